From an optimization exercise on the open Yosys and OpenROAD flow, aimed at small area and few clock cycles; shortcuts taken in it are not production practice. Where RTL was checked, it was by simulation tests only, not by an equivalence proof against the original. The runs stand in the order in which they began. Some may have run side by side, so a run need not build on the results above it, and the first need not be the original design. Some runs may be left out. An edit can pass the tests and still lose a function that they never use. For run 1, only the layout was checked, not whether the RTL still works. No activity file was given, so power comes from the tool's default toggle rates.

$ cat flow/design.v
module tic_decoder (
    input  wire        clk,
    input  wire        rst,
    input  wire        start,       
    input  wire        byte_valid,  
    input  wire [7:0]  byte_in,
    input  wire        finish,      
    input  wire        chg_clr,     
    output reg  [2:0]  res_kind,
    output reg  [4:0]  res_field,
    output reg         res_changed,
    output reg  [31:0] res_value,
    output reg  [31:0] rec_easf01,
    output reg  [31:0] rec_easf02,
    output reg  [31:0] rec_irms1,
    output reg  [31:0] rec_urms1,
    output reg  [31:0] rec_pref,
    output reg  [31:0] rec_sinsts,
    output reg  [31:0] rec_ntarf,
    output reg  [1:0]  rec_ltarf,
    output reg         peak,
    output reg  [17:0] chg,
    output reg  [31:0] unk_cnt
);
    localparam [7:0] SEP = 8'h09;
    localparam [2:0] EV_UNKNOWN = 3'd4;
    localparam [2:0] EV_REJECT  = 3'd5;
    localparam [2:0] EV_ACCEPT  = 3'd6;
    localparam [1:0] LT_NONE    = 2'd0;
    localparam [1:0] LT_PEAK    = 2'd1;
    localparam [1:0] LT_OFFPEAK = 2'd2;
    function [63:0] tag_name;
        input integer f;
        case (f)
            0:  tag_name = "ADSC";
            1:  tag_name = "VTIC";
            2:  tag_name = "DATE";
            3:  tag_name = "NGTF";
            4:  tag_name = "LTARF";
            5:  tag_name = "EASF01";
            6:  tag_name = "EASF02";
            7:  tag_name = "IRMS1";
            8:  tag_name = "URMS1";
            9:  tag_name = "PREF";
            10: tag_name = "SINSTS";
            11: tag_name = "SMAXSN";
            12: tag_name = "SMAXSN-1";
            13: tag_name = "CCASN";
            14: tag_name = "CCASN-1";
            15: tag_name = "PRM";
            default: tag_name = "NTARF";
        endcase
    endfunction
    function [3:0] tag_len;
        input integer f;
        case (f)
            0, 1, 2, 3, 9:      tag_len = 4'd4;
            4, 7, 8, 13, 16:    tag_len = 4'd5;
            5, 6, 10, 11:       tag_len = 4'd6;
            14:                 tag_len = 4'd7;
            12:                 tag_len = 4'd8;
            default:            tag_len = 4'd3;
        endcase
    endfunction
    localparam [95:0] LIT_PEAK    = "HEURE PLEINE";
    localparam [95:0] LIT_OFFPEAK = "HEURE CREUSE";
    function is_digit;
        input [7:0] c;
        is_digit = (c >= 8'h30) && (c <= 8'h39);
    endfunction
    function is_season;
        input [7:0] c;
        is_season = (c == "E") || (c == "H") || (c == "e") || (c == "h");
    endfunction
    reg        cut;           
    reg [1:0]  tok;           
    reg [5:0]  pos;           
    reg [16:0] tag_m;         
    reg [16:0] tag_hit;       
    reg [5:0]  t1_len;
    reg        t1_digits;     
    reg        t1_season;     
    reg        t1_rest;       
    reg [31:0] t1_x;          
    reg        t1_ovf;        
    reg        t1_peak_m;     
    reg        t1_off_m;      
    reg        t2_present;
    reg [5:0]  t2_len;
    reg        t2_season;
    reg        t2_rest;
    wire       is_sep = byte_in == SEP;
    wire       dig   = is_digit(byte_in);
    wire [16:0] tag_m_next;
    wire [16:0] tag_end_hit;
    genvar k;
    generate
        for (k = 0; k < 17; k = k + 1) begin : g_tag
            wire [63:0] nm = tag_name(k);
            wire [3:0]  ln = tag_len(k);
            wire [7:0]  ch = nm[8 * (ln - 1 - pos[3:0]) +: 8];
            assign tag_m_next[k]  = tag_m[k] && (pos < {2'b00, ln}) && (ch == byte_in);
            assign tag_end_hit[k] = tag_m[k] && (pos == {2'b00, ln});
        end
    endgenerate
    wire [7:0] lit_pk_ch  = LIT_PEAK[8 * (11 - pos[3:0]) +: 8];
    wire [7:0] lit_off_ch = LIT_OFFPEAK[8 * (11 - pos[3:0]) +: 8];
    wire [35:0] x_mul = {4'd0, t1_x} * 36'd10 + {32'd0, byte_in[3:0]};
    wire [5:0]  pos_inc = (pos == 6'd63) ? pos : pos + 6'd1;
    always @(posedge clk) begin
        if (start) begin
            cut        <= 1'b0;
            tok        <= 2'd0;
            pos        <= 6'd0;
            tag_m      <= {17{1'b1}};
            tag_hit    <= 17'd0;
            t1_len     <= 6'd0;
            t1_digits  <= 1'b1;
            t1_season  <= 1'b0;
            t1_rest    <= 1'b1;
            t1_x       <= 32'd0;
            t1_ovf     <= 1'b0;
            t1_peak_m  <= 1'b1;
            t1_off_m   <= 1'b1;
            t2_present <= 1'b0;
            t2_len     <= 6'd0;
            t2_season  <= 1'b0;
            t2_rest    <= 1'b1;
        end else if (byte_valid && !cut) begin
            if (byte_in == 8'h00) begin
                cut <= 1'b1;
            end else if (is_sep) begin
                if (tok == 2'd0)
                    tag_hit <= tag_end_hit;
                if (tok == 2'd1)
                    t2_present <= 1'b1;
                if (tok != 2'd3)
                    tok <= tok + 2'd1;
                pos <= 6'd0;
            end else begin
                pos <= pos_inc;
                case (tok)
                    2'd0: tag_m <= tag_m_next;
                    2'd1: begin
                        t1_len <= pos_inc;
                        if (!dig)
                            t1_digits <= 1'b0;
                        if (pos == 6'd0)
                            t1_season <= is_season(byte_in);
                        else if (!dig)
                            t1_rest <= 1'b0;
                        if (x_mul[35:32] != 4'd0)
                            t1_ovf <= 1'b1;
                        t1_x <= x_mul[31:0];
                        if (pos >= 6'd12 || lit_pk_ch != byte_in)
                            t1_peak_m <= 1'b0;
                        if (pos >= 6'd12 || lit_off_ch != byte_in)
                            t1_off_m <= 1'b0;
                    end
                    2'd2: begin
                        t2_len <= pos_inc;
                        if (pos == 6'd0)
                            t2_season <= is_season(byte_in);
                        else if (!dig)
                            t2_rest <= 1'b0;
                    end
                    default: ;
                endcase
            end
        end
    end
    wire [16:0] hit = (tok == 2'd0) ? tag_end_hit : tag_hit;
    reg  [4:0]  f;
    reg         known;
    integer     i;
    always @* begin
        f = 5'd0;
        known = 1'b0;
        for (i = 16; i >= 0; i = i - 1)
            if (hit[i]) begin
                f = i[4:0];
                known = 1'b1;
            end
    end
    wire        parse_ok = (t1_len != 6'd0) && t1_digits && !t1_ovf;
    wire [31:0] x        = t1_x;
    wire        t1_shape = (t1_len == 6'd13) && t1_season && t1_rest;
    wire        t2_shape = t2_present && (t2_len == 6'd13) && t2_season && t2_rest;
    wire        lit_peak = t1_peak_m && (t1_len == 6'd12);
    wire        lit_off  = t1_off_m  && (t1_len == 6'd12);
    wire [31:0] v_diff = (x >= rec_urms1) ? x - rec_urms1 : rec_urms1 - x;
    wire        v_ok   = (x > 32'd150) &&
                         ((rec_urms1 == 32'd0) || ({v_diff, 2'b00} <= {2'b00, rec_urms1}));
    wire [63:0] est    = rec_irms1 * rec_urms1;
    wire [63:0] x64    = {32'd0, x};
    wire [63:0] p_diff = (x64 >= est) ? x64 - est : est - x64;
    wire        p_ok   = {p_diff, 2'b00} <= {2'b00, est};
    reg         ok;
    reg  [31:0] old;
    reg         numeric;
    reg  [31:0] acc_value;
    always @* begin
        ok        = 1'b0;
        old       = 32'd0;
        numeric   = 1'b0;
        acc_value = 32'd0;
        case (f)
            5'd0:  ok = (t1_len == 6'd12) && t1_digits;
            5'd1:  ok = 1'b1;
            5'd2:  ok = t1_shape;
            5'd3:  ok = 1'b1;
            5'd4:  begin ok = lit_peak || lit_off;
                         acc_value = {30'd0, lit_peak ? LT_PEAK : LT_OFFPEAK}; end
            5'd5:  begin ok = parse_ok && x >= rec_easf01; old = rec_easf01; numeric = 1'b1; end
            5'd6:  begin ok = parse_ok && x >= rec_easf02; old = rec_easf02; numeric = 1'b1; end
            5'd7:  begin ok = parse_ok && x != 32'd0;      old = rec_irms1;  numeric = 1'b1; end
            5'd8:  begin ok = parse_ok && v_ok;            old = rec_urms1;  numeric = 1'b1; end
            5'd9:  begin ok = parse_ok && x != 32'd0 && x != 32'd99;
                         old = rec_pref; numeric = 1'b1; end
            5'd10: begin ok = parse_ok && p_ok;            old = rec_sinsts; numeric = 1'b1; end
            5'd11, 5'd12, 5'd13, 5'd14:
                   begin ok = parse_ok && t2_shape; acc_value = x; end
            5'd15: ok = (t1_len == 6'd14) && t1_digits;
            default: begin ok = parse_ok && x != 32'd0; old = rec_ntarf; numeric = 1'b1; end
        endcase
        if (numeric)
            acc_value = x;
    end
    wire [1:0] lt_new     = lit_peak ? LT_PEAK : LT_OFFPEAK;
    wire       changed    = numeric ? (x != old) :
                            (f == 5'd4) ? (lt_new != rec_ltarf) : 1'b0;
    wire       peak_new   = lit_peak;
    wire       peak_flip  = (f == 5'd4) && changed && (peak_new != peak);
    always @* begin
        res_field   = 5'd0;
        res_changed = 1'b0;
        res_value   = 32'd0;
        if (!known) begin
            res_kind = EV_UNKNOWN;
        end else if (!ok) begin
            res_kind  = EV_REJECT;
            res_field = f;
        end else begin
            res_kind    = EV_ACCEPT;
            res_field   = f;
            res_changed = changed;
            res_value   = acc_value;
        end
    end
    reg [17:0] set_bits;
    always @* begin
        set_bits = 18'd0;
        if (finish && known && ok && changed) begin
            set_bits[f] = 1'b1;
            if (peak_flip)
                set_bits[17] = 1'b1;
        end
    end
    always @(posedge clk) begin
        if (rst) begin
            rec_easf01 <= 32'd0;
            rec_easf02 <= 32'd0;
            rec_irms1  <= 32'd0;
            rec_urms1  <= 32'd0;
            rec_pref   <= 32'd0;
            rec_sinsts <= 32'd0;
            rec_ntarf  <= 32'd0;
            rec_ltarf  <= LT_NONE;
            peak       <= 1'b0;
            chg        <= 18'd0;
            unk_cnt    <= 32'd0;
        end else begin
            chg <= (chg_clr ? 18'd0 : chg) | set_bits;
            if (finish) begin
                if (!known)
                    unk_cnt <= unk_cnt + 32'd1;
                else if (ok && changed) begin
                    case (f)
                        5'd4:  rec_ltarf  <= lt_new;
                        5'd5:  rec_easf01 <= x;
                        5'd6:  rec_easf02 <= x;
                        5'd7:  rec_irms1  <= x;
                        5'd8:  rec_urms1  <= x;
                        5'd9:  rec_pref   <= x;
                        5'd10: rec_sinsts <= x;
                        5'd16: rec_ntarf  <= x;
                        default: ;
                    endcase
                    if (peak_flip)
                        peak <= peak_new;
                end
            end
        end
    end
endmodule
module tic_rx (
    input  wire        clk,
    input  wire        rst,
    input  wire        in_valid,
    input  wire [7:0]  in_data,
    output wire        in_ready,
    input  wire        chg_clr,
    output reg         ev_valid,
    output reg  [2:0]  ev_kind,
    output reg  [4:0]  ev_field,
    output reg         ev_changed,
    output reg  [31:0] ev_value,
    output wire [31:0] rec_easf01,
    output wire [31:0] rec_easf02,
    output wire [31:0] rec_irms1,
    output wire [31:0] rec_urms1,
    output wire [31:0] rec_pref,
    output wire [31:0] rec_sinsts,
    output wire [31:0] rec_ntarf,
    output wire [1:0]  rec_ltarf,
    output wire        peak,
    output wire [17:0] chg,
    output wire [31:0] unk_cnt
);
    localparam [7:0] SOF = 8'h02;
    localparam [7:0] SOG = 8'h0A;
    localparam [7:0] EOG = 8'h0D;
    localparam integer BUF_CAP       = 64;
    localparam integer MIN_GROUP_LEN = 8;
    localparam [2:0] EV_OVERFLOW = 3'd1;
    localparam [2:0] EV_SHORT    = 3'd2;
    localparam [2:0] EV_CKFAIL   = 3'd3;
    localparam [1:0] ST_IDLE = 2'd0;    
    localparam [1:0] ST_RECV = 2'd1;    
    localparam [1:0] ST_DEC  = 2'd2;    
    reg  [1:0] state;
    reg        sof_seen;
    reg  [5:0] cursor;                  
    reg  [7:0] sum;                     
    reg  [7:0] last;                    
    reg  [7:0] gbuf [0:BUF_CAP-1];
    reg  [5:0] rd_idx;
    reg  [5:0] str_len;                 
    assign in_ready = (state != ST_DEC);
    wire   take     = in_valid && in_ready;
    wire [7:0] expect_ck = {2'b00, sum[5:0]} + 8'h20;
    wire        dec_start  = take && state == ST_RECV && in_data == EOG &&
                             cursor >= MIN_GROUP_LEN && last == expect_ck;
    wire        dec_byte_v = (state == ST_DEC) && (rd_idx != str_len);
    wire        dec_finish = (state == ST_DEC) && (rd_idx == str_len);
    wire [7:0]  dec_byte   = gbuf[rd_idx];
    wire [2:0]  res_kind;
    wire [4:0]  res_field;
    wire        res_changed;
    wire [31:0] res_value;
    tic_decoder u_dec (
        .clk        (clk),
        .rst        (rst),
        .start      (dec_start),
        .byte_valid (dec_byte_v),
        .byte_in    (dec_byte),
        .finish     (dec_finish),
        .chg_clr    (chg_clr),
        .res_kind   (res_kind),
        .res_field  (res_field),
        .res_changed(res_changed),
        .res_value  (res_value),
        .rec_easf01 (rec_easf01),
        .rec_easf02 (rec_easf02),
        .rec_irms1  (rec_irms1),
        .rec_urms1  (rec_urms1),
        .rec_pref   (rec_pref),
        .rec_sinsts (rec_sinsts),
        .rec_ntarf  (rec_ntarf),
        .rec_ltarf  (rec_ltarf),
        .peak       (peak),
        .chg        (chg),
        .unk_cnt    (unk_cnt)
    );
    always @(posedge clk) begin
        if (take && state == ST_RECV && in_data != EOG)
            gbuf[cursor] <= in_data;
    end
    always @(posedge clk) begin
        if (rst) begin
            state      <= ST_IDLE;
            sof_seen   <= 1'b0;
            cursor     <= 6'd0;
            sum        <= 8'd0;
            last       <= 8'd0;
            rd_idx     <= 6'd0;
            str_len    <= 6'd0;
            ev_valid   <= 1'b0;
            ev_kind    <= 3'd0;
            ev_field   <= 5'd0;
            ev_changed <= 1'b0;
            ev_value   <= 32'd0;
        end else begin
            ev_valid   <= 1'b0;
            ev_field   <= 5'd0;
            ev_changed <= 1'b0;
            case (state)
                ST_IDLE: if (take) begin
                    if (in_data == SOF)
                        sof_seen <= 1'b1;
                    else if (in_data == SOG && sof_seen) begin
                        state  <= ST_RECV;
                        cursor <= 6'd0;
                        sum    <= 8'd0;
                        last   <= 8'd0;
                    end
                end
                ST_RECV: if (take) begin
                    if (in_data == EOG) begin
                        cursor <= 6'd0;
                        state  <= ST_IDLE;
                        if (cursor < MIN_GROUP_LEN) begin
                            ev_valid <= 1'b1;
                            ev_kind  <= EV_SHORT;
                            ev_value <= {26'd0, cursor};
                        end else if (last != expect_ck) begin
                            ev_valid <= 1'b1;
                            ev_kind  <= EV_CKFAIL;
                            ev_value <= {10'd0, cursor, expect_ck, last};
                        end else begin
                            state   <= ST_DEC;
                            rd_idx  <= 6'd0;
                            str_len <= cursor - 6'd2;
                        end
                    end else begin
                        if (cursor != 6'd0)
                            sum <= sum + last;
                        last <= in_data;
                        if (cursor == BUF_CAP - 2) begin
                            cursor   <= 6'd0;
                            state    <= ST_IDLE;
                            ev_valid <= 1'b1;
                            ev_kind  <= EV_OVERFLOW;
                            ev_value <= 32'd0;
                        end else begin
                            cursor <= cursor + 6'd1;
                        end
                    end
                end
                ST_DEC: begin
                    if (dec_finish) begin
                        state      <= ST_IDLE;
                        ev_valid   <= 1'b1;
                        ev_kind    <= res_kind;
                        ev_field   <= res_field;
                        ev_changed <= res_changed;
                        ev_value   <= res_value;
                    end else begin
                        rd_idx <= rd_idx + 6'd1;
                    end
                end
                default: state <= ST_IDLE;
            endcase
        end
    end
endmodule
$ cat flow/run.sh
#!/bin/bash
# synth_recipe.tcl (not shown) runs the flow's synth.tcl, then flattens the netlist and writes it again
# the make line also repeats each setting of config.mk as NAME=value (left out here)
make -C /OpenROAD-flow-scripts/flow DESIGN_CONFIG=/design/flow/config.mk WORK_HOME=/design/flow/orfs CLKGATE_MAP_FILE= SYNTH_SCRIPT=/design/flow/synth_recipe.tcl finish
$ cat flow/config.mk
export PLATFORM = sky130hd
export DESIGN_NAME = tic_rx
export DESIGN_NICKNAME = tic_rx
export VERILOG_FILES = /design/flow/design.v
export SDC_FILE = /design/flow/constraint.sdc
export NUM_CORES = 4
export LEC_CHECK = 0
export CAP_MARGIN = 20
export CORE_MARGIN = 2
export CORE_UTILIZATION = 40
export SLEW_MARGIN = 20
$ cat flow/constraint.sdc
create_clock -name core_clock -period 20.0 [get_ports {clk}]
set_input_delay 4.0000 -clock core_clock [delete_from_list [all_inputs] [get_ports {clk}]]
set_output_delay 4.0000 -clock core_clock [all_outputs]
set_load 0.01 [all_outputs]
==> results of run 1 <==
## worst paths after layout
kind	start	to	slack (ns)	depth (start not counted)
hold reg to reg	u_dec.chg[9]	u_dec.chg[9]	0.46	2
hold / removal	u_dec.chg[9]	u_dec.chg[9]	0.46	2
setup reg to reg	u_dec.rec_irms1[19]	u_dec.rec_urms1[30]	3.83	48
setup / recovery	u_dec.rec_irms1[19]	u_dec.rec_urms1[30]	3.83	48
## synthesized netlist by cell type (48+ instances only)
cell         n  area [um2]
inv_1     1185        4450
nand2_1    979        3670
fa_1       903       18100
ha_1       641        8020
and2_1     633        3960
nor2_1     579        2170
edfxtp_1   512       15400
clkbuf_1   501        1880
a21oi_1    481        2410
dfxtp_1    456        9130
o21ai_0    343        1720
nand3_1    217        1090
xnor2_1    203        1780
mux2i_1    193        1930
mux4_2     169        3810
a21o_1     143        1070
nor3_1     127         636
xor2_1     124        1090
nand4_1    101         632
a211oi_1    85         638
and3_1      65         407
a22oi_1     60         450
nor4_1      59         369
o211ai_1    57         428
o21bai_1    48         360
## cells by family (layout without fill, tap and decap cells)
| kind of cell | after synthesis | in the layout | synth area share (%) |
|---|---|---|---|
| simple gates | 2968 | 2968 | 16.0 |
| buf+inv | 1756 | 1878 | 7.40 |
| fa+ha+maj | 1547 | 1547 | 28.9 |
| compound gates | 1540 | 1540 | 10.9 |
| flops | 968 | 968 | 27.1 |
| mux | 369 | 369 | 6.44 |
| xor+xnor | 329 | 329 | 3.22 |
| other cells | 0 | 6 | 0 |
## critical path, delay by kind of cell, from the launching register on
| family | cells | cell delay [ns] |
|---|---|---|
| adders and majority gates | 12 | 5.67 |
| and+or+nand+nor | 12 | 3.91 |
| AOI/OAI and AO/OA | 14 | 3.33 |
| buffers and inverters | 7 | 1.38 |
| xor gates and xnor gates | 2 | 0.87 |
| DFF | 1 | 0.50 |
| muxes | 1 | 0.29 |
## metrics by stage
stage | worst slack (ns) | utilization, % | area [um2]
final | 3.83 | 44.4 | 99800
after global routing | 3.14 | 44.4 | 99800
after CTS | 4.15 | 44.4 | 99800
after detailed placement | 4.22 | 43.0 | 96500
after global placement | 4.42 | 43.0 | 96500
after floorplan | 6.77 | - | 90300
## metal layers
metal | wire length, um | share of wire [%] | vias to the layer above | GRT usage, %
met5 | 67 | 0.020 | - | 0
met4 | 17500 | 5.2 | 10 | 13.5
met3 | 26300 | 7.9 | 651 | 4.72
met2 | 150000 | 45 | 3248 | 45.4
met1 | 141000 | 42 | 37300 | 39.0
li1 | - | - | 32000 | -
## final cells by class
class / instances / share of cell area (%)
antenna: 6 / 0.0150
clock inverter: 43 / 0.529
timing repair buffer: 508 / 4.61
inverter: 1190 / 4.48
sequential: 968 / 24.6
multi-input combinational: 6753 / 59.3
clock buffer: 137 / 2.75
tap: 2992 / 3.75
## sequential cells by signal, summed over array words and instances, names as in the netlist, 5 cells and up, named ones only
name,flops
u_dec.t1_x,32
u_dec.rec_urms1,32
u_dec.unk_cnt,32
u_dec.rec_easf01,32
sum,6
u_dec.tag_m,17
rd_idx,6
u_dec.rec_ntarf,32
u_dec.rec_easf02,32
u_dec.rec_sinsts,32
u_dec.t1_len,6
gbuf,512
u_dec.chg,18
u_dec.tag_hit,17
ev_value,32
str_len,6
cursor,6
u_dec.pos,6
u_dec.t2_len,6
last,8
u_dec.rec_pref,32
ev_field,5
u_dec.rec_irms1,32
==> results.cfg, run 1 <==
[finish]
layout_commonest_cell = inv_1
final_cell_mix = inv_1, nand2_1, fa_1
regArea_um2 = 24600
layout-drive-gt1-share_pct = 6.35
final_cells = 12600
multi_input_area_um2 = 59200
area_growth_pct = 10.6
finalNetCount = 11100
nFillCells = 21500

[yosys]
synth_edf_count = 512
avgSynthCellArea_um2 = 9.52
synthArstFlopShare_pct = 0
synth_warnings = 2
synth_cells = 9477
synth-seq-cells = 968
synth-seq-area-share_pct = 27.1
synth_cell_types = 101
synth_ff_type = edfxtp_1
syn_area_um2 = 90300

[clock_tree]
cts_buffers = 96
cts_tree = built
clock_latency_ns = 0.75
cts_root_buf = clkbuf_16
path_clk_slew_ns = 0.06
cts-resized-gates = 0
cts-htree-levels = 3
holdBufCountCts = 0
clock_path_buffers = 3
cts_setup_buffers = 0
cts_sinks = 968

[routing]
wl_per_cell_um = 26.6
drt-total-wl_um = 335000
vias = 73200
drtIter0Drc = 7226
dr.pass1.iters = 8
routed_via_density = 5.81
antenna_left = 0
remaining_drc_errors = 0

[die]
die_h_um = 479
die_x_um = 479
core_um2 = 225000
row_count = 174
num_io_pins = 332
dieArea_um2 = 229000
initial_core_util_pct = 40.2

[place]
io_buffer_count = 331
place_inst = 12400
hpwl_um = 255000
gp_congestion = 1.03

[setup_path]
crit_type = flop to flop
crit_top_cell = fa_1
crit_arrival_ns = 16.81
critical_path.max_stage_delay_ns = 0.80
slowest_stage = and2_4
start_kind = flop
end_kind = flop
worst-endpoint-required_ns = 20.64
cp_max_fo = 33

[global_routing]
grt_max_degree = 83
grt_usage_pct = 28.9
grt_pass1_wl_um = 497000
grt_overflow = 0
antenna_found_initial = 21
grt_pass1_vias = 74500

[timing]
fin_skew_ns = 0.0653
whs_ns = 0.456
setup_viol = 0
slew_viol_final = 0
rsz0062_at_grt = no
hold_viol = 0
min_period_ns = 16.17
fmax_mhz = 61.9
final.setup.tns_ns = 0
worstMarginPinSlew_ns = 1.19
slew_headroom_pct = 19.5
post-route-period-util_pct = 80.8

[min_path]
hold_class = flop to flop

[job]
max-cap-violations = 0

[run_status]
outcome = complete, no violations
Power of run 1 is not shown: the default activity estimate is doubtful for this run.
==> inputs of run 2 (changes only) <==
==> flow/design.v (replaced) <==
module tic_decoder (
    input  wire        clk,
    input  wire        rst,
    input  wire        start,       
    input  wire        byte_valid,  
    input  wire [7:0]  byte_in,
    input  wire        finish,      
    input  wire        in_grp,      
    input  wire        chg_clr,     
    output wire        stall,       
    output reg  [2:0]  res_kind,
    output wire        res_changed,
    input  wire [2:0]  ev_kind,
    output wire [4:0]  ev_field,
    output reg  [31:0] acc_value,
    output reg  [31:0] rec_easf01,
    output reg  [31:0] rec_easf02,
    output reg  [31:0] rec_irms1,
    output reg  [31:0] rec_urms1,
    output reg  [31:0] rec_pref,
    output reg  [31:0] rec_sinsts,
    output reg  [31:0] rec_ntarf,
    output reg  [1:0]  rec_ltarf,
    output reg         peak,
    output wire [17:0] chg,
    output reg  [31:0] unk_cnt
);
    localparam [7:0] SEP = 8'h09;
    localparam [2:0] EV_UNKNOWN = 3'd4;
    localparam [2:0] EV_REJECT  = 3'd5;
    localparam [2:0] EV_ACCEPT  = 3'd6;
    localparam [1:0] LT_NONE    = 2'd0;
    localparam [1:0] LT_PEAK    = 2'd1;
    localparam [1:0] LT_OFFPEAK = 2'd2;
    localparam [6:0] TRIE_ROOT = 7'd17;
    localparam [6:0] TRIE_DEAD = 7'd127;
    function [6:0] trie_next;
        input [6:0] s;
        input [7:0] c;
        begin
            trie_next = TRIE_DEAD;
            case (s)
                7'd11: case (c)
                    "-": trie_next = 7'd59;
                    default: trie_next = TRIE_DEAD;
                endcase
                7'd13: case (c)
                    "-": trie_next = 7'd64;
                    default: trie_next = TRIE_DEAD;
                endcase
                7'd17: case (c)
                    "A": trie_next = 7'd18;
                    "C": trie_next = 7'd60;
                    "D": trie_next = 7'd24;
                    "E": trie_next = 7'd34;
                    "I": trie_next = 7'd39;
                    "L": trie_next = 7'd30;
                    "N": trie_next = 7'd27;
                    "P": trie_next = 7'd47;
                    "S": trie_next = 7'd50;
                    "U": trie_next = 7'd43;
                    "V": trie_next = 7'd21;
                    default: trie_next = TRIE_DEAD;
                endcase
                7'd18: case (c)
                    "D": trie_next = 7'd19;
                    default: trie_next = TRIE_DEAD;
                endcase
                7'd19: case (c)
                    "S": trie_next = 7'd20;
                    default: trie_next = TRIE_DEAD;
                endcase
                7'd20: case (c)
                    "C": trie_next = 7'd0;
                    default: trie_next = TRIE_DEAD;
                endcase
                7'd21: case (c)
                    "T": trie_next = 7'd22;
                    default: trie_next = TRIE_DEAD;
                endcase
                7'd22: case (c)
                    "I": trie_next = 7'd23;
                    default: trie_next = TRIE_DEAD;
                endcase
                7'd23: case (c)
                    "C": trie_next = 7'd1;
                    default: trie_next = TRIE_DEAD;
                endcase
                7'd24: case (c)
                    "A": trie_next = 7'd25;
                    default: trie_next = TRIE_DEAD;
                endcase
                7'd25: case (c)
                    "T": trie_next = 7'd26;
                    default: trie_next = TRIE_DEAD;
                endcase
                7'd26: case (c)
                    "E": trie_next = 7'd2;
                    default: trie_next = TRIE_DEAD;
                endcase
                7'd27: case (c)
                    "G": trie_next = 7'd28;
                    "T": trie_next = 7'd65;
                    default: trie_next = TRIE_DEAD;
                endcase
                7'd28: case (c)
                    "T": trie_next = 7'd29;
                    default: trie_next = TRIE_DEAD;
                endcase
                7'd29: case (c)
                    "F": trie_next = 7'd3;
                    default: trie_next = TRIE_DEAD;
                endcase
                7'd30: case (c)
                    "T": trie_next = 7'd31;
                    default: trie_next = TRIE_DEAD;
                endcase
                7'd31: case (c)
                    "A": trie_next = 7'd32;
                    default: trie_next = TRIE_DEAD;
                endcase
                7'd32: case (c)
                    "R": trie_next = 7'd33;
                    default: trie_next = TRIE_DEAD;
                endcase
                7'd33: case (c)
                    "F": trie_next = 7'd4;
                    default: trie_next = TRIE_DEAD;
                endcase
                7'd34: case (c)
                    "A": trie_next = 7'd35;
                    default: trie_next = TRIE_DEAD;
                endcase
                7'd35: case (c)
                    "S": trie_next = 7'd36;
                    default: trie_next = TRIE_DEAD;
                endcase
                7'd36: case (c)
                    "F": trie_next = 7'd37;
                    default: trie_next = TRIE_DEAD;
                endcase
                7'd37: case (c)
                    "0": trie_next = 7'd38;
                    default: trie_next = TRIE_DEAD;
                endcase
                7'd38: case (c)
                    "1": trie_next = 7'd5;
                    "2": trie_next = 7'd6;
                    default: trie_next = TRIE_DEAD;
                endcase
                7'd39: case (c)
                    "R": trie_next = 7'd40;
                    default: trie_next = TRIE_DEAD;
                endcase
                7'd40: case (c)
                    "M": trie_next = 7'd41;
                    default: trie_next = TRIE_DEAD;
                endcase
                7'd41: case (c)
                    "S": trie_next = 7'd42;
                    default: trie_next = TRIE_DEAD;
                endcase
                7'd42: case (c)
                    "1": trie_next = 7'd7;
                    default: trie_next = TRIE_DEAD;
                endcase
                7'd43: case (c)
                    "R": trie_next = 7'd44;
                    default: trie_next = TRIE_DEAD;
                endcase
                7'd44: case (c)
                    "M": trie_next = 7'd45;
                    default: trie_next = TRIE_DEAD;
                endcase
                7'd45: case (c)
                    "S": trie_next = 7'd46;
                    default: trie_next = TRIE_DEAD;
                endcase
                7'd46: case (c)
                    "1": trie_next = 7'd8;
                    default: trie_next = TRIE_DEAD;
                endcase
                7'd47: case (c)
                    "R": trie_next = 7'd48;
                    default: trie_next = TRIE_DEAD;
                endcase
                7'd48: case (c)
                    "E": trie_next = 7'd49;
                    "M": trie_next = 7'd15;
                    default: trie_next = TRIE_DEAD;
                endcase
                7'd49: case (c)
                    "F": trie_next = 7'd9;
                    default: trie_next = TRIE_DEAD;
                endcase
                7'd50: case (c)
                    "I": trie_next = 7'd51;
                    "M": trie_next = 7'd55;
                    default: trie_next = TRIE_DEAD;
                endcase
                7'd51: case (c)
                    "N": trie_next = 7'd52;
                    default: trie_next = TRIE_DEAD;
                endcase
                7'd52: case (c)
                    "S": trie_next = 7'd53;
                    default: trie_next = TRIE_DEAD;
                endcase
                7'd53: case (c)
                    "T": trie_next = 7'd54;
                    default: trie_next = TRIE_DEAD;
                endcase
                7'd54: case (c)
                    "S": trie_next = 7'd10;
                    default: trie_next = TRIE_DEAD;
                endcase
                7'd55: case (c)
                    "A": trie_next = 7'd56;
                    default: trie_next = TRIE_DEAD;
                endcase
                7'd56: case (c)
                    "X": trie_next = 7'd57;
                    default: trie_next = TRIE_DEAD;
                endcase
                7'd57: case (c)
                    "S": trie_next = 7'd58;
                    default: trie_next = TRIE_DEAD;
                endcase
                7'd58: case (c)
                    "N": trie_next = 7'd11;
                    default: trie_next = TRIE_DEAD;
                endcase
                7'd59: case (c)
                    "1": trie_next = 7'd12;
                    default: trie_next = TRIE_DEAD;
                endcase
                7'd60: case (c)
                    "C": trie_next = 7'd61;
                    default: trie_next = TRIE_DEAD;
                endcase
                7'd61: case (c)
                    "A": trie_next = 7'd62;
                    default: trie_next = TRIE_DEAD;
                endcase
                7'd62: case (c)
                    "S": trie_next = 7'd63;
                    default: trie_next = TRIE_DEAD;
                endcase
                7'd63: case (c)
                    "N": trie_next = 7'd13;
                    default: trie_next = TRIE_DEAD;
                endcase
                7'd64: case (c)
                    "1": trie_next = 7'd14;
                    default: trie_next = TRIE_DEAD;
                endcase
                7'd65: case (c)
                    "A": trie_next = 7'd66;
                    default: trie_next = TRIE_DEAD;
                endcase
                7'd66: case (c)
                    "R": trie_next = 7'd67;
                    default: trie_next = TRIE_DEAD;
                endcase
                7'd67: case (c)
                    "F": trie_next = 7'd16;
                    default: trie_next = TRIE_DEAD;
                endcase
                default: trie_next = TRIE_DEAD;
            endcase
        end
    endfunction
    localparam [95:0] LIT_PEAK    = "HEURE PLEINE";
    localparam [95:0] LIT_OFFPEAK = "HEURE CREUSE";
    function is_digit;
        input [7:0] c;
        is_digit = (c >= 8'h30) && (c <= 8'h39);
    endfunction
    function is_season;
        input [7:0] c;
        is_season = (c == "E") || (c == "H") || (c == "e") || (c == "h");
    endfunction
    reg        cut;           
    reg [1:0]  tok;           
    reg [3:0]  pos;           
    reg [6:0]  ts;            
    reg [3:0]  t1_len;        
    reg        t1_dig0;       
    reg        t1_season;     
    reg        t1_rest;       
    reg [31:0] t1_x;          
    reg        t1_ovf;        
    reg        t1_peak_m;     
    reg        t1_off_m;      
    reg        t2_13;         
    reg        t2_season;
    reg        t2_rest;
    wire       is_sep  = byte_in == SEP;
    wire       dig     = is_digit(byte_in);
    wire [3:0] pos_inc = (pos == 4'd15) ? pos : pos + 4'd1;
    wire [7:0]  lit_pk_ch  = LIT_PEAK[8 * (11 - pos) +: 8];
    wire [7:0]  lit_off_ch = LIT_OFFPEAK[8 * (11 - pos) +: 8];
    wire [35:0] x_mul = {t1_x, 3'b000} + {t1_x, 1'b0} + {32'd0, byte_in[3:0]};
    always @(posedge clk) begin
        if (start) begin
            cut        <= 1'b0;
            tok        <= 2'd0;
            pos        <= 4'd0;
            ts         <= TRIE_ROOT;
            t1_len     <= 4'd0;
            t1_dig0    <= 1'b0;
            t1_season  <= 1'b0;
            t1_rest    <= 1'b1;
            t1_x       <= 32'd0;
            t1_ovf     <= 1'b0;
            t1_peak_m  <= 1'b1;
            t1_off_m   <= 1'b1;
            t2_13      <= 1'b0;
            t2_season  <= 1'b0;
            t2_rest    <= 1'b1;
        end else if (byte_valid && !cut) begin
            if (byte_in == 8'h00) begin
                cut <= 1'b1;
            end else if (is_sep) begin
                if (tok != 2'd3)
                    tok <= tok + 2'd1;
                pos <= 4'd0;
            end else begin
                pos <= pos_inc;
                case (tok)
                    2'd0: ts <= trie_next(ts, byte_in);
                    2'd1: begin
                        t1_len <= pos_inc;
                        if (pos == 4'd0) begin
                            t1_dig0   <= dig;
                            t1_season <= is_season(byte_in);
                        end else if (!dig)
                            t1_rest <= 1'b0;
                        if (x_mul[35:32] != 4'd0)
                            t1_ovf <= 1'b1;
                        t1_x <= x_mul[31:0];
                        if (lit_pk_ch != byte_in)
                            t1_peak_m <= 1'b0;
                        if (lit_off_ch != byte_in)
                            t1_off_m <= 1'b0;
                    end
                    2'd2: begin
                        t2_13 <= pos_inc == 4'd13;
                        if (pos == 4'd0)
                            t2_season <= is_season(byte_in);
                        else if (!dig)
                            t2_rest <= 1'b0;
                    end
                    default: ;
                endcase
            end
        end
    end
    reg  [33:0] est;
    reg         est_big;      
    reg  [4:0]  est_bit;
    reg         est_busy;
    wire [35:0] est_step = {1'b0, est, 1'b0} +
                           {4'd0, rec_urms1[est_bit] ? rec_irms1 : 32'd0};
    assign stall = est_busy && in_grp && (ts == 7'd10);
    wire [4:0]  f     = ts[4:0];
    wire        known = ts < 7'd17;
    wire        t1_digits = t1_dig0 && t1_rest;
    wire        parse_ok  = (t1_len != 4'd0) && t1_digits && !t1_ovf;
    wire [31:0] x         = t1_x;
    wire        t1_shape  = (t1_len == 4'd13) && t1_season && t1_rest;
    wire        t2_shape  = (tok[1]) && t2_13 && t2_season && t2_rest;
    wire        lit_peak  = t1_peak_m && (t1_len == 4'd12);
    wire        lit_off   = t1_off_m  && (t1_len == 4'd12);
    wire [33:0] e_val  = (f == 5'd8) ? {2'b00, rec_urms1} : est;
    wire [35:0] e3     = {2'b00, e_val} + {1'b0, e_val, 1'b0};
    wire [36:0] e5     = {3'b000, e_val} + {1'b0, e_val, 2'b00};
    wire [33:0] x4     = {x, 2'b00};
    wire        near   = (e3 <= {2'b00, x4}) && ({3'b000, x4} <= e5);
    reg  [31:0] old;
    always @* begin
        case (f)
            5'd5:    old = rec_easf01;
            5'd6:    old = rec_easf02;
            5'd7:    old = rec_irms1;
            5'd8:    old = rec_urms1;
            5'd9:    old = rec_pref;
            5'd10:   old = rec_sinsts;
            default: old = rec_ntarf;
        endcase
    end
    wire numeric = (f >= 5'd5 && f <= 5'd10) || f == 5'd16;
    reg ok;
    always @* begin
        case (f)
            5'd0:  ok = (t1_len == 4'd12) && t1_digits;
            5'd1:  ok = 1'b1;
            5'd2:  ok = t1_shape;
            5'd3:  ok = 1'b1;
            5'd4:  ok = lit_peak || lit_off;
            5'd5, 5'd6:
                   ok = parse_ok && x >= old;
            5'd7:  ok = parse_ok && x != 32'd0;
            5'd8:  ok = parse_ok && x > 32'd150 && (rec_urms1 == 32'd0 || near);
            5'd9:  ok = parse_ok && x != 32'd0 && x != 32'd99;
            5'd10: ok = parse_ok && !est_big && near;
            5'd11, 5'd12, 5'd13, 5'd14:
                   ok = parse_ok && t2_shape;
            5'd15: ok = (t1_len == 4'd14) && t1_digits;
            default: ok = parse_ok && x != 32'd0;
        endcase
    end
    wire [1:0] lt_new    = lit_peak ? LT_PEAK : LT_OFFPEAK;
    wire       changed   = numeric ? (x != old) :
                           (f == 5'd4) ? (lt_new != rec_ltarf) : 1'b0;
    wire       peak_flip = (f == 5'd4) && changed && (lit_peak != peak);
    wire       upd       = finish && known && ok;
    always @* begin
        if (!known)
            res_kind = EV_UNKNOWN;
        else if (!ok)
            res_kind = EV_REJECT;
        else
            res_kind = EV_ACCEPT;
    end
    assign res_changed = known && ok && changed;
    assign ev_field = (ev_kind == EV_REJECT || ev_kind == EV_ACCEPT) ? f : 5'd0;
    always @* begin
        if (f == 5'd4)
            acc_value = {30'd0, lt_new};
        else if (f <= 5'd3 || f == 5'd15)
            acc_value = 32'd0;
        else
            acc_value = x;
    end
    reg [8:0] chg_r;          
    assign chg = {chg_r[8:7], 5'd0, chg_r[6:0], 4'd0};
    reg [8:0] set_bits;
    always @* begin
        set_bits = 9'd0;
        if (upd && changed) begin
            case (f)
                5'd4:  set_bits[0] = 1'b1;
                5'd5:  set_bits[1] = 1'b1;
                5'd6:  set_bits[2] = 1'b1;
                5'd7:  set_bits[3] = 1'b1;
                5'd8:  set_bits[4] = 1'b1;
                5'd9:  set_bits[5] = 1'b1;
                5'd10: set_bits[6] = 1'b1;
                5'd16: set_bits[7] = 1'b1;
                default: ;
            endcase
            if (peak_flip)
                set_bits[8] = 1'b1;
        end
    end
    always @(posedge clk) begin
        if (rst) begin
            rec_easf01 <= 32'd0;
            rec_easf02 <= 32'd0;
            rec_irms1  <= 32'd0;
            rec_urms1  <= 32'd0;
            rec_pref   <= 32'd0;
            rec_sinsts <= 32'd0;
            rec_ntarf  <= 32'd0;
            rec_ltarf  <= LT_NONE;
            peak       <= 1'b0;
            chg_r      <= 9'd0;
            unk_cnt    <= 32'd0;
            est        <= 34'd0;
            est_big    <= 1'b0;
            est_bit    <= 5'd0;
            est_busy   <= 1'b0;
        end else begin
            chg_r <= (chg_clr ? 9'd0 : chg_r) | set_bits;
            if (finish && !known)
                unk_cnt <= unk_cnt + 32'd1;
            if (upd) begin
                case (f)
                    5'd4:  rec_ltarf  <= lt_new;
                    5'd5:  rec_easf01 <= x;
                    5'd6:  rec_easf02 <= x;
                    5'd7:  rec_irms1  <= x;
                    5'd8:  rec_urms1  <= x;
                    5'd9:  rec_pref   <= x;
                    5'd10: rec_sinsts <= x;
                    5'd16: rec_ntarf  <= x;
                    default: ;
                endcase
                if (peak_flip)
                    peak <= lit_peak;
            end
            if (upd && changed && (f == 5'd7 || f == 5'd8)) begin
                est      <= 34'd0;
                est_big  <= 1'b0;
                est_bit  <= 5'd31;
                est_busy <= 1'b1;
            end else if (est_busy) begin
                est     <= est_step[33:0];
                if (est_step[35:34] != 2'b00)
                    est_big <= 1'b1;
                est_bit <= est_bit - 5'd1;
                if (est_bit == 5'd0)
                    est_busy <= 1'b0;
            end
        end
    end
endmodule
module tic_rx (
    input  wire        clk,
    input  wire        rst,
    input  wire        in_valid,
    input  wire [7:0]  in_data,
    output wire        in_ready,
    input  wire        chg_clr,
    output reg         ev_valid,
    output reg  [2:0]  ev_kind,
    output wire [4:0]  ev_field,
    output reg         ev_changed,
    output wire [31:0] ev_value,
    output wire [31:0] rec_easf01,
    output wire [31:0] rec_easf02,
    output wire [31:0] rec_irms1,
    output wire [31:0] rec_urms1,
    output wire [31:0] rec_pref,
    output wire [31:0] rec_sinsts,
    output wire [31:0] rec_ntarf,
    output wire [1:0]  rec_ltarf,
    output wire        peak,
    output wire [17:0] chg,
    output wire [31:0] unk_cnt
);
    localparam [7:0] SOF = 8'h02;
    localparam [7:0] SOG = 8'h0A;
    localparam [7:0] EOG = 8'h0D;
    localparam [2:0] EV_OVERFLOW = 3'd1;
    localparam [2:0] EV_SHORT    = 3'd2;
    localparam [2:0] EV_CKFAIL   = 3'd3;
    localparam [2:0] EV_ACCEPT   = 3'd6;
    reg        in_grp;                  
    reg        sof_seen;
    reg  [5:0] cursor;                  
    reg  [5:0] sum;                     
    reg  [7:0] last;                    
    reg  [7:0] prev;                    
    wire       stall;
    assign in_ready = !stall;
    wire       take     = in_valid && !stall;
    wire [7:0] expect_ck = {2'b00, sum} + 8'h20;
    wire       is_eog   = in_data == EOG;
    wire       start    = take && !in_grp && sof_seen && in_data == SOG;
    wire       store    = take && in_grp && !is_eog;
    wire       grp_end  = take && in_grp && is_eog;
    wire       is_short = cursor[5:3] == 3'd0;
    wire       ck_ok    = last == expect_ck;
    wire       finish   = grp_end && !is_short && ck_ok;
    wire       feed     = store && cursor[5:1] != 5'd0;
    wire       ovf      = store && cursor == 6'd62;
    wire [2:0]  res_kind;
    wire        res_changed;
    wire [31:0] res_value;
    tic_decoder u_dec (
        .clk        (clk),
        .rst        (rst),
        .start      (start),
        .byte_valid (feed),
        .byte_in    (prev),
        .finish     (finish),
        .in_grp     (in_grp),
        .chg_clr    (chg_clr),
        .stall      (stall),
        .res_kind   (res_kind),
        .res_changed(res_changed),
        .ev_kind    (ev_kind),
        .ev_field   (ev_field),
        .acc_value  (res_value),
        .rec_easf01 (rec_easf01),
        .rec_easf02 (rec_easf02),
        .rec_irms1  (rec_irms1),
        .rec_urms1  (rec_urms1),
        .rec_pref   (rec_pref),
        .rec_sinsts (rec_sinsts),
        .rec_ntarf  (rec_ntarf),
        .rec_ltarf  (rec_ltarf),
        .peak       (peak),
        .chg        (chg),
        .unk_cnt    (unk_cnt)
    );
    assign ev_value = (ev_kind == EV_ACCEPT)   ? res_value :
                      (ev_kind == EV_CKFAIL)   ? {8'd0, 2'b00, cursor, expect_ck, last} :
                      (ev_kind == EV_SHORT)    ? {26'd0, cursor} : 32'd0;
    always @(posedge clk) begin
        if (rst) begin
            in_grp     <= 1'b0;
            sof_seen   <= 1'b0;
            cursor     <= 6'd0;
            sum        <= 6'd0;
            last       <= 8'd0;
            prev       <= 8'd0;
            ev_valid   <= 1'b0;
            ev_kind    <= 3'd0;
            ev_changed <= 1'b0;
        end else begin
            ev_valid   <= 1'b0;
            ev_changed <= 1'b0;
            if (take && !in_grp) begin
                if (in_data == SOF)
                    sof_seen <= 1'b1;
                if (start) begin
                    in_grp <= 1'b1;
                    cursor <= 6'd0;
                    sum    <= 6'd0;
                    last   <= 8'd0;
                end
            end
            if (grp_end) begin
                in_grp   <= 1'b0;
                ev_valid <= 1'b1;
                if (is_short)
                    ev_kind <= EV_SHORT;
                else if (!ck_ok)
                    ev_kind <= EV_CKFAIL;
                else begin
                    ev_kind    <= res_kind;
                    ev_changed <= res_changed;
                end
            end
            if (store) begin
                if (cursor != 6'd0)
                    sum <= sum + last[5:0];
                last   <= in_data;
                prev   <= last;
                cursor <= cursor + 6'd1;
                if (ovf) begin
                    in_grp   <= 1'b0;
                    ev_valid <= 1'b1;
                    ev_kind  <= EV_OVERFLOW;
                end
            end
        end
    end
endmodule
==> results.cfg, run 2 <==
[routing]
drtIter0Drc = 3726
remaining_drc_errors = 0
wl_per_cell_um = 26.1
vias = 31200
routed_via_density = 6.17
drt-total-wl_um = 132000
dr.pass1.iters = 7
antenna_left = 0

[clock_tree]
cts_tree = built
cts-resized-gates = 0
clock_latency_ns = 0.62
cts_sinks = 411
clock_path_buffers = 3
cts_buffers = 48
cts-htree-levels = 2
cts_setup_buffers = 0
holdBufCountCts = 0
path_clk_slew_ns = 0.06
cts_root_buf = clkbuf_16

[setup_path]
r2r_slack_ns = 10.47
cp_top_family = simple AND/OR/NAND/NOR gates
slowest_stage = buf_4
critical_path.max_stage_delay_ns = 0.71
cp_max_fo = 60
crit_arrival_ns = 10.01
end_kind = flop
critPathBufInv = 3
start_kind = flop
worst-endpoint-required_ns = 20.48
crit_type = flop to flop

[yosys]
synth_cell_types = 100
netlist_top_cells_area = dfxtp_1, ha_1, mux2i_1
yosysMostFrequentCell = nand2_1
avgSynthCellArea_um2 = 7.84
synth-seq-cells = 411
synth_edf_count = 0
synth_comb_area_leader = simple AND/OR/NAND/NOR gates
synthArstFlopShare_pct = 0
synth-compound-area-share_pct = 20.9
synth_ff_type = dfxtp_1
synth_common_cells = nand2_1, dfxtp_1, nor2_1, a21oi_1, ha_1
yosys.area.top_type = dfxtp_1
muxShareOfSynthArea_pct = 7.65
synth_cells = 3840
synth_xor_area_share_pct = 5.04
synth-seq-area-share_pct = 27.3
syn_area_um2 = 30100
synth-simple-area-share_pct = 22.7
synth_top_cell_area_share_pct = 27.3
synthAdderAreaFrac_pct = 11.6
synth_warnings = 2

[timing]
setup_viol = 0
fmax_mhz = 105
rsz0062_at_grt = no
post-route-period-util_pct = 47.6
min_period_ns = 9.53
slew_viol_final = 0
slew_headroom_pct = 21.2
worstMarginPinSlew_ns = 1.15
hold_viol = 0
final.setup.tns_ns = 0
fin_skew_ns = 0.0226

[run_status]
outcome = complete, no violations

[die]
core_um2 = 74400
num_io_pins = 332
initial_core_util_pct = 40.4
row_count = 100
die_h_um = 278
dieArea_um2 = 77400
die_x_um = 278

[finish]
regArea_um2 = 8230
final_cell_mix = nand2_1, dfxtp_1, nor2_1
multi_input_area_um2 = 20500
nFillCells = 7394
finalNetCount = 4335
layout_commonest_cell = nand2_1
layout-drive-gt1-share_pct = 5.73
area_growth_pct = 19.1
largest_register = u_dec.est
largest_reg_flops = 34

[place]
hpwl_um = 97500
gp_congestion = 1.05
io_buffer_count = 322

[global_routing]
grt_pass1_vias = 28600
grt_usage_pct = 32.6
grt_pass1_wl_um = 192000
grt_max_degree = 86
grt_overflow = 0
antenna_found_initial = 7

[min_path]
hold_class = flop to flop

[job]
max-cap-violations = 0
[run 2: logic make-up after synthesis]
kind of cell	after synthesis
and+or+nand+nor	1436
AOI/OAI and AO/OA	974
DFF	411
buffers and inverters	350
adders and majority gates	278
muxes	217
xor gates and xnor gates	173
other	1
[run 2: final cells by class]
cell class	count	share of cell area [%]
sequential	411	23.0
clock inverter	25	0.848
timing repair buffer	402	10.7
inverter	98	1.04
antenna	3	0.0209
multi-input combinational	3087	57.3
tap	969	3.38
clock buffer	62	3.75
[run 2: layer usage]
metal,part of all wire (%),vias to the layer above,wire [um],track usage (%)
li1,-,14300,-,-
met1,43,14800,56700,46.1
met2,42,1753,55000,47.9
met3,12,280,15300,8.59
met4,3.7,6,4860,10.9
met5,0.058,-,77,0
[run 2: stage by stage]
step | setup slack [ns] | instances | util (%) | hold slack (ns) | instance area, um2
after floorplan | 12.64 | 3848 | - | 0.418 | 30100
after global placement | 11.16 | 4967 | 45.9 | 0.430 | 34200
after detailed placement | 10.80 | 4967 | 45.9 | 0.439 | 34200
after CTS | 10.75 | 5054 | 48.1 | 0.444 | 35800
after global routing | 9.95 | 5055 | 48.1 | 0.471 | 35800
final | 10.47 | 5057 | 48.1 | 0.446 | 35800
[run 2: worst register-to-register path, delay by kind of cell (launching register included)]
kind | cells | cell delay [ns]
compound gates | 10 | 2.92
xor+xnor | 1 | 0.12
fa+ha+maj | 2 | 0.65
buf+inv | 3 | 1.60
flops | 1 | 0.30
mux | 1 | 0.31
simple gates | 14 | 3.51
[run 2: final timing paths]
kind	startpoint	end	cells after the start
worst max-delay path	u_dec.ts[3]	u_dec.rec_easf01[19]	31
worst min-delay path	u_dec.t1_off_m	u_dec.t1_off_m	2
worst max register to register	u_dec.ts[3]	u_dec.rec_easf01[19]	31
worst min register to register	u_dec.t1_off_m	u_dec.t1_off_m	2
Testbench counts for the RTL of run 2, summed over its fixed seeds: cycles 20,863.
Power of run 2 is not shown: the default activity estimate is doubtful for this run.
==> inputs of run 3 (changes only) <==
==> flow/design.v (replaced) <==
module tic_decoder (
    input  wire        clk,
    input  wire        rst,
    input  wire        start,       
    input  wire        byte_valid,  
    input  wire [7:0]  byte_in,
    input  wire        finish,      
    input  wire        decide,      
    input  wire        in_grp,      
    input  wire        chg_clr,     
    output wire        stall,       
    output reg  [2:0]  res_kind,
    output wire        res_changed,
    input  wire [2:0]  ev_kind,
    output wire [4:0]  ev_field,
    output wire [31:0] ev_value,
    output reg  [31:0] rec_easf01,
    output reg  [31:0] rec_easf02,
    output reg  [31:0] rec_irms1,
    output reg  [31:0] rec_urms1,
    output reg  [31:0] rec_pref,
    output reg  [31:0] rec_sinsts,
    output reg  [31:0] rec_ntarf,
    output reg  [1:0]  rec_ltarf,
    output reg         peak,
    output wire [17:0] chg,
    output reg  [31:0] unk_cnt
);
    localparam [7:0] SEP = 8'h09;
    localparam [2:0] EV_UNKNOWN = 3'd4;
    localparam [2:0] EV_REJECT  = 3'd5;
    localparam [2:0] EV_ACCEPT  = 3'd6;
    localparam [1:0] LT_NONE    = 2'd0;
    localparam [1:0] LT_PEAK    = 2'd1;
    localparam [1:0] LT_OFFPEAK = 2'd2;
    wire [4:0] tag_first =
        ({5{byte_in == 8'h41}} & 5'd0) |
        ({5{byte_in == 8'h43}} & 5'd13) |
        ({5{byte_in == 8'h44}} & 5'd2) |
        ({5{byte_in == 8'h45}} & 5'd5) |
        ({5{byte_in == 8'h49}} & 5'd7) |
        ({5{byte_in == 8'h4c}} & 5'd4) |
        ({5{byte_in == 8'h4e}} & 5'd3) |
        ({5{byte_in == 8'h50}} & 5'd9) |
        ({5{byte_in == 8'h53}} & 5'd10) |
        ({5{byte_in == 8'h55}} & 5'd8) |
        ({5{byte_in == 8'h56}} & 5'd1) |
        ({5{byte_in != 8'h41 && byte_in != 8'h43 && byte_in != 8'h44 && byte_in != 8'h45 && byte_in != 8'h49 && byte_in != 8'h4c && byte_in != 8'h4e && byte_in != 8'h50 && byte_in != 8'h53 && byte_in != 8'h55 && byte_in != 8'h56}} & 5'd31);
    wire [7:0] tag_char =
        ({8{cand == 5'd0 && pos == 4'd1}} & 8'h44) |
        ({8{cand == 5'd0 && pos == 4'd2}} & 8'h53) |
        ({8{cand == 5'd0 && pos == 4'd3}} & 8'h43) |
        ({8{cand == 5'd1 && pos == 4'd1}} & 8'h54) |
        ({8{cand == 5'd1 && pos == 4'd2}} & 8'h49) |
        ({8{cand == 5'd1 && pos == 4'd3}} & 8'h43) |
        ({8{cand == 5'd2 && pos == 4'd1}} & 8'h41) |
        ({8{cand == 5'd2 && pos == 4'd2}} & 8'h54) |
        ({8{cand == 5'd2 && pos == 4'd3}} & 8'h45) |
        ({8{cand == 5'd3 && pos == 4'd1}} & 8'h47) |
        ({8{cand == 5'd3 && pos == 4'd2}} & 8'h54) |
        ({8{cand == 5'd3 && pos == 4'd3}} & 8'h46) |
        ({8{cand == 5'd4 && pos == 4'd1}} & 8'h54) |
        ({8{cand == 5'd4 && pos == 4'd2}} & 8'h41) |
        ({8{cand == 5'd4 && pos == 4'd3}} & 8'h52) |
        ({8{cand == 5'd4 && pos == 4'd4}} & 8'h46) |
        ({8{cand == 5'd5 && pos == 4'd1}} & 8'h41) |
        ({8{cand == 5'd5 && pos == 4'd2}} & 8'h53) |
        ({8{cand == 5'd5 && pos == 4'd3}} & 8'h46) |
        ({8{cand == 5'd5 && pos == 4'd4}} & 8'h30) |
        ({8{cand == 5'd5 && pos == 4'd5}} & 8'h31) |
        ({8{cand == 5'd6 && pos == 4'd1}} & 8'h41) |
        ({8{cand == 5'd6 && pos == 4'd2}} & 8'h53) |
        ({8{cand == 5'd6 && pos == 4'd3}} & 8'h46) |
        ({8{cand == 5'd6 && pos == 4'd4}} & 8'h30) |
        ({8{cand == 5'd6 && pos == 4'd5}} & 8'h32) |
        ({8{cand == 5'd7 && pos == 4'd1}} & 8'h52) |
        ({8{cand == 5'd7 && pos == 4'd2}} & 8'h4d) |
        ({8{cand == 5'd7 && pos == 4'd3}} & 8'h53) |
        ({8{cand == 5'd7 && pos == 4'd4}} & 8'h31) |
        ({8{cand == 5'd8 && pos == 4'd1}} & 8'h52) |
        ({8{cand == 5'd8 && pos == 4'd2}} & 8'h4d) |
        ({8{cand == 5'd8 && pos == 4'd3}} & 8'h53) |
        ({8{cand == 5'd8 && pos == 4'd4}} & 8'h31) |
        ({8{cand == 5'd9 && pos == 4'd1}} & 8'h52) |
        ({8{cand == 5'd9 && pos == 4'd2}} & 8'h45) |
        ({8{cand == 5'd9 && pos == 4'd3}} & 8'h46) |
        ({8{cand == 5'd10 && pos == 4'd1}} & 8'h49) |
        ({8{cand == 5'd10 && pos == 4'd2}} & 8'h4e) |
        ({8{cand == 5'd10 && pos == 4'd3}} & 8'h53) |
        ({8{cand == 5'd10 && pos == 4'd4}} & 8'h54) |
        ({8{cand == 5'd10 && pos == 4'd5}} & 8'h53) |
        ({8{cand == 5'd11 && pos == 4'd1}} & 8'h4d) |
        ({8{cand == 5'd11 && pos == 4'd2}} & 8'h41) |
        ({8{cand == 5'd11 && pos == 4'd3}} & 8'h58) |
        ({8{cand == 5'd11 && pos == 4'd4}} & 8'h53) |
        ({8{cand == 5'd11 && pos == 4'd5}} & 8'h4e) |
        ({8{cand == 5'd12 && pos == 4'd1}} & 8'h4d) |
        ({8{cand == 5'd12 && pos == 4'd2}} & 8'h41) |
        ({8{cand == 5'd12 && pos == 4'd3}} & 8'h58) |
        ({8{cand == 5'd12 && pos == 4'd4}} & 8'h53) |
        ({8{cand == 5'd12 && pos == 4'd5}} & 8'h4e) |
        ({8{cand == 5'd12 && pos == 4'd6}} & 8'h2d) |
        ({8{cand == 5'd12 && pos == 4'd7}} & 8'h31) |
        ({8{cand == 5'd13 && pos == 4'd1}} & 8'h43) |
        ({8{cand == 5'd13 && pos == 4'd2}} & 8'h41) |
        ({8{cand == 5'd13 && pos == 4'd3}} & 8'h53) |
        ({8{cand == 5'd13 && pos == 4'd4}} & 8'h4e) |
        ({8{cand == 5'd14 && pos == 4'd1}} & 8'h43) |
        ({8{cand == 5'd14 && pos == 4'd2}} & 8'h41) |
        ({8{cand == 5'd14 && pos == 4'd3}} & 8'h53) |
        ({8{cand == 5'd14 && pos == 4'd4}} & 8'h4e) |
        ({8{cand == 5'd14 && pos == 4'd5}} & 8'h2d) |
        ({8{cand == 5'd14 && pos == 4'd6}} & 8'h31) |
        ({8{cand == 5'd15 && pos == 4'd1}} & 8'h52) |
        ({8{cand == 5'd15 && pos == 4'd2}} & 8'h4d) |
        ({8{cand == 5'd16 && pos == 4'd1}} & 8'h54) |
        ({8{cand == 5'd16 && pos == 4'd2}} & 8'h41) |
        ({8{cand == 5'd16 && pos == 4'd3}} & 8'h52) |
        ({8{cand == 5'd16 && pos == 4'd4}} & 8'h46);
    wire [7:0] alt_ch =
        ({8{cand == 5'd3 && pos == 4'd1}} & 8'h54) |
        ({8{cand == 5'd5 && pos == 4'd5}} & 8'h32) |
        ({8{cand == 5'd9 && pos == 4'd2}} & 8'h4d) |
        ({8{cand == 5'd10 && pos == 4'd1}} & 8'h4d) |
        ({8{cand == 5'd11 && pos == 4'd6}} & 8'h2d) |
        ({8{cand == 5'd13 && pos == 4'd5}} & 8'h2d);
    wire [4:0] alt_f =
        ({5{cand == 5'd3 && pos == 4'd1}} & 5'd16) |
        ({5{cand == 5'd5 && pos == 4'd5}} & 5'd6) |
        ({5{cand == 5'd9 && pos == 4'd2}} & 5'd15) |
        ({5{cand == 5'd10 && pos == 4'd1}} & 5'd11) |
        ({5{cand == 5'd11 && pos == 4'd6}} & 5'd12) |
        ({5{cand == 5'd13 && pos == 4'd5}} & 5'd14) |
        ({5{!(cand == 5'd3 && pos == 4'd1) && !(cand == 5'd5 && pos == 4'd5) && !(cand == 5'd9 && pos == 4'd2) && !(cand == 5'd10 && pos == 4'd1) && !(cand == 5'd11 && pos == 4'd6) && !(cand == 5'd13 && pos == 4'd5)}} & 5'd31);
    wire tag_end =
        (pos == 4'd3 && (cand == 5'd15)) ||
        (pos == 4'd4 && (cand == 5'd0 || cand == 5'd1 || cand == 5'd2 || cand == 5'd3 || cand == 5'd9)) ||
        (pos == 4'd5 && (cand == 5'd4 || cand == 5'd7 || cand == 5'd8 || cand == 5'd13 || cand == 5'd16)) ||
        (pos == 4'd6 && (cand == 5'd5 || cand == 5'd6 || cand == 5'd10 || cand == 5'd11)) ||
        (pos == 4'd7 && (cand == 5'd14)) ||
        (pos == 4'd8 && (cand == 5'd12));
    function is_digit;
        input [7:0] c;
        is_digit = (c[7:4] == 4'h3) && (c[3:0] <= 4'd9);
    endfunction
    function is_season;
        input [7:0] c;
        is_season = (c == "E") || (c == "H") || (c == "e") || (c == "h");
    endfunction
    reg        cut;           
    reg [1:0]  tok;           
    reg [3:0]  pos;           
    reg [4:0]  cand;          
    reg        tag_ok;        
    reg [3:0]  t1_len;        
    reg        t1_dig0;       
    reg        t1_season;     
    reg        t1_rest;       
    reg [31:0] t1_x;          
    reg        t1_ovf;        
    reg        t1_peak_m;     
    reg        t1_off_m;      
    reg        t2_13;         
    reg        t2_season;
    reg        t2_rest;
    wire       is_sep  = byte_in == SEP;
    wire       dig     = is_digit(byte_in);
    wire       first   = pos == 4'd0;
    wire [3:0] pos_inc = (pos == 4'd15) ? pos : pos + 4'd1;
    wire [31:0] x_in  = first ? 32'd0 : t1_x;
    wire [2:0]  x_lo;
    wire        x_lo_c;
    wire [32:0] x_hi;
    wire        x_hi_c;
    tic_radd #(3)  u_xlo (.a(byte_in[2:0]), .b({x_in[1:0], 1'b0}), .ci(1'b0),
                          .s(x_lo), .co(x_lo_c));
    tic_radd #(33) u_xhi (.a({1'b0, x_in}), .b({3'd0, x_in[31:2]}), .ci(x_lo_c | byte_in[3]),
                          .s(x_hi), .co(x_hi_c));
    wire [35:0] x_mul = {x_hi, x_lo};
    wire [4:0]  cand_next = first                ? tag_first :
                            (byte_in == tag_char) ? cand :
                            (byte_in == alt_ch)   ? alt_f : 5'd31;
    wire [7:0]  lit_pk_ch =
        ({8{pos == 4'd0}} & 8'h48) |
        ({8{pos == 4'd1}} & 8'h45) |
        ({8{pos == 4'd2}} & 8'h55) |
        ({8{pos == 4'd3}} & 8'h52) |
        ({8{pos == 4'd4}} & 8'h45) |
        ({8{pos == 4'd5}} & 8'h20) |
        ({8{pos == 4'd6}} & 8'h50) |
        ({8{pos == 4'd7}} & 8'h4c) |
        ({8{pos == 4'd8}} & 8'h45) |
        ({8{pos == 4'd9}} & 8'h49) |
        ({8{pos == 4'd10}} & 8'h4e) |
        ({8{pos == 4'd11}} & 8'h45);
    wire [7:0]  lit_off_ch =
        ({8{pos == 4'd0}} & 8'h48) |
        ({8{pos == 4'd1}} & 8'h45) |
        ({8{pos == 4'd2}} & 8'h55) |
        ({8{pos == 4'd3}} & 8'h52) |
        ({8{pos == 4'd4}} & 8'h45) |
        ({8{pos == 4'd5}} & 8'h20) |
        ({8{pos == 4'd6}} & 8'h43) |
        ({8{pos == 4'd7}} & 8'h52) |
        ({8{pos == 4'd8}} & 8'h45) |
        ({8{pos == 4'd9}} & 8'h55) |
        ({8{pos == 4'd10}} & 8'h53) |
        ({8{pos == 4'd11}} & 8'h45);
    wire tok_char = byte_valid && !cut && byte_in != 8'h00 && !is_sep;
    wire t1_char  = tok_char && tok == 2'd1;
    wire t2_char  = tok_char && tok == 2'd2;
    always @(posedge clk) begin
        if (start) begin
            cut    <= 1'b0;
            tok    <= 2'd0;
            pos    <= 4'd0;
            t1_len <= 4'd0;
            t2_13  <= 1'b0;
        end else if (byte_valid && !cut) begin
            if (byte_in == 8'h00) begin
                cut <= 1'b1;
            end else if (is_sep) begin
                if (tok != 2'd3)
                    tok <= tok + 2'd1;
                if (tok == 2'd0)
                    tag_ok <= tag_end;
                pos <= 4'd0;
            end else begin
                pos <= pos_inc;
                if (tok == 2'd0)
                    cand <= cand_next;
                if (tok == 2'd1)
                    t1_len <= pos_inc;
                if (tok == 2'd2)
                    t2_13 <= pos_inc == 4'd13;
            end
        end
    end
    always @(posedge clk) begin
        if (t1_char) begin
            t1_x      <= x_mul[31:0];
            t1_ovf    <= (x_mul[35:32] != 4'd0) || (!first && t1_ovf);
            t1_peak_m <= (lit_pk_ch == byte_in) && (first || t1_peak_m);
            t1_off_m  <= (lit_off_ch == byte_in) && (first || t1_off_m);
            t1_rest   <= first || (t1_rest && dig);
            if (first) begin
                t1_dig0   <= dig;
                t1_season <= is_season(byte_in);
            end
        end
        if (t2_char) begin
            t2_rest <= first || (t2_rest && dig);
            if (first)
                t2_season <= is_season(byte_in);
        end
    end
    reg  [33:0] est;
    reg         est_big;      
    reg  [4:0]  est_bit;
    reg         est_busy;
    wire        est_go;       
    wire [35:0] est_step;
    wire        est_c;
    tic_radd #(36) u_est (.a({1'b0, est, 1'b0}), .b({4'd0, rec_urms1[est_bit] ? rec_irms1 : 32'd0}),
                          .ci(1'b0), .s(est_step), .co(est_c));
    always @(posedge clk) begin
        if (rst || est_go || est_busy) begin
            est     <= (rst || est_go) ? 34'd0 : est_step[33:0];
            est_big <= !(rst || est_go) && (est_big || est_step[35:34] != 2'b00);
        end
        if (rst) begin
            est_busy <= 1'b0;
        end else if (est_go) begin
            est_busy <= 1'b1;
            est_bit  <= 5'd31;
        end else if (est_busy) begin
            est_bit <= est_bit - 5'd1;
            if (est_bit == 5'd0)
                est_busy <= 1'b0;
        end
    end
    wire [4:0]  f     = cand;
    wire        known = (tok == 2'd0) ? tag_end : tag_ok;
    assign stall = est_busy && in_grp && known && (f == 5'd10);
    wire        t1_digits = t1_dig0 && t1_rest;
    wire        parse_ok  = (t1_len != 4'd0) && t1_digits && !t1_ovf;
    wire [31:0] x         = t1_x;
    wire        t1_shape  = (t1_len == 4'd13) && t1_season && t1_rest;
    wire        t2_shape  = tok[1] && t2_13 && t2_season && t2_rest;
    wire        lit_peak  = t1_peak_m && (t1_len == 4'd12);
    wire        lit_off   = t1_off_m  && (t1_len == 4'd12);
    wire [33:0] e_val  = (f == 5'd8) ? {2'b00, rec_urms1} : est;
    wire [35:0] d_s;
    wire [37:0] d_lo, d_hi;
    wire        d_sc, d_loc, d_hic;
    tic_radd #(36) u_ds  (.a({4'd0, x}), .b(~{2'b00, e_val}), .ci(1'b1), .s(d_s), .co(d_sc));
    tic_radd #(38) u_dlo (.a({d_s, 2'b00}), .b({4'd0, e_val}), .ci(1'b0), .s(d_lo), .co(d_loc));
    tic_radd #(38) u_dhi (.a({4'd0, e_val}), .b(~{d_s, 2'b00}), .ci(1'b1), .s(d_hi), .co(d_hic));
    wire        near_c = !d_lo[37] && !d_hi[37];
    reg         near;
    always @(posedge clk)
        if (finish)
            near <= near_c;
    reg  [31:0] old;
    always @* begin
        case (f)
            5'd5:    old = rec_easf01;
            5'd6:    old = rec_easf02;
            5'd7:    old = rec_irms1;
            5'd8:    old = rec_urms1;
            5'd9:    old = rec_pref;
            5'd10:   old = rec_sinsts;
            default: old = rec_ntarf;
        endcase
    end
    wire numeric = (f >= 5'd5 && f <= 5'd10) || f == 5'd16;
    wire [31:0] x_old;
    wire        x_ge_old;
    tic_radd #(32) u_xold (.a(x), .b(~old), .ci(1'b1), .s(x_old), .co(x_ge_old));
    wire x_ne_old = x != old;
    reg ok;
    always @* begin
        case (f)
            5'd0:  ok = (t1_len == 4'd12) && t1_digits;
            5'd1:  ok = 1'b1;
            5'd2:  ok = t1_shape;
            5'd3:  ok = 1'b1;
            5'd4:  ok = lit_peak || lit_off;
            5'd5, 5'd6:
                   ok = parse_ok && x_ge_old;
            5'd7:  ok = parse_ok && x != 32'd0;
            5'd8:  ok = parse_ok && x > 32'd150 && (rec_urms1 == 32'd0 || near);
            5'd9:  ok = parse_ok && x != 32'd0 && x != 32'd99;
            5'd10: ok = parse_ok && !est_big && near;
            5'd11, 5'd12, 5'd13, 5'd14:
                   ok = parse_ok && t2_shape;
            5'd15: ok = (t1_len == 4'd14) && t1_digits;
            default: ok = parse_ok && x != 32'd0;
        endcase
    end
    wire [1:0] lt_new    = lit_peak ? LT_PEAK : LT_OFFPEAK;
    wire       changed   = numeric ? x_ne_old :
                           (f == 5'd4) ? (lt_new != rec_ltarf) : 1'b0;
    wire       peak_flip = (f == 5'd4) && changed && (lit_peak != peak);
    wire       upd       = decide && known && ok;
    always @* begin
        if (!known)
            res_kind = EV_UNKNOWN;
        else if (!ok)
            res_kind = EV_REJECT;
        else
            res_kind = EV_ACCEPT;
    end
    assign res_changed = known && ok && changed;
    assign est_go = upd && changed && (f == 5'd7 || f == 5'd8);
    assign ev_field = (ev_kind == EV_REJECT || ev_kind == EV_ACCEPT) ? f : 5'd0;
    assign ev_value = (ev_kind != EV_ACCEPT || f <= 5'd3 || f == 5'd15) ? 32'd0 :
                      (f == 5'd4) ? {30'd0, lt_new} : x;
    reg [8:0] chg_r;          
    assign chg = {chg_r[8:7], 5'd0, chg_r[6:0], 4'd0};
    reg [8:0] set_bits;
    always @* begin
        set_bits = 9'd0;
        if (upd && changed) begin
            case (f)
                5'd4:  set_bits[0] = 1'b1;
                5'd5:  set_bits[1] = 1'b1;
                5'd6:  set_bits[2] = 1'b1;
                5'd7:  set_bits[3] = 1'b1;
                5'd8:  set_bits[4] = 1'b1;
                5'd9:  set_bits[5] = 1'b1;
                5'd10: set_bits[6] = 1'b1;
                5'd16: set_bits[7] = 1'b1;
                default: ;
            endcase
            if (peak_flip)
                set_bits[8] = 1'b1;
        end
    end
    wire [31:0] x_w = x & {32{~rst}};
    always @(posedge clk) begin
        if (rst || (upd && f == 5'd5))  rec_easf01 <= x_w;
        if (rst || (upd && f == 5'd6))  rec_easf02 <= x_w;
        if (rst || (upd && f == 5'd7))  rec_irms1  <= x_w;
        if (rst || (upd && f == 5'd8))  rec_urms1  <= x_w;
        if (rst || (upd && f == 5'd9))  rec_pref   <= x_w;
        if (rst || (upd && f == 5'd10)) rec_sinsts <= x_w;
        if (rst || (upd && f == 5'd16)) rec_ntarf  <= x_w;
    end
    wire [32:0] unk_c;
    wire [31:0] unk_inc = unk_cnt ^ unk_c[31:0];
    assign unk_c[0] = 1'b1;
    genvar k;
    generate
        for (k = 0; k < 32; k = k + 1) begin : g_unk
            assign unk_c[k + 1] = unk_c[k] & unk_cnt[k];
        end
    endgenerate
    always @(posedge clk)
        if (rst || (decide && !known))
            unk_cnt <= unk_inc & {32{~rst}};
    always @(posedge clk) begin
        if (rst) begin
            rec_ltarf <= LT_NONE;
            peak      <= 1'b0;
            chg_r     <= 9'd0;
        end else begin
            chg_r <= (chg_clr ? 9'd0 : chg_r) | set_bits;
            if (upd && f == 5'd4)
                rec_ltarf <= lt_new;
            if (upd && peak_flip)
                peak <= lit_peak;
        end
    end
endmodule
module tic_radd #(parameter W = 8) (
    input  wire [W-1:0] a,
    input  wire [W-1:0] b,
    input  wire         ci,
    output wire [W-1:0] s,
    output wire         co
);
    wire [W:0] c;
    assign c[0] = ci;
    genvar i;
    generate
        for (i = 0; i < W; i = i + 1) begin : g_bit
            assign c[i + 1] = (a[i] & b[i]) | ((a[i] ^ b[i]) & c[i]);
        end
    endgenerate
    assign s  = a ^ b ^ c[W-1:0];
    assign co = c[W];
endmodule
module tic_rx (
    input  wire        clk,
    input  wire        rst,
    input  wire        in_valid,
    input  wire [7:0]  in_data,
    output wire        in_ready,
    input  wire        chg_clr,
    output reg         ev_valid,
    output reg  [2:0]  ev_kind,
    output wire [4:0]  ev_field,
    output reg         ev_changed,
    output wire [31:0] ev_value,
    output wire [31:0] rec_easf01,
    output wire [31:0] rec_easf02,
    output wire [31:0] rec_irms1,
    output wire [31:0] rec_urms1,
    output wire [31:0] rec_pref,
    output wire [31:0] rec_sinsts,
    output wire [31:0] rec_ntarf,
    output wire [1:0]  rec_ltarf,
    output wire        peak,
    output wire [17:0] chg,
    output wire [31:0] unk_cnt
);
    localparam [7:0] SOF = 8'h02;
    localparam [7:0] SOG = 8'h0A;
    localparam [7:0] EOG = 8'h0D;
    localparam [2:0] EV_OVERFLOW = 3'd1;
    localparam [2:0] EV_SHORT    = 3'd2;
    localparam [2:0] EV_CKFAIL   = 3'd3;
    reg        in_grp;                  
    reg        sof_seen;
    reg  [5:0] cursor;                  
    reg  [5:0] sum;                     
    reg  [7:0] last;                    
    reg  [7:0] prev;                    
    reg        dec_p;                   
    wire       stall;
    assign in_ready = !stall;
    wire       take     = in_valid && !stall;
    wire [7:0] expect_ck = {1'b0, sum[5], ~sum[5], sum[4:0]};
    wire       is_eog   = in_data == EOG;
    wire       start    = take && !in_grp && sof_seen && in_data == SOG;
    wire       store    = take && in_grp && !is_eog;
    wire       grp_end  = take && in_grp && is_eog;
    wire       is_short = cursor[5:3] == 3'd0;
    wire       ck_ok    = last == expect_ck;
    wire       finish   = grp_end && !is_short && ck_ok;
    wire       feed     = store && cursor[5:1] != 5'd0;
    wire       dstart   = store && cursor == 6'd1;
    wire       ovf      = store && cursor == 6'd62;
    wire [2:0]  res_kind;
    wire        res_changed;
    wire [31:0] dec_value;
    tic_decoder u_dec (
        .clk        (clk),
        .rst        (rst),
        .start      (dstart),
        .byte_valid (feed),
        .byte_in    (prev),
        .finish     (finish),
        .decide     (dec_p),
        .in_grp     (in_grp),
        .chg_clr    (chg_clr),
        .stall      (stall),
        .res_kind   (res_kind),
        .res_changed(res_changed),
        .ev_kind    (ev_kind),
        .ev_field   (ev_field),
        .ev_value   (dec_value),
        .rec_easf01 (rec_easf01),
        .rec_easf02 (rec_easf02),
        .rec_irms1  (rec_irms1),
        .rec_urms1  (rec_urms1),
        .rec_pref   (rec_pref),
        .rec_sinsts (rec_sinsts),
        .rec_ntarf  (rec_ntarf),
        .rec_ltarf  (rec_ltarf),
        .peak       (peak),
        .chg        (chg),
        .unk_cnt    (unk_cnt)
    );
    assign ev_value = (ev_kind == EV_CKFAIL) ? {16'd0, 2'b00, cursor, expect_ck, last} :
                      (ev_kind == EV_SHORT)  ? {26'd0, cursor} : dec_value;
    always @(posedge clk) begin
        if (rst) begin
            in_grp   <= 1'b0;
            sof_seen <= 1'b0;
            ev_valid <= 1'b0;
            dec_p    <= 1'b0;
        end else begin
            ev_valid <= dec_p;
            dec_p    <= finish;
            if (take && !in_grp && in_data == SOF)
                sof_seen <= 1'b1;
            if (start)
                in_grp <= 1'b1;
            if (grp_end || ovf) begin
                in_grp   <= 1'b0;
                ev_valid <= !finish;
            end
        end
    end
    always @(posedge clk) begin
        if (grp_end)
            ev_kind <= is_short ? EV_SHORT : EV_CKFAIL;
        else if (ovf)
            ev_kind <= EV_OVERFLOW;
        else if (dec_p)
            ev_kind <= res_kind;
        ev_changed <= dec_p && res_changed;
        if (start) begin
            cursor <= 6'd0;
            sum    <= 6'd0;
        end else if (store) begin
            if (cursor != 6'd0)
                sum <= sum + last[5:0];
            cursor <= cursor + 6'd1;
        end
        if (store) begin
            last <= in_data;
            prev <= last;
        end
    end
endmodule
==> flow/flow/run.sh (new file) <==
#!/bin/bash
# Standard layout, with the port buffers made from the smallest buffer cell.
set -euo pipefail
export BUFFER_PORTS_ARGS="-buffer_cell sky130_fd_sc_hd__buf_1"
bash standard.sh > standard.log 2>&1
==> flow/standard.sh (new file) <==
#!/bin/bash
# synth_recipe.tcl (not shown) runs the flow's synth.tcl, then flattens the netlist and writes it again
# the make line also repeats each setting of config.mk as NAME=value (left out here)
make -C /OpenROAD-flow-scripts/flow DESIGN_CONFIG=/design/flow/config.mk WORK_HOME=/design/flow/orfs CLKGATE_MAP_FILE= SYNTH_SCRIPT=/design/flow/synth_recipe.tcl "${@:-finish}"
removed: flow/run.sh
==> results.cfg, run 3 <==
[setup_path]
critPathBufInv = 2
regToRegEndpoint = u_dec.est_big
r2r_slack_ns = 3.08
cp_top_family = adder cells
worst_r2r_path_depth = 41
crit_arrival_ns = 17.23
slowest_stage = edfxtp_1
crit_top_cell = fa_1
worst-endpoint-required_ns = 20.32
end_kind = flop
start_kind = flop
cp_max_fo = 19
critical_path.max_stage_delay_ns = 0.86
rr_startpoint = u_dec.est_bit[0]
crit_type = flop to flop

[timing]
slew_headroom_pct = 23.4
hold_viol = 0
worstMarginPinSlew_ns = 1.15
fin_skew_ns = 0.0268
slew_viol_final = 0
fmax_mhz = 59.1
whs_ns = 0.460
final.setup.tns_ns = 0
post-route-period-util_pct = 84.6
min_period_ns = 16.92
rsz0062_at_grt = no
setup_viol = 0

[routing]
wl_per_cell_um = 26.2
drtIter0Drc = 1744
drt-total-wl_um = 85500
dr.pass1.iters = 6
antenna_left = 0
vias = 19100
remaining_drc_errors = 0
routed_via_density = 5.83

[global_routing]
grt_max_degree = 69
grt_overflow = 0
antenna_found_initial = 0
grt_usage_pct = 26.9
grt_pass1_vias = 19000
grt_pass1_wl_um = 126000

[min_path]
hold_end = sof_seen
hold_class = flop to flop
whs_path_depth = 2
hp-start = sof_seen

[yosys]
synth-seq-area-share_pct = 49.1
synthArstFlopShare_pct = 0
netlist_top_cells_area = edfxtp_1, ha_1, fa_1
synth_cells = 2137
synth_warnings = 2
synth_cell_types = 96
yosysMostFrequentCell = edfxtp_1
avgSynthCellArea_um2 = 11.3
syn_area_um2 = 24200
synth_common_cells = edfxtp_1, nand2_1, ha_1, nor2_1, inv_1
synth_edf_count = 362
yosys.area.top_type = edfxtp_1
synth-seq-cells = 412
synth_ff_type = edfxtp_1
synth_top_cell_area_share_pct = 45.0

[clock_tree]
clock_latency_ns = 0.60
cts_sinks = 412
clock_path_buffers = 3
cts_root_buf = clkbuf_16
cts-htree-levels = 2
holdBufCountCts = 0
cts_tree = built
cts-resized-gates = 0
cts_setup_buffers = 0
cts_buffers = 49
path_clk_slew_ns = 0.07

[die]
dieArea_um2 = 62400
row_count = 90
core_um2 = 60000
num_io_pins = 332
initial_core_util_pct = 40.3
die_x_um = 250
die_h_um = 250

[finish]
layout-drive-gt1-share_pct = 7.33
final_cell_mix = edfxtp_1, buf_1, nand2_1
finalNetCount = 2704
largest_reg_flops = 34
layout_commonest_cell = edfxtp_1
area_growth_pct = 16.0
largest_register = u_dec.est

[power_and_ir_drop]
switching_share_pct = 24.3
p_sw_uw = 519
clockPowerShare_pct = 44.6
comb_power_share_pct = 8.9
p_per_area_nw_per_um2 = 76.1
internal_power_uw = 1610
ir_drop_uv = 65.7
p_leak_uw = 0.0107
pwr-share-seq_pct = 46.5

[job]
max-cap-violations = 0

[place]
io_buffer_count = 322
gp_congestion = 0.965
hpwl_um = 65200

[run_status]
outcome = complete, no violations
-- run 3: worst max path at each step --
stage,endpoint,startpoint,slack (ns),cells past startpoint
4_1_cts,u_dec.est_big,u_dec.est_bit[0],2.91,41
6_report,u_dec.est_big,u_dec.est_bit[0],3.08,41
3_5_place_dp,u_dec.est_big,u_dec.est_bit[0],3.01,41
2_1_floorplan,u_dec.near,u_dec.cand[2],4.11,46
5_1_grt,u_dec.est_big,u_dec.est_bit[0],2.44,41
3_3_place_gp,u_dec.est[33],u_dec.est_bit[0],3.25,40
-- run 3: metrics by stage --
| stage | area (um2) | instances | util, % | total power, uW | worst slack (ns) |
|---|---|---|---|---|---|
| after floorplan | 24200 | 2145 | - | 1120 | 4.11 |
| after global placement | 26300 | 3175 | 43.8 | 1190 | 3.25 |
| after detailed placement | 26300 | 3176 | 43.8 | 1200 | 3.01 |
| after CTS | 28000 | 3265 | 46.7 | 2150 | 2.91 |
| after global routing | 28000 | 3266 | 46.7 | 2200 | 2.44 |
| final | 28000 | 3268 | 46.7 | 2130 | 3.08 |
-- run 3: final cells by class --
type	count	area [um2]
Clock buffer	57	1280
Tap cell	782	978
Sequential cell	412	11900
Multi-Input combinational cell	1500	11500
Inverter	118	443
Timing Repair Buffer	365	1560
Fill cell	5545	32000
Clock inverter	32	428
Antenna cell	2	5.00
-- run 3: logic make-up after synthesis --
kind of cell / Yosys count / synth area share [%]
buffers and inverters: 233 / 4.04
XOR/XNOR: 34 / 1.26
AO/OA/AOI/OAI: 413 / 11.5
other: 1 / 0.0155
adder cells (fa/ha/maj): 246 / 15.6
flip-flops: 412 / 49.1
AND/OR/NAND/NOR: 765 / 16.5
multiplexers: 33 / 1.91
-- run 3: power by group through the flow --
stage | registers [uW] | logic, uW | clock network, uW
after floorplan | 1020 | 110 | 0
after global placement | 1010 | 184 | 0
after detailed placement | 1010 | 188 | 0
after CTS | 991 | 189 | 967
after global routing | 995 | 213 | 996
final | 992 | 189 | 951
-- run 3: tightest hold or removal path, cell delays in order, from the launching register on --
cell and delay (ns):
dfxtp_1 0.32, a21oi_1 0.04, nor2_1 0.07
-- run 3: layer usage --
metal,vias to the layer above,global-route usage [%],part of all wire [%]
met5,-,0,0
met4,0,11.4,4.4
met3,170,5.67,8.6
met2,933,43.0,46
met1,9475,35.6,41
li1,8486,-,-
Testbench counts for the RTL of run 3, summed over its fixed seeds: cycles 20,863.
==> inputs of run 4 (changes only) <==
--- a/flow/config.mk
+++ b/flow/config.mk
@@ -9,3 +9,5 @@
 export CORE_MARGIN = 2
 export CORE_UTILIZATION = 40
+export CTS_CLUSTER_DIAMETER = 100
+export CTS_CLUSTER_SIZE = 22
 export SLEW_MARGIN = 20
==> results.cfg, run 4 <==
[finish]
largest_reg_flops = 34
regArea_um2 = 11900
final_cell_mix = edfxtp_1, buf_1, nand2_1
layout_commonest_cell = edfxtp_1
finalNetCount = 2681
nFillCells = 5635
area_growth_pct = 12.7
largest_register = u_dec.est
layout-drive-gt1-share_pct = 5.77
multi_input_area_um2 = 11500

[die]
core_um2 = 60000
die_h_um = 250
dieArea_um2 = 62400
initial_core_util_pct = 40.3
num_io_pins = 332
die_x_um = 250
row_count = 90

[power_and_ir_drop]
p_per_area_nw_per_um2 = 66.2
power_uw = 1800
ir_drop_uv = 71.0
p_leak_uw = 0.0103

[setup_path]
critPathBufInv = 2
cp_top_family = adder cells
crit_arrival_ns = 17.31
slowest_stage = edfxtp_1
crit_top_cell = fa_1
crit_type = flop to flop
critical_path.max_stage_delay_ns = 0.90
start_kind = flop
worst-endpoint-required_ns = 20.33
cp_max_fo = 19
end_kind = flop

[clock_tree]
holdBufCountCts = 0
cts_sinks = 412
cts-resized-gates = 0
cts_root_buf = clkbuf_16
cts_setup_buffers = 0
cts_tree = built
clock_latency_ns = 0.62
cts_buffers = 26
cts-htree-levels = 1
clock_path_buffers = 3
path_clk_slew_ns = 0.10

[global_routing]
antenna_found_initial = 0
grt_max_degree = 69
grt_overflow = 0
grt_pass1_wl_um = 125000
grt_pass1_vias = 18800
grt_usage_pct = 26.7

[yosys]
netlist_top_cells_area = edfxtp_1, ha_1, fa_1
synth-seq-area-share_pct = 49.1
yosysMostFrequentCell = edfxtp_1
synth_top_cell_area_share_pct = 45.0
yosys.area.top_type = edfxtp_1
avgSynthCellArea_um2 = 11.3
synth-seq-cells = 412
synth_cell_types = 96
synth_cells = 2137
synth_common_cells = edfxtp_1, nand2_1, ha_1, nor2_1, inv_1
synth_edf_count = 362
synth_warnings = 2
syn_area_um2 = 24200
synth_ff_type = edfxtp_1
synthArstFlopShare_pct = 0

[routing]
routed_via_density = 5.90
antenna_left = 0
dr.pass1.iters = 8
wl_per_cell_um = 26.5
remaining_drc_errors = 0
drtIter0Drc = 1808
vias = 19000
drt-total-wl_um = 85400

[job]
max-cap-violations = 0

[timing]
post-route-period-util_pct = 84.9
min_period_ns = 16.98
final.setup.tns_ns = 0
fmax_mhz = 58.9
setup_viol = 0
slew_headroom_pct = 28.6
worstMarginPinSlew_ns = 1.06
slew_viol_final = 0
rsz0062_at_grt = no
hold_viol = 0
fin_skew_ns = 0.0391

[place]
io_buffer_count = 322
gp_congestion = 0.965
hpwl_um = 65200

[run_status]
outcome = complete, no violations

[min_path]
hold_class = flop to flop
## run 4: cell counts after synthesis
Identical to the previous run, type by type.
## run 4: metrics by stage
step / worst slack (ns) / std cells / cell area [um2] / utilization (%) / hold slack (ns)
floorplan: 4.11 / 2145 / 24200 / - / 0.429
global placement: 3.25 / 3175 / 26300 / 43.8 / 0.446
detailed placement: 3.01 / 3176 / 26300 / 43.8 / 0.448
CTS: 2.91 / 3224 / 27200 / 45.3 / 0.468
global route: 2.45 / 3225 / 27200 / 45.4 / 0.486
finish: 3.02 / 3226 / 27200 / 45.4 / 0.465
## run 4: cell families after synthesis
| family | share of synthesized area (%) |
|---|---|
| other | 0.0155 |
| AND/OR/NAND/NOR | 16.5 |
| XOR/XNOR | 1.26 |
| adder cells (fa/ha/maj) | 15.6 |
| buffers and inverters | 4.04 |
| flip-flops | 49.1 |
| AO/OA/AOI/OAI | 11.5 |
| multiplexers | 1.91 |
## run 4: worst min-delay path, delay by kind of cell, from the launching register on
| kind | cells | cell delay [ns] |
|---|---|---|
| compound gates | 1 | 0.04 |
| flops | 1 | 0.33 |
| simple gates | 1 | 0.07 |
## run 4: final cells by class
| class | count | share of cell area [%] |
|---|---|---|
| Antenna cell | 1 | 0.00919 |
| Clock buffer | 37 | 2.62 |
| Clock inverter | 11 | 0.698 |
| Inverter | 118 | 1.63 |
| Multi-Input combinational cell | 1500 | 42.1 |
| Sequential cell | 412 | 43.6 |
| Tap cell | 782 | 3.59 |
| Timing Repair Buffer | 365 | 5.72 |
## run 4: power by group
part           internal [uW]  switching, uW  leakage (uW)
sequential               966           23.4       0.00401
clock                    298            324      0.000437
combinational           68.1            121       0.00582
## run 4: metal layers
layer / share of wire (%) / vias to the layer above / global-route usage (%)
li1: - / 8410 / -
met1: 41 / 9555 / 35.7
met2: 46 / 918 / 42.8
met3: 8.2 / 149 / 5.06
met4: 4.2 / 0 / 10.7
met5: 0 / - / 0
## run 4: path summary, 6_finish.rpt
path / startpoint / end / cells after the start / slack [ns]
worst min-delay path: sof_seen / sof_seen / 2 / 0.47
worst min register to register: sof_seen / sof_seen / 2 / 0.47
worst max-delay path: u_dec.est_bit[0] / u_dec.est_big / 41 / 3.02
worst max register to register: u_dec.est_bit[0] / u_dec.est_big / 41 / 3.02
==> inputs of run 5 (changes only) <==
--- a/flow/design.v
+++ b/flow/design.v
@@ -255,17 +255,17 @@
         end
     end
-    reg  [33:0] est;
+    reg  [32:0] est;
     reg         est_big;      
     reg  [4:0]  est_bit;
     reg         est_busy;
     wire        est_go;       
-    wire [35:0] est_step;
+    wire [34:0] est_step;
     wire        est_c;
-    tic_radd #(36) u_est (.a({1'b0, est, 1'b0}), .b({4'd0, rec_urms1[est_bit] ? rec_irms1 : 32'd0}),
+    tic_radd #(35) u_est (.a({1'b0, est, 1'b0}), .b({3'd0, rec_urms1[est_bit] ? rec_irms1 : 32'd0}),
                           .ci(1'b0), .s(est_step), .co(est_c));
     always @(posedge clk) begin
         if (rst || est_go || est_busy) begin
-            est     <= (rst || est_go) ? 34'd0 : est_step[33:0];
-            est_big <= !(rst || est_go) && (est_big || est_step[35:34] != 2'b00);
+            est     <= (rst || est_go) ? 33'd0 : est_step[32:0];
+            est_big <= !(rst || est_go) && (est_big || est_step[34:33] != 2'b00);
         end
         if (rst) begin
@@ -290,12 +290,12 @@
     wire        lit_peak  = t1_peak_m && (t1_len == 4'd12);
     wire        lit_off   = t1_off_m  && (t1_len == 4'd12);
-    wire [33:0] e_val  = (f == 5'd8) ? {2'b00, rec_urms1} : est;
-    wire [35:0] d_s;
-    wire [37:0] d_lo, d_hi;
+    wire [32:0] e_val  = (f == 5'd8) ? {1'b0, rec_urms1} : est;
+    wire [34:0] d_s;
+    wire [36:0] d_lo, d_hi;
     wire        d_sc, d_loc, d_hic;
-    tic_radd #(36) u_ds  (.a({4'd0, x}), .b(~{2'b00, e_val}), .ci(1'b1), .s(d_s), .co(d_sc));
-    tic_radd #(38) u_dlo (.a({d_s, 2'b00}), .b({4'd0, e_val}), .ci(1'b0), .s(d_lo), .co(d_loc));
-    tic_radd #(38) u_dhi (.a({4'd0, e_val}), .b(~{d_s, 2'b00}), .ci(1'b1), .s(d_hi), .co(d_hic));
-    wire        near_c = !d_lo[37] && !d_hi[37];
+    tic_radd #(35) u_ds  (.a({3'd0, x}), .b(~{2'b00, e_val}), .ci(1'b1), .s(d_s), .co(d_sc));
+    tic_radd #(37) u_dlo (.a({d_s, 2'b00}), .b({4'd0, e_val}), .ci(1'b0), .s(d_lo), .co(d_loc));
+    tic_radd #(37) u_dhi (.a({4'd0, e_val}), .b(~{d_s, 2'b00}), .ci(1'b1), .s(d_hi), .co(d_hic));
+    wire        near_c = !d_lo[36] && !d_hi[36];
     reg         near;
     always @(posedge clk)
@@ -388,7 +388,7 @@
         if (rst || (upd && f == 5'd16)) rec_ntarf  <= x_w;
     end
+    wire        unk_inc_en = decide && !known;
     wire [32:0] unk_c;
-    wire [31:0] unk_inc = unk_cnt ^ unk_c[31:0];
-    assign unk_c[0] = 1'b1;
+    assign unk_c[0] = unk_inc_en;
     genvar k;
     generate
@@ -398,6 +398,5 @@
     endgenerate
     always @(posedge clk)
-        if (rst || (decide && !known))
-            unk_cnt <= unk_inc & {32{~rst}};
+        unk_cnt <= (unk_cnt ^ unk_c[31:0]) & {32{~rst}};
     always @(posedge clk) begin
         if (rst) begin
@@ -426,5 +425,5 @@
     generate
         for (i = 0; i < W; i = i + 1) begin : g_bit
-            assign c[i + 1] = (a[i] & b[i]) | ((a[i] ^ b[i]) & c[i]);
+            assign c[i + 1] = (a[i] & b[i]) | (a[i] & c[i]) | (b[i] & c[i]);
         end
     endgenerate
--- a/flow/config.mk
+++ b/flow/config.mk
@@ -6,4 +6,5 @@
 export NUM_CORES = 4
 export LEC_CHECK = 0
+export ABC_AREA = 1
 export CAP_MARGIN = 20
 export CORE_MARGIN = 2
==> results.cfg, run 5 <==
[clock_tree]
path_clk_slew_ns = 0.10
cts_setup_buffers = 0
clock_path_buffers = 3
cts-resized-gates = 0
holdBufCountCts = 0
cts_buffers = 25
cts_tree = built
cts-htree-levels = 1
cts_sinks = 411
clock_latency_ns = 0.60
cts_root_buf = clkbuf_16

[routing]
drt-total-wl_um = 84400
drtIter0Drc = 2178
antenna_left = 0
routed_via_density = 5.58
remaining_drc_errors = 0
vias = 19700
wl_per_cell_um = 23.9
dr.pass1.iters = 6

[finish]
nFillCells = 5622
area_growth_pct = 12.3
multi_input_area_um2 = 10000
fin_util_pct = 45.3
finalNetCount = 2947
layout_commonest_cell = nand2_1
final_cell_mix = nand2_1, inv_1, edfxtp_1
stdcell_area_um2 = 26000
regArea_um2 = 11500
largest_register = u_dec.est
layout-drive-gt1-share_pct = 5.57
largest_reg_flops = 33

[timing]
slew_viol_final = 0
hold_viol = 0
fmax_mhz = 61.9
rsz0062_at_grt = no
whs_ns = 0.472
worstMarginPinSlew_ns = 1.05
min_period_ns = 16.15
final.setup.tns_ns = 0
fin_skew_ns = 0.0262
slew_headroom_pct = 29.7
post-route-period-util_pct = 80.7
setup_viol = 0

[yosys]
synth_warnings = 2
synth_common_cells = nand2_1, inv_1, edfxtp_1, nor2_1, o21ai_0
yosysMostFrequentCell = nand2_1
synth_cell_types = 59
synth_cells = 2451
synth_edf_count = 329
avgSynthCellArea_um2 = 9.46
synth_ff_type = edfxtp_1
syn_area_um2 = 23200
netlist_top_cells_area = edfxtp_1, fa_1, dfxtp_1
synthArstFlopShare_pct = 0
synth-seq-area-share_pct = 49.7
synth_top_cell_area_share_pct = 42.6
synth-seq-cells = 411
yosys.area.top_type = edfxtp_1

[die]
initial_core_util_pct = 40.4
core_um2 = 57500
row_count = 88
die_h_um = 245
dieArea_um2 = 59900
die_x_um = 245
num_io_pins = 332

[power_and_ir_drop]
ir_drop_uv = 56.7
p_leak_uw = 0.0105
p_per_area_nw_per_um2 = 64.4

[run_status]
outcome = complete, no violations

[place]
hpwl_um = 64800
gp_congestion = 0.994
io_buffer_count = 322
placed_cell_area_um2 = 25200

[setup_path]
worst-endpoint-required_ns = 20.46
crit_arrival_ns = 16.61
worst_r2r_path_depth = 43
crit_top_cell = fa_1
regToRegEndpoint = u_dec.near
cp_max_fo = 69
critical_path.max_stage_delay_ns = 0.60
r2r_slack_ns = 3.85
slowest_stage = buf_4
rr_startpoint = u_dec.cand[4]
end_kind = flop
crit_type = flop to flop
start_kind = flop

[global_routing]
grt_overflow = 0
antenna_found_initial = 1
grt_usage_pct = 27.6
grt_max_degree = 70
grt_pass1_vias = 19100
grt_pass1_wl_um = 124000

[min_path]
hp-start = u_dec.chg_r[2]
hold_end = u_dec.chg_r[2]
whs_path_depth = 2
hold_class = flop to flop

[job]
max-cap-violations = 0
[run 5: where the power goes]
part	internal, uW	switching [uW]	total (uW)
logic	46.0	99.5	146
registers	944	18.5	963
clock network	260	309	569
total	1250	427	1680
[run 5: final cells by class]
| cell class | instances | area share [%] |
|---|---|---|
| sequential | 411 | 44.2 |
| multi-input combinational | 1606 | 38.4 |
| timing repair buffer | 348 | 5.40 |
| inverter | 362 | 5.22 |
| tap | 765 | 3.68 |
| clock buffer | 29 | 2.58 |
| clock inverter | 9 | 0.452 |
| antenna | 2 | 0.0192 |
[run 5: worst max path at each step]
stage                  startpoint          to  slack (ns)  depth (start not counted)
finish              u_dec.cand[4]  u_dec.near        3.85                         43
detailed placement  u_dec.cand[4]  u_dec.near        3.76                         43
CTS                 u_dec.cand[4]  u_dec.near        3.78                         43
global placement    u_dec.cand[4]  u_dec.near        4.02                         43
floorplan           u_dec.cand[4]  u_dec.near        3.26                         49
global route        u_dec.cand[4]  u_dec.near        3.10                         43
[run 5: per-stage QoR]
stage / setup WS [ns] / cells / power [uW]
6_report: 3.85 / 3532 / 1680
5_1_grt: 3.10 / 3530 / 1730
4_1_cts: 3.78 / 3530 / 1690
3_5_place_dp: 3.76 / 3492 / 1130
3_3_place_gp: 4.02 / 3492 / 1120
2_1_floorplan: 3.26 / 2459 / 1070
[run 5: critical path, delay by kind of cell (launching register included)]
| family | cells | cell delay, ns |
|---|---|---|
| compound gates | 1 | 0.18 |
| flops | 1 | 0.47 |
| buf+inv | 3 | 0.79 |
| fa+ha+maj | 33 | 13.83 |
| simple gates | 6 | 0.74 |
[run 5: logic make-up after synthesis]
family                     synth area share, %
AOI/OAI and AO/OA                         9.57
xor gates and xnor gates                 0.869
adders and majority gates                 12.8
buffers and inverters                     7.52
DFF                                       49.7
other                                   0.0162
and+or+nand+nor                           19.5
[run 5: layer usage]
layer	GRT usage, %	up-vias	routed length (um)
li1	-	8899	-
met1	38.2	9722	35800
met2	44.2	954	38600
met3	4.90	128	7300
met4	8.55	0	2750
met5	0	-	0
Testbench counts for the RTL of run 5, summed over its fixed seeds: cycles 20,863.
==> inputs of run 6 (changes only) <==
--- a/flow/config.mk
+++ b/flow/config.mk
@@ -9,6 +9,6 @@
 export CAP_MARGIN = 20
 export CORE_MARGIN = 2
-export CORE_UTILIZATION = 40
-export CTS_CLUSTER_DIAMETER = 100
-export CTS_CLUSTER_SIZE = 22
+export CORE_UTILIZATION = 55
+export CTS_CLUSTER_DIAMETER = 60
+export CTS_CLUSTER_SIZE = 28
 export SLEW_MARGIN = 20
==> results.cfg, run 6 <==
[finish]
finalNetCount = 2950
nFillCells = 3655
n_antenna_cell = 0
regArea_um2 = 11500
largest_reg_flops = 33
layout_commonest_cell = nand2_1
area_growth_pct = 12.9
stdcell_area_um2 = 26200
layout-drive-gt1-share_pct = 6.11
largest_register = u_dec.est
final_cell_mix = nand2_1, inv_1, edfxtp_1
multi_input_area_um2 = 10000

[yosys]
synth-seq-cells = 411
synth_edf_count = 329
syn_area_um2 = 23200
synthArstFlopShare_pct = 0
synth-compound-area-share_pct = 9.57
synth_top_cell_area_share_pct = 42.6
netlist_top_cells_area = edfxtp_1, fa_1, dfxtp_1
synth-seq-area-share_pct = 49.7
synth_common_cells = nand2_1, inv_1, edfxtp_1, nor2_1, o21ai_0
synthAdderAreaFrac_pct = 12.8
synth_comb_area_leader = simple AND/OR/NAND/NOR gates
synth_cell_types = 59
synth_xor_area_share_pct = 0.869
yosysMostFrequentCell = nand2_1
yosys.area.top_type = edfxtp_1
muxShareOfSynthArea_pct = 0
synth_ff_type = edfxtp_1
synth_cells = 2451
avgSynthCellArea_um2 = 9.46
synth_warnings = 2
synth-simple-area-share_pct = 19.5

[die]
die_h_um = 209
die_x_um = 209
row_count = 75
num_io_pins = 332
core_um2 = 41800
dieArea_um2 = 43800
initial_core_util_pct = 55.5

[place]
gp_congestion = 1.01
placed_cell_area_um2 = 24900
io_buffer_count = 322
hpwl_um = 56400

[timing]
worstMarginPinSlew_ns = 1.04
slew_viol_final = 0
min_period_ns = 16.47
post-route-period-util_pct = 82.4
setup_viol = 0
slew_headroom_pct = 30.8
fmax_mhz = 60.7
final.setup.tns_ns = 0
hold_viol = 0
fin_skew_ns = 0.0445
rsz0062_at_grt = no

[setup_path]
r2r_slack_ns = 3.53
crit_arrival_ns = 16.79
regToRegEndpoint = u_dec.est_big
start_kind = flop
cp_max_fo = 31
end_kind = flop
slowest_stage = edfxtp_1
cp-startpoint = u_dec.est_bit[0]
crit_type = flop to flop
crit_path_end = u_dec.est_big
crit_top_cell = fa_1
worst_r2r_path_depth = 42
worst-endpoint-required_ns = 20.32
rr_startpoint = u_dec.est_bit[0]
critical_path.max_stage_delay_ns = 0.79

[run_status]
outcome = complete, no violations

[power_and_ir_drop]
switching_share_pct = 26.6
comb_power_share_pct = 7.7
pwr-share-seq_pct = 52.0
p_sw_uw = 493
ir_drop_uv = 97.6
p_per_area_nw_per_um2 = 70.6
internal_power_uw = 1360
clockPowerShare_pct = 40.3
p_leak_uw = 0.0107

[routing]
vias = 19700
antenna_left = 0
dr.pass1.iters = 6
routed_via_density = 5.94
remaining_drc_errors = 0
wl_per_cell_um = 22.9
drt-total-wl_um = 75900
drtIter0Drc = 2156

[job]
max-cap-violations = 0

[clock_tree]
cts_setup_buffers = 0
cts_buffers = 34
holdBufCountCts = 0
cts_sinks = 411
clock_latency_ns = 0.60
cts-htree-levels = 2
clock_path_buffers = 3
path_clk_slew_ns = 0.08
cts-resized-gates = 0
cts_tree = built
cts_root_buf = clkbuf_16

[min_path]
hold_class = flop to flop

[global_routing]
grt_pass1_vias = 18800
grt_max_degree = 47
grt_overflow = 0
grt_pass1_wl_um = 114000
grt_usage_pct = 34.6
antenna_found_initial = 0
[run 6: cell counts after synthesis]
Identical to the previous run, type by type.
[run 6: critical path: cells and delay by family, from the launching register on]
family          cells  cell delay, ns
simple gates        6            0.80
buf+inv             2            0.77
compound gates      2            0.28
fa+ha+maj          32           13.56
flops               1            0.79
[run 6: how the worst min path moves through the flow]
stage | end | slack (ns) | depth (start not counted) | from
after global routing | u_dec.cut | 0.48 | 2 | u_dec.cut
after floorplan | u_dec.cut | 0.44 | 2 | u_dec.cut
after detailed placement | u_dec.cut | 0.45 | 2 | u_dec.cut
final | u_dec.cut | 0.47 | 2 | u_dec.cut
after global placement | u_dec.cut | 0.44 | 2 | u_dec.cut
after CTS | u_dec.cut | 0.46 | 2 | u_dec.cut
[run 6: logic make-up after synthesis]
| family | Yosys count |
|---|---|
| other | 1 |
| DFF | 411 |
| and+or+nand+nor | 1031 |
| adders and majority gates | 182 |
| buffers and inverters | 442 |
| xor gates and xnor gates | 23 |
| AOI/OAI and AO/OA | 361 |
[run 6: power by group through the flow]
stage / Sequential [uW] / Combinational, uW / Clock, uW
after floorplan: 984 / 88.9 / 0
after global placement: 981 / 138 / 0
after detailed placement: 981 / 141 / 0
after CTS: 962 / 142 / 748
after global routing: 965 / 158 / 775
final: 962 / 143 / 745
[run 6: final cells by class]
| class | count | share of cell area [%] |
|---|---|---|
| Timing Repair Buffer | 342 | 5.27 |
| Tap cell | 539 | 2.57 |
| Inverter | 362 | 5.19 |
| Clock buffer | 38 | 3.43 |
| Clock inverter | 24 | 1.30 |
| Sequential cell | 411 | 44.0 |
| Multi-Input combinational cell | 1606 | 38.3 |
[run 6: layer usage]
| metal | vias to the layer above | routed length, um | track usage (%) |
|---|---|---|---|
| met5 | - | 0 | 0 |
| met4 | 0 | 2800 | 13.3 |
| met3 | 159 | 6810 | 5.10 |
| met2 | 1032 | 35100 | 54.9 |
| met1 | 9618 | 31200 | 48.6 |
| li1 | 8938 | - | - |
[run 6: stage by stage]
step / hold slack [ns] / utilization [%] / setup WS [ns] / power [uW] / cells
2_1_floorplan: 0.436 / - / 3.26 / 1070 / 2459
3_3_place_gp: 0.444 / 59.6 / 3.89 / 1120 / 3259
3_5_place_dp: 0.453 / 59.7 / 3.59 / 1120 / 3259
4_1_cts: 0.464 / 62.6 / 3.51 / 1850 / 3321
5_1_grt: 0.479 / 62.7 / 2.84 / 1900 / 3322
6_report: 0.465 / 62.7 / 3.53 / 1850 / 3322
==> inputs of run 7 (changes only) <==
--- a/flow/config.mk
+++ b/flow/config.mk
@@ -9,6 +9,6 @@
 export CAP_MARGIN = 20
 export CORE_MARGIN = 2
-export CORE_UTILIZATION = 55
-export CTS_CLUSTER_DIAMETER = 60
-export CTS_CLUSTER_SIZE = 28
+export CORE_UTILIZATION = 40
+export CTS_CLUSTER_DIAMETER = 120
+export CTS_CLUSTER_SIZE = 26
 export SLEW_MARGIN = 20
==> results.cfg, run 7 <==
[run_status]
outcome = complete, no violations

[setup_path]
r2r_slack_ns = 3.83
slowest_stage = buf_4
end_kind = flop
cp_max_fo = 69
crit_type = flop to flop
critical_path.max_stage_delay_ns = 0.60
crit_top_cell = fa_1
crit_arrival_ns = 16.63
start_kind = flop
worst-endpoint-required_ns = 20.46

[min_path]
hold_class = flop to flop

[yosys]
syn_area_um2 = 23200
synth_common_cells = nand2_1, inv_1, edfxtp_1, nor2_1, o21ai_0
yosysMostFrequentCell = nand2_1
synth_edf_count = 329
yosys.area.top_type = edfxtp_1
synthArstFlopShare_pct = 0
netlist_top_cells_area = edfxtp_1, fa_1, dfxtp_1
synth_top_cell_area_share_pct = 42.6
synth-seq-area-share_pct = 49.7
synth_ff_type = edfxtp_1
synth_cells = 2451
synth_cell_types = 59
synth_warnings = 2
synth-seq-cells = 411
avgSynthCellArea_um2 = 9.46

[die]
num_io_pins = 332
die_h_um = 245
die_x_um = 245
core_um2 = 57500
row_count = 88
dieArea_um2 = 59900
initial_core_util_pct = 40.4

[place]
gp_congestion = 0.994
hpwl_um = 64800
io_buffer_count = 322
place_inst = 3492

[global_routing]
grt_max_degree = 70
grt_usage_pct = 27.7
antenna_found_initial = 1
grt_pass1_vias = 19000
grt_overflow = 0
grt_pass1_wl_um = 124000

[finish]
layout-drive-gt1-share_pct = 5.15
finalNetCount = 2942
largest_register = u_dec.est
nFillCells = 5635
largest_reg_flops = 33
layout_commonest_cell = nand2_1
area_growth_pct = 11.5
final_cell_mix = nand2_1, inv_1, edfxtp_1
final_cells = 3523

[routing]
wl_per_cell_um = 24.0
met3_wirelength_um = 7110
drtIter0Drc = 2329
dr.pass1.iters = 6
vias = 19600
top_layer_used = met5
wl_met1_um = 35700
met2_length_um = 39000
remaining_drc_errors = 0
antenna_left = 0
routed_via_density = 5.58
drt-total-wl_um = 84400

[timing]
hold_viol = 0
post-route-period-util_pct = 80.8
fmax_mhz = 61.9
worstMarginPinSlew_ns = 1.05
whs_ns = 0.475
fin_skew_ns = 0.0251
final.setup.tns_ns = 0
slew_viol_final = 0
rsz0062_at_grt = no
slew_headroom_pct = 29.7
min_period_ns = 16.17
setup_viol = 0

[power_and_ir_drop]
internal_power_uw = 1190
p_leak_uw = 0.0104
comb_power_share_pct = 9.1
p_sw_uw = 406
clockPowerShare_pct = 30.7
ir_drop_uv = 60.0
switching_share_pct = 25.4
p_per_area_nw_per_um2 = 61.9
pwr-share-seq_pct = 60.2

[clock_tree]
cts-htree-levels = 1
cts_setup_buffers = 0
clock_path_buffers = 3
cts_sinks = 411
clock_latency_ns = 0.58
cts_tree = built
holdBufCountCts = 0
cts-resized-gates = 0
path_clk_slew_ns = 0.11
cts_buffers = 20
cts_root_buf = clkbuf_16

[job]
max-cap-violations = 0
[run 7: cell count changes in the layout (fill, tap and decap cells not counted), sizes merged]
cell	delta
buf	+6
bufinv	-1
clkbuf	-12
clkinv	-9
diode	+2
inv	-11
[run 7: layout make-up]
type                            count  area, um2  area share (%)
Multi-Input combinational cell   1606      10000            38.7
Clock inverter                      3       36.3           0.140
Inverter                          362       1360            5.26
Clock buffer                       26        566            2.19
Tap cell                          765        957            3.70
Timing Repair Buffer              348       1410            5.43
Sequential cell                   411      11500            44.6
Antenna cell                        2       5.00          0.0194
[run 7: kinds of logic (layout without fill, tap and decap cells)]
| family | count (synthesis) | after routing | share of synthesized area, % |
|---|---|---|---|
| buf+inv | 442 | 739 | 7.52 |
| compound gates | 361 | 361 | 9.57 |
| other cells | 1 | 11 | 0.0162 |
| xor+xnor | 23 | 23 | 0.869 |
| fa+ha+maj | 182 | 182 | 12.8 |
| flops | 411 | 411 | 49.7 |
| simple gates | 1031 | 1031 | 19.5 |
[run 7: through the flow]
| step | util, % | total power [uW] | setup WS [ns] | instance area, um2 |
|---|---|---|---|---|
| floorplan | - | 1070 | 3.26 | 23200 |
| global placement | 43.9 | 1120 | 4.02 | 25200 |
| detailed placement | 43.9 | 1130 | 3.76 | 25200 |
| CTS | 45.0 | 1610 | 3.79 | 25800 |
| global route | 45.0 | 1660 | 3.11 | 25800 |
| finish | 45.0 | 1600 | 3.83 | 25900 |
[run 7: power by group through the flow]
stage                     registers, uW  logic (uW)  clock network [uW]
after detailed placement            982         145                   0
after CTS                           963         146                 504
after global placement              981         143                   0
final                               963         145                 492
after floorplan                     984        88.9                   0
after global routing                965         162                 530
[run 7: worst paths after layout]
kind | start | end | cells after the start
worst max register to register | u_dec.cand[4] | u_dec.near | 43
worst min-delay path | flop | u_dec.chg_r[4] | 2
worst min register to register | flop | u_dec.chg_r[4] | 2
worst max-delay path | u_dec.cand[4] | u_dec.near | 43
[run 7: routing by layer]
metal / up-vias / GRT usage, %
li1: 8894 / -
met1: 9697 / 38.3
met2: 924 / 44.5
met3: 125 / 4.93
met4: 6 / 7.91
met5: - / 0
[run 7: critical path, delay by kind of cell (launching register included)]
| kind | cells | cell delay [ns] |
|---|---|---|
| and+or+nand+nor | 6 | 0.74 |
| AOI/OAI and AO/OA | 1 | 0.18 |
| adders and majority gates | 33 | 13.82 |
| buffers and inverters | 3 | 0.79 |
| DFF | 1 | 0.48 |
==> inputs of run 8 (changes only) <==
==> flow/flow/run.sh (replaced) <==
#!/bin/bash
# Standard layout, with the port buffers made from the smallest buffer cell and a
# clock tree of larger sink clusters without dummy loads.
set -euo pipefail
export BUFFER_PORTS_ARGS="-buffer_cell sky130_fd_sc_hd__buf_1"
export CTS_ARGS="-sink_clustering_enable -repair_clock_nets -sink_clustering_size 26 -sink_clustering_max_diameter 120 -dont_use_dummy_load"
bash standard.sh > standard.log 2>&1
--- a/flow/config.mk
+++ b/flow/config.mk
@@ -10,5 +10,3 @@
 export CORE_MARGIN = 2
 export CORE_UTILIZATION = 40
-export CTS_CLUSTER_DIAMETER = 120
-export CTS_CLUSTER_SIZE = 26
 export SLEW_MARGIN = 20
==> results.cfg, run 8 <==
[routing]
routed_via_density = 5.56
met3_wirelength_um = 7450
wl_per_cell_um = 24.0
top_layer_used = met5
wl_met1_um = 35500
met2_length_um = 38800
dr.pass1.iters = 6
remaining_drc_errors = 0
drtIter0Drc = 2225
antenna_left = 0
drt-total-wl_um = 84400
vias = 19500

[job]
max-cap-violations = 0

[setup_path]
worst_r2r_path_depth = 41
crit_type = flop to flop
r2r_slack_ns = 3.86
cp_max_fo = 22
worst-endpoint-required_ns = 20.32
end_kind = flop
rr_startpoint = u_dec.est_bit[0]
start_kind = flop
crit_top_cell = fa_1
crit_arrival_ns = 16.46
regToRegEndpoint = u_dec.est_big
slowest_stage = edfxtp_1
critical_path.max_stage_delay_ns = 0.86

[finish]
layout_commonest_cell = nand2_1
layout-drive-gt1-share_pct = 5.02
final_cell_mix = nand2_1, inv_1, edfxtp_1
largest_register = u_dec.est
n_antenna_cell = 0
area_growth_pct = 11.0
stdcell_area_um2 = 25700
fin_util_pct = 44.8
largest_reg_flops = 33
finalNetCount = 2942

[die]
row_count = 88
core_um2 = 57500
dieArea_um2 = 59900
die_h_um = 245
num_io_pins = 332
die_x_um = 245
initial_core_util_pct = 40.4

[clock_tree]
holdBufCountCts = 0
cts_root_buf = clkbuf_16
cts_setup_buffers = 0
cts_tree = built
cts-htree-levels = 1
cts_sinks = 411
clock_latency_ns = 0.58
cts_buffers = 20
clock_path_buffers = 3
cts-resized-gates = 0
path_clk_slew_ns = 0.11

[run_status]
outcome = complete, no violations

[place]
hpwl_um = 64800
gp_congestion = 0.994
io_buffer_count = 322
post-place-ws_ns = 3.76
placed_cell_area_um2 = 25200

[yosys]
synth_cells = 2451
synthArstFlopShare_pct = 0
synth_edf_count = 329
synth-seq-cells = 411
synth_cell_types = 59
synth_top_cell_area_share_pct = 42.6
synth_common_cells = nand2_1, inv_1, edfxtp_1, nor2_1, o21ai_0
netlist_top_cells_area = edfxtp_1, fa_1, dfxtp_1
synth_ff_type = edfxtp_1
synth_warnings = 2
yosys.area.top_type = edfxtp_1
avgSynthCellArea_um2 = 9.46
syn_area_um2 = 23200
yosysMostFrequentCell = nand2_1
synth-seq-area-share_pct = 49.7

[global_routing]
grt_pass1_wl_um = 124000
antenna_found_initial = 1
grt_max_degree = 70
grt_usage_pct = 27.6
grt_pass1_vias = 19000
grt_overflow = 0

[timing]
setup_viol = 0
min_period_ns = 16.14
fmax_mhz = 61.9
post-route-period-util_pct = 80.7
final.setup.tns_ns = 0
slew_headroom_pct = 29.0
fin_skew_ns = 0.0598
rsz0062_at_grt = no
fin_ws_ns = 3.86
hold_viol = 0
worstMarginPinSlew_ns = 1.06
slew_viol_final = 0

[min_path]
hold_class = flop to flop
whs_path_depth = 2
hold_end = u_dec.chg_r[2]
hp-start = u_dec.chg_r[2]

[power_and_ir_drop]
ir_drop_uv = 59.9
power_uw = 1560
p_per_area_nw_per_um2 = 60.7
p_leak_uw = 0.0104
[run 8: cell counts after synthesis]
No cell type changed its count.
[run 8: worst max path at each step]
stage,from,cells past startpoint,slack (ns),end
6_report,u_dec.est_bit[0],41,3.86,u_dec.est_big
3_5_place_dp,u_dec.cand[4],43,3.76,u_dec.near
3_3_place_gp,u_dec.cand[4],43,4.02,u_dec.near
4_1_cts,u_dec.cand[4],43,3.81,u_dec.near
5_1_grt,u_dec.cand[4],43,3.13,u_dec.near
2_1_floorplan,u_dec.cand[4],49,3.26,u_dec.near
[run 8: stage by stage]
step | hold slack [ns] | instances
3_3_place_gp | 0.446 | 3492
4_1_cts | 0.478 | 3512
3_5_place_dp | 0.460 | 3492
2_1_floorplan | 0.436 | 2459
6_report | 0.475 | 3512
5_1_grt | 0.489 | 3512
[run 8: report_power, final]
part	total (uW)	switching, uW	internal [uW]
Sequential	963	18.5	944
Combinational	145	99.2	46.1
Clock	456	276	180
Total	1560	394	1170
[run 8: layout make-up]
type                            count  area [um2]
Timing Repair Buffer              348        1410
Inverter                          362        1360
Clock buffer                       20         500
Multi-Input combinational cell   1606       10000
Sequential cell                   411       11500
Fill cell                        5652       31700
Tap cell                          765         957
[run 8: cells by family (layout without fill, tap and decap cells)]
group                      count (synthesis)  in the layout  synth area share [%]
other                                      1              9                0.0162
xor gates and xnor gates                  23             23                 0.869
adders and majority gates                182            182                  12.8
buffers and inverters                    442            730                  7.52
AOI/OAI and AO/OA                        361            361                  9.57
DFF                                      411            411                  49.7
and+or+nand+nor                         1031           1031                  19.5
[run 8: per-layer routing]
layer | GRT usage, % | vias to the layer above
met5 | 0 | -
met4 | 7.75 | 6
met3 | 5.01 | 136
met2 | 44.5 | 936
met1 | 38.2 | 9598
li1 | - | 8867
[run 8: critical path: cells and delay by family, from the launching register on]
family	cells	cell delay, ns
AOI/OAI and AO/OA	2	0.29
adders and majority gates	32	13.34
buffers and inverters	1	0.45
DFF	1	0.86
and+or+nand+nor	6	0.94
==> inputs of run 9 (changes only) <==
--- a/flow/design.v
+++ b/flow/design.v
@@ -47,75 +47,92 @@
         ({5{byte_in == 8'h56}} & 5'd1) |
         ({5{byte_in != 8'h41 && byte_in != 8'h43 && byte_in != 8'h44 && byte_in != 8'h45 && byte_in != 8'h49 && byte_in != 8'h4c && byte_in != 8'h4e && byte_in != 8'h50 && byte_in != 8'h53 && byte_in != 8'h55 && byte_in != 8'h56}} & 5'd31);
-    wire [7:0] tag_char =
-        ({8{cand == 5'd0 && pos == 4'd1}} & 8'h44) |
-        ({8{cand == 5'd0 && pos == 4'd2}} & 8'h53) |
-        ({8{cand == 5'd0 && pos == 4'd3}} & 8'h43) |
-        ({8{cand == 5'd1 && pos == 4'd1}} & 8'h54) |
-        ({8{cand == 5'd1 && pos == 4'd2}} & 8'h49) |
-        ({8{cand == 5'd1 && pos == 4'd3}} & 8'h43) |
-        ({8{cand == 5'd2 && pos == 4'd1}} & 8'h41) |
-        ({8{cand == 5'd2 && pos == 4'd2}} & 8'h54) |
-        ({8{cand == 5'd2 && pos == 4'd3}} & 8'h45) |
-        ({8{cand == 5'd3 && pos == 4'd1}} & 8'h47) |
-        ({8{cand == 5'd3 && pos == 4'd2}} & 8'h54) |
-        ({8{cand == 5'd3 && pos == 4'd3}} & 8'h46) |
-        ({8{cand == 5'd4 && pos == 4'd1}} & 8'h54) |
-        ({8{cand == 5'd4 && pos == 4'd2}} & 8'h41) |
-        ({8{cand == 5'd4 && pos == 4'd3}} & 8'h52) |
-        ({8{cand == 5'd4 && pos == 4'd4}} & 8'h46) |
-        ({8{cand == 5'd5 && pos == 4'd1}} & 8'h41) |
-        ({8{cand == 5'd5 && pos == 4'd2}} & 8'h53) |
-        ({8{cand == 5'd5 && pos == 4'd3}} & 8'h46) |
-        ({8{cand == 5'd5 && pos == 4'd4}} & 8'h30) |
-        ({8{cand == 5'd5 && pos == 4'd5}} & 8'h31) |
-        ({8{cand == 5'd6 && pos == 4'd1}} & 8'h41) |
-        ({8{cand == 5'd6 && pos == 4'd2}} & 8'h53) |
-        ({8{cand == 5'd6 && pos == 4'd3}} & 8'h46) |
-        ({8{cand == 5'd6 && pos == 4'd4}} & 8'h30) |
-        ({8{cand == 5'd6 && pos == 4'd5}} & 8'h32) |
-        ({8{cand == 5'd7 && pos == 4'd1}} & 8'h52) |
-        ({8{cand == 5'd7 && pos == 4'd2}} & 8'h4d) |
-        ({8{cand == 5'd7 && pos == 4'd3}} & 8'h53) |
-        ({8{cand == 5'd7 && pos == 4'd4}} & 8'h31) |
-        ({8{cand == 5'd8 && pos == 4'd1}} & 8'h52) |
-        ({8{cand == 5'd8 && pos == 4'd2}} & 8'h4d) |
-        ({8{cand == 5'd8 && pos == 4'd3}} & 8'h53) |
-        ({8{cand == 5'd8 && pos == 4'd4}} & 8'h31) |
-        ({8{cand == 5'd9 && pos == 4'd1}} & 8'h52) |
-        ({8{cand == 5'd9 && pos == 4'd2}} & 8'h45) |
-        ({8{cand == 5'd9 && pos == 4'd3}} & 8'h46) |
-        ({8{cand == 5'd10 && pos == 4'd1}} & 8'h49) |
-        ({8{cand == 5'd10 && pos == 4'd2}} & 8'h4e) |
-        ({8{cand == 5'd10 && pos == 4'd3}} & 8'h53) |
-        ({8{cand == 5'd10 && pos == 4'd4}} & 8'h54) |
-        ({8{cand == 5'd10 && pos == 4'd5}} & 8'h53) |
-        ({8{cand == 5'd11 && pos == 4'd1}} & 8'h4d) |
-        ({8{cand == 5'd11 && pos == 4'd2}} & 8'h41) |
-        ({8{cand == 5'd11 && pos == 4'd3}} & 8'h58) |
-        ({8{cand == 5'd11 && pos == 4'd4}} & 8'h53) |
-        ({8{cand == 5'd11 && pos == 4'd5}} & 8'h4e) |
-        ({8{cand == 5'd12 && pos == 4'd1}} & 8'h4d) |
-        ({8{cand == 5'd12 && pos == 4'd2}} & 8'h41) |
-        ({8{cand == 5'd12 && pos == 4'd3}} & 8'h58) |
-        ({8{cand == 5'd12 && pos == 4'd4}} & 8'h53) |
-        ({8{cand == 5'd12 && pos == 4'd5}} & 8'h4e) |
-        ({8{cand == 5'd12 && pos == 4'd6}} & 8'h2d) |
-        ({8{cand == 5'd12 && pos == 4'd7}} & 8'h31) |
-        ({8{cand == 5'd13 && pos == 4'd1}} & 8'h43) |
-        ({8{cand == 5'd13 && pos == 4'd2}} & 8'h41) |
-        ({8{cand == 5'd13 && pos == 4'd3}} & 8'h53) |
-        ({8{cand == 5'd13 && pos == 4'd4}} & 8'h4e) |
-        ({8{cand == 5'd14 && pos == 4'd1}} & 8'h43) |
-        ({8{cand == 5'd14 && pos == 4'd2}} & 8'h41) |
-        ({8{cand == 5'd14 && pos == 4'd3}} & 8'h53) |
-        ({8{cand == 5'd14 && pos == 4'd4}} & 8'h4e) |
-        ({8{cand == 5'd14 && pos == 4'd5}} & 8'h2d) |
-        ({8{cand == 5'd14 && pos == 4'd6}} & 8'h31) |
-        ({8{cand == 5'd15 && pos == 4'd1}} & 8'h52) |
-        ({8{cand == 5'd15 && pos == 4'd2}} & 8'h4d) |
-        ({8{cand == 5'd16 && pos == 4'd1}} & 8'h54) |
-        ({8{cand == 5'd16 && pos == 4'd2}} & 8'h41) |
-        ({8{cand == 5'd16 && pos == 4'd3}} & 8'h52) |
-        ({8{cand == 5'd16 && pos == 4'd4}} & 8'h46);
+    wire is_m = byte_in == 8'h2d;
+    wire is_0 = byte_in == 8'h30;
+    wire is_1 = byte_in == 8'h31;
+    wire is_2 = byte_in == 8'h32;
+    wire is_A = byte_in == 8'h41;
+    wire is_C = byte_in == 8'h43;
+    wire is_D = byte_in == 8'h44;
+    wire is_E = byte_in == 8'h45;
+    wire is_F = byte_in == 8'h46;
+    wire is_G = byte_in == 8'h47;
+    wire is_I = byte_in == 8'h49;
+    wire is_M = byte_in == 8'h4d;
+    wire is_N = byte_in == 8'h4e;
+    wire is_R = byte_in == 8'h52;
+    wire is_S = byte_in == 8'h53;
+    wire is_T = byte_in == 8'h54;
+    wire is_X = byte_in == 8'h58;
+    wire tag_match =
+        (cand == 5'd0 && pos == 4'd1 && is_D) ||
+        (cand == 5'd0 && pos == 4'd2 && is_S) ||
+        (cand == 5'd0 && pos == 4'd3 && is_C) ||
+        (cand == 5'd1 && pos == 4'd1 && is_T) ||
+        (cand == 5'd1 && pos == 4'd2 && is_I) ||
+        (cand == 5'd1 && pos == 4'd3 && is_C) ||
+        (cand == 5'd2 && pos == 4'd1 && is_A) ||
+        (cand == 5'd2 && pos == 4'd2 && is_T) ||
+        (cand == 5'd2 && pos == 4'd3 && is_E) ||
+        (cand == 5'd3 && pos == 4'd1 && is_G) ||
+        (cand == 5'd3 && pos == 4'd2 && is_T) ||
+        (cand == 5'd3 && pos == 4'd3 && is_F) ||
+        (cand == 5'd4 && pos == 4'd1 && is_T) ||
+        (cand == 5'd4 && pos == 4'd2 && is_A) ||
+        (cand == 5'd4 && pos == 4'd3 && is_R) ||
+        (cand == 5'd4 && pos == 4'd4 && is_F) ||
+        (cand == 5'd5 && pos == 4'd1 && is_A) ||
+        (cand == 5'd5 && pos == 4'd2 && is_S) ||
+        (cand == 5'd5 && pos == 4'd3 && is_F) ||
+        (cand == 5'd5 && pos == 4'd4 && is_0) ||
+        (cand == 5'd5 && pos == 4'd5 && is_1) ||
+        (cand == 5'd6 && pos == 4'd1 && is_A) ||
+        (cand == 5'd6 && pos == 4'd2 && is_S) ||
+        (cand == 5'd6 && pos == 4'd3 && is_F) ||
+        (cand == 5'd6 && pos == 4'd4 && is_0) ||
+        (cand == 5'd6 && pos == 4'd5 && is_2) ||
+        (cand == 5'd7 && pos == 4'd1 && is_R) ||
+        (cand == 5'd7 && pos == 4'd2 && is_M) ||
+        (cand == 5'd7 && pos == 4'd3 && is_S) ||
+        (cand == 5'd7 && pos == 4'd4 && is_1) ||
+        (cand == 5'd8 && pos == 4'd1 && is_R) ||
+        (cand == 5'd8 && pos == 4'd2 && is_M) ||
+        (cand == 5'd8 && pos == 4'd3 && is_S) ||
+        (cand == 5'd8 && pos == 4'd4 && is_1) ||
+        (cand == 5'd9 && pos == 4'd1 && is_R) ||
+        (cand == 5'd9 && pos == 4'd2 && is_E) ||
+        (cand == 5'd9 && pos == 4'd3 && is_F) ||
+        (cand == 5'd10 && pos == 4'd1 && is_I) ||
+        (cand == 5'd10 && pos == 4'd2 && is_N) ||
+        (cand == 5'd10 && pos == 4'd3 && is_S) ||
+        (cand == 5'd10 && pos == 4'd4 && is_T) ||
+        (cand == 5'd10 && pos == 4'd5 && is_S) ||
+        (cand == 5'd11 && pos == 4'd1 && is_M) ||
+        (cand == 5'd11 && pos == 4'd2 && is_A) ||
+        (cand == 5'd11 && pos == 4'd3 && is_X) ||
+        (cand == 5'd11 && pos == 4'd4 && is_S) ||
+        (cand == 5'd11 && pos == 4'd5 && is_N) ||
+        (cand == 5'd12 && pos == 4'd1 && is_M) ||
+        (cand == 5'd12 && pos == 4'd2 && is_A) ||
+        (cand == 5'd12 && pos == 4'd3 && is_X) ||
+        (cand == 5'd12 && pos == 4'd4 && is_S) ||
+        (cand == 5'd12 && pos == 4'd5 && is_N) ||
+        (cand == 5'd12 && pos == 4'd6 && is_m) ||
+        (cand == 5'd12 && pos == 4'd7 && is_1) ||
+        (cand == 5'd13 && pos == 4'd1 && is_C) ||
+        (cand == 5'd13 && pos == 4'd2 && is_A) ||
+        (cand == 5'd13 && pos == 4'd3 && is_S) ||
+        (cand == 5'd13 && pos == 4'd4 && is_N) ||
+        (cand == 5'd14 && pos == 4'd1 && is_C) ||
+        (cand == 5'd14 && pos == 4'd2 && is_A) ||
+        (cand == 5'd14 && pos == 4'd3 && is_S) ||
+        (cand == 5'd14 && pos == 4'd4 && is_N) ||
+        (cand == 5'd14 && pos == 4'd5 && is_m) ||
+        (cand == 5'd14 && pos == 4'd6 && is_1) ||
+        (cand == 5'd15 && pos == 4'd1 && is_R) ||
+        (cand == 5'd15 && pos == 4'd2 && is_M) ||
+        (cand == 5'd16 && pos == 4'd1 && is_T) ||
+        (cand == 5'd16 && pos == 4'd2 && is_A) ||
+        (cand == 5'd16 && pos == 4'd3 && is_R) ||
+        (cand == 5'd16 && pos == 4'd4 && is_F);
     wire [7:0] alt_ch =
         ({8{cand == 5'd3 && pos == 4'd1}} & 8'h54) |
@@ -179,32 +196,32 @@
     wire [35:0] x_mul = {x_hi, x_lo};
     wire [4:0]  cand_next = first                ? tag_first :
-                            (byte_in == tag_char) ? cand :
+                            tag_match             ? cand :
                             (byte_in == alt_ch)   ? alt_f : 5'd31;
-    wire [7:0]  lit_pk_ch =
-        ({8{pos == 4'd0}} & 8'h48) |
-        ({8{pos == 4'd1}} & 8'h45) |
-        ({8{pos == 4'd2}} & 8'h55) |
-        ({8{pos == 4'd3}} & 8'h52) |
-        ({8{pos == 4'd4}} & 8'h45) |
-        ({8{pos == 4'd5}} & 8'h20) |
-        ({8{pos == 4'd6}} & 8'h50) |
-        ({8{pos == 4'd7}} & 8'h4c) |
-        ({8{pos == 4'd8}} & 8'h45) |
-        ({8{pos == 4'd9}} & 8'h49) |
-        ({8{pos == 4'd10}} & 8'h4e) |
-        ({8{pos == 4'd11}} & 8'h45);
-    wire [7:0]  lit_off_ch =
-        ({8{pos == 4'd0}} & 8'h48) |
-        ({8{pos == 4'd1}} & 8'h45) |
-        ({8{pos == 4'd2}} & 8'h55) |
-        ({8{pos == 4'd3}} & 8'h52) |
-        ({8{pos == 4'd4}} & 8'h45) |
-        ({8{pos == 4'd5}} & 8'h20) |
-        ({8{pos == 4'd6}} & 8'h43) |
-        ({8{pos == 4'd7}} & 8'h52) |
-        ({8{pos == 4'd8}} & 8'h45) |
-        ({8{pos == 4'd9}} & 8'h55) |
-        ({8{pos == 4'd10}} & 8'h53) |
-        ({8{pos == 4'd11}} & 8'h45);
+    wire lit_pk_hit =
+        (pos == 4'd0 && byte_in == 8'h48) ||
+        (pos == 4'd1 && byte_in == 8'h45) ||
+        (pos == 4'd2 && byte_in == 8'h55) ||
+        (pos == 4'd3 && byte_in == 8'h52) ||
+        (pos == 4'd4 && byte_in == 8'h45) ||
+        (pos == 4'd5 && byte_in == 8'h20) ||
+        (pos == 4'd6 && byte_in == 8'h50) ||
+        (pos == 4'd7 && byte_in == 8'h4c) ||
+        (pos == 4'd8 && byte_in == 8'h45) ||
+        (pos == 4'd9 && byte_in == 8'h49) ||
+        (pos == 4'd10 && byte_in == 8'h4e) ||
+        (pos == 4'd11 && byte_in == 8'h45);
+    wire lit_off_hit =
+        (pos == 4'd0 && byte_in == 8'h48) ||
+        (pos == 4'd1 && byte_in == 8'h45) ||
+        (pos == 4'd2 && byte_in == 8'h55) ||
+        (pos == 4'd3 && byte_in == 8'h52) ||
+        (pos == 4'd4 && byte_in == 8'h45) ||
+        (pos == 4'd5 && byte_in == 8'h20) ||
+        (pos == 4'd6 && byte_in == 8'h43) ||
+        (pos == 4'd7 && byte_in == 8'h52) ||
+        (pos == 4'd8 && byte_in == 8'h45) ||
+        (pos == 4'd9 && byte_in == 8'h55) ||
+        (pos == 4'd10 && byte_in == 8'h53) ||
+        (pos == 4'd11 && byte_in == 8'h45);
     wire tok_char = byte_valid && !cut && byte_in != 8'h00 && !is_sep;
     wire t1_char  = tok_char && tok == 2'd1;
@@ -241,6 +258,6 @@
             t1_x      <= x_mul[31:0];
             t1_ovf    <= (x_mul[35:32] != 4'd0) || (!first && t1_ovf);
-            t1_peak_m <= (lit_pk_ch == byte_in) && (first || t1_peak_m);
-            t1_off_m  <= (lit_off_ch == byte_in) && (first || t1_off_m);
+            t1_peak_m <= lit_pk_hit && (first || t1_peak_m);
+            t1_off_m  <= lit_off_hit && (first || t1_off_m);
             t1_rest   <= first || (t1_rest && dig);
             if (first) begin
==> results.cfg, run 9 <==
[global_routing]
gr-usage-met2_pct = 43.0
grt_max_degree = 82
antenna_found_initial = 0
grt_overflow = 0
use_met1_pct = 37.3
grt_pass1_vias = 18200
grt_pass1_wl_um = 118000
busiest_layer = met2
grt_usage_pct = 26.3
use_met3_pct = 3.64

[yosys]
synth-seq-cells = 411
synth_top_cell_area_share_pct = 42.9
synth_common_cells = nand2_1, inv_1, edfxtp_1, nor2_1, o21ai_0
yosys.area.top_type = edfxtp_1
synth_warnings = 2
synth-seq-area-share_pct = 50.1
synthArstFlopShare_pct = 0
synth_cells = 2373
synth_ff_type = edfxtp_1
syn_area_um2 = 23000
synth_cell_types = 63
yosysMostFrequentCell = nand2_1
synth_edf_count = 329
netlist_top_cells_area = edfxtp_1, fa_1, dfxtp_1
avgSynthCellArea_um2 = 9.70

[clock_tree]
cts_sinks = 411
holdBufCountCts = 0
clock_latency_ns = 0.58
cts_setup_buffers = 0
cts_buffers = 19
cts-htree-levels = 1
path_clk_slew_ns = 0.12
cts_root_buf = clkbuf_16
cts-resized-gates = 0
clock_path_buffers = 3
cts_tree = built

[timing]
min_period_ns = 16.56
rsz0062_at_grt = no
setup_viol = 0
worstMarginPinSlew_ns = 1.06
slew_viol_final = 0
final.setup.tns_ns = 0
hold_viol = 0
post-route-period-util_pct = 82.8
slew_headroom_pct = 28.9
fin_skew_ns = 0.0504
whs_ns = 0.457
fmax_mhz = 60.4
fin_ws_ns = 3.44

[finish]
area_growth_pct = 10.9
layout_commonest_cell = nand2_1
finalNetCount = 2867
final_cell_mix = nand2_1, inv_1, edfxtp_1
n_antenna_cell = 0
largest_reg_flops = 33
nFillCells = 5593
layout-drive-gt1-share_pct = 5.13
largest_register = u_dec.est
fin_util_pct = 45.1
stdcell_area_um2 = 25500

[setup_path]
crit_arrival_ns = 16.89
cp_top_family = adder cells
start_kind = flop
worst-endpoint-required_ns = 20.33
cp_max_fo = 18
slowest_stage = edfxtp_1
crit_type = flop to flop
critPathBufInv = 1
critical_path.max_stage_delay_ns = 0.71
crit_top_cell = fa_1
end_kind = flop

[job]
max-cap-violations = 0

[run_status]
outcome = complete, no violations

[die]
die_h_um = 244
die_x_um = 244
row_count = 87
dieArea_um2 = 59500
core_um2 = 56600
initial_core_util_pct = 40.7
num_io_pins = 332

[routing]
remaining_drc_errors = 0
antenna_left = 0
routed_via_density = 5.48
drtIter0Drc = 1801
wl_per_cell_um = 23.4
drt-total-wl_um = 80100
dr.pass1.iters = 7
vias = 18800

[place]
post-place-ws_ns = 3.47
hpwl_um = 61600
io_buffer_count = 322
placed_cell_area_um2 = 25000
gp_congestion = 0.966

[power_and_ir_drop]
p_per_area_nw_per_um2 = 64.0
p_leak_uw = 0.00998
ir_drop_uv = 59.9

[min_path]
hold_class = flop to flop
## run 9: changes by cell type in the layout (fill, tap and decap cells not counted), moves of 8 or more
cell	before	now
nor3_1	42	31
nor4_1	44	26
a21oi_1	85	77
nor2_4	4	34
nor2_2	35	4
nor2_1	305	294
nand2_1	416	393
## run 9: layer usage
| layer | vias to the layer above | share of wire (%) | wire (um) |
|---|---|---|---|
| li1 | 8596 | - | - |
| met1 | 9355 | 43 | 34800 |
| met2 | 769 | 47 | 37400 |
| met3 | 74 | 7.7 | 6200 |
| met4 | 0 | 2.1 | 1670 |
| met5 | - | 0 | 0 |
## run 9: power by group
group / total (uW) / switching [uW] / internal [uW]
clock: 443 / 271 / 172
sequential: 980 / 24.6 / 955
combinational: 211 / 141 / 70.0
total: 1630 / 437 / 1200
## run 9: logic make-up after synthesis
kind of cell	count (synthesis)	synth area share (%)
and+or+nand+nor	972	19.3
buffers and inverters	442	7.67
DFF	411	50.1
AOI/OAI and AO/OA	346	9.29
adders and majority gates	184	13.0
xor gates and xnor gates	16	0.609
other	1	0.0163
muxes	1	0.0435
## run 9: tightest hold or removal path, stage by stage (launching register included)
cell,delay (ns)
dfxtp_1,0.32
inv_1,0.04
a21oi_1,0.05
## run 9: final cells by class
cell class	instances	area, um2	share of cell area, %
timing repair buffer	343	1380	5.41
clock buffer	19	475	1.86
multi-input combinational	1528	9800	38.4
sequential	411	11500	45.1
tap	756	946	3.71
inverter	371	1400	5.48
## run 9: per-stage QoR
stage,instances,total power (uW)
2_1_floorplan,2381,1140
3_3_place_gp,3408,1200
3_5_place_dp,3408,1210
4_1_cts,3427,1640
5_1_grt,3428,1700
6_report,3428,1630
## run 9: path summary, 6_finish.rpt
path	from	endpoint	slack, ns	cells past startpoint
max	u_dec.est_bit[0]	u_dec.est_big	3.44	41
min	sof_seen	sof_seen	0.46	2
max reg2reg	u_dec.est_bit[0]	u_dec.est_big	3.44	41
min reg2reg	sof_seen	sof_seen	0.46	2
Testbench counts for the RTL of run 9, summed over its fixed seeds: cycles 20,863.
==> inputs of run 10 (changes only) <==
==> flow/flow/run.sh (replaced) <==
#!/bin/bash
# The standard layout (standard.sh), changed in three ways:
#  - synthesis maps the logic with a stronger ABC area script (flow/area.abc);
#    everything else in synthesis, the registers included, is the standard flow's own;
#  - the port buffers are the smallest buffer cell;
#  - the clock tree uses larger sink clusters and no dummy loads.
set -euo pipefail
here=$PWD
export FLOW_SYNTH_TCL=$here/synth_recipe.tcl
export TIC_ABC_SCRIPT=$here/flow/area.abc
export BUFFER_PORTS_ARGS="-buffer_cell sky130_fd_sc_hd__buf_1"
export CTS_ARGS="-sink_clustering_enable -repair_clock_nets -sink_clustering_size 30 -sink_clustering_max_diameter 90 -dont_use_dummy_load"
sed "s#SYNTH_SCRIPT=[^ ]*#SYNTH_SCRIPT=$here/flow/abc_synth.tcl#" standard.sh > flow_standard.sh
grep -q "SYNTH_SCRIPT=$here/flow/abc_synth.tcl" flow_standard.sh
bash flow_standard.sh > standard.log 2>&1
==> flow/flow/abc_synth.tcl (new file) <==
# The standard flow's synthesis script, with ABC's technology mapping run on the area script
# named by TIC_ABC_SCRIPT instead of ORFS's abc_area.script (combinational logic only).
proc abc {args} {
  set i [lsearch $args -script]
  if {$i >= 0} { lset args [expr {$i + 1}] $::env(TIC_ABC_SCRIPT) }
  yosys abc {*}$args
}
source $::env(FLOW_SYNTH_TCL)
==> flow/flow/area.abc (new file) <==
strash
&get -n
&fraig -x
&put
scorr
dc2
strash
dch -f
map -a
mfs2
strash
dch -f
map -a
mfs2
strash
dch -f
map -a
mfs2
strash
dch -f
map -a
mfs2
strash
dch -f
map -a
topo
stime -c
dnsize -c
==> results.cfg, run 10 <==
[timing]
slew_viol_final = 0
hold_viol = 0
slew_headroom_pct = 29.5
worstMarginPinSlew_ns = 1.06
setup_viol = 0
final.setup.tns_ns = 0
min_period_ns = 17.34
whs_ns = 0.412
post-route-period-util_pct = 86.7
fin_skew_ns = 0.120
fmax_mhz = 57.7
rsz0062_at_grt = no

[yosys]
synth_edf_count = 329
synth-seq-cells = 411
synth-simple-area-share_pct = 12.9
muxShareOfSynthArea_pct = 0
synthArstFlopShare_pct = 0
synth_top_cell_area_share_pct = 45.7
avgSynthCellArea_um2 = 10.3
synthAdderAreaFrac_pct = 13.7
synth_ff_type = edfxtp_1
synth_xor_area_share_pct = 0.365
synth_common_cells = nor2_1, clkinv_1, edfxtp_1, a21oi_1, nand2_1
syn_area_um2 = 21600
synth_warnings = 2
synth-compound-area-share_pct = 13.3
synth-seq-area-share_pct = 53.3
yosysMostFrequentCell = nor2_1
netlist_top_cells_area = edfxtp_1, fa_1, dfxtp_1
yosys.area.top_type = edfxtp_1
synth_cell_types = 43
synth_comb_area_leader = adder cells
synth_cells = 2091

[clock_tree]
cts_buffers = 23
clock_path_buffers = 3
cts-resized-gates = 0
cts_setup_buffers = 0
cts_sinks = 411
holdBufCountCts = 0
clock_latency_ns = 0.61
path_clk_slew_ns = 0.11
cts-htree-levels = 1
cts_tree = built
cts_root_buf = clkbuf_16

[place]
gp_congestion = 0.981
hpwl_um = 59700
io_buffer_count = 322

[routing]
dr.pass1.iters = 5
remaining_drc_errors = 0
wl_per_cell_um = 24.6
drt-total-wl_um = 77600
antenna_left = 0
vias = 18000
routed_via_density = 5.69
drtIter0Drc = 1828

[setup_path]
crit_top_cell = fa_1
crit_arrival_ns = 17.66
slowest_stage = edfxtp_1
cp_max_fo = 23
cp_top_family = adder cells
critPathBufInv = 2
crit_type = flop to flop
start_kind = flop
worst_r2r_path_depth = 42
r2r_slack_ns = 2.66
regToRegEndpoint = u_dec.est_big
rr_startpoint = u_dec.est_bit[2]
end_kind = flop
worst-endpoint-required_ns = 20.32
critical_path.max_stage_delay_ns = 0.77

[die]
dieArea_um2 = 55900
core_um2 = 53600
row_count = 85
die_x_um = 236
num_io_pins = 332
initial_core_util_pct = 40.3
die_h_um = 236

[finish]
layout-drive-gt1-share_pct = 2.89
area_growth_pct = 13.7
nFillCells = 5119
largest_register = u_dec.est
regArea_um2 = 11500
multi_input_area_um2 = 8850
largest_reg_flops = 33
layout_commonest_cell = nor2_1
final_cell_mix = nor2_1, clkinv_1, edfxtp_1
finalNetCount = 2656

[power_and_ir_drop]
ir_drop_uv = 63.4
p_per_area_nw_per_um2 = 65.6
p_leak_uw = 0.00884

[job]
max-cap-violations = 0

[global_routing]
grt_pass1_vias = 17800
grt_max_degree = 56
grt_usage_pct = 27.2
grt_overflow = 0
antenna_found_initial = 2
grt_pass1_wl_um = 114000

[run_status]
outcome = complete, no violations

[min_path]
hold_end = u_dec.chg_r[3]
whs_path_depth = 2
hold_class = flop to flop
## run 10: tightest hold or removal path, cell delays in order, from the launching register on
cell	delay [ns]
dfxtp_1	0.32
a22oi_1	0.07
nor2_1	0.08
## run 10: cell families after synthesis
| family | Yosys count |
|---|---|
| xor+xnor | 9 |
| compound gates | 461 |
| buf+inv | 362 |
| simple gates | 666 |
| fa+ha+maj | 181 |
| other cells | 1 |
| flops | 411 |
## run 10: final cells by class
| cell class | count | area share (%) |
|---|---|---|
| timing repair buffer | 348 | 5.80 |
| inverter | 353 | 5.39 |
| sequential | 411 | 46.9 |
| clock buffer | 23 | 2.34 |
| multi-input combinational | 1326 | 36.0 |
| tap | 696 | 3.54 |
| antenna | 1 | 0.0102 |
## run 10: report_power, final
part	internal (uW)	switching, uW
combinational	55.2	109
clock	205	272
sequential	950	20.0
total	1210	401
## run 10: stage by stage
step                      setup slack [ns]  utilization [%]  instances  cell area, um2  total power, uW
final                                 2.66             45.8       3158           24600             1610
after global routing                  1.81             45.8       3157           24600             1660
after CTS                             2.57             45.8       3157           24600             1620
after detailed placement              2.68             44.8       3134           24000             1150
after global placement                2.78             44.7       3133           24000             1150
after floorplan                       2.96                -       2099           21600             1090
## run 10: per-layer routing
layer / global-route usage, % / up-vias / wire, um / part of all wire, %
met2: 46.6 / 806 / 37800 / 49
met4: 7.50 / 0 / 2180 / 2.8
met5: 0 / - / 0 / 0
met3: 4.27 / 120 / 5640 / 7.3
met1: 35.9 / 8926 / 32000 / 41
li1: - / 8103 / - / -
## run 10: worst max-delay path by stage
stage / start / end / slack [ns] / depth (start not counted)
floorplan: u_dec.est_bit[2] / u_dec.est_big / 2.96 / 41
global placement: u_dec.est_bit[2] / u_dec.est_big / 2.78 / 42
detailed placement: u_dec.est_bit[2] / u_dec.est_big / 2.68 / 42
CTS: u_dec.est_bit[2] / u_dec.est_big / 2.57 / 42
global route: u_dec.est_bit[2] / u_dec.est_big / 1.81 / 42
finish: u_dec.est_bit[2] / u_dec.est_big / 2.66 / 42
==> inputs of run 11 (changes only) <==
--- a/flow/design.v
+++ b/flow/design.v
@@ -376,23 +376,9 @@
     reg [8:0] chg_r;          
     assign chg = {chg_r[8:7], 5'd0, chg_r[6:0], 4'd0};
-    reg [8:0] set_bits;
-    always @* begin
-        set_bits = 9'd0;
-        if (upd && changed) begin
-            case (f)
-                5'd4:  set_bits[0] = 1'b1;
-                5'd5:  set_bits[1] = 1'b1;
-                5'd6:  set_bits[2] = 1'b1;
-                5'd7:  set_bits[3] = 1'b1;
-                5'd8:  set_bits[4] = 1'b1;
-                5'd9:  set_bits[5] = 1'b1;
-                5'd10: set_bits[6] = 1'b1;
-                5'd16: set_bits[7] = 1'b1;
-                default: ;
-            endcase
-            if (peak_flip)
-                set_bits[8] = 1'b1;
-        end
-    end
+    wire       set_ok   = upd && changed;
+    wire [8:0] set_bits = {set_ok && peak_flip,
+                           set_ok && f == 5'd16, set_ok && f == 5'd10, set_ok && f == 5'd9,
+                           set_ok && f == 5'd8,  set_ok && f == 5'd7,  set_ok && f == 5'd6,
+                           set_ok && f == 5'd5,  set_ok && f == 5'd4};
     wire [31:0] x_w = x & {32{~rst}};
     always @(posedge clk) begin
--- a/flow/flow/run.sh
+++ b/flow/flow/run.sh
@@ -10,5 +10,5 @@
 export TIC_ABC_SCRIPT=$here/flow/area.abc
 export BUFFER_PORTS_ARGS="-buffer_cell sky130_fd_sc_hd__buf_1"
-export CTS_ARGS="-sink_clustering_enable -repair_clock_nets -sink_clustering_size 30 -sink_clustering_max_diameter 90 -dont_use_dummy_load"
+export CTS_ARGS="-sink_clustering_enable -repair_clock_nets -sink_clustering_size 26 -sink_clustering_max_diameter 120 -dont_use_dummy_load"
 sed "s#SYNTH_SCRIPT=[^ ]*#SYNTH_SCRIPT=$here/flow/abc_synth.tcl#" standard.sh > flow_standard.sh
 grep -q "SYNTH_SCRIPT=$here/flow/abc_synth.tcl" flow_standard.sh
==> results.cfg, run 11 <==
[routing]
dr.pass1.iters = 6
routed_via_density = 5.71
met2_length_um = 37600
drtIter0Drc = 1650
wl_met1_um = 31700
remaining_drc_errors = 0
wl_per_cell_um = 24.8
top_layer_used = met4
met3_wirelength_um = 6310
vias = 17900
antenna_left = 0
drt-total-wl_um = 77700

[timing]
slew_headroom_pct = 22.8
worstMarginPinSlew_ns = 1.13
rsz0062_at_grt = no
setup_viol = 0
min_period_ns = 16.33
post-route-period-util_pct = 81.7
slew_viol_final = 0
fin_ws_ns = 3.67
final.setup.tns_ns = 0
fin_skew_ns = 0.114
fmax_mhz = 61.2
hold_viol = 0

[global_routing]
grt_overflow = 0
grt_max_degree = 52
grt_pass1_vias = 17600
grt_pass1_wl_um = 114000
antenna_found_initial = 0
grt_usage_pct = 27.4

[yosys]
synth-seq-area-share_pct = 53.2
netlist_top_cells_area = edfxtp_1, fa_1, dfxtp_1
synth_top_cell_area_share_pct = 46.2
syn_area_um2 = 21400
synth_cells = 2068
yosys.area.top_type = edfxtp_1
synth-seq-cells = 403
avgSynthCellArea_um2 = 10.3
synthArstFlopShare_pct = 0
yosysMostFrequentCell = nor2_1
synth_warnings = 2
synth_cell_types = 42
synth_edf_count = 329
synth_common_cells = nor2_1, clkinv_1, edfxtp_1, nand2_1, a21oi_1
synth_ff_type = edfxtp_1

[die]
die_h_um = 235
num_io_pins = 332
row_count = 84
die_x_um = 235
dieArea_um2 = 55300
initial_core_util_pct = 40.6
core_um2 = 52700

[finish]
layout-drive-gt1-share_pct = 2.87
largest_reg_flops = 33
largest_register = u_dec.est
finalNetCount = 2635
final_cell_mix = nor2_1, clkinv_1, edfxtp_1
n_antenna_cell = 0
final_cells = 3127
area_growth_pct = 13.6
layout_commonest_cell = nor2_1

[clock_tree]
cts_setup_buffers = 0
clock_latency_ns = 0.58
path_clk_slew_ns = 0.12
cts_buffers = 20
cts_tree = built
cts_sinks = 403
cts_root_buf = clkbuf_16
cts-resized-gates = 0
holdBufCountCts = 0
cts-htree-levels = 1
clock_path_buffers = 3

[place]
place_inst = 3107
hpwl_um = 59700
io_buffer_count = 322
gp_congestion = 0.966
post-place-ws_ns = 3.66

[setup_path]
slowest_stage = o22ai_2
start_kind = flop
end_kind = flop
crit_top_cell = fa_1
critical_path.max_stage_delay_ns = 0.74
cp_max_fo = 19
crit_type = flop to flop
worst-endpoint-required_ns = 20.35
crit_arrival_ns = 16.68

[job]
max-cap-violations = 0

[min_path]
hold_class = flop to flop

[power_and_ir_drop]
ir_drop_uv = 50.2
p_leak_uw = 0.00867
p_per_area_nw_per_um2 = 64.2

[run_status]
outcome = complete, no violations
[run 11: final timing paths]
kind                         start              end  slack, ns  cells past startpoint
hold reg to reg    u_dec.t1_len[2]  u_dec.t1_len[2]       0.48                      2
setup reg to reg  u_dec.est_bit[0]    u_dec.est_big       3.67                     41
setup / recovery  u_dec.est_bit[0]    u_dec.est_big       3.67                     41
hold / removal     u_dec.t1_len[2]  u_dec.t1_len[2]       0.48                      2
[run 11: cell type report]
type / count / area [um2]
well taps: 688 / 861
multi-input cells: 1319 / 8790
flip-flops and latches: 403 / 11400
clock buffers: 20 / 500
inverters: 345 / 1290
fillers: 5072 / 28400
repair buffers: 352 / 1460
[run 11: logic make-up (layout without fill, tap and decap cells)]
| logic type | count (synthesis) | count (layout) | synth area share, % |
|---|---|---|---|
| buffers and inverters | 354 | 717 | 6.38 |
| XOR/XNOR | 8 | 8 | 0.328 |
| AO/OA/AOI/OAI | 471 | 471 | 13.7 |
| other | 1 | 9 | 0.0176 |
| adder cells (fa/ha/maj) | 182 | 182 | 13.9 |
| flip-flops | 403 | 403 | 53.2 |
| AND/OR/NAND/NOR | 649 | 649 | 12.4 |
[run 11: per-layer routing]
layer  vias up  track usage, %
met2       841            46.2
li1       8014               -
met1      8892            36.6
met3       108            4.74
met4         0            6.69
met5         -               0
[run 11: where the power goes]
| group | internal [uW] | switching (uW) |
|---|---|---|
| logic | 51.4 | 104 |
| clock network | 180 | 268 |
| registers | 934 | 20.7 |
[run 11: critical path: cells and delay by family (launching register included)]
kind	cells	cell delay, ns
AO/OA/AOI/OAI	2	0.83
adder cells (fa/ha/maj)	32	13.49
buffers and inverters	1	0.27
flip-flops	1	0.63
AND/OR/NAND/NOR	6	0.85
[run 11: per-stage QoR]
step                      hold WS [ns]  power (uW)  util (%)  cell area, um2
after floorplan                  0.434        1070         -           21400
after global placement           0.449        1120      45.1           23700
after detailed placement         0.460        1130      45.1           23800
after CTS                        0.480        1570      46.1           24300
after global routing             0.503        1610      46.1           24300
final                            0.476        1560      46.1           24300
Testbench counts for the RTL of run 11, summed over its fixed seeds: cycles 20,863.
==> inputs of run 12 (changes only) <==
--- a/flow/design.v
+++ b/flow/design.v
@@ -307,11 +307,22 @@
     wire        lit_peak  = t1_peak_m && (t1_len == 4'd12);
     wire        lit_off   = t1_off_m  && (t1_len == 4'd12);
-    wire [32:0] e_val  = (f == 5'd8) ? {1'b0, rec_urms1} : est;
+    reg  [32:0] old;
+    always @* begin
+        case (f)
+            5'd5:    old = {1'b0, rec_easf01};
+            5'd6:    old = {1'b0, rec_easf02};
+            5'd7:    old = {1'b0, rec_irms1};
+            5'd8:    old = {1'b0, rec_urms1};
+            5'd9:    old = {1'b0, rec_pref};
+            5'd10:   old = decide ? {1'b0, rec_sinsts} : est;
+            default: old = {1'b0, rec_ntarf};
+        endcase
+    end
     wire [34:0] d_s;
     wire [36:0] d_lo, d_hi;
     wire        d_sc, d_loc, d_hic;
-    tic_radd #(35) u_ds  (.a({3'd0, x}), .b(~{2'b00, e_val}), .ci(1'b1), .s(d_s), .co(d_sc));
-    tic_radd #(37) u_dlo (.a({d_s, 2'b00}), .b({4'd0, e_val}), .ci(1'b0), .s(d_lo), .co(d_loc));
-    tic_radd #(37) u_dhi (.a({4'd0, e_val}), .b(~{d_s, 2'b00}), .ci(1'b1), .s(d_hi), .co(d_hic));
+    tic_radd #(35) u_ds  (.a({3'd0, x}), .b(~{2'b00, old}), .ci(1'b1), .s(d_s), .co(d_sc));
+    tic_radd #(37) u_dlo (.a({d_s, 2'b00}), .b({4'd0, old}), .ci(1'b0), .s(d_lo), .co(d_loc));
+    tic_radd #(37) u_dhi (.a({4'd0, old}), .b(~{d_s, 2'b00}), .ci(1'b1), .s(d_hi), .co(d_hic));
     wire        near_c = !d_lo[36] && !d_hi[36];
     reg         near;
@@ -319,21 +330,7 @@
         if (finish)
             near <= near_c;
-    reg  [31:0] old;
-    always @* begin
-        case (f)
-            5'd5:    old = rec_easf01;
-            5'd6:    old = rec_easf02;
-            5'd7:    old = rec_irms1;
-            5'd8:    old = rec_urms1;
-            5'd9:    old = rec_pref;
-            5'd10:   old = rec_sinsts;
-            default: old = rec_ntarf;
-        endcase
-    end
-    wire numeric = (f >= 5'd5 && f <= 5'd10) || f == 5'd16;
-    wire [31:0] x_old;
-    wire        x_ge_old;
-    tic_radd #(32) u_xold (.a(x), .b(~old), .ci(1'b1), .s(x_old), .co(x_ge_old));
-    wire x_ne_old = x != old;
+    wire numeric  = (f >= 5'd5 && f <= 5'd10) || f == 5'd16;
+    wire x_ge_old = !d_s[34];
+    wire x_ne_old = d_s != 35'd0;
     reg ok;
     always @* begin
==> results.cfg, run 12 <==
[run_status]
outcome = complete, no violations

[setup_path]
cp_top_family = adder cells
critPathBufInv = 7
end_kind = flop
crit_type = flop to flop
worst-endpoint-required_ns = 20.26
cp_max_fo = 24
crit_top_cell = fa_1
start_kind = flop
crit_arrival_ns = 19.13
critical_path.max_stage_delay_ns = 0.56
slowest_stage = nand2_2

[timing]
post-route-period-util_pct = 94.4
fin_skew_ns = 0.0366
fmax_mhz = 53.0
setup_viol = 0
slew_headroom_pct = 38.8
min_period_ns = 18.87
worstMarginPinSlew_ns = 0.910
hold_viol = 0
final.setup.tns_ns = 0
rsz0062_at_grt = no
slew_viol_final = 0

[finish]
largest_reg_flops = 33
final_cell_mix = nor2_1, edfxtp_1, buf_1
finalNetCount = 2484
layout-drive-gt1-share_pct = 3.06
nFillCells = 4883
area_growth_pct = 14.0
multi_input_area_um2 = 8200
fin_util_pct = 45.9
largest_register = u_dec.est
n_antenna_cell = 0
regArea_um2 = 11400
layout_commonest_cell = nor2_1

[routing]
drtIter0Drc = 1896
wl_per_cell_um = 25.0
vias = 17300
dr.pass1.iters = 5
drt-total-wl_um = 75100
remaining_drc_errors = 0
routed_via_density = 5.77
antenna_left = 0

[yosys]
synth_edf_count = 329
synth_cell_types = 44
yosys.area.top_type = edfxtp_1
yosysMostFrequentCell = nor2_1
synth_top_cell_area_share_pct = 47.9
synthArstFlopShare_pct = 0
synth_warnings = 2
synth-seq-area-share_pct = 55.1
synth_ff_type = edfxtp_1
synth_common_cells = nor2_1, edfxtp_1, clkinv_1, nand2_1, fa_1
syn_area_um2 = 20600
avgSynthCellArea_um2 = 10.6
netlist_top_cells_area = edfxtp_1, fa_1, dfxtp_1
synth_cells = 1951
synth-seq-cells = 403

[die]
die_x_um = 231
core_um2 = 51200
initial_core_util_pct = 40.3
num_io_pins = 332
dieArea_um2 = 53400
row_count = 83
die_h_um = 231

[clock_tree]
cts-resized-gates = 0
cts-htree-levels = 1
cts_setup_buffers = 0
cts_sinks = 403
cts_root_buf = clkbuf_16
cts_tree = built
clock_latency_ns = 0.56
clock_path_buffers = 3
path_clk_slew_ns = 0.11
cts_buffers = 19
holdBufCountCts = 0

[global_routing]
grt_overflow = 0
antenna_found_initial = 0
grt_usage_pct = 27.5
grt_pass1_wl_um = 110000
grt_max_degree = 54
grt_pass1_vias = 16800

[power_and_ir_drop]
ir_drop_uv = 45.6
p_per_area_nw_per_um2 = 64.4
p_leak_uw = 0.00829

[place]
hpwl_um = 57600
gp_congestion = 0.956
io_buffer_count = 322

[min_path]
hold_class = flop to flop

[job]
max-cap-violations = 0
## run 12: layout make-up
cell class	count	share of cell area [%]
Sequential cell	403	48.3
Multi-Input combinational cell	1240	34.9
Timing Repair Buffer	352	6.24
Inverter	307	4.90
Tap cell	680	3.62
Clock buffer	19	2.02
## run 12: cell families (layout without fill, tap and decap cells)
kind of cell | after synthesis | in the layout | share of synthesized area, %
xor+xnor | 6 | 6 | 0.255
compound gates | 414 | 414 | 13.0
other cells | 1 | 9 | 0.0182
mux | 2 | 2 | 0.0971
simple gates | 660 | 660 | 13.2
flops | 403 | 403 | 55.1
fa+ha+maj | 149 | 149 | 12.4
buf+inv | 316 | 678 | 5.91
## run 12: where the power goes
group | switching (uW) | internal, uW | total, uW
registers | 24.3 | 934 | 959
clock network | 258 | 172 | 429
logic | 85.3 | 40.9 | 126
## run 12: worst paths after layout
check                startpoint  slack, ns            end  cells past startpoint
setup / recovery  u_dec.cand[4]       1.13  u_dec.est[11]                     55
hold / removal         sof_seen       0.46       sof_seen                      2
hold reg to reg        sof_seen       0.46       sof_seen                      2
setup reg to reg  u_dec.cand[4]       1.13  u_dec.est[11]                     55
## run 12: through the flow
step	cells	worst slack [ns]	total power, uW	hold slack, ns	instance area, um2
4_1_cts	3000	1.14	1520	0.460	23500
5_1_grt	3001	0.115	1560	0.490	23500
2_1_floorplan	1959	0.120	1050	0.420	20700
3_3_place_gp	2979	1.24	1100	0.434	23000
6_report	3001	1.13	1510	0.461	23500
3_5_place_dp	2981	1.18	1100	0.445	23000
## run 12: worst reg2reg max path, delay by kind of cell, from the launching register on
kind                     cells  cell delay, ns
buffers and inverters        7            1.11
flip-flops                   1            0.49
adder cells (fa/ha/maj)     33           13.47
AO/OA/AOI/OAI                4            0.64
AND/OR/NAND/NOR             11            2.86
## run 12: per-layer routing
layer  up-vias  global-route usage (%)  wire, um
met2       969                    46.1     35800
met5         -                       0         0
met3       141                    4.69      6950
met4         0                    8.02      2320
met1      8574                    36.9     30000
li1       7641                       -         -
Testbench counts for the RTL of run 12, summed over its fixed seeds: cycles 20,863.
==> inputs of run 13 (changes only) <==
--- a/flow/design.v
+++ b/flow/design.v
@@ -185,14 +185,16 @@
     wire       first   = pos == 4'd0;
     wire [3:0] pos_inc = (pos == 4'd15) ? pos : pos + 4'd1;
-    wire [31:0] x_in  = first ? 32'd0 : t1_x;
+    wire        t1_char;
+    wire [31:0] x_in  = (first && t1_char) ? 32'd0 : t1_x;
     wire [2:0]  x_lo;
     wire        x_lo_c;
-    wire [32:0] x_hi;
-    wire        x_hi_c;
+    wire [32:0] add_b;
+    wire [32:0] add_s;
+    wire        add_co;
     tic_radd #(3)  u_xlo (.a(byte_in[2:0]), .b({x_in[1:0], 1'b0}), .ci(1'b0),
                           .s(x_lo), .co(x_lo_c));
-    tic_radd #(33) u_xhi (.a({1'b0, x_in}), .b({3'd0, x_in[31:2]}), .ci(x_lo_c | byte_in[3]),
-                          .s(x_hi), .co(x_hi_c));
-    wire [35:0] x_mul = {x_hi, x_lo};
+    tic_radd #(33) u_add (.a({1'b0, x_in}), .b(add_b), .ci(t1_char ? (x_lo_c | byte_in[3]) : 1'b1),
+                          .s(add_s), .co(add_co));
+    wire [35:0] x_mul = {add_s, x_lo};
     wire [4:0]  cand_next = first                ? tag_first :
                             tag_match             ? cand :
@@ -225,5 +227,5 @@
         (pos == 4'd11 && byte_in == 8'h45);
     wire tok_char = byte_valid && !cut && byte_in != 8'h00 && !is_sep;
-    wire t1_char  = tok_char && tok == 2'd1;
+    assign t1_char = tok_char && tok == 2'd1;
     wire t2_char  = tok_char && tok == 2'd2;
     always @(posedge clk) begin
@@ -319,8 +321,8 @@
         endcase
     end
-    wire [34:0] d_s;
+    assign add_b = t1_char ? {3'd0, x_in[31:2]} : ~old;
+    wire [34:0] d_s = {{2{~add_co}}, add_s};
     wire [36:0] d_lo, d_hi;
-    wire        d_sc, d_loc, d_hic;
-    tic_radd #(35) u_ds  (.a({3'd0, x}), .b(~{2'b00, old}), .ci(1'b1), .s(d_s), .co(d_sc));
+    wire        d_loc, d_hic;
     tic_radd #(37) u_dlo (.a({d_s, 2'b00}), .b({4'd0, old}), .ci(1'b0), .s(d_lo), .co(d_loc));
     tic_radd #(37) u_dhi (.a({4'd0, old}), .b(~{d_s, 2'b00}), .ci(1'b1), .s(d_hi), .co(d_hic));
==> results.cfg, run 13 <==
[finish]
regArea_um2 = 11400
finalNetCount = 2600
largest_register = u_dec.est
multi_input_area_um2 = 8100
final_cell_mix = nor2_1, clkinv_1, edfxtp_1
area_growth_pct = 17.2
nFillCells = 4735
fin_util_pct = 47.7
layout-drive-gt1-share_pct = 6.00
largest_reg_flops = 33
layout_commonest_cell = nor2_1
n_antenna_cell = 0

[timing]
worstMarginPinSlew_ns = 1.02
min_period_ns = 19.34
fin_skew_ns = 0.0430
setup_viol = 0
slew_headroom_pct = 31.9
post-route-period-util_pct = 96.7
final.setup.tns_ns = 0
fmax_mhz = 51.7
hold_viol = 0
slew_viol_final = 0

[yosys]
synth_common_cells = nor2_1, clkinv_1, edfxtp_1, nand2_1, o21ai_0
synthArstFlopShare_pct = 0
synth_cells = 2051
synth_cell_types = 39
avgSynthCellArea_um2 = 10.0
synthAdderAreaFrac_pct = 9.54
synth-seq-area-share_pct = 55.4
netlist_top_cells_area = edfxtp_1, dfxtp_1, nor2_1
synth-simple-area-share_pct = 14.5
yosys.area.top_type = edfxtp_1
synth_top_cell_area_share_pct = 48.2
synth_warnings = 2
synth-seq-cells = 403
synth_edf_count = 329
synth-compound-area-share_pct = 13.5
syn_area_um2 = 20500
synth_xor_area_share_pct = 0.512
synth_comb_area_leader = simple AND/OR/NAND/NOR gates
synth_ff_type = edfxtp_1
yosysMostFrequentCell = nor2_1
muxShareOfSynthArea_pct = 0.0976

[power_and_ir_drop]
ir_drop_uv = 56.4
p_per_area_nw_per_um2 = 63.1
p_leak_uw = 0.00842
p_sw_uw = 368
switching_share_pct = 24.3
pwr-share-seq_pct = 62.9
internal_power_uw = 1150
clockPowerShare_pct = 28.5
comb_power_share_pct = 8.6

[global_routing]
use_met1_pct = 39.9
grt_max_degree = 53
antenna_found_initial = 0
grt_pass1_vias = 17600
grt_pass1_wl_um = 114000
grt_overflow = 0
busiest_layer = met2
use_met3_pct = 4.19
grt_usage_pct = 28.9
gr-usage-met2_pct = 46.7

[clock_tree]
cts_root_buf = clkbuf_16
clock_path_buffers = 3
cts_sinks = 403
cts_buffers = 19
cts-htree-levels = 1
path_clk_slew_ns = 0.12
clock_latency_ns = 0.55
cts_tree = built
holdBufCountCts = 0

[run_status]
outcome = complete, no violations

[die]
row_count = 82
dieArea_um2 = 53100
core_um2 = 50400
initial_core_util_pct = 40.7
die_h_um = 230
num_io_pins = 332
die_x_um = 230

[place]
gp_congestion = 0.980
hpwl_um = 60200
io_buffer_count = 322

[min_path]
hold_class = flop to flop

[setup_path]
crit_arrival_ns = 19.74
end_kind = flop
cp_max_fo = 21
start_kind = primary input
worst-endpoint-required_ns = 20.40
critical_path.max_stage_delay_ns = 0.40
crit_top_cell = fa_1
slowest_stage = fa_1
crit_type = primary input to flop

[routing]
remaining_drc_errors = 0
drt-total-wl_um = 78200
drtIter0Drc = 1825
wl_per_cell_um = 24.9
routed_via_density = 5.73
antenna_left = 0
vias = 18000
dr.pass1.iters = 5

[job]
max-cap-violations = 0
[run 13: cell families after synthesis]
| kind of cell | Yosys count |
|---|---|
| buf+inv | 344 |
| compound gates | 442 |
| flops | 403 |
| fa+ha+maj | 118 |
| other cells | 1 |
| xor+xnor | 12 |
| mux | 2 |
| simple gates | 729 |
[run 13: cell type report]
class / instances / share of cell area [%]
flip-flops and latches: 403 / 47.3
multi-input cells: 1312 / 33.7
inverters: 335 / 5.29
repair buffers: 399 / 8.28
clock buffers: 19 / 1.98
well taps: 672 / 3.50
[run 13: timing repair]
action | 4_1_cts | 5_1_grt
pin swaps | 0 | 6
gates cloned | 0 | 0
gates resized for setup | 1 | 24
endpoints found under the setup margin | 34 | 318
setup buffers | 0 | 1
[run 13: path summary, 6_finish.rpt]
path	slack (ns)	startpoint	cells after the start	endpoint
min	0.46	sof_seen	2	sof_seen
min reg2reg	0.46	sof_seen	2	sof_seen
max reg2reg	1.66	u_dec.cand[3]	71	u_dec.est[0]
max	0.66	in_data[4]	64	u_dec.est[0]
[run 13: worst max-delay path, delay by kind of cell]
family	cells	cell delay, ns
buf+inv	10	0.92
simple gates	17	2.23
compound gates	2	0.16
fa+ha+maj	35	12.37
[run 13: through the flow]
stage / power, uW / setup WS (ns) / instance area [um2] / hold slack, ns / std cells
floorplan: 1040 / 0.0242 / 20700 / 0.420 / 2059
detailed placement: 1100 / -0.578 / 23500 / 0.439 / 3120
global route: 1560 / -0.0366 / 24000 / 0.468 / 3140
global placement: 1100 / -0.354 / 23500 / 0.434 / 3120
finish: 1520 / 0.659 / 24000 / 0.457 / 3140
CTS: 1520 / 0.0173 / 24000 / 0.454 / 3139
[run 13: power by group through the flow]
stage                     sequential [uW]  combinational [uW]  clock, uW
after detailed placement              974                 128          0
final                                 955                 130        432
after CTS                             955                 129        441
after floorplan                       974                63.9          0
after global routing                  958                 143        463
after global placement                974                 126          0
[run 13: routing by layer]
| metal | vias up | part of all wire, % |
|---|---|---|
| met5 | - | 0 |
| met2 | 955 | 46 |
| met1 | 8863 | 41 |
| met3 | 155 | 8.8 |
| li1 | 8017 | - |
| met4 | 0 | 3.7 |
Testbench counts for the RTL of run 13, summed over its fixed seeds: cycles 20,863.
==> inputs of run 14 (changes only) <==
--- a/flow/design.v
+++ b/flow/design.v
@@ -329,7 +329,10 @@
     wire        near_c = !d_lo[36] && !d_hi[36];
     reg         near;
+    reg         ge_r;         
     always @(posedge clk)
-        if (finish)
+        if (finish) begin
             near <= near_c;
+            ge_r <= x_ge_old;
+        end
     wire numeric  = (f >= 5'd5 && f <= 5'd10) || f == 5'd16;
     wire x_ge_old = !d_s[34];
@@ -344,5 +347,5 @@
             5'd4:  ok = lit_peak || lit_off;
             5'd5, 5'd6:
-                   ok = parse_ok && x_ge_old;
+                   ok = parse_ok && ge_r;
             5'd7:  ok = parse_ok && x != 32'd0;
             5'd8:  ok = parse_ok && x > 32'd150 && (rec_urms1 == 32'd0 || near);
@@ -369,5 +372,5 @@
     end
     assign res_changed = known && ok && changed;
-    assign est_go = upd && changed && (f == 5'd7 || f == 5'd8);
+    assign est_go = upd && (f == 5'd7 || f == 5'd8);
     assign ev_field = (ev_kind == EV_REJECT || ev_kind == EV_ACCEPT) ? f : 5'd0;
     assign ev_value = (ev_kind != EV_ACCEPT || f <= 5'd3 || f == 5'd15) ? 32'd0 :
==> results.cfg, run 14 <==
[yosys]
synth_cell_types = 40
synth-seq-area-share_pct = 55.5
synthArstFlopShare_pct = 0
synth_common_cells = nor2_1, clkinv_1, edfxtp_1, nand2_1, o21ai_0
synth_ff_type = edfxtp_1
netlist_top_cells_area = edfxtp_1, dfxtp_1, nor2_1
yosys.area.top_type = edfxtp_1
avgSynthCellArea_um2 = 10.0
synth_top_cell_area_share_pct = 48.3
yosysMostFrequentCell = nor2_1
synth_warnings = 2
syn_area_um2 = 20500
synth-seq-cells = 404
synth_cells = 2047
synth_edf_count = 330

[global_routing]
use_met3_pct = 4.68
gr-usage-met2_pct = 47.9
antenna_found_initial = 0
grt_overflow = 0
grt_max_degree = 74
busiest_layer = met2
use_met1_pct = 38.2
grt_usage_pct = 28.9
grt_pass1_wl_um = 113000
grt_pass1_vias = 17100

[clock_tree]
cts-htree-levels = 1
clock_latency_ns = 0.58
cts_buffers = 20
holdBufCountCts = 0
path_clk_slew_ns = 0.10
cts_root_buf = clkbuf_16
cts_sinks = 404
cts_tree = built
clock_path_buffers = 3

[finish]
n_antenna_cell = 0
final_cell_mix = nor2_1, clkinv_1, edfxtp_1
layout_commonest_cell = nor2_1
largest_reg_flops = 33
layout-drive-gt1-share_pct = 4.07
largest_register = u_dec.est
finalNetCount = 2564
final_cells = 3105
area_growth_pct = 14.8

[power_and_ir_drop]
switching_share_pct = 24.7
clockPowerShare_pct = 29.4
p_per_area_nw_per_um2 = 64.9
p_leak_uw = 0.00816
power_uw = 1530
pwr-share-seq_pct = 62.6
p_sw_uw = 377
comb_power_share_pct = 8.0
internal_power_uw = 1150
ir_drop_uv = 74.2

[setup_path]
cp_top_family = adder cells
crit_top_cell = fa_1
start_kind = primary input
worst-endpoint-required_ns = 20.37
cp_max_fo = 4
critical_path.max_stage_delay_ns = 0.45
slowest_stage = fa_1
critPathBufInv = 6
crit_type = primary input to flop
crit_arrival_ns = 19.71
end_kind = flop

[timing]
hold_viol = 0
post-route-period-util_pct = 96.7
worstMarginPinSlew_ns = 1.08
fin_ws_ns = 0.661
setup_viol = 0
whs_ns = 0.451
fin_skew_ns = 0.0703
slew_viol_final = 0
slew_headroom_pct = 27.9
min_period_ns = 19.34
fmax_mhz = 51.7
final.setup.tns_ns = 0

[die]
dieArea_um2 = 53100
initial_core_util_pct = 40.7
die_x_um = 230
core_um2 = 50400
die_h_um = 230
row_count = 82
num_io_pins = 332

[place]
post-place-ws_ns = -0.262
hpwl_um = 59600
io_buffer_count = 322
place_inst = 3084
gp_congestion = 0.972

[routing]
dr.pass1.iters = 7
drt-total-wl_um = 78300
vias = 17800
wl_per_cell_um = 25.2
remaining_drc_errors = 0
drtIter0Drc = 1842
routed_via_density = 5.72
antenna_left = 0

[job]
max-cap-violations = 0

[min_path]
hold_class = flop to flop

[run_status]
outcome = complete, no violations
## run 14: path summary, 6_finish.rpt
kind	from	end	slack [ns]	depth (start not counted)
worst min-delay path	sof_seen	sof_seen	0.45	2
worst max-delay path	in_data[4]	u_dec.chg_r[8]	0.66	59
worst max register to register	u_dec.cand[4]	u_dec.chg_r[8]	1.59	63
worst min register to register	sof_seen	sof_seen	0.45	2
## run 14: power by group through the flow
stage	registers, uW	clock network [uW]	logic [uW]
after detailed placement	976	0	120
after CTS	957	456	120
after floorplan	978	0	59.7
after global routing	960	479	133
final	958	449	122
after global placement	976	0	118
## run 14: cells by family (layout without fill, tap and decap cells)
| group | count (synthesis) | in the layout | share of synthesized area (%) |
|---|---|---|---|
| other | 1 | 9 | 0.0183 |
| and+or+nand+nor | 717 | 717 | 14.2 |
| DFF | 404 | 404 | 55.5 |
| adders and majority gates | 117 | 117 | 9.48 |
| xor gates and xnor gates | 10 | 10 | 0.427 |
| buffers and inverters | 348 | 726 | 6.53 |
| AOI/OAI and AO/OA | 450 | 450 | 13.8 |
## run 14: area by class of cell
type                       instances  area [um2]
tap                              672         841
sequential                       404       11400
timing repair buffer             367        1570
multi-input combinational       1303        7970
fill                            4835       26800
clock buffer                      20         500
inverter                         339        1280
## run 14: stage by stage
| step | area, um2 | utilization [%] |
|---|---|---|
| floorplan | 20600 | - |
| global placement | 23000 | 45.6 |
| detailed placement | 23000 | 45.7 |
| CTS | 23500 | 46.6 |
| global route | 23500 | 46.7 |
| finish | 23500 | 46.7 |
## run 14: repair_timing
item	in CTS	in global routing
setup buffers	0	1
endpoints found under the setup margin	0	11
gates resized for setup	0	13
## run 14: worst reg2reg max path, delay by kind of cell, from the launching register on
kind	cells	cell delay (ns)
buffers and inverters	6	1.16
adder cells (fa/ha/maj)	34	12.76
AO/OA/AOI/OAI	5	0.82
AND/OR/NAND/NOR	18	2.94
flip-flops	1	0.54
## run 14: layer usage
metal | vias up | wire (um)
li1 | 7924 | -
met1 | 8702 | 30800
met2 | 991 | 37500
met3 | 139 | 6830
met4 | 0 | 3190
met5 | - | 0
Testbench counts for the RTL of run 14, summed over its fixed seeds: cycles 20,863.
==> inputs of run 15 (changes only) <==
--- a/flow/design.v
+++ b/flow/design.v
@@ -5,5 +5,6 @@
     input  wire        byte_valid,  
     input  wire [7:0]  byte_in,
-    input  wire        finish,      
+    input  wire        mul_mode,    
+    input  wire        check,       
     input  wire        decide,      
     input  wire        in_grp,      
@@ -186,5 +187,5 @@
     wire [3:0] pos_inc = (pos == 4'd15) ? pos : pos + 4'd1;
     wire        t1_char;
-    wire [31:0] x_in  = (first && t1_char) ? 32'd0 : t1_x;
+    wire [31:0] x_in  = (first && mul_mode) ? 32'd0 : t1_x;
     wire [2:0]  x_lo;
     wire        x_lo_c;
@@ -194,5 +195,5 @@
     tic_radd #(3)  u_xlo (.a(byte_in[2:0]), .b({x_in[1:0], 1'b0}), .ci(1'b0),
                           .s(x_lo), .co(x_lo_c));
-    tic_radd #(33) u_add (.a({1'b0, x_in}), .b(add_b), .ci(t1_char ? (x_lo_c | byte_in[3]) : 1'b1),
+    tic_radd #(33) u_add (.a({1'b0, x_in}), .b(add_b), .ci(mul_mode ? (x_lo_c | byte_in[3]) : 1'b1),
                           .s(add_s), .co(add_co));
     wire [35:0] x_mul = {add_s, x_lo};
@@ -321,5 +322,5 @@
         endcase
     end
-    assign add_b = t1_char ? {3'd0, x_in[31:2]} : ~old;
+    assign add_b = mul_mode ? {3'd0, x_in[31:2]} : ~old;
     wire [34:0] d_s = {{2{~add_co}}, add_s};
     wire [36:0] d_lo, d_hi;
@@ -331,5 +332,5 @@
     reg         ge_r;         
     always @(posedge clk)
-        if (finish) begin
+        if (check) begin
             near <= near_c;
             ge_r <= x_ge_old;
@@ -473,4 +474,6 @@
     reg  [7:0] prev;                    
     reg        dec_p;                   
+    reg        dec_p2;                  
+    reg        short_p;                 
     wire       stall;
     assign in_ready = !stall;
@@ -487,4 +490,5 @@
     wire       dstart   = store && cursor == 6'd1;
     wire       ovf      = store && cursor == 6'd62;
+    wire       mul_mode = in_grp && cursor[5:1] != 5'd0;
     wire [2:0]  res_kind;
     wire        res_changed;
@@ -496,6 +500,7 @@
         .byte_valid (feed),
         .byte_in    (prev),
-        .finish     (finish),
-        .decide     (dec_p),
+        .mul_mode   (mul_mode),
+        .check      (dec_p),
+        .decide     (dec_p2),
         .in_grp     (in_grp),
         .chg_clr    (chg_clr),
@@ -526,7 +531,11 @@
             ev_valid <= 1'b0;
             dec_p    <= 1'b0;
+            dec_p2   <= 1'b0;
+            short_p  <= 1'b0;
         end else begin
-            ev_valid <= dec_p;
+            ev_valid <= dec_p2 || short_p;
             dec_p    <= finish;
+            dec_p2   <= dec_p;
+            short_p  <= 1'b0;
             if (take && !in_grp && in_data == SOF)
                 sof_seen <= 1'b1;
@@ -534,17 +543,24 @@
                 in_grp <= 1'b1;
             if (grp_end || ovf) begin
-                in_grp   <= 1'b0;
-                ev_valid <= !finish;
+                in_grp <= 1'b0;
+                if (!finish) begin
+                    if (dec_p2)
+                        short_p  <= 1'b1;
+                    else
+                        ev_valid <= 1'b1;
+                end
             end
         end
     end
     always @(posedge clk) begin
-        if (grp_end)
+        if (dec_p2)
+            ev_kind <= res_kind;
+        else if (short_p)
+            ev_kind <= EV_SHORT;
+        else if (grp_end)
             ev_kind <= is_short ? EV_SHORT : EV_CKFAIL;
         else if (ovf)
             ev_kind <= EV_OVERFLOW;
-        else if (dec_p)
-            ev_kind <= res_kind;
-        ev_changed <= dec_p && res_changed;
+        ev_changed <= dec_p2 && res_changed;
         if (start) begin
             cursor <= 6'd0;
==> results.cfg, run 15 <==
[setup_path]
crit_top_cell = fa_1
worst_r2r_path_depth = 55
cp-startpoint = cursor[3]
critical_path.max_stage_delay_ns = 0.52
slowest_stage = clkinv_1
cp_max_fo = 57
regToRegEndpoint = u_dec.chg_r[4]
start_kind = flop
r2r_slack_ns = 2.40
crit_arrival_ns = 18.03
rr_startpoint = cursor[3]
crit_type = flop to flop
end_kind = flop
worst-endpoint-required_ns = 20.43

[job]
max-cap-violations = 0

[power_and_ir_drop]
clockPowerShare_pct = 28.4
p_sw_uw = 388
switching_share_pct = 25.1
p_leak_uw = 0.00823
comb_power_share_pct = 9.1
pwr-share-seq_pct = 62.6
ir_drop_uv = 59.3
internal_power_uw = 1160
p_per_area_nw_per_um2 = 65.9

[die]
dieArea_um2 = 53000
row_count = 82
die_h_um = 230
die_x_um = 230
num_io_pins = 332
initial_core_util_pct = 40.7
core_um2 = 50400

[routing]
drt-total-wl_um = 80900
antenna_left = 0
remaining_drc_errors = 0
wl_per_cell_um = 26.2
drtIter0Drc = 1936
vias = 17900
routed_via_density = 5.81
dr.pass1.iters = 7

[place]
post-place-ws_ns = 2.68
io_buffer_count = 322
gp_congestion = 0.995
hpwl_um = 61100

[finish]
area_growth_pct = 14.3
finalNetCount = 2546
layout_commonest_cell = nor2_1
layout-drive-gt1-share_pct = 3.19
nFillCells = 4800
regArea_um2 = 11400
largest_reg_flops = 33
final_cell_mix = nor2_1, clkinv_1, edfxtp_1
largest_register = u_dec.est
multi_input_area_um2 = 7890

[timing]
hold_viol = 0
fin_ws_ns = 2.40
min_period_ns = 17.60
fin_skew_ns = 0.0223
post-route-period-util_pct = 88.0
worstMarginPinSlew_ns = 0.995
setup_viol = 0
rsz0062_at_grt = no
slew_headroom_pct = 33.5
final.setup.tns_ns = 0
fmax_mhz = 56.8
slew_viol_final = 0

[clock_tree]
cts_setup_buffers = 0
cts_root_buf = clkbuf_16
cts_sinks = 406
holdBufCountCts = 0
cts-resized-gates = 0
path_clk_slew_ns = 0.10
clock_path_buffers = 3
cts-htree-levels = 1
cts_buffers = 19
cts_tree = built
clock_latency_ns = 0.56

[global_routing]
grt_pass1_wl_um = 117000
antenna_found_initial = 1
grt_pass1_vias = 17200
grt_overflow = 0
grt_usage_pct = 29.9
grt_max_degree = 58

[yosys]
netlist_top_cells_area = edfxtp_1, dfxtp_1, nor2_1
synth-seq-area-share_pct = 55.8
synth_common_cells = nor2_1, clkinv_1, edfxtp_1, nand2_1, o21ai_0
yosys.area.top_type = edfxtp_1
synth_top_cell_area_share_pct = 48.4
yosysMostFrequentCell = nor2_1
avgSynthCellArea_um2 = 10.1
synth_cells = 2035
syn_area_um2 = 20500
synth_warnings = 2
synth_ff_type = edfxtp_1
synthArstFlopShare_pct = 0
synth-seq-cells = 406
synth_edf_count = 330
synth_cell_types = 39

[min_path]
hold_class = flop to flop
hp-start = sof_seen
whs_path_depth = 2
hold_end = sof_seen

[run_status]
outcome = complete, no violations
## run 15: changes by cell type after synthesis, sizes merged, moves of 6 or more
cell and change:
a221oi +36, a22oi -37, a31oi +9, nand2 -15, nand3 +19, nand4 +8, nor2 +15, nor3 -14
nor4 -6, o211ai -15, o21ai -24, o22ai +12
## run 15: how the worst max path moves through the flow
stage | cells past startpoint | end
floorplan | 47 | u_dec.chg_r[5]
global route | 55 | u_dec.chg_r[5]
detailed placement | 55 | u_dec.chg_r[4]
CTS | 55 | u_dec.chg_r[4]
global placement | 55 | u_dec.chg_r[1]
finish | 55 | u_dec.chg_r[4]
## run 15: cell type report
class,instances,share of cell area (%)
well taps,672,3.59
diodes,1,0.0107
multi-input cells,1291,33.7
repair buffers,361,6.43
flip-flops and latches,406,48.8
clock buffers,19,2.03
inverters,337,5.40
## run 15: metrics by stage
| stage | util, % | hold WS (ns) | instance area, um2 | instances | total power (uW) |
|---|---|---|---|---|---|
| after floorplan | - | 0.419 | 20500 | 2043 | 1060 |
| after global placement | 45.5 | 0.431 | 22900 | 3067 | 1120 |
| after detailed placement | 45.5 | 0.442 | 22900 | 3067 | 1120 |
| after CTS | 46.5 | 0.457 | 23400 | 3086 | 1550 |
| after global routing | 46.5 | 0.464 | 23400 | 3086 | 1590 |
| final | 46.5 | 0.457 | 23400 | 3087 | 1540 |
## run 15: layer usage
layer / share of wire [%] / routed length (um) / up-vias / global-route usage (%)
met5: 0.016 / 13 / - / 0
met4: 3.2 / 2610 / 2 / 9.05
met3: 9.2 / 7440 / 164 / 5.02
met2: 48 / 38700 / 1020 / 50.2
met1: 40 / 32100 / 8852 / 39.7
li1: - / - / 7890 / -
## run 15: power groups by stage
stage	Sequential, uW	Combinational [uW]	Clock (uW)
2_1_floorplan	985	74.0	0
3_3_place_gp	983	137	0
3_5_place_dp	983	139	0
4_1_cts	964	139	445
5_1_grt	968	154	467
6_report	965	140	437
## run 15: kinds of logic (layout without fill, tap and decap cells)
group                    count (synthesis)  in the layout  share of synthesized area (%)
AO/OA/AOI/OAI                          431            431                           13.3
XOR/XNOR                                 8              8                          0.342
buffers and inverters                  346            717                           6.51
flip-flops                             406            406                           55.8
AND/OR/NAND/NOR                        725            725                           14.4
other                                    1             10                         0.0183
adder cells (fa/ha/maj)                118            118                           9.55
## run 15: critical path, delay by kind of cell (launching register included)
family | cells | cell delay, ns
flops | 1 | 0.37
buf+inv | 7 | 1.51
simple gates | 13 | 2.14
fa+ha+maj | 33 | 13.05
compound gates | 2 | 0.34
Testbench counts for the RTL of run 15, summed over its fixed seeds: cycles 20,888.
==> inputs of run 16 (changes only) <==
--- a/flow/flow/run.sh
+++ b/flow/flow/run.sh
@@ -10,5 +10,5 @@
 export TIC_ABC_SCRIPT=$here/flow/area.abc
 export BUFFER_PORTS_ARGS="-buffer_cell sky130_fd_sc_hd__buf_1"
-export CTS_ARGS="-sink_clustering_enable -repair_clock_nets -sink_clustering_size 26 -sink_clustering_max_diameter 120 -dont_use_dummy_load"
+export CTS_ARGS="-sink_clustering_enable -repair_clock_nets -sink_clustering_size 24 -sink_clustering_max_diameter 140 -dont_use_dummy_load"
 sed "s#SYNTH_SCRIPT=[^ ]*#SYNTH_SCRIPT=$here/flow/abc_synth.tcl#" standard.sh > flow_standard.sh
 grep -q "SYNTH_SCRIPT=$here/flow/abc_synth.tcl" flow_standard.sh
==> results.cfg, run 16 <==
[run_status]
outcome = complete, no violations

[yosys]
synth_common_cells = nor2_1, clkinv_1, edfxtp_1, nand2_1, o21ai_0
synth_warnings = 2
synth_top_cell_area_share_pct = 48.4
synth-seq-area-share_pct = 55.8
yosys.area.top_type = edfxtp_1
synthArstFlopShare_pct = 0
yosysMostFrequentCell = nor2_1
synth-seq-cells = 406
synth_cells = 2035
syn_area_um2 = 20500
synth_ff_type = edfxtp_1
avgSynthCellArea_um2 = 10.1
synth_edf_count = 330
synth_cell_types = 39
netlist_top_cells_area = edfxtp_1, dfxtp_1, nor2_1

[finish]
nFillCells = 4804
area_growth_pct = 14.4
final_cell_mix = nor2_1, clkinv_1, edfxtp_1
largest_register = u_dec.est
layout_commonest_cell = nor2_1
largest_reg_flops = 33
finalNetCount = 2547
layout-drive-gt1-share_pct = 3.23

[min_path]
hold_end = sof_seen
whs_path_depth = 2
hold_class = flop to flop
hp-start = sof_seen

[place]
gp_congestion = 0.995
post-place-ws_ns = 2.68
hpwl_um = 61100
io_buffer_count = 322

[timing]
final.setup.tns_ns = 0
slew_headroom_pct = 32.5
whs_ns = 0.460
fin_ws_ns = 2.39
post-route-period-util_pct = 88.1
min_period_ns = 17.61
rsz0062_at_grt = no
fmax_mhz = 56.8
setup_viol = 0
hold_viol = 0
worstMarginPinSlew_ns = 1.01
slew_viol_final = 0
fin_skew_ns = 0.0282

[setup_path]
slowest_stage = clkinv_1
crit_top_cell = fa_1
worst-endpoint-required_ns = 20.42
worst_r2r_path_depth = 55
r2r_slack_ns = 2.39
crit_type = flop to flop
critical_path.max_stage_delay_ns = 0.52
rr_startpoint = cursor[3]
regToRegEndpoint = u_dec.chg_r[4]
cp_max_fo = 57
end_kind = flop
crit_arrival_ns = 18.03
start_kind = flop

[power_and_ir_drop]
ir_drop_uv = 57.8
power_uw = 1560
p_per_area_nw_per_um2 = 66.4
p_leak_uw = 0.00824

[die]
row_count = 82
die_h_um = 230
die_x_um = 230
core_um2 = 50400
num_io_pins = 332
initial_core_util_pct = 40.7
dieArea_um2 = 53000

[routing]
vias = 18100
dr.pass1.iters = 6
remaining_drc_errors = 0
wl_per_cell_um = 26.3
routed_via_density = 5.85
drt-total-wl_um = 81300
drtIter0Drc = 1963
antenna_left = 0

[global_routing]
grt_overflow = 0
grt_pass1_vias = 17400
grt_max_degree = 58
grt_usage_pct = 30.0
antenna_found_initial = 1
grt_pass1_wl_um = 117000

[clock_tree]
path_clk_slew_ns = 0.10
cts_root_buf = clkbuf_16
cts_sinks = 406
cts_setup_buffers = 0
cts_tree = built
clock_latency_ns = 0.57
cts-htree-levels = 1
holdBufCountCts = 0
cts_buffers = 20
clock_path_buffers = 3
cts-resized-gates = 0

[job]
max-cap-violations = 0
==> run 16: cell types whose count changed in the layout (fill, tap and decap cells not counted), sizes merged <==
cell	change
clkbuf	+1
==> run 16: layout make-up <==
type	count	area, um2	share of cell area (%)
Tap cell	672	841	3.59
Clock buffer	20	500	2.14
Antenna cell	1	2.50	0.0107
Inverter	337	1260	5.40
Sequential cell	406	11400	48.8
Timing Repair Buffer	361	1510	6.42
Multi-Input combinational cell	1291	7890	33.7
==> run 16: how the worst max path moves through the flow <==
stage	from	to	cells after the start
3_3_place_gp	cursor[3]	u_dec.chg_r[1]	55
3_5_place_dp	cursor[3]	u_dec.chg_r[4]	55
2_1_floorplan	u_dec.cand[4]	u_dec.chg_r[5]	47
5_1_grt	cursor[3]	u_dec.chg_r[5]	55
6_report	cursor[3]	u_dec.chg_r[4]	55
4_1_cts	cursor[3]	u_dec.chg_r[4]	55
==> run 16: cells by family after synthesis <==
logic type | after synthesis | share of synthesized area (%)
DFF | 406 | 55.8
AOI/OAI and AO/OA | 431 | 13.3
buffers and inverters | 346 | 6.51
other | 1 | 0.0183
xor gates and xnor gates | 8 | 0.342
and+or+nand+nor | 725 | 14.4
adders and majority gates | 118 | 9.55
==> run 16: report_power, final <==
group	internal, uW	switching [uW]	total [uW]
Combinational	42.1	98.8	141
Clock	180	270	450
Sequential	941	24.0	965
Total	1160	392	1560
==> run 16: metrics by stage <==
| step | cell area, um2 | cells | util (%) |
|---|---|---|---|
| floorplan | 20500 | 2043 | - |
| global placement | 22900 | 3067 | 45.5 |
| detailed placement | 22900 | 3067 | 45.5 |
| CTS | 23400 | 3087 | 46.5 |
| global route | 23400 | 3087 | 46.5 |
| finish | 23400 | 3088 | 46.5 |
==> run 16: worst max-delay path, delay by kind of cell, from the launching register on <==
family	cells	cell delay [ns]
fa+ha+maj	33	13.02
simple gates	13	2.12
buf+inv	7	1.54
flops	1	0.37
compound gates	2	0.37
==> run 16: metal layers <==
layer / track usage, % / vias up / share of wire [%]
met5: 0 / - / 0
met4: 10.3 / 0 / 3.5
met3: 5.05 / 155 / 9.0
met2: 50.0 / 1043 / 48
met1: 39.6 / 8970 / 40
li1: - / 7891 / -
==> inputs of run 17 (changes only) <==
--- a/flow/flow/run.sh
+++ b/flow/flow/run.sh
@@ -10,5 +10,5 @@
 export TIC_ABC_SCRIPT=$here/flow/area.abc
 export BUFFER_PORTS_ARGS="-buffer_cell sky130_fd_sc_hd__buf_1"
-export CTS_ARGS="-sink_clustering_enable -repair_clock_nets -sink_clustering_size 24 -sink_clustering_max_diameter 140 -dont_use_dummy_load"
+export CTS_ARGS="-sink_clustering_enable -repair_clock_nets -sink_clustering_size 26 -sink_clustering_max_diameter 120 -dont_use_dummy_load"
 sed "s#SYNTH_SCRIPT=[^ ]*#SYNTH_SCRIPT=$here/flow/abc_synth.tcl#" standard.sh > flow_standard.sh
 grep -q "SYNTH_SCRIPT=$here/flow/abc_synth.tcl" flow_standard.sh
--- a/flow/config.mk
+++ b/flow/config.mk
@@ -7,6 +7,6 @@
 export LEC_CHECK = 0
 export ABC_AREA = 1
-export CAP_MARGIN = 20
+export CAP_MARGIN = 0
 export CORE_MARGIN = 2
 export CORE_UTILIZATION = 40
-export SLEW_MARGIN = 20
+export SLEW_MARGIN = 0
==> results.cfg, run 17 <==
[timing]
rsz0062_at_grt = no
worstMarginPinSlew_ns = 1.20
slew_headroom_pct = 18.1
fin_skew_ns = 0.0257
post-route-period-util_pct = 87.8
min_period_ns = 17.56
fmax_mhz = 56.9
final.setup.tns_ns = 0
hold_viol = 0
slew_viol_final = 0
setup_viol = 0
fin_ws_ns = 2.44

[setup_path]
crit_path_end = u_dec.chg_r[6]
worst-endpoint-required_ns = 20.43
start_kind = flop
cp_max_fo = 57
cp_top_family = adder cells
cp.depth = 55
worst_r2r_path_depth = 55
critical_path.max_stage_delay_ns = 0.50
r2r_slack_ns = 2.44
crit_type = flop to flop
slowest_stage = clkinv_1
cp-startpoint = cursor[3]
end_kind = flop
critPathBufInv = 7
rr_startpoint = cursor[3]
regToRegEndpoint = u_dec.chg_r[6]
crit_arrival_ns = 17.99
crit_top_cell = fa_1

[finish]
layout_commonest_cell = nor2_1
largest_reg_flops = 33
layout-drive-gt1-share_pct = 3.19
stdcell_area_um2 = 23400
final_cell_mix = nor2_1, clkinv_1, edfxtp_1
n_antenna_cell = 0
finalNetCount = 2546
area_growth_pct = 14.3
largest_register = u_dec.est

[global_routing]
grt_pass1_vias = 17100
grt_pass1_wl_um = 117000
antenna_found_initial = 0
grt_max_degree = 58
grt_overflow = 0
grt_usage_pct = 29.8

[die]
initial_core_util_pct = 40.7
die_h_um = 230
dieArea_um2 = 53000
num_io_pins = 332
row_count = 82
die_x_um = 230
core_um2 = 50400

[power_and_ir_drop]
ir_drop_uv = 50.4
p_leak_uw = 0.00823
power_uw = 1550
p_per_area_nw_per_um2 = 66.1

[yosys]
synth-seq-area-share_pct = 55.8
syn_area_um2 = 20500
muxShareOfSynthArea_pct = 0
synth_common_cells = nor2_1, clkinv_1, edfxtp_1, nand2_1, o21ai_0
synth_ff_type = edfxtp_1
synth_xor_area_share_pct = 0.342
synth_warnings = 2
yosys.area.top_type = edfxtp_1
synth_top_cell_area_share_pct = 48.4
synth_comb_area_leader = simple AND/OR/NAND/NOR gates
synth-seq-cells = 406
yosysMostFrequentCell = nor2_1
synth-compound-area-share_pct = 13.3
synth_edf_count = 330
synth_cell_types = 39
avgSynthCellArea_um2 = 10.1
synth_cells = 2035
synth-simple-area-share_pct = 14.4
netlist_top_cells_area = edfxtp_1, dfxtp_1, nor2_1
synthArstFlopShare_pct = 0
synthAdderAreaFrac_pct = 9.55

[min_path]
hold_class = flop to flop

[place]
hpwl_um = 61000
placed_cell_area_um2 = 22900
io_buffer_count = 322
gp_congestion = 0.995
post-place-ws_ns = 2.70

[clock_tree]
cts_setup_buffers = 0
holdBufCountCts = 0
path_clk_slew_ns = 0.11
clock_path_buffers = 3
cts_buffers = 19
clock_latency_ns = 0.56
cts_root_buf = clkbuf_16
cts_tree = built
cts_sinks = 406
cts-resized-gates = 0
cts-htree-levels = 1

[routing]
antenna_left = 0
wl_per_cell_um = 26.2
drt-total-wl_um = 81000
drtIter0Drc = 2009
vias = 18000
routed_via_density = 5.82
dr.pass1.iters = 6
remaining_drc_errors = 0

[run_status]
outcome = complete, no violations

[job]
max-cap-violations = 0
==> run 17: cell counts after synthesis <==
No cell type changed its count.
==> run 17: worst min path at each step <==
stage	slack [ns]	depth (start not counted)	to	from
4_1_cts	0.46	2	sof_seen	sof_seen
3_3_place_gp	0.43	2	sof_seen	sof_seen
2_1_floorplan	0.42	2	sof_seen	sof_seen
5_1_grt	0.46	2	sof_seen	sof_seen
6_report	0.46	2	sof_seen	sof_seen
3_5_place_dp	0.44	2	sof_seen	sof_seen
==> run 17: logic make-up (layout without fill, tap and decap cells) <==
logic type | after synthesis | after routing
buf+inv | 346 | 717
simple gates | 725 | 725
other cells | 1 | 9
compound gates | 431 | 431
fa+ha+maj | 118 | 118
xor+xnor | 8 | 8
flops | 406 | 406
==> run 17: worst reg2reg max path: cells and delay by family (launching register included) <==
kind / cells / cell delay, ns
simple gates: 13 / 2.10
buf+inv: 7 / 1.52
fa+ha+maj: 33 / 13.05
flops: 1 / 0.37
compound gates: 2 / 0.35
==> run 17: power breakdown <==
| group | internal (uW) | switching, uW | leakage [uW] |
|---|---|---|---|
| combinational | 42.1 | 98.5 | 0.00408 |
| clock | 172 | 269 | 0.000234 |
| sequential | 941 | 24.0 | 0.00391 |
| total | 1160 | 391 | 0.00823 |
==> run 17: per-layer routing <==
layer | wire, um | vias up | part of all wire (%) | track usage, %
met5 | 0 | - | 0 | 0
met4 | 2440 | 0 | 3.0 | 8.41
met3 | 7320 | 155 | 9.0 | 4.94
met2 | 38800 | 1010 | 48 | 50.2
met1 | 32400 | 8897 | 40 | 39.8
li1 | - | 7891 | - | -
==> run 17: final cells by class <==
| cell class | count | area, um2 |
|---|---|---|
| Fill cell | 4785 | 27000 |
| Sequential cell | 406 | 11400 |
| Multi-Input combinational cell | 1291 | 7890 |
| Timing Repair Buffer | 361 | 1510 |
| Inverter | 337 | 1260 |
| Tap cell | 672 | 841 |
| Clock buffer | 19 | 475 |
==> run 17: per-stage QoR <==
stage                     util, %  hold WS [ns]  std cells
after global placement       45.5         0.431       3067
final                        46.5         0.457       3086
after detailed placement     45.5         0.442       3067
after CTS                    46.5         0.456       3086
after floorplan                 -         0.419       2043
after global routing         46.5         0.464       3086
==> inputs of run 18 (changes only) <==
--- a/flow/config.mk
+++ b/flow/config.mk
@@ -7,6 +7,7 @@
 export LEC_CHECK = 0
 export ABC_AREA = 1
-export CAP_MARGIN = 0
+export CAP_MARGIN = 20
 export CORE_MARGIN = 2
 export CORE_UTILIZATION = 40
-export SLEW_MARGIN = 0
+export GPL_TIMING_DRIVEN = 0
+export SLEW_MARGIN = 20
==> results.cfg, run 18 <==
[yosys]
synth-seq-cells = 406
avgSynthCellArea_um2 = 10.1
synth_cells = 2035
synth_cell_types = 39
synth_edf_count = 330
syn_area_um2 = 20500
yosys.area.top_type = edfxtp_1
synth_top_cell_area_share_pct = 48.4
synth_ff_type = edfxtp_1
synth-seq-area-share_pct = 55.8
yosysMostFrequentCell = nor2_1
synth_common_cells = nor2_1, clkinv_1, edfxtp_1, nand2_1, o21ai_0
synth_warnings = 2
synthArstFlopShare_pct = 0
netlist_top_cells_area = edfxtp_1, dfxtp_1, nor2_1

[finish]
finalNetCount = 2556
final_cell_mix = nor2_1, clkinv_1, edfxtp_1
regArea_um2 = 11400
layout-drive-gt1-share_pct = 3.92
n_antenna_cell = 0
area_growth_pct = 17.4
largest_reg_flops = 33
stdcell_area_um2 = 24000
largest_register = u_dec.est
nFillCells = 4832
layout_commonest_cell = nor2_1
multi_input_area_um2 = 7910

[setup_path]
critical_path.max_stage_delay_ns = 0.58
crit_top_cell = fa_1
r2r_slack_ns = 2.10
crit_type = flop to flop
end_kind = flop
worst-endpoint-required_ns = 20.45
crit_arrival_ns = 18.35
start_kind = flop
cp_max_fo = 36
slowest_stage = clkinv_1

[clock_tree]
cts_root_buf = clkbuf_16
cts_setup_buffers = 0
cts_buffers = 20
clock_path_buffers = 3
path_clk_slew_ns = 0.11
cts-htree-levels = 1
cts_sinks = 406
holdBufCountCts = 0
clock_latency_ns = 0.58
cts-resized-gates = 0
cts_tree = built

[routing]
remaining_drc_errors = 0
met3_wirelength_um = 6630
antenna_left = 0
wl_met1_um = 32400
routed_via_density = 5.71
drt-total-wl_um = 78300
drtIter0Drc = 1909
wl_per_cell_um = 25.3
dr.pass1.iters = 5
vias = 17700
top_layer_used = met4
met2_length_um = 37300

[timing]
fin_skew_ns = 0.0759
worstMarginPinSlew_ns = 1.15
setup_viol = 0
rsz0062_at_grt = no
post-route-period-util_pct = 89.5
fmax_mhz = 55.9
min_period_ns = 17.90
slew_headroom_pct = 23.0
whs_ns = 0.467
hold_viol = 0
fin_ws_ns = 2.10
slew_viol_final = 0

[power_and_ir_drop]
p_per_area_nw_per_um2 = 65.1
ir_drop_uv = 55.3
p_leak_uw = 0.00847

[global_routing]
antenna_found_initial = 0
grt_pass1_vias = 16900
grt_usage_pct = 29.0
grt_pass1_wl_um = 114000
grt_overflow = 0
grt_max_degree = 39

[min_path]
hold_class = flop to flop

[place]
io_buffer_count = 322
post-place-ws_ns = 2.36
hpwl_um = 60800
placed_cell_area_um2 = 23500
gp_congestion = 0.958

[die]
dieArea_um2 = 53000
row_count = 82
die_x_um = 230
core_um2 = 50400
die_h_um = 230
initial_core_util_pct = 40.7
num_io_pins = 332

[run_status]
outcome = complete, no violations

[job]
max-cap-violations = 0
[run 18: stage by stage]
step                      TNS [ns]  cells  util, %  total power [uW]
after CTS                        0   3095     47.7              1570
after global placement      -61.34   3037     44.8              1120
after detailed placement         0   3075     46.7              1130
after global routing             0   3096     47.7              1610
final                            0   3096     47.7              1560
after floorplan                  0   2043        -              1060
[run 18: cells by family after synthesis]
kind of cell	Yosys count	synth area share, %
buffers and inverters	346	6.51
xor gates and xnor gates	8	0.342
AOI/OAI and AO/OA	431	13.3
DFF	406	55.8
and+or+nand+nor	725	14.4
adders and majority gates	118	9.55
other	1	0.0183
[run 18: power by group]
group | internal [uW] | total [uW] | switching (uW)
Clock | 180 | 450 | 270
Combinational | 50.8 | 152 | 101
Sequential | 941 | 963 | 21.9
[run 18: final cells by class]
class	instances	share of cell area, %
buffer	9	0.281
timing repair buffer	361	8.42
tap	672	3.50
inverter	337	5.28
clock buffer	20	2.08
sequential	406	47.5
multi-input combinational	1291	32.9
[run 18: routing by layer]
metal	vias to the layer above	global-route usage, %
met3	95	4.51
met2	878	48.0
met4	0	7.46
met5	-	0
met1	8772	39.7
li1	7937	-
[run 18: path summary, 6_finish.rpt]
kind              startpoint             end  cells after the start
setup / recovery   cursor[3]  u_dec.chg_r[3]                     55
hold / removal      sof_seen        sof_seen                      2
setup reg to reg   cursor[3]  u_dec.chg_r[3]                     55
hold reg to reg     sof_seen        sof_seen                      2
[run 18: worst max-delay path: cells and delay by family, from the launching register on]
| kind | cells | cell delay [ns] |
|---|---|---|
| flip-flops | 1 | 0.37 |
| AO/OA/AOI/OAI | 2 | 0.45 |
| AND/OR/NAND/NOR | 13 | 2.36 |
| adder cells (fa/ha/maj) | 33 | 13.10 |
| buffers and inverters | 7 | 1.45 |
==> inputs of run 19 (changes only) <==
--- a/flow/config.mk
+++ b/flow/config.mk
@@ -9,5 +9,4 @@
 export CAP_MARGIN = 20
 export CORE_MARGIN = 2
-export CORE_UTILIZATION = 40
-export GPL_TIMING_DRIVEN = 0
+export CORE_UTILIZATION = 60
 export SLEW_MARGIN = 20
==> results.cfg, run 19 <==
[timing]
final.setup.tns_ns = 0
worstMarginPinSlew_ns = 0.981
min_period_ns = 17.42
fmax_mhz = 57.4
post-route-period-util_pct = 87.1
setup_viol = 0
rsz0062_at_grt = no
slew_viol_final = 0
fin_skew_ns = 0.0660
fin_ws_ns = 2.58
slew_headroom_pct = 34.4
hold_viol = 0

[routing]
antenna_left = 0
wl_met1_um = 25900
drt-total-wl_um = 70200
remaining_drc_errors = 0
met2_length_um = 31900
dr.pass1.iters = 6
met3_wirelength_um = 9260
drtIter0Drc = 2606
top_layer_used = met4
vias = 18100
routed_via_density = 6.35
wl_per_cell_um = 24.6

[finish]
finalNetCount = 2540
final_cell_mix = nor2_1, clkinv_1, edfxtp_1
multi_input_area_um2 = 7890
nFillCells = 2596
n_antenna_cell = 0
largest_reg_flops = 33
layout-drive-gt1-share_pct = 2.91
regArea_um2 = 11400
largest_register = u_dec.est
area_growth_pct = 13.0
layout_commonest_cell = nor2_1

[setup_path]
rr_startpoint = cursor[3]
crit_top_cell = fa_1
critPathBufInv = 6
crit_arrival_ns = 17.78
r2r_slack_ns = 2.58
regToRegEndpoint = u_dec.chg_r[4]
cp_max_fo = 31
crit_path_end = u_dec.chg_r[4]
cp-startpoint = cursor[3]
crit_type = flop to flop
cp_top_family = adder cells
end_kind = flop
cp.depth = 54
worst-endpoint-required_ns = 20.36
critical_path.max_stage_delay_ns = 0.49
worst_r2r_path_depth = 54
slowest_stage = clkinv_1
start_kind = flop

[clock_tree]
path_clk_slew_ns = 0.11
cts_setup_buffers = 0
cts-htree-levels = 1
cts_sinks = 406
clock_path_buffers = 3
cts_tree = built
clock_latency_ns = 0.57
cts-resized-gates = 0
cts_root_buf = clkbuf_16
cts_buffers = 19
holdBufCountCts = 0

[die]
num_io_pins = 332
initial_core_util_pct = 60.9
die_h_um = 189
row_count = 67
dieArea_um2 = 35600
die_x_um = 189
core_um2 = 33600

[place]
post-place-ws_ns = 2.82
hpwl_um = 51700
io_buffer_count = 322
gp_congestion = 0.988

[yosys]
synth_cell_types = 39
yosysMostFrequentCell = nor2_1
synth_common_cells = nor2_1, clkinv_1, edfxtp_1, nand2_1, o21ai_0
netlist_top_cells_area = edfxtp_1, dfxtp_1, nor2_1
avgSynthCellArea_um2 = 10.1
synth-seq-cells = 406
synth_top_cell_area_share_pct = 48.4
synth_ff_type = edfxtp_1
yosys.area.top_type = edfxtp_1
syn_area_um2 = 20500
synth_edf_count = 330
synth_cells = 2035
synthArstFlopShare_pct = 0
synth-seq-area-share_pct = 55.8
synth_warnings = 2

[power_and_ir_drop]
ir_drop_uv = 60.5
p_leak_uw = 0.00822
p_per_area_nw_per_um2 = 66.0

[global_routing]
grt_pass1_wl_um = 104000
grt_pass1_vias = 17200
grt_overflow = 0
grt_usage_pct = 38.9
antenna_found_initial = 0
grt_max_degree = 58

[run_status]
outcome = complete, no violations

[job]
max-cap-violations = 0

[min_path]
hold_class = flop to flop
[run 19: cell type report]
type	instances	area share [%]
well taps	448	2.42
clock buffers	19	2.05
flip-flops and latches	406	49.4
inverters	337	5.47
multi-input cells	1291	34.1
repair buffers	355	6.57
[run 19: worst min-delay path by stage]
stage               slack, ns  endpoint  cells after the start     start
global route             0.48  sof_seen                      2  sof_seen
floorplan                0.42  sof_seen                      2  sof_seen
finish                   0.46  sof_seen                      2  sof_seen
detailed placement       0.44  sof_seen                      2  sof_seen
global placement         0.43  sof_seen                      2  sof_seen
CTS                      0.46  sof_seen                      2  sof_seen
[run 19: worst register-to-register path, delay by kind of cell, from the launching register on]
family          cells  cell delay [ns]
buf+inv             6             1.14
flops               1             0.38
fa+ha+maj          33            13.07
compound gates      2             0.33
simple gates       13             2.28
[run 19: routing by layer]
layer | vias to the layer above | global-route usage, %
li1 | 7907 | -
met1 | 8649 | 53.2
met2 | 1392 | 60.9
met3 | 184 | 8.70
met4 | 0 | 15.7
met5 | - | 0
[run 19: logic make-up (layout without fill, tap and decap cells)]
kind of cell | after synthesis | count (layout) | share of synthesized area, %
flops | 406 | 406 | 55.8
simple gates | 725 | 725 | 14.4
xor+xnor | 8 | 8 | 0.342
fa+ha+maj | 118 | 118 | 9.55
compound gates | 431 | 431 | 13.3
buf+inv | 346 | 711 | 6.51
other cells | 1 | 9 | 0.0183
[run 19: per-stage QoR]
step	power (uW)	instance area [um2]	hold WS (ns)	utilization, %	cells
floorplan	1060	20500	0.419	-	2043
global placement	1110	22600	0.434	67.2	2834
detailed placement	1120	22600	0.445	67.2	2835
CTS	1520	23100	0.459	68.7	2854
global route	1570	23100	0.482	68.8	2856
finish	1530	23100	0.457	68.8	2856
[run 19: where the power goes]
group	total [uW]	internal, uW	switching [uW]
logic	139	42.5	96.2
registers	963	941	22.4
clock network	425	171	254
==> inputs of run 20 (changes only) <==
--- a/flow/config.mk
+++ b/flow/config.mk
@@ -9,4 +9,5 @@
 export CAP_MARGIN = 20
 export CORE_MARGIN = 2
-export CORE_UTILIZATION = 60
+export CORE_UTILIZATION = 40
+export PLACE_DENSITY = 0.75
 export SLEW_MARGIN = 20
==> results.cfg, run 20 <==
[yosys]
synth-seq-cells = 406
synth_cell_types = 39
synth-simple-area-share_pct = 14.4
yosysMostFrequentCell = nor2_1
synth_cells = 2035
synth_warnings = 2
syn_area_um2 = 20500
synth-compound-area-share_pct = 13.3
synth-seq-area-share_pct = 55.8
synth_comb_area_leader = simple AND/OR/NAND/NOR gates
synth_top_cell_area_share_pct = 48.4
synth_edf_count = 330
synthArstFlopShare_pct = 0
synth_common_cells = nor2_1, clkinv_1, edfxtp_1, nand2_1, o21ai_0
muxShareOfSynthArea_pct = 0
synth_ff_type = edfxtp_1
avgSynthCellArea_um2 = 10.1
synth_xor_area_share_pct = 0.342
synthAdderAreaFrac_pct = 9.55
netlist_top_cells_area = edfxtp_1, dfxtp_1, nor2_1
yosys.area.top_type = edfxtp_1

[power_and_ir_drop]
p_per_area_nw_per_um2 = 66.4
comb_power_share_pct = 9.0
internal_power_uw = 1160
switching_share_pct = 25.1
p_leak_uw = 0.00822
pwr-share-seq_pct = 62.1
ir_drop_uv = 64.6
p_sw_uw = 390
clockPowerShare_pct = 28.9

[timing]
rsz0062_at_grt = no
setup_viol = 0
post-route-period-util_pct = 86.0
worstMarginPinSlew_ns = 1.01
hold_viol = 0
min_period_ns = 17.20
slew_viol_final = 0
fin_skew_ns = 0.0961
fmax_mhz = 58.1
slew_headroom_pct = 32.3
final.setup.tns_ns = 0

[setup_path]
critical_path.max_stage_delay_ns = 0.48
crit_arrival_ns = 17.66
crit_type = flop to flop
rr_startpoint = cursor[3]
critPathBufInv = 8
start_kind = flop
worst-endpoint-required_ns = 20.45
cp_max_fo = 57
end_kind = flop
cp_top_family = adder cells
crit_top_cell = fa_1
cp-startpoint = cursor[3]
slowest_stage = fa_1

[routing]
dr.pass1.iters = 5
routed_via_density = 5.85
drtIter0Drc = 2633
antenna_left = 0
vias = 18000
remaining_drc_errors = 0
wl_per_cell_um = 24.5
drt-total-wl_um = 75500

[finish]
largest_reg_flops = 33
final_cell_mix = nor2_1, clkinv_1, edfxtp_1
finalNetCount = 2544
fin_util_pct = 46.4
layout-drive-gt1-share_pct = 3.11
area_growth_pct = 14.2
largest_register = u_dec.est
layout_commonest_cell = nor2_1

[clock_tree]
path_clk_slew_ns = 0.11
cts-resized-gates = 0
cts-htree-levels = 1
cts_sinks = 406
cts_setup_buffers = 0
cts_tree = built
clock_path_buffers = 3
cts_buffers = 20
cts_root_buf = clkbuf_16
clock_latency_ns = 0.59
holdBufCountCts = 0

[place]
io_buffer_count = 322
hpwl_um = 57100
gp_congestion = 1.02

[die]
row_count = 82
num_io_pins = 332
die_h_um = 230
dieArea_um2 = 53000
core_um2 = 50400
die_x_um = 230
initial_core_util_pct = 40.7

[run_status]
outcome = complete, no violations

[global_routing]
grt_max_degree = 58
grt_usage_pct = 27.5
grt_overflow = 0
grt_pass1_wl_um = 110000
grt_pass1_vias = 17200
antenna_found_initial = 0

[job]
max-cap-violations = 0

[min_path]
hold_class = flop to flop
hp-start = sof_seen
run 20: final cells by class:
| type | count | area [um2] |
|---|---|---|
| diodes | 1 | 2.50 |
| multi-input cells | 1291 | 7870 |
| repair buffers | 358 | 1480 |
| flip-flops and latches | 406 | 11400 |
| clock buffers | 20 | 500 |
| well taps | 672 | 841 |
| inverters | 337 | 1260 |
| fillers | 4711 | 27000 |
run 20: per-stage QoR:
step | setup slack, ns | power, uW | hold WS [ns] | instance area [um2] | instances
final | 2.80 | 1550 | 0.453 | 23400 | 3085
after global routing | 2.07 | 1590 | 0.477 | 23400 | 3084
after CTS | 2.98 | 1550 | 0.451 | 23400 | 3084
after detailed placement | 2.95 | 1120 | 0.441 | 22900 | 3064
after global placement | 3.34 | 1120 | 0.431 | 22900 | 3064
after floorplan | 3.60 | 1060 | 0.419 | 20500 | 2043
run 20: final timing paths:
check,end,slack [ns],depth (start not counted)
worst min register to register,sof_seen,0.45,2
worst max register to register,u_dec.chg_r[2],2.80,56
worst max-delay path,u_dec.chg_r[2],2.80,56
worst min-delay path,sof_seen,0.45,2
run 20: layer usage:
metal / GRT usage, % / share of wire, %
met4: 11.6 / 4.6
met1: 37.0 / 39
met5: 0 / 0
met2: 43.5 / 46
met3: 5.49 / 11
run 20: cell families (layout without fill, tap and decap cells):
| logic type | Yosys count | in the layout |
|---|---|---|
| flops | 406 | 406 |
| fa+ha+maj | 118 | 118 |
| buf+inv | 346 | 715 |
| other cells | 1 | 10 |
| xor+xnor | 8 | 8 |
| compound gates | 431 | 431 |
| simple gates | 725 | 725 |
run 20: power by group through the flow:
stage          registers [uW]  clock network, uW  logic [uW]
2_1_floorplan             985                  0        74.0
6_report                  965                448         140
4_1_cts                   964                448         138
3_3_place_gp              982                  0         133
3_5_place_dp              983                  0         137
5_1_grt                   967                475         152
run 20: worst register-to-register path: cells and delay by family, from the launching register on:
family | cells | cell delay (ns)
flip-flops | 1 | 0.37
AO/OA/AOI/OAI | 2 | 0.36
buffers and inverters | 8 | 1.32
AND/OR/NAND/NOR | 13 | 1.99
adder cells (fa/ha/maj) | 33 | 13.10

==> static timing again, ports no longer ideal <==
In the flow no input, the clock included, has a driving cell. The finished layouts below were timed again as built, in two steps.
Step 1, drivers: a clkbuf_16 drives clk and a buf_2 each remaining input, both assumed.
Step 2 moves the port delays by t, midway between the first and last clock arrival at a register: inputs arrive t later, outputs are due t later. That takes back most of the time a late clock gives input paths.
a / b / c = ideal ports / drivers / drivers and shift; a / b = the first two.
| run | t, ns | setup WS [ns] | hold slack, ns | worst register clock-pin slew, ns |
|---|---|---|---|---|
| run 1 | 0.795 | 3.834 / 3.834 / 3.834 | 0.456 / 0.456 / 0.456 | 0.08 / 0.08 |
| run 2 | 0.680 | 10.470 / 10.470 / 10.470 | 0.446 / 0.446 / 0.446 | 0.07 / 0.07 |
| run 3 | 0.645 | 3.082 / 3.082 / 3.082 | 0.460 / 0.460 / 0.460 | 0.07 / 0.07 |
| run 4 | 0.661 | 3.023 / 3.023 / 3.023 | 0.465 / 0.465 / 0.465 | 0.10 / 0.10 |
| run 5 | 0.639 | 3.850 / 3.850 / 3.850 | 0.472 / 0.472 / 0.472 | 0.10 / 0.10 |
| run 6 | 0.636 | 3.525 / 3.525 / 3.525 | 0.465 / 0.465 / 0.465 | 0.10 / 0.10 |
| run 7 | 0.635 | 3.833 / 3.833 / 3.833 | 0.475 / 0.475 / 0.475 | 0.11 / 0.11 |
| run 8 | 0.619 | 3.855 / 3.855 / 3.855 | 0.475 / 0.475 / 0.475 | 0.11 / 0.11 |
| run 9 | 0.619 | 3.442 / 3.442 / 3.442 | 0.457 / 0.457 / 0.457 | 0.12 / 0.12 |
| run 10 | 0.611 | 2.664 / 2.664 / 2.664 | 0.412 / 0.412 / 0.412 | 0.11 / 0.11 |
| run 11 | 0.583 | 3.665 / 3.665 / 3.665 | 0.476 / 0.476 / 0.476 | 0.12 / 0.12 |
| run 12 | 0.598 | 1.126 / 1.126 / 1.126 | 0.461 / 0.461 / 0.461 | 0.11 / 0.11 |
| run 13 | 0.589 | 0.659 / 0.698 / 0.109 | 0.457 / 0.457 / 0.457 | 0.12 / 0.12 |
| run 14 | 0.605 | 0.661 / 0.700 / 0.095 | 0.451 / 0.451 / 0.451 | 0.12 / 0.12 |
| run 15 | 0.614 | 2.399 / 2.399 / 2.399 | 0.457 / 0.457 / 0.457 | 0.11 / 0.11 |
| run 16 | 0.613 | 2.389 / 2.389 / 2.389 | 0.460 / 0.460 / 0.460 | 0.11 / 0.11 |
| run 17 | 0.611 | 2.437 / 2.437 / 2.437 | 0.457 / 0.457 / 0.457 | 0.12 / 0.12 |
| run 18 | 0.600 | 2.098 / 2.098 / 2.098 | 0.467 / 0.467 / 0.467 | 0.12 / 0.12 |
| run 19 | 0.589 | 2.582 / 2.582 / 2.582 | 0.457 / 0.457 / 0.457 | 0.11 / 0.11 |
| run 20 | 0.601 | 2.796 / 2.796 / 2.796 | 0.453 / 0.453 / 0.453 | 0.12 / 0.12 |
After both steps every run listed still meets setup and hold. The setup slack of run 14, which loses most, moves by +0.039 ns with the drivers and by -0.566 ns with both steps.
